This is an optimization exercise on Yosys and OpenROAD, whose aim is small area and few clock cycles, not a production implementation.
In this exercise RTL edits were held to simulation tests only and were not proved equivalent to the original.
Order is by start time. A run may have started before the one above it ended, and the first run may already hold edits.
Not every run is shown, and edits may drop behaviour that the tests do not exercise.
Power figures rest on the tool's default switching activity, not on a simulated workload.

[flow/run.sh]
#!/bin/bash
# synth_recipe.tcl (not shown) runs the flow's synth.tcl, then flattens the netlist and writes it again
# the make line also repeats each setting of config.mk as NAME=value (left out here)
make -C /OpenROAD-flow-scripts/flow DESIGN_CONFIG=/design/flow/config.mk WORK_HOME=/design/flow/orfs CLKGATE_MAP_FILE= SYNTH_SCRIPT=/design/flow/synth_recipe.tcl finish
[flow/config.mk]
export PLATFORM = sky130hd
export DESIGN_NAME = softphy_rx
export DESIGN_NICKNAME = softphy_rx
export VERILOG_FILES = /design/flow/design.v
export SDC_FILE = /design/flow/constraint.sdc
export NUM_CORES = 4
export LEC_CHECK = 0
export CAP_MARGIN = 20
export CORE_MARGIN = 2
export CORE_UTILIZATION = 40
export SLEW_MARGIN = 20
[flow/constraint.sdc]
create_clock -name core_clock -period 12.0 [get_ports {clk}]
set_input_delay 2.4000 -clock core_clock [delete_from_list [all_inputs] [get_ports {clk}]]
set_output_delay 2.4000 -clock core_clock [all_outputs]
set_load 0.01 [all_outputs]
[flow/design.v]
module softphy_rx (
    input             clk,
    input             rst,           
    input      [1:0]  cfg_coding,    
    input      [11:0] cfg_leadin,
    input      [15:0] cfg_pollbud,
    input      [31:0] cfg_rxtmo,
    input      [15:0] cfg_th_short,
    input      [15:0] cfg_th_long,
    input      [15:0] cfg_th_viol,
    input      [15:0] cfg_th_short_t,
    input      [15:0] cfg_th_long_t,
    input      [15:0] cfg_th_viol_t,
    input             start,
    output            busy,
    output reg        done,
    input             s_valid,
    output            s_ready,
    input             s_end,         
    input      [31:0] s_time,
    input             s_level,
    output reg [2:0]  rx_stat,
    output reg [9:0]  rx_count,
    output reg [14:0] rx_npulse,
    output reg [14:0] rx_synth,
    input      [3:0]  win_addr,
    output reg [31:0] win_data
);
    localparam [2:0] ST_OK       = 3'd0,
                     ST_NORESP   = 3'd1,
                     ST_PREAMBLE = 3'd2,
                     ST_STOPBIT  = 3'd3,
                     ST_PROTOCOL = 3'd5;
    localparam [2:0] S_IDLE  = 3'd0,
                     S_FIRST = 3'd1,    
                     S_WAIT  = 3'd2,    
                     S_RUN   = 3'd3,    
                     S_REC   = 3'd4,    
                     S_FIN   = 3'd5;    
    localparam [1:0] C_SHORT = 2'd0,
                     C_LONG  = 2'd1,
                     C_VIOL  = 2'd2,
                     C_END   = 2'd3;
    localparam [14:0] HP_MAX = 15'd16384;
    reg [2:0]   state;
    reg [511:0] rxbits;
    reg         idle_lvl;
    reg         lvl;
    reg [31:0]  t0;
    reg [31:0]  t_edge;
    reg [31:0]  t_prev;
    reg         began;
    reg         ovf;
    reg         lead_bad;
    reg [14:0]  hp;           
    reg [3:0]   pos;          
    reg [13:0]  nb;           
    reg         a_lvl;        
    reg         cur_bit;      
    reg         pend_bit;     
    reg         r0_v, r0_lvl;
    reg [1:0]   r0_n;
    reg         r1_v, r1_lvl;
    reg         rec_first;
    reg [1:0]   ent_left;
    reg [3:0] m_half;         
    always @(*) begin
        case (cfg_coding)
            2'd0:    m_half = 4'd1;
            2'd1:    m_half = 4'd2;
            2'd2:    m_half = 4'd4;
            default: m_half = 4'd8;
        endcase
    end
    wire [4:0] m_full = {m_half, 1'b0};            
    wire in_leadin = ({3'd0, rx_npulse} < {6'd0, cfg_leadin});
    reg mand;
    always @(*) begin
        if (m_half == 4'd1)
            mand = (pos == 4'd1);
        else
            mand = ({1'b0, pos} != {1'b0, m_half} - 5'd1) && ({1'b0, pos} != m_full - 5'd1);
    end
    wire tight = in_leadin || mand;
    wire [15:0] th_s = tight ? cfg_th_short_t : cfg_th_short;
    wire [15:0] th_l = tight ? cfg_th_long_t  : cfg_th_long;
    wire [15:0] th_v = tight ? cfg_th_viol_t  : cfg_th_viol;
    wire [31:0] consumed = s_time - t_prev;
    wire [31:0] elapsed  = s_time - t_edge;
    wire [31:0] waited   = s_time - t0;
    wire        overrun  = consumed > {16'd0, cfg_pollbud};
    wire [31:0] d        = overrun ? {1'b0, elapsed[31:1]} : elapsed;
    reg [1:0] cls;
    always @(*) begin
        if (d < {16'd0, th_s})      cls = C_SHORT;
        else if (d < {16'd0, th_l}) cls = C_LONG;
        else if (d < {16'd0, th_v}) cls = C_VIOL;
        else                        cls = C_END;
    end
    wire [1:0] cls_n = cls + 2'd1;                  
    wire       h_lvl   = r0_v ? r0_lvl : r1_lvl;
    wire [1:0] h_n     = r0_v ? r0_n : 2'd1;
    wire       h_synth = !r0_v;
    wire [15:0] hp_sum = {1'b0, hp} + {14'd0, h_n};
    wire       at_mid_lo = ({1'b0, pos} == {1'b0, m_half} - 5'd1);
    wire       at_mid_hi = (pos == m_half);
    wire       at_last   = ({1'b0, pos} == m_full - 5'd1);
    wire       bit_val   = at_mid_hi ? (h_lvl == a_lvl) : cur_bit;
    assign busy    = (state != S_IDLE);
    assign s_ready = (state == S_FIRST) || (state == S_WAIT) || (state == S_RUN);
    wire   take    = s_valid && s_ready;
    integer k;
    always @(*) begin
        for (k = 0; k < 32; k = k + 1)
            win_data[31 - k] = rxbits[{win_addr, k[4:0]}];
    end
    always @(posedge clk) begin
        if (rst) begin
            state     <= S_IDLE;
            done      <= 1'b0;
            rxbits    <= 512'd0;
            rx_stat   <= ST_OK;
            rx_count  <= 10'd0;
            rx_npulse <= 15'd0;
            rx_synth  <= 15'd0;
            r0_v      <= 1'b0;
            r1_v      <= 1'b0;
        end else begin
            done <= 1'b0;
            case (state)
                S_IDLE: begin
                    if (start) begin
                        rxbits    <= 512'd0;
                        rx_count  <= 10'd0;
                        rx_npulse <= 15'd0;
                        rx_synth  <= 15'd0;
                        began     <= 1'b0;
                        ovf       <= 1'b0;
                        lead_bad  <= 1'b0;
                        hp        <= 15'd0;
                        pos       <= 4'd0;
                        nb        <= 14'd0;
                        cur_bit   <= 1'b0;
                        pend_bit  <= 1'b0;
                        a_lvl     <= 1'b0;
                        r0_v      <= 1'b0;
                        r1_v      <= 1'b0;
                        state     <= S_FIRST;
                    end
                end
                S_FIRST: begin
                    if (take) begin
                        if (s_end) begin
                            state <= S_FIN;
                        end else begin
                            idle_lvl <= s_level;
                            t0       <= s_time;
                            state    <= S_WAIT;
                        end
                    end
                end
                S_WAIT: begin
                    if (take) begin
                        if (s_end || waited > cfg_rxtmo) begin
                            state <= S_FIN;
                        end else if (s_level != idle_lvl) begin
                            began  <= 1'b1;
                            lvl    <= s_level;
                            t_edge <= s_time;
                            t_prev <= s_time;
                            state  <= S_RUN;
                        end
                    end
                end
                S_RUN: begin
                    if (take) begin
                        t_prev <= s_time;
                        if (s_end) begin
                            state <= S_FIN;
                        end else if (overrun) begin
                            if (cls == C_END) begin
                                state <= S_FIN;
                            end else begin
                                r0_v      <= 1'b1;
                                r0_lvl    <= lvl;
                                r0_n      <= cls_n;
                                r1_v      <= (s_level == lvl);
                                r1_lvl    <= !lvl;
                                lvl       <= s_level;
                                t_edge    <= s_time;
                                rec_first <= 1'b1;
                                state     <= S_REC;
                            end
                        end else if (s_level != lvl) begin
                            if (cls == C_END) begin
                                state <= S_FIN;
                            end else begin
                                r0_v      <= 1'b1;
                                r0_lvl    <= lvl;
                                r0_n      <= cls_n;
                                r1_v      <= 1'b0;
                                lvl       <= s_level;
                                t_edge    <= s_time;
                                rec_first <= 1'b1;
                                state     <= S_REC;
                            end
                        end else if (elapsed >= {16'd0, th_v}) begin
                            state <= S_FIN;
                        end
                    end
                end
                S_REC: begin
                    if (rec_first && hp_sum > {1'b0, HP_MAX}) begin
                        ovf   <= 1'b1;
                        state <= S_FIN;
                    end else if (rec_first && in_leadin) begin
                        hp        <= hp_sum[14:0];
                        rx_npulse <= rx_npulse + 15'd1;
                        if (h_synth) rx_synth <= rx_synth + 15'd1;
                        if (h_n != 2'd1) lead_bad <= 1'b1;
                        if (r0_v) begin
                            r0_v <= 1'b0;
                            if (!r1_v) state <= S_RUN;
                        end else begin
                            r1_v  <= 1'b0;
                            state <= S_RUN;
                        end
                    end else begin
                        if (rec_first) begin
                            hp        <= hp_sum[14:0];
                            rx_npulse <= rx_npulse + 15'd1;
                            if (h_synth) rx_synth <= rx_synth + 15'd1;
                        end
                        if (at_mid_lo) a_lvl <= h_lvl;
                        if (at_mid_hi) cur_bit <= (h_lvl == a_lvl);
                        if (at_last) begin
                            if (nb != 14'd0 && nb <= 14'd512)
                                rxbits[nb[8:0] - 9'd1] <= pend_bit;
                            pend_bit <= bit_val;
                            nb       <= nb + 14'd1;
                            pos      <= 4'd0;
                        end else begin
                            pos <= pos + 4'd1;
                        end
                        if ((rec_first ? h_n : ent_left) == 2'd1) begin
                            rec_first <= 1'b1;
                            if (r0_v) begin
                                r0_v <= 1'b0;
                                if (!r1_v) state <= S_RUN;
                            end else begin
                                r1_v  <= 1'b0;
                                state <= S_RUN;
                            end
                        end else begin
                            rec_first <= 1'b0;
                            ent_left  <= (rec_first ? h_n : ent_left) - 2'd1;
                        end
                    end
                end
                S_FIN: begin
                    done  <= 1'b1;
                    state <= S_IDLE;
                    if (!began) begin
                        rx_stat <= ST_NORESP;
                    end else if (ovf) begin
                        rx_stat <= ST_PROTOCOL;
                    end else if (in_leadin || lead_bad) begin
                        rx_stat <= ST_PREAMBLE;
                    end else if (nb > 14'd513) begin
                        rx_stat <= ST_PROTOCOL;
                    end else if (nb < 14'd9) begin
                        rx_stat <= ST_NORESP;
                    end else if (!pend_bit) begin
                        rx_stat <= ST_STOPBIT;
                    end else begin
                        rx_stat  <= ST_OK;
                        rx_count <= nb[9:0] - 10'd1;
                    end
                    if (!(began && !ovf && !in_leadin && !lead_bad &&
                          nb <= 14'd513 && nb >= 14'd9 && pend_bit))
                        rxbits <= 512'd0;
                end
                default: state <= S_IDLE;
            endcase
        end
    end
endmodule
==> results.txt, run 1 <==
- The run finished with no timing, DRC or antenna violations.
- The post-route netlist has 8.24% of its cells at a drive strength greater than 1.
- The number of nets still failing antenna checks after routing is 0.
- The global-route wire length before repair is 210000 µm.
- A synthesized cell averages 8.48 µm².
- The initial antenna violation count came to 3.
- The worst setup path is captured at a flip-flop.
- Dividing the final minimum period by the clock period gives 87.4%.
- Hold is met by 0.462 ns.
- The clock transition at the register clock pins on the worst setup and hold paths after CTS is 0.06 ns.
- The worst setup slack for register-to-register paths is 3.57 ns.
- The number of DRC violations after detailed-routing iteration 0 is 3581.
- The most critical setup path has its startpoint at s_time[1].
- The mean routed wirelength per cell is 20.7 µm.
- The height of the die is 328 µm.
- The number of flops mapped to enable cells by yosys is 144.
- Post-CTS timing repair inserted 0 buffers for setup.
- Setup violations remaining at the end of the flow were counted as 0.
- STA puts the critical path data required time at 12.57 ns.
- The maximum clock rate is 95.3 MHz.
- The number of distinct library cells after synthesis is 90.
- The classification of the worst-slack hold path is flip-flop to flip-flop.
- The standby leakage power is 0.0177 µW.
- TritonCTS built the clock tree.
- After synthesis the netlist holds a flip-flop and latch count of 705.
- No sink is reached through more buffers than the 3 on the longest clock path.
- The detailed placer's ending HPWL is 87300 µm.
- On the worst path, the slowest cell contributes a delay of 0.73 ns.
- In the synthesized netlist the dominant register cell turns out to be dfxtp_1.
- For this run, the share of the core covered by cells in the final layout is 46.8%.
- The net count of the finished layout is 5510.
- For the pin with the worst max-slew slack, the measured transition is 1.19 ns.
- The path type of the worst setup path is input port to flip-flop.
- The highest ir drop seen on vdd is 0.123 mV.
- By area the synthesized netlist is led by dfxtp_1 27%, edfxtp_1 10%, mux4_2 8.6%, o21ai_0 7.9%, a21oi_1 7.9%.
- The count of cells resized by post-cts repair is 0.
- The cell count after synthesis is 4957.
- The most frequently used cell type in the post-synthesis netlist is nand2_1.
- Between clock sinks in the finished design, the worst skew comes to 0.0471 ns.
- STA classifies the critical path startpoint as an input port.
- The number of vias per cell after detailed routing is 5.80.
- The number of optimization iterations in the first detailed-route pass is 7.
- During placement, the flow inserted port buffers numbering 277.
- Sorting the synthesized cells by how often they occur yields 745 x nand2_1, 663 x o21ai_0, 661 x a21oi_1.
- The max-slew violation count is 0.
- The sequential-to-total area share from yosys stat is 37.0%.
- The total DRC errors in the routed layout is 0.
- The leftover overflow at the end of global routing is 0.
- The headroom to the max-slew limit is 19.9%.
- When the netlist entered floorplanning its net count stood at 5389.
- The combined area of all synthesized cells is 42000 µm².
- The total number of vias is 37900.
- In this run the critical register-to-register path is launched from t_prev[0]$_DFFE_PP_.
- The core footprint is 104000 µm².
- The root buffer cell chosen for the clock tree is clkbuf_16.
- The count of pins on the block boundary is 278.
- The floorplan step defined a die boundary enclosing 108000 µm².
- For this run, the number of Yosys warnings is 1.
- The final weighted congestion in routability-driven placement is 0.914.
- The library cell occupying the most area in the post-synthesis netlist is dfxtp_1.
- For this run, the total global-route usage over all layers was measured as 24.4%.
- Hold repair after CTS inserted 0 buffers.
- The clock insertion delay at the later pin of the skew report is 0.68 ns.
- After synthesis, the share of flip-flops with an asynchronous set or reset is 0%.
- The max-cap check violation count is 0.
- The total length of routed wires is 135000 µm.
- The floorplan has 118 rows.
- Setup repair after global routing left no endpoint under its margin.
- The slowest cell on the critical path is clkdlybuf4s50_1.
- The die boundary width is 328 µm.
- Along the worst path, the maximum fanout reaches 21.
- The time the worst path needs with I/O delays and setup is 10.49 ns.
- The largest net degree at the start of global routing is 129.
- Dividing total power by cell area gives a power density of 146 nW/µm².
- For the worst setup path, the data arrival time is 11.06 ns.
- The via count of the first global-routing pass is 36100.
- The number of sinks handled by clock tree synthesis is 705.
- The H-tree was split into 3 levels.
- The start point of the worst hold path is rxbits[256]$_SDFFE_PP0P_.
- The initial cell density of the core is 40.4%.
- The clock buffer count from CTS is 84.
- Relative to the synthesized area, the layout overhead comes to 15.8%.
- Adding up every negative setup slack in the final design gives 0 ns.
- The most common cell type on the critical path is a21oi_1.
- The count of final hold-check violations is 0.
- The fraction of synthesized cell area taken by the top area cell type is 26.7%.
- Overall power consumption after layout is estimated at 7090 µW.
## cells by family after synthesis
kind of cell	synth area share (%)
AOI/OAI and AO/OA	21.0
xor gates and xnor gates	3.02
and+or+nand+nor	16.6
buffers and inverters	5.01
DFF	37.0
adders and majority gates	6.98
muxes	10.3
## cell type report
type                       count  area (µm²)
fill                       10000       55200
clock inverter                32         404
timing repair buffer         344        3310
clock buffer                 119        2380
multi-input combinational   3723       24500
tap                         1380        1730
antenna                        2        5.00
sequential                   705       15600
inverter                     220         827
## report_power, final
group | internal (µW) | total, µW | leakage, µW | switching [µW]
logic | 572 | 1930 | 0.0105 | 1360
clock network | 1540 | 2610 | 0.00136 | 1080
registers | 2480 | 2540 | 0.00583 | 60.3
total | 4590 | 7090 | 0.0177 | 2500
## sequential cells by signal (all words and copies together) (netlist names), 2 cells and up
name       cells
rx_count      10
nb            14
t_edge        32
hp            15
rxbits       512
rx_synth      15
rx_npulse     15
ent_left       2
state          3
t_prev        32
t0            32
pos            4
r0_n           2
rx_stat        3
## worst max-delay path, delay by kind of cell
kind,cells,cell delay [ns]
AND/OR/NAND/NOR,17,3.17
AO/OA/AOI/OAI,13,2.41
adder cells (fa/ha/maj),4,1.31
buffers and inverters,3,1.19
multiplexers,1,0.41
XOR/XNOR,1,0.16
## placed cells by master, fill, tap and decap left out, types with 74 or more instances in the layout
| cell | Yosys | routed |
|---|---|---|
| clkdlybuf4s50_1 | 0 | 272 |
| a21oi_1 | 661 | 661 |
| xnor2_1 | 85 | 85 |
| nand3b_1 | 139 | 139 |
| dfxtp_1 | 561 | 561 |
| edfxtp_1 | 144 | 144 |
| nor2_1 | 260 | 248 |
| clkbuf_16 | 0 | 85 |
| o21ai_1 | 74 | 74 |
| inv_1 | 220 | 219 |
| o21ai_0 | 663 | 663 |
| ha_1 | 228 | 228 |
| mux4_2 | 160 | 160 |
| nand2_1 | 745 | 741 |
## routing by layer
metal | track usage (%) | up-vias | part of all wire [%] | wire length [µm]
met1 | 33.6 | 18300 | 44 | 59100
met3 | 3.58 | 234 | 6.8 | 9220
met5 | 0 | - | 0.0052 | 7
met4 | 7.49 | 2 | 2.8 | 3730
li1 | - | 18000 | - | -
met2 | 39.5 | 1349 | 47 | 63200
## worst paths after layout
path                              end  depth (start not counted)
max                 r1_v$_SDFFE_PP0P_                         39
min          rxbits[256]$_SDFFE_PP0P_                          2
max reg2reg         r1_v$_SDFFE_PP0P_                         38
min reg2reg  rxbits[256]$_SDFFE_PP0P_                          2
## through the flow
stage	area (µm²)	setup slack (ns)	cells
floorplan	42000	0.811	4957
global placement	45800	1.10	6369
detailed placement	45800	1.01	6370
CTS	48600	1.68	6521
global route	48700	0.703	6525
finish	48700	1.51	6525
Testbench counts, summed over its fixed seeds: cycles 4,341,064.
==> inputs of run 2 (changes only) <==
==> flow/design.v (replaced) <==
module softphy_rx (
    input             clk,
    input             rst,           
    input      [1:0]  cfg_coding,    
    input      [11:0] cfg_leadin,
    input      [15:0] cfg_pollbud,
    input      [31:0] cfg_rxtmo,
    input      [15:0] cfg_th_short,
    input      [15:0] cfg_th_long,
    input      [15:0] cfg_th_viol,
    input      [15:0] cfg_th_short_t,
    input      [15:0] cfg_th_long_t,
    input      [15:0] cfg_th_viol_t,
    input             start,
    output            busy,
    output reg        done,
    input             s_valid,
    output            s_ready,
    input             s_end,         
    input      [31:0] s_time,
    input             s_level,
    output reg [2:0]  rx_stat,
    output reg [9:0]  rx_count,
    output reg [14:0] rx_npulse,
    output reg [14:0] rx_synth,
    input      [3:0]  win_addr,
    output     [31:0] win_data
);
    localparam [2:0] ST_OK       = 3'd0,
                     ST_NORESP   = 3'd1,
                     ST_PREAMBLE = 3'd2,
                     ST_STOPBIT  = 3'd3,
                     ST_PROTOCOL = 3'd5;
    localparam [2:0] S_IDLE  = 3'd0,
                     S_FIRST = 3'd1,    
                     S_WAIT  = 3'd2,    
                     S_RUN   = 3'd3,    
                     S_PEND  = 3'd4;    
    reg [2:0]   state;
    reg [511:0] rxbits;
    reg         lvl;          
    reg [31:0]  t_ref;        
    reg [15:0]  e_prev;       
    reg         lead_bad;
    reg [14:0]  hp;           
    reg [3:0]   pos;          
    reg [9:0]   nb;           
    reg         a_lvl;        
    reg         cur_bit;      
    reg         last_bit;     
    reg         pend_bit;     
    wire m1 = (cfg_coding == 2'd0);
    reg [3:0] m_lo;           
    always @(*) begin
        case (cfg_coding)
            2'd0:    m_lo = 4'd0;
            2'd1:    m_lo = 4'd1;
            2'd2:    m_lo = 4'd3;
            default: m_lo = 4'd7;
        endcase
    end
    wire [3:0] m_hi   = m_lo + 4'd1;                
    wire [3:0] m_last = {m_lo[2:0], 1'b1};          
    wire in_leadin = ({3'd0, rx_npulse} < {6'd0, cfg_leadin});
    wire [14:0] np1 = rx_npulse + 15'd1;
    wire in_leadin1 = ({3'd0, np1} < {6'd0, cfg_leadin});
    wire mand = m1 ? (pos == 4'd1) : ((pos != m_lo) && (pos != m_last));
    wire tight = in_leadin || mand;
    wire [15:0] th_s = tight ? cfg_th_short_t : cfg_th_short;
    wire [15:0] th_l = tight ? cfg_th_long_t  : cfg_th_long;
    wire [15:0] th_v = tight ? cfg_th_viol_t  : cfg_th_viol;
    wire [31:0] diff    = s_time - t_ref;           
    wire        overrun = (diff[31:16] != 16'd0) || (diff[15:0] > cfg_pollbud);
    wire [17:0] esum    = {2'd0, e_prev} + {1'b0, diff[16:0]};
    wire        e_hi    = (diff[31:17] != 15'd0) || esum[17];
    wire        d_big   = overrun ? e_hi : (e_hi || esum[16]);
    wire [15:0] d       = overrun ? esum[16:1] : esum[15:0];
    wire lt_s = d < th_s;
    wire lt_l = d < th_l;
    wire lt_v = d < th_v;
    wire c_end = d_big || !(lt_s || lt_l || lt_v);    
    wire e_end = d_big || !lt_v;                      
    wire [1:0] n_a = (lt_s ? 2'd1 : (lt_l ? 2'd2 : 2'd3));  
    wire edge_ev = overrun || (s_level != lvl);     
    wire syn     = overrun && (s_level == lvl);     
    wire [15:0] hp_a  = {1'b0, hp} + {14'd0, n_a};
    wire [15:0] hp_b  = hp_a + 16'd1;
    wire        ovf_a = hp_a > 16'd16384;
    wire        ovf_b = syn && hp_b > 16'd16384;
    wire a_data = !in_leadin;
    wire b_data = syn && !in_leadin1;
    wire [3:0] act = {b_data, a_data && n_a == 2'd3, a_data && n_a[1], a_data};
    reg [3:0] p;
    reg       al, cb, x;
    reg [1:0] ncomp;
    reg       v1, v2;
    integer i;
    always @(*) begin
        p = pos; al = a_lvl; cb = cur_bit; ncomp = 2'd0; v1 = 1'b0; v2 = 1'b0;
        for (i = 0; i < 4; i = i + 1) begin
            x = (i == 3) ? !lvl : lvl;
            if (act[i]) begin
                if (p == m_lo) al = x;
                if (p == m_hi) cb = (x == al);
                if (p == m_last) begin
                    p = 4'd0;
                    if (ncomp == 2'd0) v1 = cb; else v2 = cb;
                    ncomp = ncomp + 2'd1;
                end else begin
                    p = p + 4'd1;
                end
            end
        end
    end
    wire take    = s_valid && (state == S_FIRST || state == S_WAIT || state == S_RUN);
    wire run_b   = take && (state == S_RUN) && !s_end;
    wire stop_rn = take && (state == S_RUN) &&
                   (s_end || (edge_ev ? (c_end || ovf_a) : e_end));
    wire rec_a   = run_b && edge_ev && !c_end && !ovf_a;
    wire rec_b   = rec_a && syn && !ovf_b;
    wire stop    = stop_rn || (rec_a && ovf_b) ||
                   (take && (state == S_FIRST) && s_end) ||
                   (take && (state == S_WAIT) && (s_end || diff > cfg_rxtmo));
    wire nb_hi = nb > 10'd513;
    wire nb_lo = nb < 10'd9;
    reg [2:0] stat;
    always @(*) begin
        if (state != S_RUN)                  stat = ST_NORESP;
        else if (rec_a || edge_ev && ovf_a && !s_end && !c_end)
                                             stat = ST_PROTOCOL;   
        else if (in_leadin || lead_bad)      stat = ST_PREAMBLE;
        else if (nb_hi)                      stat = ST_PROTOCOL;
        else if (nb_lo)                      stat = ST_NORESP;
        else if (!last_bit)                  stat = ST_STOPBIT;
        else                                 stat = ST_OK;
    end
    wire       wr_now = (state == S_PEND) || (rec_a && ncomp != 2'd0);
    wire       wr_val = (state == S_PEND) ? pend_bit : v1;
    wire       wr_en  = wr_now && !nb[9];
    wire [3:0] rd_sel = busy ? nb[8:5] : win_addr;
    wire [31:0] rd_word = rxbits[{rd_sel, 5'd0} +: 32];
    reg  [31:0] wr_word;
    always @(*) begin
        wr_word = rd_word;
        wr_word[nb[4:0]] = wr_val;
    end
    integer w;
    always @(posedge clk) begin
        for (w = 0; w < 16; w = w + 1)
            if (wr_en && nb[8:5] == w[3:0])
                rxbits[32*w +: 32] <= wr_word;
    end
    genvar g;
    generate
        for (g = 0; g < 32; g = g + 1) begin : g_win
            assign win_data[31 - g] = rd_word[g] && ({1'b0, win_addr, g[4:0]} < rx_count);
        end
    endgenerate
    assign busy    = (state != S_IDLE);
    assign s_ready = (state == S_FIRST) || (state == S_WAIT) || (state == S_RUN);
    always @(posedge clk) begin
        if (rst) begin
            state     <= S_IDLE;
            done      <= 1'b0;
            rx_stat   <= ST_OK;
            rx_count  <= 10'd0;
            rx_npulse <= 15'd0;
            rx_synth  <= 15'd0;
        end else begin
            done <= 1'b0;
            if (take) t_ref <= s_time;
            if (wr_now && nb != 10'h3ff) nb <= nb + 10'd1;
            case (state)
                S_IDLE: begin
                    if (start) begin
                        rx_npulse <= 15'd0;
                        rx_synth  <= 15'd0;
                        lead_bad  <= 1'b0;
                        hp        <= 15'd0;
                        pos       <= 4'd0;
                        nb        <= 10'd0;
                        state     <= S_FIRST;
                    end
                end
                S_FIRST: begin
                    if (take) begin
                        lvl <= s_level;
                        if (!s_end) state <= S_WAIT;
                    end
                end
                S_WAIT: begin
                    if (take) begin
                        t_ref <= s_time;
                        if (s_level != lvl) begin
                            lvl    <= s_level;
                            e_prev <= 16'd0;
                            state  <= S_RUN;
                        end else begin
                            t_ref <= t_ref;
                        end
                    end
                end
                S_RUN: begin
                    if (run_b)
                        e_prev <= rec_a ? 16'd0 : esum[15:0];
                    if (rec_a) begin
                        lvl       <= s_level;
                        hp        <= rec_b ? hp_b[14:0] : hp_a[14:0];
                        rx_npulse <= rec_b ? np1 + 15'd1 : np1;
                        if (rec_b) rx_synth <= rx_synth + 15'd1;
                        if (in_leadin && n_a != 2'd1) lead_bad <= 1'b1;
                        pos     <= p;
                        a_lvl   <= al;
                        cur_bit <= cb;
                        if (ncomp != 2'd0) last_bit <= (ncomp == 2'd2) ? v2 : v1;
                        pend_bit <= v2;
                        if (ncomp == 2'd2 && !stop) state <= S_PEND;
                    end
                end
                S_PEND: state <= S_RUN;
                default: state <= S_IDLE;
            endcase
            if (stop) begin
                state   <= S_IDLE;
                done    <= 1'b1;
                rx_stat <= stat;
                rx_count <= (stat == ST_OK) ? nb - 10'd1 : 10'd0;
            end
        end
    end
endmodule
==> results.txt, run 2 <==
- In this run the tightest slew margin relative to its limit is 29.8%.
- For this run, the leading register cell type out of synthesis is edfxtp_1.
- Row generation in the floorplan step produced 109 rows.
- Synthesis produced a netlist with a net count of 3313.
- The detailed placer's ending HPWL is 76300 µm.
- The fraction of synthesized cell area taken by the top area cell type is 50.1%.
- The routed layout has 27100 vias.
- The max-slew violation count came to 0.
- At the end of the flow the core is filled with cells to 52.6%.
- The register share of total power is 40.7%.
- In this run, the number of DRC markers left after iteration 0 of detailed routing was 2128.
- The worst path needs 11.85 ns of the cycle, external delays included.
- The largest driver fanout on the critical path is 6.
- The yosys synthesis warning count is 1.
- The worst clock skew on the final layout is 0.0466 ns.
- edfxtp_1 is the most common cell in the netlist.
- For this run, design rule violations remaining after detail routing come to 0.
- The number of distinct library cells after synthesis is 115.
- The die covers 91500 µm².
- Based on the critical path, the design can be clocked at up to 84.4 MHz.
- The final weighted congestion in routability-driven placement is 0.919.
- The detail route stage leaves a number of antenna-violating nets equal to 0.
- The initial antenna violation count is 4.
- Setup repair after global routing could not meet its margin everywhere.
- In the layout the commonest cells are 595 x edfxtp_1, 382 x buf_4, 286 x nand2_1.
- Across the run, the number of max-cap violations was 0.
- Clock-pin slew was measured on the worst setup and hold paths at 0.06 ns.
- The family of cells with the greatest summed delay on the critical path is simple AND/OR/NAND/NOR gates.
- On the worst path, the slowest cell contributes a delay of 0.56 ns.
- TritonCTS built the clock tree.
- Counting flops and latches in the post-synthesis netlist gives 642.
- The switching fraction of total power is 27.8%.
- For the worst setup path, the data required time is 12.54 ns.
- The sequential-to-total area share from yosys stat is 52.7%.
- The min-delay analysis places its worst path in the category flip-flop to flip-flop.
- The path type of the worst setup path is input port to flip-flop.
- The clock buffer count from CTS is 73.
- The largest registers in the layout are rxbits (512), e_prev (16).
- The first TritonRoute pass finished after 7 iterations.
- The CTS H-tree depth is 3.
- Global routing used 23.0% of the available tracks.
- The via count of the first global-routing pass is 27200.
- The power share of the combinational group is 24.2%.
- The start point of the worst hold path is rx_synth[14]$_SDFFE_PP0P_.
- The final clock period utilization by the worst path is 98.8%.
- The flow ran to the end and the layout has no timing, DRC or antenna violations.
- Entering global routing, the biggest net connects 66 pins.
- The clock reaches the later pin of the worst-skew pair after 0.64 ns.
- The library cell occupying the most area in the post-synthesis netlist is edfxtp_1.
- Counting every instance in the synthesized netlist gives 2921.
- Ranked by total cell area, the synthesized netlist is headed by edfxtp_1 50%, mux4_2 8.1%, ha_1 6.6%, nand2_1 3.1%, dfxtp_1 2.6%.
- A synthesized cell averages 12.2 µm².
- The clock network accounts for 35.1% of the total power.
- The combined area of all synthesized cells is 35700 µm².
- The core footprint is 88400 µm².
- The count of pins on the block boundary is 278.
- The leftover overflow at the end of global routing is 0.
- The flip-flop count of the largest register after layout is 512.
- In this run the deepest clock path goes through 3 buffers.
- The mean routed wirelength per cell is 22.6 µm.
- The standby leakage power is 0.0175 µW.
- In this run the power spent charging and discharging nets is 1770 µW.
- The die boundary width is 303 µm.
- rxbits holds more flip-flops than any other register.
- For this design the ratio of total power to cell area is 137 nW/µm².
- The global-route wire length before repair is 161000 µm.
- Tracing the worst setup path back leads to its startpoint at s_time[7].
- STA classifies the critical path startpoint as an input port.
- The number of endpoints failing setup at the final stage is 0.
- After detailed routing, the total wire length is 108000 µm.
- The initial cell density of the core is 40.3%.
- The count of final hold-check violations is 0.
- The final layout net count is 3979.
- At the pin with the least slew margin, the transition time is 1.05 ns.
- Leaving out fill and tap cells, the most frequent cell in the layout is edfxtp_1.
- The cell chosen for the clock root is clkbuf_16.
- In this run the tool buffered the top-level ports with 277 buffer cells.
- The post-synthesis to final-layout area growth is 30.3%.
- The critical path endpoint category is a flip-flop.
- By count the netlist is led by 595 x edfxtp_1, 291 x nand2_1, 189 x ha_1.
- IR analysis of the VDD net gives a maximum drop of 0.146 mV.
- The design draws 6340 µW.
- The proportion of layout cells with a drive suffix above 1 is 24.2%.
- The post-route worst hold slack is 0.522 ns.
- The worst endpoint data arrival time is 12.39 ns.
- The tree built by TritonCTS fans out to 642 sinks.
- The critical path contains buffers and inverters numbering 7 combined.
- The slowest cell on the critical path is or4_4.
- The height of the die is 303 µm.
- Yosys mapped a number of flops with a built-in enable equal to 595.
- The async set or reset register ratio after synthesis is 0%.
- The number of vias per cell after detailed routing is 5.64.
- The internal portion of total power is 4580 µW.
- The hold buffer count at cts is 0.
==> run 2: cell types whose count changed in the layout (fill, tap and decap cells not counted), sizes merged, moves of 93 or more <==
cell    delta
buf      +361
nor2      -93
nand3b   -134
dfxtp    -514
o21ai    -601
nand2    -454
a21oi    -527
edfxtp   +451
==> run 2: final timing paths <==
| kind | endpoint | slack, ns | cells after the start |
|---|---|---|---|
| setup / recovery | rx_synth[5]$_SDFFE_PP0P_ | 0.15 | 49 |
| hold / removal | rx_synth[14]$_SDFFE_PP0P_ | 0.52 | 2 |
| setup reg to reg | rx_synth[5]$_SDFFE_PP0P_ | 1.56 | 51 |
| hold reg to reg | rx_synth[14]$_SDFFE_PP0P_ | 0.52 | 2 |
==> run 2: logic make-up after synthesis <==
kind of cell | after synthesis | synth area share (%)
compound gates | 597 | 11.3
xor+xnor | 116 | 2.87
fa+ha+maj | 192 | 6.80
buf+inv | 273 | 3.37
flops | 642 | 52.7
mux | 220 | 10.7
simple gates | 881 | 12.2
==> run 2: layout make-up <==
type / instances / area (µm²)
Multi-Input combinational cell: 2006 / 16700
Inverter: 156 / 593
Clock inverter: 33 / 462
Antenna cell: 1 / 2.50
Tap cell: 1165 / 1460
Clock buffer: 97 / 1940
Fill cell: 7512 / 41900
Timing Repair Buffer: 708 / 6510
Sequential cell: 642 / 18800
==> run 2: worst reg2reg max path, delay by kind of cell (launching register included) <==
family / cells / cell delay [ns]
AO/OA/AOI/OAI: 18 / 2.86
multiplexers: 1 / 0.36
adder cells (fa/ha/maj): 5 / 1.28
AND/OR/NAND/NOR: 16 / 4.05
flip-flops: 1 / 0.43
XOR/XNOR: 3 / 0.38
buffers and inverters: 8 / 1.00
==> run 2: stage by stage <==
| stage | worst slack [ns] | setup TNS, ns | instances | instance area [µm²] |
|---|---|---|---|---|
| floorplan | -0.334 | -59.97 | 2921 | 36000 |
| global placement | -0.869 | -408.74 | 4644 | 43100 |
| detailed placement | -1.09 | -569.15 | 4645 | 43100 |
| CTS | 0.00201 | 0 | 4779 | 45600 |
| global route | -0.337 | -5.20 | 4808 | 46500 |
| finish | 0.147 | 0 | 4808 | 46500 |
==> run 2: metal layers <==
| layer | routed length, µm | track usage [%] | vias up | part of all wire, % |
|---|---|---|---|---|
| li1 | - | - | 12600 | - |
| met1 | 45500 | 30.4 | 13400 | 42 |
| met2 | 52500 | 39.2 | 963 | 48 |
| met3 | 7450 | 3.96 | 172 | 6.9 |
| met4 | 2950 | 6.44 | 4 | 2.7 |
| met5 | 27 | 0 | - | 0.025 |
==> run 2: timing repair <==
action / CTS / global route
pin swaps: 13 / 56
gates resized for setup: 18 / 135
cloned: 0 / 1
setup buffers: 4 / 27
setup endpoints to repair: 539 / 582
==> run 2: power groups by stage <==
stage          Clock (µW)  Sequential (µW)  Combinational [µW]
3_3_place_gp            0             2630                1440
6_report             2230             2580                1530
4_1_cts              2270             2580                1480
5_1_grt              2350             2580                1670
3_5_place_dp            0             2630                1460
2_1_floorplan           0             2630                 815
Testbench counts for the RTL of run 2, summed over its fixed seeds: cycles 4,003,738.
==> inputs of run 3 (changes only) <==
--- a/flow/design.v
+++ b/flow/design.v
@@ -40,11 +40,13 @@
     reg [511:0] rxbits;
     reg         lvl;          
     reg [31:0]  t_ref;        
-    reg [15:0]  e_prev;       
+    reg [17:0]  t_edge;       
     reg         lead_bad;
     reg [14:0]  hp;           
     reg [3:0]   pos;          
     reg [9:0]   nb;           
+    reg         wq;           
+    reg         wq_val;
     reg         a_lvl;        
     reg         cur_bit;      
     reg         last_bit;     
@@ -71,22 +73,25 @@
     wire [15:0] th_v = tight ? cfg_th_viol_t  : cfg_th_viol;
     wire [31:0] diff    = s_time - t_ref;           
     wire        overrun = (diff[31:16] != 16'd0) || (diff[15:0] > cfg_pollbud);
-    wire [17:0] esum    = {2'd0, e_prev} + {1'b0, diff[16:0]};
-    wire        e_hi    = (diff[31:17] != 15'd0) || esum[17];
-    wire        d_big   = overrun ? e_hi : (e_hi || esum[16]);
-    wire [15:0] d       = overrun ? esum[16:1] : esum[15:0];
-    wire lt_s = d < th_s;
-    wire lt_l = d < th_l;
-    wire lt_v = d < th_v;
-    wire c_end = d_big || !(lt_s || lt_l || lt_v);    
-    wire e_end = d_big || !lt_v;                      
+    wire [17:0] el      = s_time[17:0] - t_edge;    
+    wire        e_hi    = (diff[31:17] != 15'd0) || el[17];
+    wire big0 = e_hi || el[16];
+    wire lt_s = overrun ? !e_hi && (el[16:1] < th_s) : !big0 && (el[15:0] < th_s);
+    wire lt_l = overrun ? !e_hi && (el[16:1] < th_l) : !big0 && (el[15:0] < th_l);
+    wire lt_v = overrun ? !e_hi && (el[16:1] < th_v) : !big0 && (el[15:0] < th_v);
+    wire c_end = !(lt_s || lt_l || lt_v);             
+    wire e_end = !lt_v;                               
     wire [1:0] n_a = (lt_s ? 2'd1 : (lt_l ? 2'd2 : 2'd3));  
     wire edge_ev = overrun || (s_level != lvl);     
     wire syn     = overrun && (s_level == lvl);     
-    wire [15:0] hp_a  = {1'b0, hp} + {14'd0, n_a};
-    wire [15:0] hp_b  = hp_a + 16'd1;
-    wire        ovf_a = hp_a > 16'd16384;
-    wire        ovf_b = syn && hp_b > 16'd16384;
+    wire        hp_k1 = hp[14];
+    wire        hp_k2 = hp_k1 || (hp[13:0] == 14'h3fff);
+    wire        hp_k3 = hp_k2 || (hp[13:0] == 14'h3ffe);
+    wire        hp_k4 = hp_k3 || (hp[13:0] == 14'h3ffd);
+    wire        ovf_a = lt_s ? hp_k1 : (lt_l ? hp_k2 : hp_k3);
+    wire        ovf_b = syn && (lt_s ? hp_k2 : (lt_l ? hp_k3 : hp_k4));
+    wire [2:0]  hp_n  = {1'b0, n_a} + {2'd0, syn};
+    wire [14:0] hp_nx = hp + {12'd0, hp_n};
     wire a_data = !in_leadin;
     wire b_data = syn && !in_leadin1;
     wire [3:0] act = {b_data, a_data && n_a == 2'd3, a_data && n_a[1], a_data};
@@ -121,8 +126,9 @@
     wire stop    = stop_rn || (rec_a && ovf_b) ||
                    (take && (state == S_FIRST) && s_end) ||
                    (take && (state == S_WAIT) && (s_end || diff > cfg_rxtmo));
-    wire nb_hi = nb > 10'd513;
-    wire nb_lo = nb < 10'd9;
+    wire nb_hi = wq ? (nb > 10'd512) : (nb > 10'd513);
+    wire nb_lo = wq ? (nb < 10'd8) : (nb < 10'd9);
+    wire [9:0] cnt = wq ? nb : nb - 10'd1;
     reg [2:0] stat;
     always @(*) begin
         if (state != S_RUN)                  stat = ST_NORESP;
@@ -134,9 +140,8 @@
         else if (!last_bit)                  stat = ST_STOPBIT;
         else                                 stat = ST_OK;
     end
-    wire       wr_now = (state == S_PEND) || (rec_a && ncomp != 2'd0);
-    wire       wr_val = (state == S_PEND) ? pend_bit : v1;
-    wire       wr_en  = wr_now && !nb[9];
+    wire       wr_en  = wq && !nb[9];
+    wire       wr_val = wq_val;
     wire [3:0] rd_sel = busy ? nb[8:5] : win_addr;
     wire [31:0] rd_word = rxbits[{rd_sel, 5'd0} +: 32];
     reg  [31:0] wr_word;
@@ -150,10 +155,18 @@
             if (wr_en && nb[8:5] == w[3:0])
                 rxbits[32*w +: 32] <= wr_word;
     end
+    wire        w_all = rx_count[9] || (win_addr < rx_count[8:5]);
+    wire        w_eq  = (win_addr == rx_count[8:5]);
+    reg  [31:0] w_mask;
+    integer j;
+    always @(*) begin
+        for (j = 0; j < 32; j = j + 1)
+            w_mask[j] = w_all || (w_eq && (j[4:0] < rx_count[4:0]));
+    end
     genvar g;
     generate
         for (g = 0; g < 32; g = g + 1) begin : g_win
-            assign win_data[31 - g] = rd_word[g] && ({1'b0, win_addr, g[4:0]} < rx_count);
+            assign win_data[31 - g] = rd_word[g] && w_mask[g];
         end
     endgenerate
     assign busy    = (state != S_IDLE);
@@ -169,7 +182,8 @@
         end else begin
             done <= 1'b0;
             if (take) t_ref <= s_time;
-            if (wr_now && nb != 10'h3ff) nb <= nb + 10'd1;
+            if (wq && nb != 10'h3ff) nb <= nb + 10'd1;
+            wq <= 1'b0;
             case (state)
                 S_IDLE: begin
                     if (start) begin
@@ -179,6 +193,7 @@
                         hp        <= 15'd0;
                         pos       <= 4'd0;
                         nb        <= 10'd0;
+                        wq        <= 1'b0;
                         state     <= S_FIRST;
                     end
                 end
@@ -193,7 +208,7 @@
                         t_ref <= s_time;
                         if (s_level != lvl) begin
                             lvl    <= s_level;
-                            e_prev <= 16'd0;
+                            t_edge <= s_time[17:0];
                             state  <= S_RUN;
                         end else begin
                             t_ref <= t_ref;
@@ -201,11 +216,10 @@
                     end
                 end
                 S_RUN: begin
-                    if (run_b)
-                        e_prev <= rec_a ? 16'd0 : esum[15:0];
                     if (rec_a) begin
                         lvl       <= s_level;
-                        hp        <= rec_b ? hp_b[14:0] : hp_a[14:0];
+                        t_edge    <= s_time[17:0];
+                        hp        <= hp_nx;
                         rx_npulse <= rec_b ? np1 + 15'd1 : np1;
                         if (rec_b) rx_synth <= rx_synth + 15'd1;
                         if (in_leadin && n_a != 2'd1) lead_bad <= 1'b1;
@@ -213,18 +227,25 @@
                         a_lvl   <= al;
                         cur_bit <= cb;
                         if (ncomp != 2'd0) last_bit <= (ncomp == 2'd2) ? v2 : v1;
+                        wq       <= (ncomp != 2'd0);
+                        wq_val   <= v1;
                         pend_bit <= v2;
                         if (ncomp == 2'd2 && !stop) state <= S_PEND;
                     end
                 end
-                S_PEND: state <= S_RUN;
+                S_PEND: begin
+                    wq     <= 1'b1;
+                    wq_val <= pend_bit;
+                    state  <= S_RUN;
+                end
                 default: state <= S_IDLE;
             endcase
             if (stop) begin
                 state   <= S_IDLE;
                 done    <= 1'b1;
                 rx_stat <= stat;
-                rx_count <= (stat == ST_OK) ? nb - 10'd1 : 10'd0;
+                rx_count <= (stat == ST_OK) ? cnt : 10'd0;
+                wq       <= 1'b0;
             end
         end
     end
==> results.txt, run 3 <==
- For this design the total switching power over the nets is 2310 µW.
- The largest net degree at the start of global routing is 129.
- The headroom to the max-slew limit is 27.8%.
- For this run, design rule violations remaining after detail routing come to 0.
- The floorplan has 110 rows.
- The part of the total power dissipated in the clock network is 30.5%.
- Setup violations remaining at the end of the flow were counted as 0.
- The clock tree buffer depth is 3.
- The largest total area in the synthesized netlist belongs to edfxtp_1.
- The clock tree from TritonCTS is built.
- The async set or reset register ratio after synthesis is 0%.
- In this run, post-CTS repair resized a total of 0 instances.
- The commonest register cell after synthesis is edfxtp_1.
- The detailed placer's ending HPWL is 71100 µm.
- The critical path endpoint category is a flip-flop.
- The die boundary width is 306 µm.
- The via count of the first global-routing pass is 25600.
- After synthesis, the netlist uses 112 different library cells.
- During placement, the flow inserted port buffers numbering 277.
- The synthesized netlist occupies a cell area of 36500 µm².
- The number of optimization iterations in the first detailed-route pass is 5.
- The post-placement worst setup slack is 1.24 ns.
- The number of flops mapped to enable cells by yosys is 599.
- The flow ran to the end and the layout has no timing, DRC or antenna violations.
- At the pin with the least slew margin, the transition time is 1.08 ns.
- The clock transition at the register clock pins on the worst setup and hold paths after CTS is 0.06 ns.
- The count of final hold-check violations was 0.
- The register with the most flip-flops is rxbits.
- The clock buffer count from CTS is 68.
- At the worst endpoint, the arrival time is 10.70 ns.
- Global routing used 21.8% of the available tracks.
- The standby leakage power is 0.0152 µW.
- The detailed router placed 25900 vias in this run.
- STA classifies the critical path startpoint as an input port.
- The mean instance size in the synthesized netlist is 12.2 µm².
- The final clock period utilization by the worst path is 85.8%.
- The H-tree was split into 3 levels.
- In this run the vertical extent of the chip is 306 µm.
- In the layout the commonest cells are 599 x edfxtp_1, 277 x clkdlybuf4s50_1, 237 x nand2_1.
- On the worst path, the slowest cell contributes a delay of 0.71 ns.
- Setup repair after global routing left no endpoint under its margin.
- Max-cap violations in this run came to 0.
- The initial antenna violation count is 7.
- Setup slack closes at 1.71 ns.
- The highest ir drop seen on vdd is 0.144 mV.
- The family of cells with the greatest summed delay on the critical path is simple AND/OR/NAND/NOR gates.
- In the post-synthesis netlist, the biggest area contributors are edfxtp_1 49%, mux4_2 7.9%, ha_1 7.7%, dfxtp_1 2.6%, nand2_1 2.4%.
- After synthesis the netlist holds a flip-flop and latch count of 646.
- The number of DRC violations after detailed-routing iteration 0 is 1955.
- The maximum clock rate is 97.2 MHz.
- Of the synthesized area, sequential elements account for 51.9%.
- In this run, post-CTS hold repair placed 0 buffers.
- The total design power is 7280 µW.
- The net count after synthesis is 3411.
- The yosys synthesis warning count is 1.
- In the final layout, the registers with the most flip-flops are rxbits (512), t_edge (18).
- The first global-routing pass estimated 157000 µm of wire.
- Internal power comes to 4970 µW.
- The time the worst path needs with I/O delays and setup is 10.29 ns.
- In the synthesized netlist, the cells that appear most often are 599 x edfxtp_1, 238 x nand2_1, 225 x ha_1.
- The number of sinks handled by clock tree synthesis is 646.
- The library cell used most frequently in the layout, excluding fill and tap cells, is edfxtp_1.
- After clock tree synthesis, the setup repair step added 0 buffers.
- The core footprint is 90100 µm².
- The number of nets still failing antenna checks after routing is 0.
- The total length of routed wires is 104000 µm.
- The min-delay analysis places its worst path in the category flip-flop to flip-flop.
- The post-route worst hold slack is 0.470 ns.
- After detailed routing, the number of vias per cell comes to 5.77.
- The worst clock skew on the final layout is 0.0294 ns.
- The area growth from synthesis to layout is 18.6%.
- The path type of the worst setup path is input port to flip-flop.
- For the worst-skew pair, the clock arrives at the later sink with an insertion delay of 0.64 ns.
- The proportion of layout cells with a drive suffix above 1 is 12.1%.
- The mean routed wirelength per cell is 23.0 µm.
- The max-slew violation count is 0.
- The flip-flop count of the largest register after layout is 512.
- The final weighted congestion in routability-driven placement is 0.948.
- The cell chosen for the clock root is clkbuf_16.
- Synthesis produced a netlist whose cell count is 2982.
- During I/O placement, the number of pins put on the boundary was 278.
- The area of the die is 93600 µm².
- The largest driver fanout on the critical path is 15.
- The register share of total power is 40.3%.
- In the post-synthesis netlist, the cell with the most instances is edfxtp_1.
- The final layout net count is 3693.
- The leftover overflow at the end of global routing is 0.
- The initial cell density of the core is 40.5%.
- The most common cell type on the critical path is ha_1.
- For this design, the slowest cell found on the critical path is o2111ai_2.
- The worst path buffer plus inverter count is 1.
- The fraction of synthesized cell area taken by the top area cell type is 49.3%.
- The critical path required time is 12.41 ns.
- The switching fraction of total power is 31.7%.
- The summed negative setup slack over all endpoints is 0 ns.
- The power density over the cells is 168 nW/µm².
- Combinational logic burns 29.2% of the power.
==> run 3: cell count changes after synthesis, sizes merged, moves of 16 or more <==
cell / change
a21o: +16
and3: -19
ha: +36
nand2: -51
nand4: +22
o21a: +21
o31ai: -36
==> run 3: logic make-up after synthesis <==
kind of cell / synth area share (%)
and+or+nand+nor: 11.5
AOI/OAI and AO/OA: 12.4
DFF: 51.9
buffers and inverters: 3.10
adders and majority gates: 8.05
muxes: 10.4
xor gates and xnor gates: 2.63
==> run 3: cell type report <==
type	count	area (µm²)
Fill cell	8023	46900
Sequential cell	646	18900
Multi-Input combinational cell	2049	16600
Timing Repair Buffer	336	3240
Clock buffer	81	1760
Tap cell	1176	1470
Inverter	163	612
Clock inverter	44	607
Antenna cell	1	2.50
==> run 3: worst register-to-register path, delay by kind of cell, from the launching register on <==
family,cells,cell delay [ns]
AO/OA/AOI/OAI,10,2.80
XOR/XNOR,1,0.12
adder cells (fa/ha/maj),3,0.74
buffers and inverters,1,0.08
flip-flops,1,0.42
AND/OR/NAND/NOR,13,3.99
==> run 3: layer usage <==
metal | vias up | part of all wire, % | global-route usage, % | wire, µm
li1 | 12100 | - | - | -
met1 | 12800 | 44 | 29.8 | 45100
met2 | 869 | 48 | 37.0 | 50200
met3 | 128 | 5.9 | 2.62 | 6080
met4 | 4 | 2.1 | 5.74 | 2140
met5 | - | 0.035 | 0 | 36
==> run 3: final timing paths <==
kind | start | endpoint | slack, ns | cells past startpoint
min | rx_stat[0]$_SDFFE_PP0P_ | rx_stat[0]$_SDFFE_PP0P_ | 0.47 | 2
max | s_time[1] | last_bit$_DFFE_PP_ | 1.71 | 28
min reg2reg | rx_stat[0]$_SDFFE_PP0P_ | rx_stat[0]$_SDFFE_PP0P_ | 0.47 | 2
max reg2reg | flip-flop | last_bit$_DFFE_PP_ | 3.66 | 28
==> run 3: power groups by stage <==
| stage | Sequential [µW] | Clock, µW | Combinational [µW] |
|---|---|---|---|
| after global routing | 2940 | 2350 | 2330 |
| after detailed placement | 2980 | 0 | 2110 |
| after floorplan | 2950 | 0 | 1360 |
| after global placement | 2980 | 0 | 2110 |
| final | 2930 | 2220 | 2130 |
| after CTS | 2930 | 2270 | 2120 |
==> run 3: metrics by stage <==
step	util (%)	instance area, µm²	cells
final	48.0	43200	4496
after global routing	48.0	43200	4496
after CTS	47.9	43200	4493
after detailed placement	45.3	40800	4368
after global placement	45.3	40800	4368
after floorplan	-	36500	2982
Testbench counts for the RTL of run 3, summed over its fixed seeds: cycles 4,003,738.
==> inputs of run 4 (changes only) <==
--- a/flow/design.v
+++ b/flow/design.v
@@ -35,22 +35,44 @@
                      S_FIRST = 3'd1,    
                      S_WAIT  = 3'd2,    
                      S_RUN   = 3'd3,    
-                     S_PEND  = 3'd4;    
+                     S_DRAIN = 3'd4;    
+    localparam integer NINS = 1;
+    localparam integer ISTEP = 16 / NINS;
     reg [2:0]   state;
-    reg [511:0] rxbits;
+    reg [511:0] ring;         
+    reg [3:0]   ph;
     reg         lvl;          
     reg [31:0]  t_ref;        
     reg [17:0]  t_edge;       
     reg         lead_bad;
     reg [14:0]  hp;           
     reg [3:0]   pos;          
-    reg [9:0]   nb;           
-    reg         wq;           
-    reg         wq_val;
+    reg [9:0]   wp;           
+    reg [2:0]   qn;           
+    reg [3:0]   qv;           
     reg         a_lvl;        
     reg         cur_bit;      
     reg         last_bit;     
-    reg         pend_bit;     
+    function automatic lt16(input [15:0] a, input [15:0] b);
+        integer k;
+        reg r;
+        begin
+            r = 1'b0;
+            for (k = 0; k < 16; k = k + 1)
+                r = (~a[k] & b[k]) | (~a[k] & r) | (b[k] & r);
+            lt16 = r;
+        end
+    endfunction
+    function automatic lt32(input [31:0] a, input [31:0] b);
+        integer k;
+        reg r;
+        begin
+            r = 1'b0;
+            for (k = 0; k < 32; k = k + 1)
+                r = (~a[k] & b[k]) | (~a[k] & r) | (b[k] & r);
+            lt32 = r;
+        end
+    endfunction
     wire m1 = (cfg_coding == 2'd0);
     reg [3:0] m_lo;           
     always @(*) begin
@@ -72,13 +94,13 @@
     wire [15:0] th_l = tight ? cfg_th_long_t  : cfg_th_long;
     wire [15:0] th_v = tight ? cfg_th_viol_t  : cfg_th_viol;
     wire [31:0] diff    = s_time - t_ref;           
-    wire        overrun = (diff[31:16] != 16'd0) || (diff[15:0] > cfg_pollbud);
+    wire        overrun = (diff[31:16] != 16'd0) || lt16(cfg_pollbud, diff[15:0]);
     wire [17:0] el      = s_time[17:0] - t_edge;    
     wire        e_hi    = (diff[31:17] != 15'd0) || el[17];
     wire big0 = e_hi || el[16];
-    wire lt_s = overrun ? !e_hi && (el[16:1] < th_s) : !big0 && (el[15:0] < th_s);
-    wire lt_l = overrun ? !e_hi && (el[16:1] < th_l) : !big0 && (el[15:0] < th_l);
-    wire lt_v = overrun ? !e_hi && (el[16:1] < th_v) : !big0 && (el[15:0] < th_v);
+    wire lt_s = overrun ? !e_hi && lt16(el[16:1], th_s) : !big0 && lt16(el[15:0], th_s);
+    wire lt_l = overrun ? !e_hi && lt16(el[16:1], th_l) : !big0 && lt16(el[15:0], th_l);
+    wire lt_v = overrun ? !e_hi && lt16(el[16:1], th_v) : !big0 && lt16(el[15:0], th_v);
     wire c_end = !(lt_s || lt_l || lt_v);             
     wire e_end = !lt_v;                               
     wire [1:0] n_a = (lt_s ? 2'd1 : (lt_l ? 2'd2 : 2'd3));  
@@ -117,7 +139,7 @@
             end
         end
     end
-    wire take    = s_valid && (state == S_FIRST || state == S_WAIT || state == S_RUN);
+    wire take    = s_valid && s_ready;
     wire run_b   = take && (state == S_RUN) && !s_end;
     wire stop_rn = take && (state == S_RUN) &&
                    (s_end || (edge_ev ? (c_end || ovf_a) : e_end));
@@ -125,10 +147,11 @@
     wire rec_b   = rec_a && syn && !ovf_b;
     wire stop    = stop_rn || (rec_a && ovf_b) ||
                    (take && (state == S_FIRST) && s_end) ||
-                   (take && (state == S_WAIT) && (s_end || diff > cfg_rxtmo));
-    wire nb_hi = wq ? (nb > 10'd512) : (nb > 10'd513);
-    wire nb_lo = wq ? (nb < 10'd8) : (nb < 10'd9);
-    wire [9:0] cnt = wq ? nb : nb - 10'd1;
+                   (take && (state == S_WAIT) && (s_end || lt32(cfg_rxtmo, diff)));
+    wire [10:0] nbt  = {1'b0, wp} + {8'd0, qn};
+    wire nb_hi = nbt > 11'd513;
+    wire nb_lo = nbt < 11'd9;
+    wire [9:0] cnt = nbt[9:0] - 10'd1;
     reg [2:0] stat;
     always @(*) begin
         if (state != S_RUN)                  stat = ST_NORESP;
@@ -140,20 +163,50 @@
         else if (!last_bit)                  stat = ST_STOPBIT;
         else                                 stat = ST_OK;
     end
-    wire       wr_en  = wq && !nb[9];
-    wire       wr_val = wq_val;
-    wire [3:0] rd_sel = busy ? nb[8:5] : win_addr;
-    wire [31:0] rd_word = rxbits[{rd_sel, 5'd0} +: 32];
-    reg  [31:0] wr_word;
-    always @(*) begin
-        wr_word = rd_word;
-        wr_word[nb[4:0]] = wr_val;
-    end
-    integer w;
-    always @(posedge clk) begin
-        for (w = 0; w < 16; w = w + 1)
-            if (wr_en && nb[8:5] == w[3:0])
-                rxbits[32*w +: 32] <= wr_word;
+    wire [3:0] ins_pl = wp[8:5] + wp[3:0] - ph - 4'd1;    
+    wire       ins_ok = (ins_pl % ISTEP) == 0;
+    wire       wr     = (qn != 3'd0) && (wp[9] || ins_ok);
+    wire       wr_en  = wr && !wp[9];
+    genvar gj, gp;
+    generate
+        for (gj = 0; gj < 32; gj = gj + 1) begin : g_ring
+            for (gp = 0; gp < 16; gp = gp + 1) begin : g_place
+                if (gp % ISTEP == 0) begin : g_ins
+                    always @(posedge clk)
+                        ring[16*gj + gp] <= (wr_en && wp[4:0] == gj && ins_pl == gp) ?
+                                            qv[0] : ring[16*gj + (gp + 1) % 16];
+                end else begin : g_rot
+                    always @(posedge clk)
+                        ring[16*gj + gp] <= ring[16*gj + (gp + 1) % 16];
+                end
+            end
+        end
+    endgenerate
+    wire [2:0] qn_s = qn - {2'd0, wr};
+    reg  [3:0] qv_nx;
+    reg  [2:0] qn_nx;
+    always @(*) begin
+        qv_nx = wr ? {1'b0, qv[3:1]} : qv;
+        qn_nx = qn_s;
+        if (rec_a && ncomp != 2'd0) begin
+            qv_nx[qn_s[1:0]] = v1;
+            qn_nx = qn_s + 3'd1;
+            if (ncomp == 2'd2) begin
+                qv_nx[qn_s[1:0] + 2'd1] = v2;
+                qn_nx = qn_s + 3'd2;
+            end
+        end
+    end
+    wire [3:0]  rd_pl = win_addr - ph;
+    reg  [31:0] rd_word;
+    reg  [15:0] rd_turn;
+    integer r, q;
+    always @(*) begin
+        for (r = 0; r < 32; r = r + 1) begin
+            for (q = 0; q < 16; q = q + 1)
+                rd_turn[q] = ring[16*r + (q + r) % 16];
+            rd_word[r] = rd_turn[rd_pl];
+        end
     end
     wire        w_all = rx_count[9] || (win_addr < rx_count[8:5]);
     wire        w_eq  = (win_addr == rx_count[8:5]);
@@ -170,7 +223,8 @@
         end
     endgenerate
     assign busy    = (state != S_IDLE);
-    assign s_ready = (state == S_FIRST) || (state == S_WAIT) || (state == S_RUN);
+    assign s_ready = ((state == S_FIRST) || (state == S_WAIT) || (state == S_RUN)) &&
+                     (qn <= 3'd2);
     always @(posedge clk) begin
         if (rst) begin
             state     <= S_IDLE;
@@ -179,11 +233,14 @@
             rx_count  <= 10'd0;
             rx_npulse <= 15'd0;
             rx_synth  <= 15'd0;
+            ph        <= 4'd0;
         end else begin
+            ph <= ph + 4'd1;
             done <= 1'b0;
             if (take) t_ref <= s_time;
-            if (wq && nb != 10'h3ff) nb <= nb + 10'd1;
-            wq <= 1'b0;
+            if (wr && wp != 10'h3ff) wp <= wp + 10'd1;
+            qv <= qv_nx;
+            qn <= qn_nx;
             case (state)
                 S_IDLE: begin
                     if (start) begin
@@ -192,8 +249,8 @@
                         lead_bad  <= 1'b0;
                         hp        <= 15'd0;
                         pos       <= 4'd0;
-                        nb        <= 10'd0;
-                        wq        <= 1'b0;
+                        wp        <= 10'd0;
+                        qn        <= 3'd0;
                         state     <= S_FIRST;
                     end
                 end
@@ -227,25 +284,27 @@
                         a_lvl   <= al;
                         cur_bit <= cb;
                         if (ncomp != 2'd0) last_bit <= (ncomp == 2'd2) ? v2 : v1;
-                        wq       <= (ncomp != 2'd0);
-                        wq_val   <= v1;
-                        pend_bit <= v2;
-                        if (ncomp == 2'd2 && !stop) state <= S_PEND;
-                    end
-                end
-                S_PEND: begin
-                    wq     <= 1'b1;
-                    wq_val <= pend_bit;
-                    state  <= S_RUN;
+                    end
+                end
+                S_DRAIN: begin
+                    if (qn_s <= 3'd1) begin
+                        state <= S_IDLE;
+                        done  <= 1'b1;
+                        qn    <= 3'd0;
+                    end
                 end
                 default: state <= S_IDLE;
             endcase
             if (stop) begin
-                state   <= S_IDLE;
-                done    <= 1'b1;
-                rx_stat <= stat;
+                rx_stat  <= stat;
                 rx_count <= (stat == ST_OK) ? cnt : 10'd0;
-                wq       <= 1'b0;
+                if (stat == ST_OK && qn_s > 3'd1) begin
+                    state <= S_DRAIN;
+                end else begin
+                    state <= S_IDLE;
+                    done  <= 1'b1;
+                    qn    <= 3'd0;
+                end
             end
         end
     end
==> results.txt, run 4 <==
- For this run, the post-layout net count is 3488.
- The initial cell density of the core is 40.3%.
- The multi-input logic area is 16000 µm².
- Detailed placement ended at an HPWL of 63600 µm.
- The flip-flop count of the largest register after layout is 512.
- Headroom to the max-slew limit came out at 34.4%.
- In the final layout, the registers with the most flip-flops are ring (512), t_edge (18).
- The last element of the critical path is qv[3]$_DFFE_PN_.
- Setup repair after global routing left no endpoint under its margin.
- The clock arrives with 0.0548 ns of skew.
- The worst register-to-register path ends at qv[3]$_DFFE_PN_.
- Compared with the post-synthesis result, the final layout area differs by 19.9%.
- The core region is 77200 µm².
- The count of buffers added on input and output ports is 277.
- The critical path required time is 12.48 ns.
- The number of DRC violations after detailed-routing iteration 0 is 1450.
- The detailed-route wire length on metal 1 is 38000 µm.
- In the final layout, the share of cells above drive strength 1 is 13.4%.
- The first global-routing pass estimated 136000 µm of wire.
- The clock transition at the register clock pins on the worst setup and hold paths after CTS is 0.06 ns.
- The total DRC errors in the routed layout is 0.
- The routed wire length on met3 is 4680 µm.
- The worst endpoint data arrival time is 11.27 ns.
- The commonest register cell after synthesis is dfxtp_1.
- Of the post-synthesis cell area, the part taken by muxes is 14.0%.
- The initial antenna violation count came to 6.
- STA classifies the critical path startpoint as an input port.
- The critical path endpoint category is a flip-flop.
- The arithmetic-cell share of the synthesized area counting full adders, half adders and majority gates is 6.49%.
- The largest net degree at the start of global routing is 61.
- The die is 283 µm tall.
- The mean routed wirelength per cell is 20.4 µm.
- The via count of the first global-routing pass is 24000.
- The library cell occupying the most area in the post-synthesis netlist is dfxtp_1.
- The time the worst path needs with I/O delays and setup is 10.79 ns.
- The final clock period utilization by the worst path is 89.9%.
- The area of the die is 80000 µm².
- Ranked by instance count, the synthesized netlist is headed by 563 x dfxtp_1, 225 x nor2_1, 195 x nand2_1.
- The total of fill cells in the finished design is 7025.
- The die is 283 µm wide.
- 278 I/O pins were placed.
- The fraction of synthesized cell area taken by the top area cell type is 36.3%.
- The count of cells resized by post-cts repair is 0.
- Of all nets on the critical path, the largest fanout is 11.
- TritonCTS built the clock tree.
- The most frequently used cell type in the post-synthesis netlist is dfxtp_1.
- The top layer used by detailed routing is met5.
- Setup total negative slack on the finished layout was measured at 0 ns.
- The classification of the worst-slack hold path is flip-flop to flip-flop.
- The placement row count is 102.
- The register with the most flip-flops is ring.
- In the layout the commonest cells are 563 x dfxtp_1, 277 x clkdlybuf4s50_1, 225 x nor2_1.
- The sequential-to-total area share from yosys stat is 45.0%.
- In this run the number of cells on the critical path is 27.
- The routed layout has 23600 vias.
- The worst setup slack for register-to-register paths is 3.19 ns.
- At the later pin of the worst-skew pair, clock insertion delay measures 0.62 ns.
- The synthesized design contains 654 register bits.
- In this run the worst setup path begins at s_time[0].
- The number of optimization iterations in the first detailed-route pass is 5.
- The mean instance size in the synthesized netlist is 10.6 µm².
- In this run the number of H-tree levels came out at 3.
- The number of sinks handled by clock tree synthesis is 654.
- In this run the post-CTS setup repair buffer count came out at 0.
- The depth of the worst register-to-register path is 25.
- The largest family of logic cells by synthesized area is multiplexers.
- The worst-case IR drop observed on VDD is 0.122 mV.
- For this design, the slowest cell found on the critical path is o22ai_1.
- In this run the power density over the cells is 144 nW/µm².
- After clock tree synthesis, the flow added hold-fix buffers numbering 0.
- Yosys mapped the design onto 126 distinct sky130hd cell types.
- For this run, the number of Yosys warnings is 1.
- At the pin with the least slew margin, the transition time is 0.978 ns.
- The max-cap check violation count is 0.
- Counting every net in the synthesized netlist gives 3241.
- The met2 wire length is 41800 µm.
- Of the total synthesized cell area, the portion taken by XOR and XNOR cells is 4.11%.
- The cell chosen for the clock root is clkbuf_16.
- The synthesized design contains 91 enable-type register cells.
- In this run, CTS created clock tree buffers numbering 70.
- Leaving out fill and tap cells, the most frequent cell in the layout is dfxtp_1.
- For this run, the slowest stage of the critical path takes 0.66 ns.
- The total overflow left after global routing is 0.
- The standby leakage power is 0.0140 µW.
- The critical path is of the input port to flip-flop type.
- The sequential cell area is 14000 µm².
- Among cell families on the critical path, the largest total delay comes from compound AO/OA/AOI/OAI gates.
- In the routed layout, each cell is associated on average with a via count of 5.54.
- For this run, asynchronously set or reset flops after synthesis account for 0%.
- After synthesis the cells add up to 31100 µm².
- The number of endpoints failing setup at the final stage is 0.
- Ranked by total cell area, the synthesized netlist is headed by dfxtp_1 36%, mux4_2 9.7%, edfxtp_1 8.8%, ha_1 4.5%, nor2_1 2.7%.
- The worst path buffer plus inverter count is 2.
- The synthesized netlist devotes 14.0% of its cell area to compound gates.
- The max-slew violation count is 0.
- The cell count after synthesis is 2920.
- Once layout is complete, the utilization of the core stands at 48.3%.
- The total length of routed wires is 87100 µm.
- Final hold analysis gives a worst-case slack of 0.314 ns.
- The maximum clock rate is 92.7 MHz.
- The number of nets still failing antenna checks after routing is 0.
- In the global route stage, overall resource usage came out at 21.6%.
- The count of final hold-check violations was 0.
- The clock tree buffer depth is 3.
- The run finished with no timing, DRC or antenna violations.
- The synthesized netlist devotes 12.7% of its cell area to simple gates.
- The final weighted congestion in routability-driven placement is 0.921.
run 4: changes by cell type in the layout (fill, tap and decap cells not counted), sizes merged, moves of 21 or more:
cell	change
mux2	+25
buf	-31
edfxtp	-508
dfxtp	+516
maj3	+37
nand4	-35
xnor2	+21
o21ai	-24
nand2	-44
and2	-39
nor2	+52
ha	-114
run 4: cell type report:
class                      count  share of cell area, %
sequential                   654                   37.6
inverter                     143                   1.44
timing repair buffer         305                   8.04
antenna                        3                 0.0201
tap                         1040                   3.49
multi-input combinational   1993                   43.0
clock inverter                28                  0.923
clock buffer                  99                   5.51
run 4: layer usage:
metal / track usage [%] / up-vias
met5: 0 / -
met4: 7.50 / 6
met3: 3.24 / 130
met2: 37.0 / 664
met1: 27.8 / 11600
li1: - / 11300
run 4: stage by stage:
step                setup slack [ns]  instance area (µm²)  total power, µW  std cells
floorplan                       2.96                31100             2910       2920
global placement                1.09                34800             3170       4135
detailed placement             0.745                34800             3180       4135
CTS                             1.39                37200             5400       4262
global route                   0.482                37300             5570       4265
finish                          1.21                37300             5350       4265
run 4: logic make-up after synthesis:
group	Yosys count
AO/OA/AOI/OAI	629
AND/OR/NAND/NOR	796
buffers and inverters	273
flip-flops	654
XOR/XNOR	146
multiplexers	260
adder cells (fa/ha/maj)	162
run 4: worst reg2reg max path, cell delays in order, from the launching register on:
cell and delay [ns]:
edfxtp_1 0.37, ha_1 0.23, fa_1 0.40, nand2b_1 0.18
a21oi_1 0.40, o2111ai_1 0.26, a21oi_2 0.36, o21ai_2 0.14
a21o_1 0.19, a211oi_1 0.43, o2111ai_1 0.23, nor4b_1 0.64
nand4_2 0.39, o21ai_2 0.47, mux2_2 0.45, ha_1 0.25
nor3b_2 0.16, o21a_1 0.21, o22ai_1 0.66, o2111ai_2 0.27
a31oi_2 0.48, mux2_4 0.38, nor2_1 0.39, nand2_1 0.13
a2111oi_0 0.41, a211o_1 0.18
run 4: worst min-delay path by stage:
| stage | from | end | slack (ns) | cells past startpoint |
|---|---|---|---|---|
| finish | ring[171]$_DFF_P_ | ring[170]$_DFF_P_ | 0.31 | 0 |
| CTS | ring[171]$_DFF_P_ | ring[170]$_DFF_P_ | 0.31 | 0 |
| global route | ring[171]$_DFF_P_ | ring[170]$_DFF_P_ | 0.33 | 0 |
| global placement | ring[328]$_DFF_P_ | ring[327]$_DFF_P_ | 0.33 | 0 |
| floorplan | ring[103]$_DFF_P_ | ring[102]$_DFF_P_ | 0.33 | 0 |
| detailed placement | ring[136]$_DFF_P_ | ring[135]$_DFF_P_ | 0.33 | 0 |
run 4: power by group:
part	switching, µW	internal, µW
clock	924	1280
sequential	28.6	2250
combinational	498	366
total	1450	3900
Testbench counts for the RTL of run 4, summed over its fixed seeds: cycles 4,003,738.
==> inputs of run 5 (changes only) <==
--- a/flow/config.mk
+++ b/flow/config.mk
@@ -8,4 +8,5 @@
 export CAP_MARGIN = 20
 export CORE_MARGIN = 2
 export CORE_UTILIZATION = 40
+export CTS_BUF_LIST = sky130_fd_sc_hd__clkbuf_8
 export SLEW_MARGIN = 20
==> results.txt, run 5 <==
- The max-slew violation count is 0.
- The H-tree was split into 3 levels.
- The headroom to the max-slew limit is 34.7%.
- After the last flow step, the layout net total stands at 3525.
- The area of the die is 80000 µm².
- The combined area of all synthesized cells is 31100 µm².
- The power density over the cells is 138 nW/µm².
- The area growth from synthesis to layout is 19.4%.
- The core footprint is 77200 µm².
- The count of cells resized by post-cts repair is 0.
- The largest registers in the layout are ring (512), t_edge (18).
- Yosys attributes the largest share of cell area to dfxtp_1 36%, mux4_2 9.7%, edfxtp_1 8.8%, ha_1 4.5%, nor2_1 2.7%.
- For this run, the slowest stage of the critical path takes 0.66 ns.
- The element type at the critical path start is an input port.
- The maximum clock rate is 93.8 MHz.
- The number of hold buffers added after CTS was 0.
- The worst setup path is captured at a flip-flop.
- The classification of the worst-slack hold path is flip-flop to flip-flop.
- Clock tree synthesis inserted a total of 107 buffers.
- After clock tree synthesis, the setup repair step added 0 buffers.
- The total DRC errors in the routed layout is 0.
- The synthesized design contains 654 register bits.
- The total length of routed wires is 87200 µm.
- The slowest cell on the critical path is o22ai_1.
- The mean routed wirelength per cell is 20.1 µm.
- The most common cell in the synthesized netlist is dfxtp_1.
- The post-route worst hold slack is 0.320 ns.
- The commonest register cell after synthesis is dfxtp_1.
- Setup repair after global routing left no endpoint under its margin.
- The initial antenna violation count is 7.
- Once the floorplan was initialized, standard cells occupied 40.3% of the core.
- Counting flops with a built-in enable in the synthesized netlist gives 91.
- The height of the die is 283 µm.
- The most common library cell in the layout ignoring fill and taps is dfxtp_1.
- The number of sinks handled by clock tree synthesis is 654.
- The mean instance size in the synthesized netlist is 10.6 µm².
- Subtracting the final worst setup slack from the clock period gives 10.66 ns.
- Setup violations remaining at the end of the flow were counted as 0.
- The slew at the pin with the worst max-slew slack is 0.973 ns.
- The standby leakage power is 0.0141 µW.
- The run finished with no timing, DRC or antenna violations.
- The finished layout holds 4333 standard cells, fillers aside.
- The count of nets left with antenna violations once routing finished came out at 0.
- The clock tree buffer depth is 3.
- In this run the tool buffered the top-level ports with 277 buffer cells.
- The worst endpoint data arrival time is 11.11 ns.
- The commonest cells after synthesis are 563 x dfxtp_1, 225 x nor2_1, 195 x nand2_1.
- After synthesis, the share of flip-flops with an asynchronous set or reset is 0%.
- The placement row count is 102.
- The number of DRC violations after detailed-routing iteration 0 is 1462.
- The number of optimization iterations in the first detailed-route pass is 6.
- In this run the biggest area consumer among cell types represents 36.3% of the synthesized area.
- Summed over all layers, the global routing overflow is 0.
- The critical path required time is 12.45 ns.
- The via count of the first global-routing pass is 24200.
- The max-cap check violation count is 0.
- 278 I/O pins were placed.
- Counting the fill cells in the layout gives 7073.
- In the global route stage, overall resource usage came out at 21.6%.
- The cell count after synthesis is 2920.
- The count of final hold-check violations is 0.
- Routability-driven placement finished with a final weighted congestion of 0.921.
- The largest driver fanout on the critical path is 11.
- The library cells used most frequently in the layout, excluding fill and tap cells, are 563 x dfxtp_1, 277 x clkdlybuf4s50_1, 225 x nor2_1.
- In this run the clock root is driven by a clkbuf_8.
- After routing, the total negative slack on setup checks comes to 0 ns.
- The path type of the worst setup path is input port to flip-flop.
- The die boundary width is 283 µm.
- The first global-routing pass estimated 136000 µm of wire.
- The biggest area contributor in the post-synthesis netlist is dfxtp_1.
- The yosys synthesis warning count is 1.
- TritonCTS built the clock tree.
- The final clock period utilization by the worst path is 88.8%.
- The register with the most flip-flops is ring.
- The number of distinct library cells after synthesis is 126.
- The worst register-to-register path has a setup slack of 3.26 ns.
- The proportion of layout cells with a drive suffix above 1 is 14.2%.
- The clock insertion delay at the later pin of the skew report is 0.71 ns.
- The sequential-to-total area share from yosys stat is 45.0%.
- The worst clock skew on the final layout is 0.0658 ns.
- Summing over every cut layer, the via total after detailed routing is 23900.
- The number of nets in the synthesized netlist is 3241.
- The number of vias per cell after detailed routing is 5.51.
- The register with the most flip-flops in the layout has 512 of them.
- Entering global routing, the biggest net connects 61 pins.
- Detailed placement ended at an HPWL of 63600 µm.
- The highest ir drop seen on vdd is 0.147 mV.
- The total placed cells including tap cells is 4135.
- The clock transition at the register clock pins on the worst setup and hold paths after CTS is 0.06 ns.
[run 5: cell counts after synthesis]
Identical to the previous run, type by type.
[run 5: path summary, 6_finish.rpt]
kind / start / to / cells past startpoint
setup / recovery: s_time[0] / qv[0]$_DFFE_PN_ / 26
hold / removal: ring[240]$_DFF_P_ / ring[255]$_DFF_P_ / 0
setup reg to reg: flip-flop / qv[0]$_DFFE_PN_ / 24
hold reg to reg: ring[240]$_DFF_P_ / ring[255]$_DFF_P_ / 0
[run 5: routing by layer]
metal	routed length, µm	global-route usage [%]
met5	33	0
met4	2470	7.23
met3	4260	3.62
met2	41900	36.9
met1	38600	27.8
[run 5: power by group]
group | internal (µW) | switching, µW
clock | 1090 | 907
combinational | 366 | 499
sequential | 2250 | 28.5
total | 3700 | 1430
[run 5: metrics by stage]
step / utilization, % / cell area [µm²] / power [µW] / setup slack [ns]
after floorplan: - / 31100 / 2910 / 2.96
final: 48.1 / 37100 / 5140 / 1.34
after global routing: 48.1 / 37100 / 5370 / 0.620
after CTS: 48.1 / 37100 / 5190 / 1.50
after detailed placement: 45.1 / 34800 / 3180 / 0.745
after global placement: 45.1 / 34800 / 3170 / 1.09
[run 5: final cells by class]
type	count	area, µm²	share of cell area (%)
antenna	4	10.0	0.0270
clock buffer	135	1860	5.00
clock inverter	59	405	1.09
inverter	143	537	1.45
multi-input combinational	1993	16000	43.1
sequential	654	14000	37.7
tap	1040	1300	3.50
timing repair buffer	305	3000	8.07
[run 5: kinds of logic after synthesis]
family | share of synthesized area (%)
buffers and inverters | 3.71
and+or+nand+nor | 12.7
DFF | 45.0
AOI/OAI and AO/OA | 14.0
xor gates and xnor gates | 4.11
adders and majority gates | 6.49
muxes | 14.0
[run 5: worst max-delay path, delay by kind of cell]
| kind | cells | cell delay [ns] |
|---|---|---|
| and+or+nand+nor | 6 | 1.87 |
| muxes | 2 | 0.82 |
| buffers and inverters | 2 | 0.57 |
| AOI/OAI and AO/OA | 13 | 4.51 |
| adders and majority gates | 3 | 0.89 |
==> inputs of run 6 (changes only) <==
==> flow/flow/run.sh (new file) <==
#!/bin/bash
# The standard layout, with small port buffers and a clock tree of small
# buffers without dummy loads. Each tool's output is kept in the ORFS logs;
# make's own output goes to flow.log.
set -euo pipefail
export BUFFER_PORTS_ARGS="-buffer_cell sky130_fd_sc_hd__buf_1"
export CTS_ARGS="-sink_clustering_enable -repair_clock_nets -dont_use_dummy_load -buf_list {sky130_fd_sc_hd__clkbuf_4 sky130_fd_sc_hd__clkbuf_8}"
bash standard.sh > flow.log 2>&1
==> flow/standard.sh (new file) <==
#!/bin/bash
# synth_recipe.tcl (not shown) runs the flow's synth.tcl, then flattens the netlist and writes it again
# the make line also repeats each setting of config.mk as NAME=value (left out here)
make -C /OpenROAD-flow-scripts/flow DESIGN_CONFIG=/design/flow/config.mk WORK_HOME=/design/flow/orfs CLKGATE_MAP_FILE= SYNTH_SCRIPT=/design/flow/synth_recipe.tcl "${@:-finish}"
--- a/flow/config.mk
+++ b/flow/config.mk
@@ -8,5 +8,4 @@
 export CAP_MARGIN = 20
 export CORE_MARGIN = 2
 export CORE_UTILIZATION = 40
-export CTS_BUF_LIST = sky130_fd_sc_hd__clkbuf_8
 export SLEW_MARGIN = 20
removed: flow/run.sh
==> results.txt, run 6 <==
- The run finished with no timing, DRC or antenna violations.
- The number of post-CTS setup repair buffers is 0.
- The detailed placer's ending HPWL is 57700 µm.
- The max-cap check violation count is 0.
- The count of final hold-check violations is 0.
- For this run the aggregate overflow at the end of global routing stands at 0.
- Net switching is 27.8% of the power.
- The global-route wire length before repair is 125000 µm.
- Counting every sink on the clock net gives 654.
- The number of hold buffers added after CTS was 0.
- The setup path with the least slack is of type input port to flip-flop.
- Routability-driven placement finished with a final weighted congestion of 0.937.
- The most frequently used cell type in the post-synthesis netlist is dfxtp_1.
- After detailed routing, the number of remaining DRC violations is 0.
- Dividing the detail-routed wire length by the instance count gives 18.9 µm.
- The worst path buffer plus inverter count is 2.
- The die boundary width is 283 µm.
- The switching power summed over all nets is 1290 µW.
- The internal portion of total power is 3340 µW.
- The worst-case IR drop observed on VDD is 0.112 mV.
- The largest driver fanout on the critical path is 25.
- The slowest cell on the critical path is and2_1.
- Among all flip-flop cells after synthesis, the most frequent one is dfxtp_1.
- The net count after synthesis is 3241.
- The tightest min-delay check is of the flip-flop to flip-flop type.
- In this run, flip-flops and latches consume 49.3% of the power.
- In the post-synthesis netlist, the biggest area contributors are dfxtp_1 36%, mux4_2 9.7%, edfxtp_1 8.8%, ha_1 4.5%, nor2_1 2.7%.
- The async set or reset register ratio after synthesis is 0%.
- In this run the cell area of the synthesized design comes to 31100 µm².
- Counting the buffers created by CTS gives 106.
- The critical path endpoint category is a flip-flop.
- Pin placement for this block handled 278 I/O pins.
- Grouping stages by cell kind, the critical path spends the most delay in compound AO/OA/AOI/OAI gates.
- The proportion of layout cells with a drive suffix above 1 is 13.2%.
- The number of distinct library cells after synthesis is 126.
- The sequential-to-total area share from yosys stat is 45.0%.
- The critical path required time is 12.50 ns.
- Along the worst hold path, the cell count comes to 0.
- The post-synthesis to final-layout area growth is 11.2%.
- After synthesis, the most frequently instantiated cells are 563 x dfxtp_1, 225 x nor2_1, 195 x nand2_1.
- TritonCTS built the clock tree.
- The worst endpoint data arrival time is 10.71 ns.
- The headroom to the max-slew limit is 34.2%.
- The count of buffers added on input and output ports is 277.
- The placement row count is 102.
- Dividing the synthesized area by the synthesized cell count gives 10.6 µm².
- The fraction of synthesized cell area taken by the top area cell type is 36.3%.
- In this run the number of cells on the critical path is 25.
- The total of fill cells in the finished design is 7392.
- The cell count after synthesis is 2920.
- Setup repair after global routing left no endpoint under its margin.
- Measured in cells, the most critical reg-to-reg path has a length of 26.
- After clock tree synthesis, the clock-pin slew on the worst setup and hold paths is 0.06 ns.
- The register with the most flip-flops is ring.
- In the final timing run, aggregate negative setup slack is 0 ns.
- The area of the die is 80000 µm².
- The maximum cell stage delay along the critical path is 0.75 ns.
- Post-CTS repair changed the size of 0 cells.
- The synthesized design contains 654 register bits.
- The final clock period utilization by the worst path is 85.1%.
- The clock reaches the later pin of the worst-skew pair after 0.73 ns.
- The time the worst path needs with I/O delays and setup is 10.21 ns.
- At the pin with the least slew margin, the transition time is 0.986 ns.
- The yosys synthesis warning count is 1.
- The library cell used most frequently in the layout, excluding fill and tap cells, is dfxtp_1.
- The element type at the critical path start is an input port.
- The final core utilization is 44.8%.
- The initial cell density of the core is 40.3%.
- The number of endpoints failing setup at the final stage is 0.
- The routed design has 80200 µm of wire.
- The flip-flop count of the largest register after layout is 512.
- The number of vias per cell after detailed routing is 5.45.
- The tree is rooted in a clkbuf_8.
- After floorplanning, the core was sized to cover 77200 µm².
- The library cell occupying the most area in the post-synthesis netlist is dfxtp_1.
- The floorplan step set the die height to 283 µm.
- For this design the ratio of total power to cell area is 134 nW/µm².
- Once detail routing completed, the nets flagged for antenna violations numbered 0.
- Clock skew on the completed layout was measured at 0.129 ns.
- The via count of the first global-routing pass was 22300.
- Per report_power, the clock group accounts for 33.5% of the total.
- The max-slew violation count is 0.
- The first TritonRoute pass finished after 5 iterations.
- Combinational cells account for 17.2% of the total power.
- The number of flops mapped to enable cells by yosys is 91.
- The detailed router finished its first iteration with 1317 violations.
- The final route contains 23100 vias.
- The total global-route track usage is 19.7%.
- The top cell types in the final layout, fill and taps aside, are 563 x dfxtp_1, 276 x buf_1, 225 x nor2_1.
- Entering global routing, the biggest net connects 93 pins.
- In this run the number of H-tree levels came out at 3.
- The largest registers in the layout are ring (512), t_edge (18).
- The final layout net count is 3522.
- The maximum clock rate is 98.0 MHz.
- The initial antenna violation count is 10.
- In this run the static leakage power is 0.0129 µW.
- The clock tree buffer depth is 3.
==> run 6: cell counts after synthesis <==
Identical to the previous run, type by type.
==> run 6: worst paths after layout <==
check	startpoint	end	slack, ns
worst min-delay path	ring[480]$_DFF_P_	ring[495]$_DFF_P_	0.28
worst max-delay path	cfg_coding[0]	qv[3]$_DFFE_PN_	1.79
worst min register to register	ring[480]$_DFF_P_	ring[495]$_DFF_P_	0.28
worst max register to register	pos[1]$_SDFFCE_PN0P_	qv[3]$_DFFE_PN_	3.16
==> run 6: routing by layer <==
| layer | up-vias | part of all wire (%) | track usage, % |
|---|---|---|---|
| met5 | - | 0.070 | 0 |
| met4 | 10 | 2.5 | 6.25 |
| met3 | 133 | 5.5 | 3.83 |
| met2 | 572 | 46 | 32.2 |
| met1 | 11100 | 46 | 26.4 |
| li1 | 11300 | - | - |
==> run 6: final cells by class <==
| type | instances | area, µm² | share of cell area [%] |
|---|---|---|---|
| timing repair buffer | 303 | 1250 | 3.61 |
| inverter | 143 | 537 | 1.55 |
| antenna | 7 | 17.5 | 0.0507 |
| multi-input combinational | 1993 | 16000 | 46.3 |
| sequential | 654 | 14000 | 40.5 |
| tap | 1040 | 1300 | 3.76 |
| clock buffer | 106 | 1460 | 4.22 |
==> run 6: power by group through the flow <==
stage / registers (µW) / logic [µW] / clock network [µW]
floorplan: 2310 / 594 / 0
global placement: 2330 / 795 / 0
detailed placement: 2330 / 793 / 0
CTS: 2280 / 799 / 1610
global route: 2280 / 880 / 1690
finish: 2280 / 798 / 1550
==> run 6: worst register-to-register path, cell delays in order, from the launching register on <==
cell and delay, ns:
edfxtp_1 0.55, inv_1 0.21, ha_1 0.16, or3b_1 0.34, a32oi_1 0.44, and2_1 0.75, nor2_4 0.23, buf_4 0.34
o31ai_1 0.38, o32ai_1 0.16, a211oi_1 0.36, o311ai_0 0.21, a21oi_1 0.20, mux2i_2 0.15, o21ai_2 0.34, mux2_2 0.45
ha_1 0.26, nor3b_2 0.17, o21a_1 0.19, o22ai_1 0.63, o2111ai_2 0.25, a31oi_2 0.50, mux2_4 0.37, nor2_1 0.40
nand2_1 0.16, a2111oi_0 0.37, a211o_1 0.16
==> run 6: cells by family after synthesis <==
family / synth area share [%]
simple gates: 12.7
fa+ha+maj: 6.49
buf+inv: 3.71
flops: 45.0
xor+xnor: 4.11
compound gates: 14.0
mux: 14.0
==> run 6: stage by stage <==
step	cell area, µm²	std cells	hold WS, ns	worst slack [ns]	power, µW
6_report	34600	4246	0.278	1.79	4630
5_1_grt	34600	4244	0.283	1.17	4860
4_1_cts	34600	4239	0.270	1.93	4690
3_5_place_dp	33100	4133	0.331	1.27	3120
3_3_place_gp	33100	4133	0.327	1.49	3120
2_1_floorplan	31100	2920	0.326	2.96	2910
==> inputs of run 7 (changes only) <==
--- a/flow/design.v
+++ b/flow/design.v
@@ -20,7 +20,7 @@
     input      [31:0] s_time,
     input             s_level,
     output reg [2:0]  rx_stat,
-    output reg [9:0]  rx_count,
+    output     [9:0]  rx_count,
     output reg [14:0] rx_npulse,
     output reg [14:0] rx_synth,
     input      [3:0]  win_addr,
@@ -50,7 +50,6 @@
     reg [9:0]   wp;           
     reg [2:0]   qn;           
     reg [3:0]   qv;           
-    reg         a_lvl;        
     reg         cur_bit;      
     reg         last_bit;     
     function automatic lt16(input [15:0] a, input [15:0] b);
@@ -85,9 +84,9 @@
     end
     wire [3:0] m_hi   = m_lo + 4'd1;                
     wire [3:0] m_last = {m_lo[2:0], 1'b1};          
-    wire in_leadin = ({3'd0, rx_npulse} < {6'd0, cfg_leadin});
+    wire in_leadin = lt16({1'b0, rx_npulse}, {4'd0, cfg_leadin});
     wire [14:0] np1 = rx_npulse + 15'd1;
-    wire in_leadin1 = ({3'd0, np1} < {6'd0, cfg_leadin});
+    wire in_leadin1 = in_leadin && (np1 != {3'd0, cfg_leadin});
     wire mand = m1 ? (pos == 4'd1) : ((pos != m_lo) && (pos != m_last));
     wire tight = in_leadin || mand;
     wire [15:0] th_s = tight ? cfg_th_short_t : cfg_th_short;
@@ -97,10 +96,12 @@
     wire        overrun = (diff[31:16] != 16'd0) || lt16(cfg_pollbud, diff[15:0]);
     wire [17:0] el      = s_time[17:0] - t_edge;    
     wire        e_hi    = (diff[31:17] != 15'd0) || el[17];
-    wire big0 = e_hi || el[16];
-    wire lt_s = overrun ? !e_hi && lt16(el[16:1], th_s) : !big0 && lt16(el[15:0], th_s);
-    wire lt_l = overrun ? !e_hi && lt16(el[16:1], th_l) : !big0 && lt16(el[15:0], th_l);
-    wire lt_v = overrun ? !e_hi && lt16(el[16:1], th_v) : !big0 && lt16(el[15:0], th_v);
+    wire        big0  = e_hi || el[16];
+    wire        d_big = overrun ? e_hi : big0;
+    wire [15:0] d     = overrun ? el[16:1] : el[15:0];
+    wire lt_s = !d_big && lt16(d, th_s);
+    wire lt_l = !d_big && lt16(d, th_l);
+    wire lt_v = !d_big && lt16(d, th_v);
     wire c_end = !(lt_s || lt_l || lt_v);             
     wire e_end = !lt_v;                               
     wire [1:0] n_a = (lt_s ? 2'd1 : (lt_l ? 2'd2 : 2'd3));  
@@ -116,29 +117,32 @@
     wire [14:0] hp_nx = hp + {12'd0, hp_n};
     wire a_data = !in_leadin;
     wire b_data = syn && !in_leadin1;
-    wire [3:0] act = {b_data, a_data && n_a == 2'd3, a_data && n_a[1], a_data};
-    reg [3:0] p;
-    reg       al, cb, x;
-    reg [1:0] ncomp;
-    reg       v1, v2;
-    integer i;
+    wire [4:0] m_two = {1'b0, m_last} + 5'd1;      
+    wire       a_v1  = cur_bit && (pos != m_hi);   
+    reg  [3:0] pa_n  [1:3];
+    reg  [2:0] a_c_n [1:3];                         
+    reg  [4:0] sa;
+    integer n;
     always @(*) begin
-        p = pos; al = a_lvl; cb = cur_bit; ncomp = 2'd0; v1 = 1'b0; v2 = 1'b0;
-        for (i = 0; i < 4; i = i + 1) begin
-            x = (i == 3) ? !lvl : lvl;
-            if (act[i]) begin
-                if (p == m_lo) al = x;
-                if (p == m_hi) cb = (x == al);
-                if (p == m_last) begin
-                    p = 4'd0;
-                    if (ncomp == 2'd0) v1 = cb; else v2 = cb;
-                    ncomp = ncomp + 2'd1;
-                end else begin
-                    p = p + 4'd1;
-                end
-            end
+        for (n = 1; n <= 3; n = n + 1) begin
+            sa        = {1'b0, pos} + n[4:0];
+            a_c_n[n]  = {1'b0, m1 && sa[2], sa >= m_two};
+            pa_n[n]   = sa[3:0] & m_last;
         end
     end
+    wire [1:0] a_cc  = a_data ? (lt_s ? a_c_n[1][1:0] : (lt_l ? a_c_n[2][1:0] : a_c_n[3][1:0])) : 2'b00;
+    wire       a_c1  = a_cc[0];
+    wire       a_c2  = a_cc[1];
+    wire [3:0] pa    = a_data ? (lt_s ? pa_n[1] : (lt_l ? pa_n[2] : pa_n[3])) : pos;
+    wire       ca    = a_data ? (a_c1 || a_v1) : cur_bit;
+    wire       b_c   = (pa == m_last);             
+    wire       b_v   = ca && (pa != m_hi);
+    wire       b_cc  = b_data && b_c;
+    wire [1:0] ncomp = (a_c1 && (a_c2 || b_cc)) ? 2'd2 : {1'b0, a_c1 || b_cc};
+    wire       v1    = a_c1 ? a_v1 : b_v;
+    wire       v2    = a_c2 || b_v;
+    wire [3:0] p  = b_data ? ((pa + 4'd1) & m_last) : pa;
+    wire       cb = b_data ? (b_c || b_v) : ca;
     wire take    = s_valid && s_ready;
     wire run_b   = take && (state == S_RUN) && !s_end;
     wire stop_rn = take && (state == S_RUN) &&
@@ -151,7 +155,6 @@
     wire [10:0] nbt  = {1'b0, wp} + {8'd0, qn};
     wire nb_hi = nbt > 11'd513;
     wire nb_lo = nbt < 11'd9;
-    wire [9:0] cnt = nbt[9:0] - 10'd1;
     reg [2:0] stat;
     always @(*) begin
         if (state != S_RUN)                  stat = ST_NORESP;
@@ -208,6 +211,7 @@
             rd_word[r] = rd_turn[rd_pl];
         end
     end
+    assign rx_count = (rx_stat == ST_OK) ? wp - 10'd1 : 10'd0;
     wire        w_all = rx_count[9] || (win_addr < rx_count[8:5]);
     wire        w_eq  = (win_addr == rx_count[8:5]);
     reg  [31:0] w_mask;
@@ -230,7 +234,8 @@
             state     <= S_IDLE;
             done      <= 1'b0;
             rx_stat   <= ST_OK;
-            rx_count  <= 10'd0;
+            wp        <= 10'd1;
+            qn        <= 3'd0;
             rx_npulse <= 15'd0;
             rx_synth  <= 15'd0;
             ph        <= 4'd0;
@@ -249,6 +254,7 @@
                         lead_bad  <= 1'b0;
                         hp        <= 15'd0;
                         pos       <= 4'd0;
+                        cur_bit   <= 1'b1;
                         wp        <= 10'd0;
                         qn        <= 3'd0;
                         state     <= S_FIRST;
@@ -277,11 +283,10 @@
                         lvl       <= s_level;
                         t_edge    <= s_time[17:0];
                         hp        <= hp_nx;
-                        rx_npulse <= rec_b ? np1 + 15'd1 : np1;
+                        rx_npulse <= rx_npulse + {13'd0, rec_b, !rec_b};
                         if (rec_b) rx_synth <= rx_synth + 15'd1;
                         if (in_leadin && n_a != 2'd1) lead_bad <= 1'b1;
                         pos     <= p;
-                        a_lvl   <= al;
                         cur_bit <= cb;
                         if (ncomp != 2'd0) last_bit <= (ncomp == 2'd2) ? v2 : v1;
                     end
@@ -291,19 +296,20 @@
                         state <= S_IDLE;
                         done  <= 1'b1;
                         qn    <= 3'd0;
+                        wp    <= nbt[9:0];
                     end
                 end
                 default: state <= S_IDLE;
             endcase
             if (stop) begin
                 rx_stat  <= stat;
-                rx_count <= (stat == ST_OK) ? cnt : 10'd0;
                 if (stat == ST_OK && qn_s > 3'd1) begin
                     state <= S_DRAIN;
                 end else begin
                     state <= S_IDLE;
                     done  <= 1'b1;
                     qn    <= 3'd0;
+                    wp    <= nbt[9:0];
                 end
             end
         end
==> results.txt, run 7 <==
- The flow ran to the end and the layout has no timing, DRC or antenna violations.
- The final core utilization is 44.9%.
- The post-route worst hold slack is 0.281 ns.
- The area of the die is 79000 µm².
- The highest ir drop seen on vdd is 0.0883 mV.
- The floorplan step set the die height to 281 µm.
- The summed negative setup slack over all endpoints is 0 ns.
- Routability-driven placement finished with a final weighted congestion of 0.893.
- The commonest register cell after synthesis is dfxtp_1.
- After detailed routing, the met2 layer carries 34700 µm of wire.
- Of all flip-flops after synthesis, the portion carrying an async set or reset was 0%.
- The number of sinks handled by clock tree synthesis is 643.
- The number of post-CTS setup repair buffers is 0.
- The clock insertion delay at the later pin of the skew report is 0.71 ns.
- Sorting the synthesized cells by how often they occur yields 566 x dfxtp_1, 195 x nor2_1, 167 x nand2_1.
- The first TritonRoute pass finished after 7 iterations.
- The total number of vias is 22800.
- The clock tree from TritonCTS is built.
- The slowest cell on the critical path is and4_1.
- The register with the most flip-flops in the layout has 512 of them.
- The number of nets in the synthesized netlist is 3213.
- The number of distinct library cells after synthesis is 122.
- By instance count, the leading cell after synthesis is dfxtp_1.
- The sequential cell area is 13600 µm².
- The placement row count is 101.
- After clock tree synthesis, the clock-pin slew on the worst setup and hold paths is 0.06 ns.
- Synthesis inferred 643 register bits.
- The max-slew violation count came to 0.
- The initial utilization of the core area, before any placement, comes to 40.4%.
- The proportion of layout cells with a drive suffix above 1 is 12.4%.
- The maximum clock rate is 103 MHz.
- The top layer used by detailed routing is met5.
- The Yosys step of the flow raised 3 warnings.
- The initial antenna violation count is 4.
- Setup repair after global routing left no endpoint under its margin.
- The count of port buffers added during placement is 277.
- The number of clock buffers added by TritonCTS is 101.
- The sequential-to-total area share from yosys stat is 44.4%.
- The clock passes through at most 3 buffers.
- The number of nets still failing antenna checks after routing is 0.
- The finished layout cell area is 34100 µm².
- The count of cells resized by post-cts repair is 0.
- The total DRC errors in the routed layout is 0.
- After detailed placement, the design holds a cell count of 4097.
- The largest registers in the layout are ring (512), t_edge (18).
- The CTS H-tree depth is 3.
- After filler insertion, the fill cell instance count of the layout stands at 7284.
- The largest net degree at the start of global routing is 88.
- The most common library cell in the layout ignoring fill and taps is dfxtp_1.
- The multi-input logic area is 16000 µm².
- From synthesis to final layout, the design area changed by 11.1%.
- The count of final hold-check violations is 0.
- The largest driver fanout on the critical path is 25.
- The number of vias per cell after detailed routing is 5.44.
- The final non-filler cell total is 4200.
- For this design the static power due to leakage is 0.0126 µW.
- Data on the critical path is required at its endpoint by 12.50 ns.
- dfxtp_1 takes more of the synthesized area than any other cell.
- The final layout net count is 3481.
- The via count of the first global-routing pass is 22000.
- The path type of the worst setup path is input port to flip-flop.
- Detailed routing placed a total of 3470 µm of wire on met3.
- In the post-synthesis netlist, the biggest area contributors are dfxtp_1 37%, mux4_2 9.4%, edfxtp_1 7.5%, ha_1 4.1%, mux2i_1 3.2%.
- The top cell type by area accounts for 36.9% of the synthesized area.
- In the synthesized netlist, the number of instances is 2902.
- More flip-flops sit in one register than any other, and that register is ring.
- Subtracting the final worst setup slack from the clock period gives 9.74 ns.
- The number of DRC violations after detailed-routing iteration 0 is 1286.
- Global routing used 19.5% of the available tracks across all layers.
- The largest single stage delay on the critical path is 0.98 ns.
- The global-route wire length before repair is 123000 µm.
- The wire-length estimate of the detail-placed layout is 56700 µm.
- The cell area reported after detailed placement is 32700 µm².
- For the pin with the worst max-slew slack, the measured transition is 1.11 ns.
- The total length of routed wires is 77800 µm.
- The classification of the worst-slack hold path is flip-flop to flip-flop.
- The worst setup path is launched from an input port.
- Setup violations remaining at the end of the flow were counted as 0.
- Across the run, the number of max-cap violations was 0.
- The cell area that synthesis handed to floorplanning was 30700 µm².
- After layout, the worst path uses 81.2% of the clock period.
- At the worst endpoint, the arrival time is 10.24 ns.
- Leaving out fill and tap cells, the most frequent cells in the layout are 566 x dfxtp_1, 277 x buf_1, 194 x nor2_1.
- The core footprint is 75900 µm².
- Measured against its own limit, the worst slew margin works out to 24.6%.
- The worst setup path is captured at a flip-flop.
- The detailed-route wire length on metal 1 is 37700 µm.
- The die boundary width is 281 µm.
- The tree is rooted in a clkbuf_8.
- Counting flops with a built-in enable in the synthesized netlist gives 77.
- The mean routed wirelength per cell is 18.5 µm.
- The worst clock skew on the final layout is 0.139 ns.
- For this design the top-level I/O count stands at 278.
- Averaged over all synthesized cells, the footprint is 10.6 µm².
- The power density over the cells is 132 nW/µm².
- The hold buffer count at cts is 0.
- The leftover overflow at the end of global routing is 0.
[run 7: cell count changes in the layout (fill, tap and decap cells not counted), moves of 20 or more]
cell | previous run | this run
mux2i_1 | 78 | 99
nand2_1 | 195 | 167
nor2_1 | 225 | 194
nor3_1 | 39 | 65
xnor2_1 | 81 | 61
xor2_1 | 63 | 41
[run 7: cell families after synthesis]
kind of cell / synth area share (%)
fa+ha+maj: 5.41
flops: 44.4
xor+xnor: 2.97
mux: 14.8
simple gates: 13.4
compound gates: 15.4
buf+inv: 3.62
[run 7: metal layers]
| layer | vias to the layer above | global-route usage, % |
|---|---|---|
| li1 | 11300 | - |
| met1 | 11000 | 28.0 |
| met2 | 492 | 30.2 |
| met3 | 122 | 2.69 |
| met4 | 4 | 6.21 |
| met5 | - | 0 |
[run 7: cell type report]
type	instances	share of cell area, %
Tap cell	1030	3.78
Inverter	146	1.61
Clock buffer	101	4.07
Timing Repair Buffer	297	3.56
Sequential cell	643	40.0
Multi-Input combinational cell	1981	47.0
Antenna cell	2	0.0147
[run 7: path summary, 6_finish.rpt]
path | start | to | slack, ns | depth (start not counted)
setup / recovery | s_time[0] | rx_npulse[13]$_SDFFE_PP0P_ | 2.26 | 29
hold reg to reg | ring[143]$_DFF_P_ | ring[142]$_DFF_P_ | 0.28 | 0
hold / removal | ring[143]$_DFF_P_ | ring[142]$_DFF_P_ | 0.28 | 0
setup reg to reg | flip-flop | rx_npulse[13]$_SDFFE_PP0P_ | 3.88 | 27
[run 7: per-stage QoR]
stage / worst slack [ns] / power (µW)
after detailed placement: 1.64 / 3060
final: 2.26 / 4500
after global routing: 1.65 / 4720
after floorplan: 3.30 / 2810
after global placement: 1.84 / 3060
after CTS: 2.26 / 4560
[run 7: worst max-delay path: cells and delay by family]
| family | cells | cell delay (ns) |
|---|---|---|
| AND/OR/NAND/NOR | 8 | 2.92 |
| AO/OA/AOI/OAI | 13 | 3.18 |
| adder cells (fa/ha/maj) | 3 | 0.78 |
| multiplexers | 2 | 0.54 |
| buffers and inverters | 3 | 0.40 |
[run 7: power by group]
part,internal (µW),switching [µW]
registers,2190,10.4
clock network,738,747
logic,299,518
Testbench counts for the RTL of run 7, summed over its fixed seeds: cycles 4,003,738.
==> inputs of run 8 (changes only) <==
==> flow/flow/run.sh (replaced) <==
#!/bin/bash
# The standard layout, with small port buffers and a clock tree of small
# buffers without dummy loads. Each tool's output is kept in the ORFS logs;
# make's own output goes to flow.log.
set -euo pipefail
export BUFFER_PORTS_ARGS="-buffer_cell sky130_fd_sc_hd__buf_1"
export CTS_ARGS="-sink_clustering_enable -repair_clock_nets -dont_use_dummy_load -sink_clustering_size 24 -sink_clustering_max_diameter 80 -buf_list {sky130_fd_sc_hd__clkbuf_8 sky130_fd_sc_hd__clkbuf_16}"
bash standard.sh > flow.log 2>&1
==> results.txt, run 8 <==
- The run finished with no timing, DRC or antenna violations.
- The total design power is 4230 µW.
- The clock tree from TritonCTS is built.
- Global routing consumed, over all layers together, 19.2% of the routing resources.
- The net count after synthesis is 3213.
- The CTS H-tree depth is 2.
- In this run the post-CTS setup repair buffer count came out at 0.
- In the layout the commonest cells are 566 x dfxtp_1, 277 x buf_1, 194 x nor2_1.
- Of all flip-flops after synthesis, the portion carrying an async set or reset was 0%.
- After synthesis, the largest area contributor takes up 36.9% of total cell area.
- The number of endpoints failing setup at the final stage is 0.
- After synthesis, the cell types taking the most area are dfxtp_1 37%, mux4_2 9.4%, edfxtp_1 7.5%, ha_1 4.1%, mux2i_1 3.2%.
- The critical path endpoint category is a flip-flop.
- The register with the most flip-flops in the final layout is ring.
- The final clock period utilization by the worst path is 81.6%.
- Clock latency on the worst-skew pair, taken at its later pin, is 0.61 ns.
- The slowest cell on the critical path is and4_1.
- The number of distinct library cells after synthesis is 122.
- Counting every instance in the synthesized netlist gives 2902.
- The post-synthesis to final-layout area growth is 9.60%.
- The library cell occupying the most area in the post-synthesis netlist is dfxtp_1.
- The maximum cell stage delay along the critical path is 0.99 ns.
- The worst pin sits at a relative slew slack of 25.7%.
- Summing every instance area after synthesis gives 30700 µm².
- The first detailed-routing pass took 5 iterations.
- Dividing the detail-routed via count by the number of cells gives 5.46.
- In the final layout, the registers with the most flip-flops are ring (512), t_edge (18).
- The largest net degree at the start of global routing is 88.
- The max-slew violation count is 0.
- The count of final hold-check violations is 0.
- The number of DRC violations after detailed-routing iteration 0 is 1437.
- Based on the critical path, the design can be clocked at up to 102 MHz.
- The die covers 79000 µm².
- The met2 wire length is 34600 µm.
- Summed over all cells, the static leakage comes to 0.0123 µW.
- The final layout net count is 3417.
- The core region is 75900 µm².
- The total length of routed wires is 76700 µm.
- The classification of the worst-slack hold path is flip-flop to flip-flop.
- The die boundary width is 281 µm.
- The first global-routing pass estimated 121000 µm of wire.
- After detailed routing, the wire length on met1 is 37500 µm.
- The worst-case IR drop observed on VDD is 0.123 mV.
- The time the worst path needs with I/O delays and setup is 9.79 ns.
- The initial antenna violation count came to 3.
- The clock tree buffer depth is 3.
- The max-cap check violation count is 0.
- After detailed routing, the number of remaining DRC violations is 0.
- The slew at the pin with the worst max-slew slack is 1.11 ns.
- In this run the remaining antenna-violating nets after routing total 0.
- In this run the power density over the cells is 126 nW/µm².
- The top layer used by detailed routing is met5.
- The average instance in the mapped netlist occupies 10.6 µm².
- The hold buffer count at cts is 0.
- The register with the most flip-flops in the layout has 512 of them.
- The proportion of layout cells with a drive suffix above 1 is 10.6%.
- The number of clock buffers added by TritonCTS is 37.
- The via count of the first global-routing pass is 21400.
- Counting flops and latches in the post-synthesis netlist gives 643.
- The number of flops mapped to enable cells by yosys is 77.
- The number of gates resized after CTS was 0.
- For this configuration, the core starts out at a cell density of 40.4%.
- The count of port buffers added during placement is 277.
- Counting every sink on the clock net gives 643.
- For this run, the leading register cell type out of synthesis is dfxtp_1.
- The library cell used most frequently in the layout, excluding fill and tap cells, is dfxtp_1.
- The most frequently used cell type in the post-synthesis netlist is dfxtp_1.
- After synthesis, the most frequently instantiated cells are 566 x dfxtp_1, 195 x nor2_1, 167 x nand2_1.
- The post-route worst hold slack is 0.296 ns.
- Detailed routing placed a total of 3000 µm of wire on met3.
- The detailed placer's ending HPWL is 56700 µm.
- The floorplan has 101 rows.
- The sequential-to-total area share from yosys stat is 44.4%.
- The worst setup path is launched from an input port.
- The mean routed wirelength per cell is 18.6 µm.
- The worst clock skew on the final layout is 0.0882 ns.
- The total of fill cells in the finished design is 7288.
- The total number of vias is 22600.
- In this run the clock root is driven by a clkbuf_16.
- For this run, the number of Yosys warnings is 3.
- Along the worst path, the maximum fanout reaches 25.
- For the worst setup path, the data required time is 12.46 ns.
- The congestion estimate from routability-driven global placement came to 0.893.
- 278 I/O pins were placed.
- After clock tree synthesis, the clock-pin slew on the worst setup and hold paths is 0.09 ns.
- Setup repair after global routing left no endpoint under its margin.
- The worst endpoint data arrival time is 10.24 ns.
- The height of the die is 281 µm.
- The leftover overflow at the end of global routing is 0.
- The critical path in this run is classified as input port to flip-flop.
- The summed negative setup slack over all endpoints is 0 ns.
run 8: cell counts after synthesis:
Identical to the previous run, type by type.
run 8: kinds of logic (layout without fill, tap and decap cells):
kind of cell	Yosys count	count (layout)	synth area share, %
other	0	2	0
xor gates and xnor gates	104	104	2.97
adders and majority gates	130	130	5.41
muxes	286	286	14.8
DFF	643	643	44.4
and+or+nand+nor	802	802	13.4
buffers and inverters	278	480	3.62
AOI/OAI and AO/OA	659	659	15.4
run 8: worst max-delay path, delay by kind of cell:
family          cells  cell delay [ns]
compound gates     13             3.17
fa+ha+maj           3             0.79
simple gates        8             2.93
buf+inv             3             0.39
mux                 2             0.54
run 8: metal layers:
layer | vias to the layer above | track usage (%)
met2 | 391 | 30.1
met4 | 2 | 4.43
met1 | 10900 | 28.1
met3 | 78 | 2.23
met5 | - | 0
li1 | 11100 | -
run 8: stage by stage:
step | std cells | instance area (µm²) | util, % | setup slack, ns
6_report | 4136 | 33700 | 44.3 | 2.21
5_1_grt | 4135 | 33700 | 44.3 | 1.59
4_1_cts | 4134 | 33700 | 44.3 | 2.19
3_5_place_dp | 4097 | 32700 | 43.1 | 1.64
3_3_place_gp | 4097 | 32700 | 43.1 | 1.84
2_1_floorplan | 2902 | 30700 | - | 3.30
run 8: area by class of cell:
| type | instances | area (µm²) | share of cell area (%) |
|---|---|---|---|
| multi-input combinational | 1981 | 16000 | 47.6 |
| sequential | 643 | 13600 | 40.5 |
| tap | 1030 | 1290 | 3.83 |
| timing repair buffer | 297 | 1210 | 3.61 |
| clock buffer | 37 | 926 | 2.75 |
| antenna | 2 | 5.00 | 0.0149 |
| inverter | 146 | 548 | 1.63 |
run 8: final timing paths:
| path | start | endpoint | slack [ns] | cells past startpoint |
|---|---|---|---|---|
| setup reg to reg | flip-flop | rx_npulse[13]$_SDFFE_PP0P_ | 3.95 | 27 |
| hold reg to reg | ring[491]$_DFF_P_ | ring[490]$_DFF_P_ | 0.30 | 0 |
| setup / recovery | s_time[0] | rx_npulse[13]$_SDFFE_PP0P_ | 2.21 | 29 |
| hold / removal | ring[491]$_DFF_P_ | ring[490]$_DFF_P_ | 0.30 | 0 |
run 8: power breakdown:
part | switching [µW] | internal, µW
Clock | 670 | 550
Sequential | 10.3 | 2190
Combinational | 517 | 300
==> inputs of run 9 (changes only) <==
==> flow/flow/run.sh (replaced) <==
#!/bin/bash
# The standard layout, with small port buffers and a clock tree of small
# buffers without dummy loads. Each tool's output is kept in the ORFS logs;
# make's own output goes to flow.log.
set -euo pipefail
export BUFFER_PORTS_ARGS="-buffer_cell sky130_fd_sc_hd__buf_1"
export CTS_ARGS="-sink_clustering_enable -repair_clock_nets -dont_use_dummy_load -sink_clustering_size 16 -sink_clustering_max_diameter 60 -buf_list {sky130_fd_sc_hd__clkbuf_8}"
bash standard.sh > flow.log 2>&1
==> results.txt, run 9 <==
- The flow ran to the end and the layout has no timing, DRC or antenna violations.
- The sequential cell area is 13600 µm².
- The register with the most flip-flops is ring.
- After the first detailed-routing iteration, the DRC count stood at 1362.
- The count of final hold-check violations was 0.
- Synthesis inferred 643 register bits.
- The hold buffer count at cts is 0.
- Sorting the synthesized cells by area gives the leading types as dfxtp_1 37%, mux4_2 9.4%, edfxtp_1 7.5%, ha_1 4.1%, mux2i_1 3.2%.
- Counting every net in the synthesized netlist gives 3213.
- The most frequently used cell type in the post-synthesis netlist is dfxtp_1.
- After detailed routing, the average wire length per cell comes to 18.5 µm.
- The library cell occupying the most area in the post-synthesis netlist is dfxtp_1.
- Counting the fill cells in the layout gives 7320.
- The total overflow left after global routing is 0.
- Global routing used 19.2% of the available tracks.
- The proportion of layout cells with a drive suffix above 1 is 11.1%.
- The final clock period utilization by the worst path is 80.4%.
- The final core utilization is 44.1%.
- The height of the die is 281 µm.
- Subtracting the final worst setup slack from the clock period gives 9.65 ns.
- The register with the most flip-flops in the layout has 512 of them.
- The path type of the worst setup path is input port to flip-flop.
- The slowest cell on the critical path is and4_1.
- In this run the static leakage power is 0.0122 µW.
- Summing the areas of all xor and xnor instances in the mapped netlist gives 2.97% of the synthesized area.
- The clock tree synthesis step divided the H-tree into 2 levels.
- The portion of netlist area occupied by mux cells is 14.8%.
- Max-cap violations in this run came to 0.
- The number of cells on the worst reg-to-reg path is 27.
- In the synthesized netlist, the cells that appear most often are 566 x dfxtp_1, 195 x nor2_1, 167 x nand2_1.
- The largest family of logic cells by synthesized area is compound AO/OA/AOI/OAI gates.
- In this run the tightest slew margin relative to its limit is 25.2%.
- The largest driver fanout on the critical path is 25.
- Detailed placement finished with a half-perimeter wire length of 56700 µm.
- The commonest register cell after synthesis is dfxtp_1.
- In this run the most critical hold path is launched from ring[500]$_DFF_P_.
- The number of cells on the worst hold path is 0.
- The mean instance size in the synthesized netlist is 10.6 µm².
- Timing would allow up to 104 MHz.
- After Yosys synthesis, full adders, half adders and majority gates account for 5.41% of the synthesized area.
- The worst setup slack for register-to-register paths is 4.01 ns.
- The cell count after synthesis is 2902.
- The global-route wire length before repair is 121000 µm.
- The element type at the critical path start is an input port.
- The die is 281 µm wide.
- In this run the critical register-to-register path is captured at rx_npulse[13]$_SDFFE_PP0P_.
- The synthesized design devotes to its leading area cell type 36.9% of total area.
- After synthesis, flip-flops and latches occupy 44.4% of the total area.
- The yosys synthesis warning count is 3.
- At the worst endpoint, the required time is 12.59 ns.
- Dividing the detail-routed via count by the number of cells gives 5.44.
- The number of optimization iterations in the first detailed-route pass is 5.
- The number of post-CTS setup repair buffers is 0.
- The async set or reset register ratio after synthesis is 0%.
- STA classifies the critical path endpoint as a flip-flop.
- The end of the worst hold path is ring[499]$_DFF_P_.
- Yosys mapped a number of flops with a built-in enable equal to 77.
- For this run, the post-layout net count is 3433.
- The classification of the worst-slack hold path is flip-flop to flip-flop.
- The die covers 79000 µm².
- The max-slew violation count is 0.
- The top cell types in the final layout, fill and taps aside, are 566 x dfxtp_1, 277 x buf_1, 194 x nor2_1.
- Entering global routing, the biggest net connects 88 pins.
- The count of cells resized by post-cts repair is 0.
- The total number of vias is 22600.
- The initial antenna violation count is 6.
- Between clock sinks in the finished design, the worst skew comes to 0.100 ns.
- The tree is rooted in a clkbuf_8.
- The worst endpoint data arrival time is 10.24 ns.
- Counting the buffers created by CTS gives 53.
- The total DRC errors in the routed layout is 0.
- The detail route stage leaves a number of antenna-violating nets equal to 0.
- Summed over all failing endpoints, the final setup total negative slack is 0 ns.
- The multi-input logic area is 16000 µm².
- The number of endpoints failing setup at the final stage is 0.
- The highest ir drop seen on vdd is 0.0711 mV.
- Row generation in the floorplan step produced 101 rows.
- The count of buffers added on input and output ports is 277.
- The number of sinks handled by clock tree synthesis is 643.
- After detailed routing, the total wire length is 76800 µm.
- The largest registers in the layout are ring (512), t_edge (18).
- The final weighted congestion in routability-driven placement is 0.893.
- The via count of the first global-routing pass came to 21500.
- TritonCTS built the clock tree.
- Relative to the synthesized area, the layout overhead comes to 8.97%.
- Setup repair after global routing left no endpoint under its margin.
- Summing the areas of all compound-gate instances in the mapped netlist gives 15.4% of the synthesized area.
- In this run the count of I/O pins placed on the die edge is 278.
- The power density over the cells is 121 nW/µm².
- In this run, distinct cell masters in the synthesized netlist total 122.
- The clock tree buffer depth is 3.
- The initial cell density of the core is 40.4%.
- After clock tree synthesis, the clock-pin slew on the worst setup and hold paths is 0.10 ns.
- In this run the cell area of the synthesized design comes to 30700 µm².
- The clock insertion delay at the later pin of the skew report is 0.70 ns.
- The simple-gate share of the synthesized area is 13.4%.
- Leaving out fill and tap cells, the most frequent cell in the layout is dfxtp_1.
- The maximum cell stage delay along the critical path is 0.98 ns.
- At the pin with the least slew margin, the transition time is 1.12 ns.
- The core footprint is 75900 µm².
- The design draws 4060 µW.
==> run 9: cell counts after synthesis <==
No cell type changed its count.
==> run 9: power by group <==
group          total [µW]  internal [µW]  switching, µW  leakage, µW
Clock                1050            393            657     0.000381
Combinational         817            299            517      0.00657
Sequential           2200           2190           10.3      0.00526
==> run 9: how the worst max path moves through the flow <==
stage | startpoint | endpoint
floorplan | cfg_coding[1] | rx_npulse[13]$_SDFFE_PP0P_
global placement | s_time[0] | rx_npulse[13]$_SDFFE_PP0P_
detailed placement | s_time[0] | rx_npulse[13]$_SDFFE_PP0P_
CTS | s_time[0] | rx_npulse[13]$_SDFFE_PP0P_
global route | s_time[0] | rx_npulse[13]$_SDFFE_PP0P_
finish | s_time[0] | rx_npulse[13]$_SDFFE_PP0P_
==> run 9: kinds of logic after synthesis <==
family,Yosys count
and+or+nand+nor,802
muxes,286
DFF,643
AOI/OAI and AO/OA,659
xor gates and xnor gates,104
buffers and inverters,278
adders and majority gates,130
==> run 9: layer usage <==
layer  GRT usage [%]  wire length, µm  vias up
li1                -                -    11200
met1            28.1            37600    10900
met2            29.8            34100      437
met3            2.41             3110      107
met4            5.13             1980        4
met5               0               23        -
==> run 9: final cells by class <==
class / count / area share, %
Antenna cell: 4 / 0.0299
Clock buffer: 53 / 2.18
Inverter: 146 / 1.64
Multi-Input combinational cell: 1981 / 47.9
Sequential cell: 643 / 40.8
Tap cell: 1030 / 3.85
Timing Repair Buffer: 297 / 3.63
==> run 9: metrics by stage <==
stage                     worst slack (ns)  instance area, µm²  cells  hold slack, ns
after floorplan                       3.30               30700   2902           0.326
after global placement                1.84               32700   4097           0.328
after detailed placement              1.64               32700   4097           0.331
after CTS                             2.36               33500   4150           0.266
after global routing                  1.75               33500   4154           0.265
final                                 2.35               33500   4154           0.272
==> run 9: worst max-delay path: cells and delay by family <==
kind,cells,cell delay (ns)
muxes,2,0.54
buffers and inverters,3,0.39
AOI/OAI and AO/OA,13,3.16
adders and majority gates,3,0.79
and+or+nand+nor,8,2.92
==> inputs of run 10 (changes only) <==
--- a/flow/design.v
+++ b/flow/design.v
@@ -152,19 +152,21 @@
     wire stop    = stop_rn || (rec_a && ovf_b) ||
                    (take && (state == S_FIRST) && s_end) ||
                    (take && (state == S_WAIT) && (s_end || lt32(cfg_rxtmo, diff)));
-    wire [10:0] nbt  = {1'b0, wp} + {8'd0, qn};
-    wire nb_hi = nbt > 11'd513;
-    wire nb_lo = nbt < 11'd9;
+    localparam [2:0] ST_BITS = 3'd7;
     reg [2:0] stat;
     always @(*) begin
         if (state != S_RUN)                  stat = ST_NORESP;
         else if (rec_a || edge_ev && ovf_a && !s_end && !c_end)
                                              stat = ST_PROTOCOL;   
         else if (in_leadin || lead_bad)      stat = ST_PREAMBLE;
-        else if (nb_hi)                      stat = ST_PROTOCOL;
-        else if (nb_lo)                      stat = ST_NORESP;
-        else if (!last_bit)                  stat = ST_STOPBIT;
-        else                                 stat = ST_OK;
+        else                                 stat = ST_BITS;
+    end
+    reg [2:0] stat_bits;
+    always @(*) begin
+        if (wp > 10'd513)                    stat_bits = ST_PROTOCOL;
+        else if (wp < 10'd9)                 stat_bits = ST_NORESP;
+        else if (!last_bit)                  stat_bits = ST_STOPBIT;
+        else                                 stat_bits = ST_OK;
     end
     wire [3:0] ins_pl = wp[8:5] + wp[3:0] - ph - 4'd1;    
     wire       ins_ok = (ins_pl % ISTEP) == 0;
@@ -292,24 +294,22 @@
                     end
                 end
                 S_DRAIN: begin
-                    if (qn_s <= 3'd1) begin
-                        state <= S_IDLE;
-                        done  <= 1'b1;
-                        qn    <= 3'd0;
-                        wp    <= nbt[9:0];
+                    if (qn == 3'd0) begin
+                        state   <= S_IDLE;
+                        done    <= 1'b1;
+                        rx_stat <= stat_bits;
                     end
                 end
                 default: state <= S_IDLE;
             endcase
             if (stop) begin
-                rx_stat  <= stat;
-                if (stat == ST_OK && qn_s > 3'd1) begin
+                if (stat == ST_BITS && qn != 3'd0) begin
                     state <= S_DRAIN;
                 end else begin
-                    state <= S_IDLE;
-                    done  <= 1'b1;
-                    qn    <= 3'd0;
-                    wp    <= nbt[9:0];
+                    state   <= S_IDLE;
+                    done    <= 1'b1;
+                    qn      <= 3'd0;
+                    rx_stat <= (stat == ST_BITS) ? stat_bits : stat;
                 end
             end
         end
==> flow/flow/run.sh (replaced) <==
#!/bin/bash
# The standard layout, with small port buffers and a clock tree of small
# buffers without dummy loads. Each tool's output is kept in the ORFS logs;
# make's own output goes to flow.log.
set -euo pipefail
export BUFFER_PORTS_ARGS="-buffer_cell sky130_fd_sc_hd__buf_1"
export CTS_ARGS="-sink_clustering_enable -repair_clock_nets -dont_use_dummy_load -sink_clustering_size 20 -sink_clustering_max_diameter 80 -buf_list {sky130_fd_sc_hd__clkbuf_8}"
bash standard.sh > flow.log 2>&1
==> results.txt, run 10 <==
- The largest driver fanout on the critical path is 16.
- Counting flops with a built-in enable in the synthesized netlist gives 77.
- The count of cells resized by post-cts repair is 0.
- The count of port buffers added during placement is 277.
- Clock latency on the worst-skew pair, taken at its later pin, is 0.69 ns.
- The initial utilization of the core area, before any placement, comes to 40.4%.
- The number of cells on the worst hold path is 0.
- The total of fill cells in the finished design is 7144.
- The number of sinks handled by clock tree synthesis is 643.
- The most frequently used cell type in the post-synthesis netlist is dfxtp_1.
- The floorplan step set the die width to 278 µm.
- STA classifies the critical path startpoint as an input port.
- The critical path endpoint category is a flip-flop.
- Leaving out fill and tap cells, the most frequent cells in the layout are 566 x dfxtp_1, 277 x buf_1, 224 x nand2_1.
- The detail route stage leaves a number of antenna-violating nets equal to 0.
- The initial antenna violation count is 4.
- The commonest register cell after synthesis is dfxtp_1.
- The max-slew violation count is 0.
- The commonest cells after synthesis are 566 x dfxtp_1, 224 x nand2_1, 200 x nor2_1.
- The power density over the cells is 121 nW/µm².
- The clock transition at the register clock pins on the worst setup and hold paths after CTS is 0.12 ns.
- The start point of the worst hold path is ring[69]$_DFF_P_.
- Summed over all cells, the static leakage comes to 0.0118 µW.
- The total DRC errors in the routed layout is 0.
- The floorplan step defined a die boundary enclosing 77200 µm².
- The total of flip-flops plus latches after synthesis is 643.
- The global-route wire length before repair is 123000 µm.
- By area the synthesized netlist is led by dfxtp_1 38%, mux4_2 9.6%, edfxtp_1 7.7%, ha_1 3.9%, nand2_1 2.8%.
- The number of optimization iterations in the first detailed-route pass is 7.
- The floorplan step defined a core boundary enclosing 74300 µm².
- Pin placement for this block handled 278 I/O pins.
- For the worst setup path, the data required time is 12.42 ns.
- The proportion of layout cells with a drive suffix above 1 is 10.2%.
- The total number of vias is 22600.
- The CTS H-tree depth is 2.
- The number of vias per cell after detailed routing is 5.56.
- The largest family of logic cells by synthesized area is compound AO/OA/AOI/OAI gates.
- The worst clock skew on the final layout is 0.112 ns.
- The fraction of synthesized cell area taken by the top area cell type is 37.8%.
- The switching fraction of total power is 29.2%.
- After Yosys synthesis, full adders, half adders and majority gates account for 5.49% of the synthesized area.
- Setup violations remaining at the end of the flow were counted as 0.
- Data on the critical path arrives at its endpoint at 10.04 ns.
- The async set or reset register ratio after synthesis is 0%.
- The register with the most flip-flops in the layout has 512 of them.
- The portion of netlist area occupied by mux cells is 13.9%.
- At the end of the flow, the number of nets in the layout was 3399.
- The routed design has 78700 µm of wire.
- The clock tree from TritonCTS is built.
- The total global-route track usage is 20.0%.
- The most common library cell in the layout ignoring fill and taps is dfxtp_1.
- For this design the total switching power over the nets is 1160 µW.
- The depth of the worst register-to-register path is 25.
- The register with the most flip-flops is ring.
- The count of final hold-check violations came to 0.
- The cell chosen for the clock root is clkbuf_8.
- The path type of the worst setup path is input port to flip-flop.
- The tightest hold path in the finished design has a slack of 0.256 ns.
- The internal portion of total power is 2800 µW.
- During synthesis, Yosys emitted a total of 3 warnings.
- Row generation in the floorplan step produced 100 rows.
- The clock tree buffer depth is 3.
- The via count of the first global-routing pass came to 21800.
- The library cell occupying the most area in the post-synthesis netlist is dfxtp_1.
- The wire-length estimate of the detail-placed layout is 57900 µm.
- The number of DRC violations after detailed-routing iteration 0 is 1930.
- The maximum clock rate is 104 MHz.
- The mean routed wirelength per cell is 19.3 µm.
- The leftover overflow at the end of global routing is 0.
- The height of the die is 278 µm.
- Entering global routing, the biggest net connects 91 pins.
- Counting every net in the synthesized netlist gives 3176.
- The number of clock buffers added by TritonCTS is 44.
- Setup repair after global routing left no endpoint under its margin.
- The summed negative setup slack over all endpoints is 0 ns.
- The number of post-CTS setup repair buffers is 0.
- The worst setup slack for register-to-register paths is 4.04 ns.
- For the pin with the worst max-slew slack, the measured transition is 1.05 ns.
- In this run the cell area of the synthesized design comes to 30000 µm².
- The worst register-to-register path ends at qv[2]$_DFFE_PN_.
- The worst path uses 80.1% of the clock period.
- The cell count after synthesis came out at 2872.
- After layout, the minimum clock period comes to 9.62 ns.
- The clock network is responsible for 24.6% of the overall power.
- The tightest min-delay check is of the flip-flop to flip-flop type.
- Yosys mapped the design onto 99 distinct sky130hd cell types.
- Combinational logic burns 19.9% of the power.
- The synthesized netlist devotes 14.7% of its cell area to compound gates.
- For this design, the CTS-stage hold fixing added 0 buffers.
- The fraction of synthesized cell area in xor and xnor cells is 3.44%.
- At the end of routability-driven placement, the weighted congestion stood at 0.934.
- The run finished with no timing, DRC or antenna violations.
- Compared with the post-synthesis result, the final layout area differs by 8.98%.
- The highest ir drop seen on vdd is 0.0894 mV.
- Per report_power, the sequential group accounts for 55.5% of the total.
- The average instance in the mapped netlist occupies 10.5 µm².
- The simple-gate share of the synthesized area is 13.7%.
- Measured against its own limit, the worst slew margin works out to 30.0%.
- Max-cap violations in this run came to 0.
- In the final layout, the registers with the most flip-flops are ring (512), t_edge (18).
- The sequential-to-total area share from yosys stat is 45.5%.
- The path with the worst hold slack has its endpoint at ring[68]$_DFF_P_.
[run 10: cell types whose count changed in the layout (fill, tap and decap cells not counted), moves of 11 or more]
cell / change
nand2_1: +57
mux2i_1: -32
inv_1: -17
nor3_1: +17
o21ai_0: +13
a22oi_1: -11
xnor2_1: +11
[run 10: final cells by class]
type / count / area [µm²] / area share [%]
Timing Repair Buffer: 305 / 1270 / 3.90
Sequential cell: 643 / 13600 / 41.7
Antenna cell: 4 / 10.0 / 0.0306
Tap cell: 969 / 1210 / 3.71
Clock buffer: 44 / 606 / 1.85
Inverter: 130 / 488 / 1.49
Multi-Input combinational cell: 1971 / 15500 / 47.3
[run 10: cell families (layout without fill, tap and decap cells)]
logic type / Yosys count / after routing
AND/OR/NAND/NOR: 842 / 842
flip-flops: 643 / 643
AO/OA/AOI/OAI: 632 / 632
buffers and inverters: 258 / 479
multiplexers: 249 / 249
adder cells (fa/ha/maj): 131 / 131
XOR/XNOR: 117 / 117
other: 0 / 4
[run 10: per-stage QoR]
step / utilization [%] / instance area [µm²] / cells / total power [µW] / worst slack, ns
2_1_floorplan: - / 30000 / 2872 / 2770 / 3.26
3_3_place_gp: 43.2 / 32100 / 4018 / 3030 / 2.06
3_5_place_dp: 43.2 / 32100 / 4018 / 3030 / 1.88
4_1_cts: 44.0 / 32700 / 4062 / 4010 / 2.58
5_1_grt: 44.0 / 32700 / 4065 / 4150 / 1.78
6_report: 44.0 / 32700 / 4066 / 3950 / 2.38
[run 10: worst max-delay path by stage]
stage             startpoint                    endpoint  cells after the start
4_1_cts            s_time[0]   rx_npulse[9]$_SDFFE_PP0P_                     29
3_5_place_dp       s_time[1]   rx_npulse[9]$_SDFFE_PP0P_                     28
6_report           s_time[0]             qv[2]$_DFFE_PN_                     27
2_1_floorplan  cfg_coding[1]  rx_npulse[14]$_SDFFE_PP0P_                     29
3_3_place_gp       s_time[0]   rx_npulse[9]$_SDFFE_PP0P_                     29
5_1_grt            s_time[0]  rx_npulse[11]$_SDFFE_PP0P_                     29
[run 10: layer usage]
layer  vias to the layer above  routed length [µm]  track usage, %
met4                         2                2300            6.42
met5                         -                  13               0
li1                      11000                   -               -
met1                     10800               37500            28.7
met2                       648               34400            30.5
met3                       122                4480            3.36
[run 10: power groups by stage]
stage	combinational, µW	clock [µW]	sequential, µW
2_1_floorplan	535	0	2240
3_3_place_gp	783	0	2250
3_5_place_dp	783	0	2250
4_1_cts	786	1020	2200
5_1_grt	861	1090	2200
6_report	786	972	2200
[run 10: critical path, cell delays in order]
cell	delay, ns
buf_1	0.12
inv_1	0.08
ha_1	0.22
fa_1	0.40
nand2b_1	0.18
a21oi_1	0.32
o31ai_2	0.14
o211a_2	0.34
o21ai_0	0.15
nor3b_2	0.40
o2111ai_1	0.18
or4_4	0.48
a2111oi_4	0.84
buf_4	0.36
mux2i_1	0.11
o31ai_2	0.28
a22oi_2	0.14
o41ai_4	0.61
nand3_1	0.13
and3_1	0.21
inv_2	0.09
o2111ai_1	0.17
a211oi_4	0.39
o21a_2	0.36
or3b_1	0.38
or4_1	0.40
o211ai_1	0.11
Testbench counts for the RTL of run 10, summed over its fixed seeds: cycles 4,003,742.
==> inputs of run 11 (changes only) <==
==> flow/flow/run.sh (replaced) <==
#!/bin/bash
# The standard layout, with small port buffers and a clock tree of small
# buffers without dummy loads. Each tool's output is kept in the ORFS logs;
# make's own output goes to flow.log.
set -euo pipefail
export BUFFER_PORTS_ARGS="-buffer_cell sky130_fd_sc_hd__buf_1"
export CTS_ARGS="-sink_clustering_enable -repair_clock_nets -dont_use_dummy_load -sink_clustering_size 10 -sink_clustering_max_diameter 50 -buf_list {sky130_fd_sc_hd__clkbuf_4}"
bash standard.sh > flow.log 2>&1
==> results.txt, run 11 <==
- The depth of the worst register-to-register path is 27.
- The max-cap check violation count is 0.
- The final layout contains 3436 nets.
- The worst setup slack for register-to-register paths is 4.08 ns.
- The register with the most flip-flops is ring.
- The total overflow left after global routing is 0.
- The floorplan step defined a die boundary enclosing 77200 µm².
- The total length of routed wires is 79200 µm.
- Sequential elements use 45.5% of the synthesized area.
- After synthesis, the cell types taking the most area are dfxtp_1 38%, mux4_2 9.6%, edfxtp_1 7.7%, ha_1 3.9%, nand2_1 2.8%.
- The number of DRC violations after detailed-routing iteration 0 is 1921.
- The maximum cell stage delay along the critical path is 0.82 ns.
- Clock tree synthesis inserted a total of 81 buffers.
- The run finished with no timing, DRC or antenna violations.
- The hold buffer count at cts is 0.
- The count of final hold-check violations is 0.
- The number of flops mapped to enable cells by yosys is 77.
- In the final layout, the registers with the most flip-flops are ring (512), t_edge (18).
- The mean instance size in the synthesized netlist is 10.5 µm².
- The via count of the first global-routing pass is 22200.
- Summing all flip-flop and latch instances after layout gives 13600 µm².
- After detailed placement, the design holds a cell count of 4018.
- Across all layers, the routed design uses 22900 vias.
- The yosys synthesis warning count is 3.
- The critical path required time is 12.71 ns.
- The internal power of the cells totals 2780 µW.
- The clock network accounts for 24.8% of the total power.
- The time the worst path needs with I/O delays and setup is 9.39 ns.
- The final non-filler cell total is 4103.
- After synthesis the cells add up to 30000 µm².
- Setup violations remaining at the end of the flow were counted as 0.
- In the synthesized netlist, the cells that appear most often are 566 x dfxtp_1, 224 x nand2_1, 200 x nor2_1.
- The classification of the worst-slack hold path is flip-flop to flip-flop.
- The largest individual stage delay along the critical path comes from the cell a2111oi_4.
- The total global-route track usage is 20.2%.
- STA classifies the critical path startpoint as an input port.
- In this run the count of I/O pins placed on the die edge is 278.
- The power density over the cells is 121 nW/µm².
- The tree built by TritonCTS fans out to 643 sinks.
- The CTS H-tree depth is 3.
- The critical path is of the input port to flip-flop type.
- Setup repair after global routing left no endpoint under its margin.
- In this run the tightest slew margin relative to its limit is 30.6%.
- The first global-routing pass estimated 124000 µm of wire.
- The total DRC errors in the routed layout is 0.
- The highest ir drop seen on vdd is 0.0899 mV.
- The placement row count is 100.
- For this design the total switching power over the nets is 1190 µW.
- The tree is rooted in a clkbuf_4.
- The critical path endpoint category is a flip-flop.
- In the post-synthesis netlist, the cell with the most instances is dfxtp_1.
- The clock arrives with 0.0900 ns of skew.
- Of the available clock period, the critical path in the final layout requires 78.3%.
- In this run the vertical extent of the chip is 278 µm.
- In this run, distinct cell masters in the synthesized netlist total 99.
- The initial antenna violation count was 4.
- At the end of routability-driven placement, the weighted congestion stood at 0.934.
- The maximum clock rate is 106 MHz.
- The most common library cell in the layout ignoring fill and taps is dfxtp_1.
- For this run, asynchronously set or reset flops after synthesis account for 0%.
- In this run, synthesis produced a sequential element count of 643.
- Once the clock tree was built, the setup fixing pass inserted 0 buffers.
- Cells fill 44.0% of the core in the end.
- The mean routed wirelength per cell is 19.3 µm.
- Summing all multi-input logic gate instances after layout gives 15500 µm².
- After clock tree synthesis, the clock-pin slew on the worst setup and hold paths is 0.11 ns.
- The post-synthesis to final-layout area growth is 8.98%.
- dfxtp_1 takes more of the synthesized area than any other cell.
- The detailed placer's ending HPWL is 57900 µm.
- The clock passes through at most 3 buffers.
- The power share of the combinational group is 19.8%.
- Leaving out fill and tap cells, the most frequent cells in the layout are 566 x dfxtp_1, 277 x buf_1, 224 x nand2_1.
- Entering global routing, the biggest net connects 91 pins.
- The max-slew violation count is 0.
- Registers are responsible for 55.4% of the overall power.
- After filler insertion, the fill cell instance count of the layout stands at 7184.
- Counting every instance in the synthesized netlist gives 2872.
- Cells with a size suffix above 1 make up 11.3% of the layout.
- The count of cells resized by post-cts repair is 0.
- Adding up every negative setup slack in the final design gives 0 ns.
- The largest driver fanout on the critical path is 16.
- The die boundary width is 278 µm.
- The register with the most flip-flops in the layout has 512 of them.
- The worst endpoint data arrival time is 10.11 ns.
- Counting every net in the synthesized netlist gives 3176.
- The number of cells on the worst hold path is 0.
- In the synthesized netlist the dominant register cell turns out to be dfxtp_1.
- The switching fraction of total power is 29.9%.
- The clock insertion delay at the later pin of the skew report is 0.87 ns.
- The region available for standard cell placement spans 74300 µm².
- The count of port buffers added during placement is 277.
- The detail route stage leaves a number of antenna-violating nets equal to 0.
- The fraction of synthesized cell area taken by the top area cell type is 37.8%.
- After detailed routing, the number of vias per cell comes to 5.59.
- The slew at the pin with the worst max-slew slack is 1.04 ns.
- The initial cell density of the core is 40.4%.
- TritonCTS built the clock tree.
- The number of optimization iterations in the first detailed-route pass is 6.
- The standby leakage power is 0.0119 µW.
[run 11: stage by stage]
stage | total power, µW | hold WS [ns] | instance area, µm² | worst slack, ns
after floorplan | 2770 | 0.326 | 30000 | 3.26
after global placement | 3030 | 0.326 | 32100 | 2.06
after detailed placement | 3030 | 0.331 | 32100 | 1.88
after CTS | 4020 | 0.262 | 32700 | 2.80
after global routing | 4180 | 0.269 | 32700 | 1.99
final | 3960 | 0.265 | 32700 | 2.61
[run 11: final cells by class]
cell class / instances / area share [%]
Antenna cell: 4 / 0.0306
Clock buffer: 81 / 1.86
Inverter: 130 / 1.49
Multi-Input combinational cell: 1971 / 47.3
Sequential cell: 643 / 41.7
Tap cell: 969 / 3.71
Timing Repair Buffer: 305 / 3.90
[run 11: worst paths after layout]
check | from | to
worst max-delay path | s_time[0] | rx_npulse[9]$_SDFFE_PP0P_
worst min-delay path | ring[406]$_DFF_P_ | ring[405]$_DFF_P_
worst max register to register | flip-flop | rx_npulse[9]$_SDFFE_PP0P_
worst min register to register | ring[406]$_DFF_P_ | ring[405]$_DFF_P_
[run 11: logic make-up after synthesis]
logic type	synth area share, %
XOR/XNOR	3.44
buffers and inverters	3.28
AND/OR/NAND/NOR	13.7
AO/OA/AOI/OAI	14.7
multiplexers	13.9
adder cells (fa/ha/maj)	5.49
flip-flops	45.5
[run 11: per-layer routing]
| metal | vias up | share of wire [%] | global-route usage, % | wire length (µm) |
|---|---|---|---|---|
| met4 | 2 | 3.4 | 8.15 | 2680 |
| met3 | 150 | 6.1 | 3.73 | 4830 |
| li1 | 11100 | - | - | - |
| met2 | 663 | 44 | 30.5 | 34500 |
| met1 | 11000 | 47 | 28.6 | 37200 |
| met5 | - | 0.016 | 0 | 13 |
[run 11: critical path: cells and delay by family]
family / cells / cell delay (ns)
compound gates: 12 / 4.04
xor+xnor: 1 / 0.14
fa+ha+maj: 3 / 0.78
buf+inv: 3 / 0.55
mux: 1 / 0.11
simple gates: 9 / 2.05
[run 11: power by group through the flow]
stage	logic (µW)	clock network (µW)	registers (µW)
floorplan	535	0	2240
global placement	783	0	2250
detailed placement	783	0	2250
CTS	786	1030	2200
global route	861	1120	2200
finish	786	982	2200
==> inputs of run 12 (changes only) <==
==> flow/flow/run.sh (replaced) <==
#!/bin/bash
# The standard layout, with small port buffers and a clock tree of small
# buffers without dummy loads. Each tool's output is kept in the ORFS logs;
# make's own output goes to flow.log.
set -euo pipefail
export BUFFER_PORTS_ARGS="-buffer_cell sky130_fd_sc_hd__buf_1"
export CTS_ARGS="-sink_clustering_enable -repair_clock_nets -dont_use_dummy_load -sink_clustering_size 16 -sink_clustering_max_diameter 60 -buf_list {sky130_fd_sc_hd__clkbuf_8}"
bash standard.sh > flow.log 2>&1
==> results.txt, run 12 <==
- The cell count after synthesis came out at 2872.
- The library cells used most frequently in the layout, excluding fill and tap cells, are 566 x dfxtp_1, 277 x buf_1, 224 x nand2_1.
- The power density over the cells is 123 nW/µm².
- The max-cap check violation count is 0.
- Entering global routing, the biggest net connects 91 pins.
- Net switching is 29.2% of the power.
- The number of endpoints failing setup at the final stage is 0.
- The clock reaches the later pin of the worst-skew pair after 0.67 ns.
- The number of flops mapped to enable cells by yosys is 77.
- In the synthesized netlist the dominant register cell turns out to be dfxtp_1.
- The via count of the first global-routing pass is 21800.
- The die boundary width is 278 µm.
- TritonCTS built the clock tree.
- Detailed routing inserted a total of 22800 vias.
- The register with the most flip-flops is ring.
- In this run, synthesis produced a sequential element count of 643.
- The critical path endpoint category is a flip-flop.
- Summing internal, switching and leakage power gives 4030 µW.
- The total length of routed wires is 78800 µm.
- In the global route stage, met1 resource usage came out at 28.7%.
- The flip-flop count of the largest register after layout is 512.
- The classification of the worst-slack hold path is flip-flop to flip-flop.
- The largest registers in the layout are ring (512), t_edge (18).
- The count of port buffers added during placement is 277.
- The async set or reset register ratio after synthesis is 0%.
- The count of cells resized by post-cts repair is 0.
- The met2 usage in global routing is 30.2%.
- After clock tree synthesis, the clock-pin slew on the worst setup and hold paths is 0.09 ns.
- The initial cell density of the core is 40.4%.
- The fraction of synthesized cell area taken by the top area cell type is 37.8%.
- The clock arrives with 0.0847 ns of skew.
- The most frequently used cell type in the post-synthesis netlist is dfxtp_1.
- The yosys synthesis warning count is 3.
- The count of nets left with antenna violations once routing finished came out at 0.
- After synthesis, the most frequently instantiated cells are 566 x dfxtp_1, 224 x nand2_1, 200 x nor2_1.
- The placement row count is 100.
- For this run, global-route usage on met3 was measured as 3.50%.
- In this run the register-to-register setup slack is 4.06 ns.
- For this design the total switching power over the nets is 1170 µW.
- The first routing iteration left 1886 violations.
- The final layout net count is 3407.
- The final weighted congestion in routability-driven placement is 0.934.
- The net count after synthesis is 3176.
- The initial antenna violation count is 5.
- Averaged over all synthesized cells, the footprint is 10.5 µm².
- At the end of the flow the core is filled with cells to 44.2%.
- The detailed placer's ending HPWL is 57900 µm.
- Along the worst path, the maximum fanout reaches 16.
- After routing, the total negative slack on setup checks comes to 0 ns.
- The number of distinct library cells after synthesis is 99.
- Setup repair after global routing left no endpoint under its margin.
- TritonCTS created 52 clock buffers.
- The sequential-to-total area share from yosys stat is 45.5%.
- The number of hold buffers added after CTS was 0.
- The depth of the worst register-to-register path is 27.
- The worst endpoint data arrival time is 10.10 ns.
- Compared with the post-synthesis result, the final layout area differs by 9.34%.
- For this design, the slowest cell found on the critical path is a2111oi_4.
- After global routing the overflow that remains totals 0.
- After synthesis, the cell types taking the most area are dfxtp_1 38%, mux4_2 9.6%, edfxtp_1 7.7%, ha_1 3.9%, nand2_1 2.8%.
- The count of pins on the block boundary is 278.
- The layer with the highest usage is met2.
- The filler cells instantiated in the layout total 7134.
- The area of the die is 77200 µm².
- For this run, the detailed router's first-pass iteration total came to 5.
- In the finished design, the share of the clock period the worst path needs comes to 79.6%.
- The clock tree buffer depth is 3.
- Along the worst hold path, the cell count comes to 0.
- The element type at the critical path start is an input port.
- The CTS H-tree depth is 2.
- The cell chosen for the clock root is clkbuf_8.
- The critical path required time is 12.54 ns.
- The slew at the pin with the worst max-slew slack is 1.04 ns.
- The maximum clock rate is 105 MHz.
- Of the total power, registers draw 54.5%.
- The headroom to the max-slew limit is 30.5%.
- The max-slew violation count is 0.
- The time the worst path needs with I/O delays and setup is 9.56 ns.
- The number of vias per cell after detailed routing is 5.58.
- The critical path is of the input port to flip-flop type.
- The power share of the combinational group is 19.5%.
- The maximum cell stage delay along the critical path is 0.83 ns.
- Leaving out fill and tap cells, the most frequent cell in the layout is dfxtp_1.
- The core footprint is 74300 µm².
- The global-route wire length before repair is 124000 µm.
- Global routing consumed, over all layers together, 20.0% of the routing resources.
- After detailed placement, the total cell area comes to 32100 µm².
- The library cell occupying the most area in the post-synthesis netlist is dfxtp_1.
- In the routed design, unresolved DRC markers number 0.
- The highest ir drop seen on vdd is 0.102 mV.
- The number of post-CTS setup repair buffers is 0.
- After detailed routing, the average wire length per cell comes to 19.3 µm.
- The standby leakage power is 0.0119 µW.
- Hold timing on the final database bottoms out at a slack of 0.303 ns.
- The finished cells cover 32800 µm².
- The count of final hold-check violations came to 0.
- The height of the die is 278 µm.
- The synthesized netlist occupies a cell area of 30000 µm².
- The tree built by TritonCTS fans out to 643 sinks.
- The internal portion of total power is 2850 µW.
- The flow ran to the end and the layout has no timing, DRC or antenna violations.
- In the final layout, the share of cells above drive strength 1 is 10.5%.
- The part of the total power dissipated in the clock network is 26.0%.
-- run 12: cell counts after synthesis --
No cell type changed its count.
-- run 12: cell type report --
type / instances / area, µm² / share of cell area [%]
Antenna cell: 4 / 10.0 / 0.0305
Clock buffer: 52 / 716 / 2.18
Inverter: 130 / 488 / 1.49
Multi-Input combinational cell: 1971 / 15500 / 47.2
Sequential cell: 643 / 13600 / 41.6
Tap cell: 969 / 1210 / 3.69
Timing Repair Buffer: 305 / 1270 / 3.89
-- run 12: final timing paths --
path | start | to
worst max-delay path | s_time[0] | rx_npulse[9]$_SDFFE_PP0P_
worst min-delay path | ring[434]$_DFF_P_ | ring[433]$_DFF_P_
worst max register to register | flip-flop | rx_npulse[9]$_SDFFE_PP0P_
worst min register to register | ring[434]$_DFF_P_ | ring[433]$_DFF_P_
-- run 12: critical path, delay by kind of cell --
family,cells,cell delay [ns]
AOI/OAI and AO/OA,12,4.02
and+or+nand+nor,9,2.02
adders and majority gates,3,0.81
buffers and inverters,3,0.54
xor gates and xnor gates,1,0.14
muxes,1,0.11
-- run 12: per-stage QoR --
step,worst slack (ns),cells
2_1_floorplan,3.26,2872
3_3_place_gp,2.06,4018
3_5_place_dp,1.88,4018
4_1_cts,2.60,4070
5_1_grt,1.80,4074
6_report,2.44,4074
-- run 12: layer usage --
metal	up-vias	wire (µm)
met5	-	13
met4	2	2750
met3	147	4490
met2	645	34100
met1	10900	37400
li1	11000	-
-- run 12: kinds of logic (layout without fill, tap and decap cells) --
logic type	after synthesis	in the layout	synth area share (%)
AND/OR/NAND/NOR	842	842	13.7
flip-flops	643	643	45.5
AO/OA/AOI/OAI	632	632	14.7
buffers and inverters	258	487	3.28
multiplexers	249	249	13.9
adder cells (fa/ha/maj)	131	131	5.49
XOR/XNOR	117	117	3.44
other	0	4	0
-- run 12: power groups by stage --
stage | Clock, µW | Combinational, µW | Sequential, µW
2_1_floorplan | 0 | 535 | 2240
5_1_grt | 1170 | 861 | 2200
6_report | 1050 | 786 | 2200
3_3_place_gp | 0 | 783 | 2250
3_5_place_dp | 0 | 783 | 2250
4_1_cts | 1100 | 786 | 2200
==> inputs of run 13 (changes only) <==
==> flow/flow/run.sh (replaced) <==
#!/bin/bash
# The standard layout, with three changes: synthesis maps adders and
# comparators with Yosys's own Brent-Kung carry tree instead of the
# Kogge-Stone one (the registers are unchanged), ports get small buffers,
# and the clock tree uses clkbuf_8 clusters without dummy loads.
# Each tool's output is kept in the ORFS logs; make's own output goes to
# flow.log.
set -euo pipefail
export SYNTH_OPERATIONS_ARGS="-nofsm"
export BUFFER_PORTS_ARGS="-buffer_cell sky130_fd_sc_hd__buf_1"
export CTS_ARGS="-sink_clustering_enable -repair_clock_nets -dont_use_dummy_load -sink_clustering_size 16 -sink_clustering_max_diameter 60 -buf_list {sky130_fd_sc_hd__clkbuf_8}"
bash standard.sh > flow.log 2>&1
--- a/flow/config.mk
+++ b/flow/config.mk
@@ -5,6 +5,7 @@
 export SDC_FILE = /design/flow/constraint.sdc
 export NUM_CORES = 4
 export LEC_CHECK = 0
+export ABC_AREA = 1
 export CAP_MARGIN = 20
 export CORE_MARGIN = 2
 export CORE_UTILIZATION = 40
==> results.txt, run 13 <==
- The number of flops mapped to enable cells by yosys is 77.
- The final clock period utilization by the worst path is 90.9%.
- Timing analysis after detailed placement gives a worst setup slack of -0.287 ns.
- The cell chosen for the clock root is clkbuf_8.
- The cell area that synthesis handed to floorplanning was 28100 µm².
- The worst path buffer plus inverter count is 11.
- The run finished with no timing, DRC or antenna violations.
- The clock tree from TritonCTS is built.
- Setup violations remaining at the end of the flow were counted as 0.
- Internal power comes to 3120 µW.
- Once the floorplan was initialized, standard cells occupied 40.2% of the core.
- The slowest cell on the critical path is or4_4.
- The largest family of logic cells by synthesized area is simple AND/OR/NAND/NOR gates.
- Power spread over the standard cell area amounts to 156 nW/µm².
- The path type of the worst setup path is input port to flip-flop.
- Averaged over all synthesized cells, the footprint is 8.39 µm².
- The total of flip-flops plus latches after synthesis is 643.
- The number of sinks handled by clock tree synthesis is 643.
- Detailed routing inserted a total of 22600 vias.
- Counting flops with an async set or reset pin after synthesis yields a share of 0%.
- The standby leakage power is 0.0132 µW.
- After synthesis, the share of cell area in mux cells is 1.21%.
- The count of final hold-check violations is 0.
- The total design power is 4820 µW.
- More flip-flops sit in one register than any other, and that register is ring.
- The initial antenna violation count is 3.
- In this run, CTS created clock tree buffers numbering 57.
- The global-route wire length before repair is 115000 µm.
- Ranked by instance count, the synthesized netlist is headed by 566 x dfxtp_1, 497 x nand2_1, 422 x nor2_1.
- The worst endpoint data arrival time is 11.47 ns.
- The die covers 72300 µm².
- The final worst slack is 1.10 ns.
- In this run the horizontal extent of the chip is 269 µm.
- The proportion of layout cells with a drive suffix above 1 is 5.30%.
- Of the total power, combinational logic draws 29.9%.
- The total DRC errors in the routed layout is 0.
- The cell count after synthesis came out at 3344.
- The net count after synthesis is 3699.
- After clock tree synthesis, the clock-pin slew on the worst setup and hold paths is 0.10 ns.
- The element type at the critical path start is an input port.
- In this run, the number of DRC markers left after iteration 0 of detailed routing was 1624.
- The clock network is responsible for 23.1% of the overall power.
- Across the VDD grid, the largest voltage drop is 0.0806 mV.
- Timing would allow up to 91.7 MHz.
- After detailed routing, the number of vias per cell comes to 4.99.
- The leftover overflow at the end of global routing is 0.
- The H-tree generated during clock tree synthesis spans 2 levels.
- For this run, the slowest stage of the critical path takes 0.55 ns.
- The count of port buffers added during placement is 277.
- The largest driver fanout on the critical path is 13.
- After clock tree synthesis, the flow added hold-fix buffers numbering 0.
- The worst path in the final design needs a cycle of 10.90 ns, including I/O delays and setup.
- Net switching is 35.3% of the power.
- The clock insertion delay at the later pin of the skew report is 0.73 ns.
- On the critical path the largest part of the delay comes from simple AND/OR/NAND/NOR gates.
- The region available for standard cell placement spans 69800 µm².
- For this design the top-level I/O count stands at 278.
- The classification of the worst-slack hold path is flip-flop to flip-flop.
- Entering global routing, the biggest net connects 119 pins.
- In this run the deepest clock path goes through 3 buffers.
- From synthesis to final layout, the design area changed by 10.3%.
- In the post-synthesis netlist, the biggest area contributors are dfxtp_1 40%, edfxtp_1 8.2%, o21ai_0 7.3%, nand2_1 6.6%, nor2_1 5.6%.
- The final core utilization is 44.3%.
- The number of distinct library cells after synthesis is 58.
- From bottom edge to top edge, the die measures 269 µm.
- The largest registers in the layout are ring (512), t_edge (18).
- After detailed routing, the average wire length per cell comes to 16.1 µm.
- The slew at the pin with the worst max-slew slack is 1.02 ns.
- After legalization and detailed placement, the total HPWL measured 50600 µm.
- The switching power summed over all nets is 1700 µW.
- The routed design has 72800 µm of wire.
- The number of nets still failing antenna checks after routing is 0.
- For this run, the leading register cell type out of synthesis is dfxtp_1.
- The complex-gate fraction of the synthesized area is 16.0%.
- The via count of the first global-routing pass came to 21300.
- The fraction of synthesized cell area taken by the top area cell type is 40.4%.
- The arithmetic-cell share of the synthesized area counting full adders, half adders and majority gates is 7.82%.
- The most common library cell in the layout ignoring fill and taps is dfxtp_1.
- Global routing consumed, over all layers together, 20.0% of the routing resources.
- The tool flagged a number of max-cap violations equal to 0.
- The final layout net count is 3945.
- The register with the most flip-flops in the layout has 512 of them.
- The critical path required time is 12.56 ns.
- The sequential-to-total area share from yosys stat is 48.6%.
- The library cell occupying the most area in the post-synthesis netlist is dfxtp_1.
- The simple-gate share of the synthesized area is 17.1%.
- The top cell types in the final layout, fill and taps aside, are 566 x dfxtp_1, 496 x nand2_1, 418 x nor2_1.
- The max-slew violation count came to 0.
- STA classifies the critical path endpoint as a flip-flop.
- The final weighted congestion in routability-driven placement is 0.864.
- Row generation in the floorplan step produced 97 rows.
- The most frequently used cell type in the post-synthesis netlist is dfxtp_1.
- After Yosys synthesis, XOR and XNOR cells account for 1.94% of the synthesized area.
- The headroom to the max-slew limit is 31.7%.
- The number of optimization iterations in the first detailed-route pass is 5.
- Of the total power, registers draw 47.0%.
- The worst clock skew on the final layout is 0.131 ns.
- For this run, the number of Yosys warnings is 3.
- By instance count, the cell type seen most on the critical path is nand2_1.
[run 13: cell count changes after synthesis, sizes merged, moves of 48 or more]
cell and delta:
a211oi -49, inv +257, mux2 -54, mux4 -128, nand2 +290, nor2 +226, nor2b -48, nor3 -56
o21ai +299, o221ai +53, o22ai +58
[run 13: kinds of logic after synthesis]
family                     count (synthesis)
and+or+nand+nor                         1155
adders and majority gates                155
DFF                                      643
muxes                                     34
AOI/OAI and AO/OA                        773
buffers and inverters                    522
xor gates and xnor gates                  62
[run 13: worst paths after layout]
kind / slack [ns] / startpoint / depth (start not counted) / to
max: 1.10 / s_time[0] / 76 / rx_npulse[13]$_SDFFE_PP0P_
min: 0.22 / ring[38]$_DFF_P_ / 0 / ring[37]$_DFF_P_
max reg2reg: 2.57 / flip-flop / 74 / rx_npulse[13]$_SDFFE_PP0P_
min reg2reg: 0.22 / ring[38]$_DFF_P_ / 0 / ring[37]$_DFF_P_
[run 13: cell type report]
| type | instances | area [µm²] |
|---|---|---|
| inverters | 389 | 1470 |
| flip-flops and latches | 643 | 13600 |
| well taps | 940 | 1180 |
| fillers | 7059 | 38800 |
| clock buffers | 57 | 785 |
| multi-input cells | 2179 | 12500 |
| diodes | 2 | 5.00 |
| repair buffers | 320 | 1380 |
[run 13: what timing repair did]
| action | in CTS | in global routing |
|---|---|---|
| gates resized for setup | 0 | 18 |
| setup buffers | 0 | 5 |
| endpoints found under the hold margin | 0 | 0 |
| setup endpoints to repair | 0 | 21 |
[run 13: power by group through the flow]
stage	Clock, µW	Combinational (µW)	Sequential [µW]
detailed placement	0	1440	2310
finish	1110	1440	2270
floorplan	0	972	2310
global route	1230	1630	2270
CTS	1150	1450	2270
global placement	0	1430	2310
[run 13: worst register-to-register path: cells and delay by family (launching register included)]
kind | cells | cell delay (ns)
compound gates | 16 | 1.81
fa+ha+maj | 5 | 1.60
buf+inv | 9 | 0.86
flops | 1 | 0.40
simple gates | 44 | 4.67
[run 13: through the flow]
step	hold WS [ns]	area [µm²]	setup TNS [ns]	instances
after global placement	0.328	30100	-0.0530	4466
after floorplan	0.326	28100	0	3344
after CTS	0.215	30800	0	4523
final	0.217	30900	0	4530
after detailed placement	0.330	30100	-0.512	4466
after global routing	0.225	30900	-0.00611	4529
[run 13: per-layer routing]
metal	global-route usage (%)	routed length (µm)	vias up
met4	5.29	1590	2
li1	-	-	11600
met3	3.23	3940	104
met5	0	16	-
met1	27.3	34100	10400
met2	32.7	33100	527
==> inputs of run 14 (changes only) <==
--- a/flow/design.v
+++ b/flow/design.v
@@ -144,6 +144,7 @@
     wire [3:0] p  = b_data ? ((pa + 4'd1) & m_last) : pa;
     wire       cb = b_data ? (b_c || b_v) : ca;
     wire take    = s_valid && s_ready;
+    wire t_ld    = take && !(state == S_WAIT && s_level == lvl);
     wire run_b   = take && (state == S_RUN) && !s_end;
     wire stop_rn = take && (state == S_RUN) &&
                    (s_end || (edge_ev ? (c_end || ovf_a) : e_end));
@@ -244,7 +245,7 @@
         end else begin
             ph <= ph + 4'd1;
             done <= 1'b0;
-            if (take) t_ref <= s_time;
+            if (t_ld) t_ref <= s_time;
             if (wr && wp != 10'h3ff) wp <= wp + 10'd1;
             qv <= qv_nx;
             qn <= qn_nx;
@@ -270,13 +271,10 @@
                 end
                 S_WAIT: begin
                     if (take) begin
-                        t_ref <= s_time;
                         if (s_level != lvl) begin
                             lvl    <= s_level;
                             t_edge <= s_time[17:0];
                             state  <= S_RUN;
-                        end else begin
-                            t_ref <= t_ref;
                         end
                     end
                 end
==> results.txt, run 14 <==
- The slew at the pin with the worst max-slew slack is 1.08 ns.
- The maximum clock rate is 92.0 MHz.
- The most common library cell in the layout ignoring fill and taps is dfxtp_1.
- After detailed routing, the wire length on met1 is 34400 µm.
- In this run, the number of DRC markers left after iteration 0 of detailed routing was 1337.
- The mean routed wirelength per cell is 16.0 µm.
- The number of optimization iterations in the first detailed-route pass is 6.
- After synthesis, the share of flip-flops with an asynchronous set or reset is 0%.
- Summed over all failing endpoints, the final setup total negative slack is 0 ns.
- Clock tree synthesis found a total of 643 sinks.
- The count of final hold-check violations is 0.
- Once detail routing completed, the nets flagged for antenna violations numbered 0.
- After detailed routing, the met2 layer carries 33200 µm of wire.
- The floorplan step set the die width to 270 µm.
- The clock tree buffer depth is 3.
- The register with the most flip-flops in the layout has 512 of them.
- The routed wire length on met3 is 2930 µm.
- IR analysis of the VDD net gives a maximum drop of 0.0789 mV.
- The via count of the first global-routing pass was 21800.
- dfxtp_1 takes more of the synthesized area than any other cell.
- The final clock period utilization by the worst path is 90.6%.
- At the worst endpoint, the required time is 12.52 ns.
- At the end of the flow, the number of nets in the layout was 3961.
- At the placement stage, the worst setup path has a slack of -0.233 ns.
- During synthesis, Yosys emitted a total of 3 warnings.
- The total global-route track usage is 19.7%.
- After routing the design area is 31200 µm².
- Along the worst path, the maximum fanout reaches 4.
- On the final layout, the worst clock skew is 0.0906 ns.
- The total number of vias is 22700.
- Among all stages on the critical path, the largest delay is contributed by fa_1.
- The standby leakage power is 0.0134 µW.
- The cell area reported after detailed placement is 30400 µm².
- Ranked by instance count, the synthesized netlist is headed by 566 x dfxtp_1, 474 x nand2_1, 420 x nor2_1.
- The clock buffer count from CTS is 54.
- The post-synthesis to final-layout area growth is 10.3%.
- After global routing the overflow that remains totals 0.
- In this run the top signal layer used is met5.
- The clock transition at the register clock pins on the worst setup and hold paths after CTS is 0.10 ns.
- The most common cell type on the critical path is nand2_1.
- The cell chosen for the clock root is clkbuf_8.
- For this run, the leading register cell type out of synthesis is dfxtp_1.
- Entering global routing, the biggest net connects 193 pins.
- The fraction of synthesized cell area taken by the top area cell type is 40.0%.
- In the routed design, unresolved DRC markers number 0.
- The path type of the worst setup path is input port to flip-flop.
- The final worst slack is 1.13 ns.
- At the end of routability-driven placement, the weighted congestion stood at 0.889.
- Counting distinct cell types in the post-synthesis netlist gives 74.
- The initial cell density of the core is 40.4%.
- Among all cell types in the netlist, the one instantiated most often is dfxtp_1.
- The height of the die is 270 µm.
- The wire-length estimate of the detail-placed layout is 50900 µm.
- The worst endpoint data arrival time is 11.39 ns.
- The classification of the worst-slack hold path is flip-flop to flip-flop.
- The clock insertion delay at the later pin of the skew report is 0.70 ns.
- Setup violations remaining at the end of the flow were counted as 0.
- By area the synthesized netlist is led by dfxtp_1 40%, edfxtp_1 8.2%, o21ai_0 6.9%, nand2_1 6.3%, nor2_1 5.6%.
- Measured against its own limit, the worst slew margin works out to 28.2%.
- The core region is 70000 µm².
- The top cell types in the final layout, fill and taps aside, are 566 x dfxtp_1, 471 x nand2_1, 418 x nor2_1.
- The tool flagged a number of max-cap violations equal to 0.
- The power density over the cells is 157 nW/µm².
- The synthesized netlist occupies a cell area of 28300 µm².
- The time the worst path needs with I/O delays and setup is 10.87 ns.
- The element type at the critical path start is an input port.
- The critical path endpoint category is a flip-flop.
- The H-tree was split into 2 levels.
- During placement, the flow inserted port buffers numbering 277.
- The global-route wire length before repair is 116000 µm.
- The max-slew violation count is 0.
- Counting flops with a built-in enable in the synthesized netlist gives 77.
- The clock tree from TritonCTS is built.
- After synthesis, flip-flops and latches occupy 48.2% of the total area.
- The number of vias per cell after detailed routing is 5.00.
- The maximum cell stage delay along the critical path is 0.47 ns.
- The initial antenna violation count is 3.
- The final layout contains routed wiring with a total length of 72800 µm.
- The flow ran to the end and the layout has no timing, DRC or antenna violations.
- The proportion of layout cells with a drive suffix above 1 is 5.99%.
- The mean instance size in the synthesized netlist is 8.43 µm².
- The die covers 72900 µm².
- The register with the most flip-flops is ring.
- The total of flip-flops plus latches after synthesis is 643.
- The count of pins on the block boundary is 278.
- The net count after synthesis is 3710.
- The cell count after synthesis is 3355.
- The largest registers in the layout are ring (512), t_ref (32), t_edge (18).
- The initialized floorplan defines 97 standard-cell rows.
## run 14: cell count changes after synthesis, sizes merged, moves of 8 or more
cell / change
nand4: -8
a21oi: +27
o21ai: -18
nor4: +23
nand2: -20
o221ai: -8
nand3: -12
o211ai: +8
## run 14: cell type report
class	count	area [µm²]
Inverter	395	1500
Fill cell	7075	38800
Multi-Input combinational cell	2183	12700
Tap cell	940	1180
Clock buffer	54	743
Timing Repair Buffer	329	1440
Sequential cell	643	13600
Antenna cell	1	2.50
## run 14: routing by layer
| layer | GRT usage, % | vias to the layer above |
|---|---|---|
| met2 | 32.4 | 445 |
| met1 | 26.6 | 10500 |
| li1 | - | 11700 |
| met3 | 2.71 | 117 |
| met4 | 6.46 | 4 |
| met5 | 0 | - |
## run 14: logic make-up after synthesis
logic type | Yosys count | synth area share, %
compound gates | 785 | 16.1
xor+xnor | 63 | 1.98
fa+ha+maj | 157 | 7.83
buf+inv | 529 | 7.37
flops | 643 | 48.2
mux | 35 | 1.26
simple gates | 1143 | 17.3
## run 14: worst paths after layout
path	start	end	slack, ns	cells past startpoint
setup / recovery	s_time[0]	rx_npulse[13]$_SDFFE_PP0P_	1.13	79
hold / removal	ring[228]$_DFF_P_	ring[227]$_DFF_P_	0.28	0
setup reg to reg	t_ref[0]$_DFFE_PP_	rx_npulse[13]$_SDFFE_PP0P_	2.69	77
hold reg to reg	ring[228]$_DFF_P_	ring[227]$_DFF_P_	0.28	0
## run 14: power by group
| group | internal (µW) | leakage, µW | switching (µW) | total, µW |
|---|---|---|---|---|
| Combinational | 501 | 0.00770 | 1040 | 1540 |
| Sequential | 2240 | 0.00528 | 36.3 | 2270 |
| Clock | 400 | 0.000388 | 683 | 1080 |
| Total | 3140 | 0.0134 | 1760 | 4900 |
## run 14: stage by stage
step	util (%)	instances	hold slack [ns]	power, µW
3_5_place_dp	43.4	4489	0.331	3870
3_3_place_gp	43.4	4489	0.328	3860
6_report	44.5	4545	0.277	4900
4_1_cts	44.4	4543	0.282	4950
5_1_grt	44.5	4545	0.255	5230
2_1_floorplan	-	3355	0.326	3350
## run 14: what timing repair did
action	in CTS	in global routing
setup buffers	0	1
endpoints found under the hold margin	0	0
gates resized for setup	0	20
hold buffers	0	0
setup endpoints to repair	0	30
## run 14: critical path, delay by kind of cell
kind	cells	cell delay, ns
buf+inv	6	0.53
compound gates	24	2.98
simple gates	43	3.96
fa+ha+maj	6	1.50
Testbench counts for the RTL of run 14, summed over its fixed seeds: cycles 4,003,742.
==> inputs of run 15 (changes only) <==
--- a/flow/config.mk
+++ b/flow/config.mk
@@ -8,5 +8,5 @@
 export ABC_AREA = 1
 export CAP_MARGIN = 20
 export CORE_MARGIN = 2
-export CORE_UTILIZATION = 40
+export CORE_UTILIZATION = 55
 export SLEW_MARGIN = 20
==> results.txt, run 15 <==
- The run finished with no timing, DRC or antenna violations.
- By area the synthesized netlist is led by dfxtp_1 40%, edfxtp_1 8.2%, o21ai_0 6.9%, nand2_1 6.3%, nor2_1 5.6%.
- Synthesis produced a netlist whose cell count is 3355.
- The total placed cells including tap cells is 4224.
- During I/O placement, the number of pins put on the boundary was 278.
- The number of vias per cell after detailed routing is 5.44.
- The top cell types in the final layout, fill and taps aside, are 566 x dfxtp_1, 470 x nand2_1, 419 x nor2_1.
- The proportion of layout cells with a drive suffix above 1 is 5.83%.
- The total DRC errors in the routed layout is 0.
- The classification of the worst-slack hold path is flip-flop to flip-flop.
- For this run, the slowest stage of the critical path takes 0.47 ns.
- The critical path starts at s_time[0].
- The cell chosen for the clock root is clkbuf_8.
- The clock transition at the register clock pins on the worst setup and hold paths after CTS is 0.09 ns.
- ring holds more flip-flops than any other register.
- The number of sinks handled by clock tree synthesis is 643.
- After detailed routing, the average wire length per cell comes to 17.2 µm.
- The via count of the first global-routing pass is 23000.
- The post-placement worst setup slack is -0.479 ns.
- The multi-input combinational cells in the finished layout cover a total of 12700 µm².
- Global routing used 27.5% of the available tracks.
- In this run, synthesis produced a sequential element count of 643.
- The final layout contains routed wiring with a total length of 73600 µm.
- In the synthesized netlist, mux cells make up 1.26% of the area.
- TritonCTS built the clock tree.
- The flip-flop count of the largest register after layout is 512.
- The later pin in the worst-skew pair is clocked with a latency of 0.66 ns.
- The number of hold buffers added after CTS was 0.
- For the final database, setup skew stands at 0.0873 ns.
- The critical path required time is 12.50 ns.
- In this run the static leakage power is 0.0134 µW.
- The global-route wire length before repair is 119000 µm.
- The total number of vias is 23300.
- The smallest clock period supported by the final layout is computed as 11.01 ns.
- The mean instance size in the synthesized netlist is 8.43 µm².
- The max-slew violation count was 0.
- The combined area of all synthesized cells is 28300 µm².
- STA classifies the critical path endpoint as a flip-flop.
- The count of port buffers added during placement is 277.
- The biggest area contributor in the post-synthesis netlist is dfxtp_1.
- The most frequently used cell type in the post-synthesis netlist is dfxtp_1.
- By area, the combinational part of the netlist is dominated by simple AND/OR/NAND/NOR gates.
- At the end of routability-driven placement, the weighted congestion stood at 0.945.
- The worst hold path begins at ring[463]$_DFF_P_.
- The power density over the cells is 158 nW/µm².
- The number of nets still failing antenna checks after routing is 0.
- The layout has 4568 filler cells.
- In this run, CTS created clock tree buffers numbering 52.
- The die boundary width is 231 µm.
- The arithmetic-cell share of the synthesized area counting full adders, half adders and majority gates is 7.83%.
- The post-synthesis to final-layout area growth is 8.91%.
- The final non-filler cell total is 4280.
- The initial cell density of the core is 55.4%.
- The most used flip-flop cell after synthesis is dfxtp_1.
- The worst register-to-register path begins at t_ref[2]$_DFFE_PP_.
- IR analysis of the VDD net gives a maximum drop of 0.0993 mV.
- In the synthesized netlist the async set-or-reset flop fraction comes to 0%.
- The worst pin sits at a relative slew slack of 25.9%.
- The largest net degree at the start of global routing is 120.
- The detailed placer's ending HPWL is 52000 µm.
- Across all setup checks in the final design, the least slack found is 0.990 ns.
- The number of DRC violations after detailed-routing iteration 0 is 1554.
- The simple-gate share of the synthesized area is 17.3%.
- In the final layout, the registers with the most flip-flops are ring (512), t_ref (32), t_edge (18).
- The number of distinct library cells after synthesis is 74.
- Of all nets on the critical path, the largest fanout is 4.
- The synthesized netlist devotes 16.1% of its cell area to compound gates.
- The sequential cell area is 13600 µm².
- Of the total synthesized cell area, the portion taken by XOR and XNOR cells is 1.98%.
- The cell that appears most often on the critical path is nand2_1.
- In the finished design, the share of the clock period the worst path needs comes to 91.7%.
- The die covers 53300 µm².
- The element type at the critical path start is an input port.
- For this run, the detailed router's first-pass iteration total came to 5.
- The sequential-to-total area share from yosys stat is 48.2%.
- Grouping stages by cell kind, the critical path spends the most delay in simple AND/OR/NAND/NOR gates.
- Max-cap violations in this run came to 0.
- For the pin with the worst max-slew slack, the measured transition is 1.10 ns.
- The critical path is of the input port to flip-flop type.
- The floorplan step set the die height to 231 µm.
- The total area inside the core boundary comes to 51100 µm².
- The initial antenna violation count came to 2.
- The CTS H-tree depth is 2.
- The leftover overflow at the end of global routing is 0.
- The most common library cell in the layout ignoring fill and taps is dfxtp_1.
- The maximum clock rate is 90.8 MHz.
- Data on the critical path arrives at its endpoint at 11.51 ns.
- The fraction of synthesized cell area taken by the top area cell type is 40.0%.
- The number of flops mapped to enable cells by yosys is 77.
- The clock tree buffer depth is 3.
- In the synthesized netlist, the cells that appear most often are 566 x dfxtp_1, 474 x nand2_1, 420 x nor2_1.
- Setup violations remaining at the end of the flow were counted as 0.
- Counting every net in the synthesized netlist gives 3710.
- The placement row count is 83.
- The number of buffers and inverters on the critical path is 5.
- The yosys synthesis warning count is 3.
- The slowest cell on the critical path is fa_1.
- The final layout net count is 3956.
- The count of final hold-check violations is 0.
run 15: worst register-to-register path, delay by kind of cell, from the launching register on:
family	cells	cell delay [ns]
AO/OA/AOI/OAI	17	2.32
flip-flops	1	0.38
AND/OR/NAND/NOR	56	5.09
adder cells (fa/ha/maj)	4	1.31
buffers and inverters	3	0.25
run 15: report_power, final:
part / switching [µW] / internal [µW] / total [µW]
clock: 661 / 386 / 1050
combinational: 1050 / 504 / 1550
sequential: 36.6 / 2240 / 2270
total: 1750 / 3130 / 4870
run 15: path summary, 6_finish.rpt:
path	to	slack (ns)	depth (start not counted)
setup / recovery	rx_npulse[13]$_SDFFE_PP0P_	0.99	83
hold / removal	ring[462]$_DFF_P_	0.29	0
setup reg to reg	rx_npulse[13]$_SDFFE_PP0P_	2.58	80
hold reg to reg	ring[462]$_DFF_P_	0.29	0
run 15: cell families after synthesis:
logic type | after synthesis
flip-flops | 643
AO/OA/AOI/OAI | 785
AND/OR/NAND/NOR | 1143
XOR/XNOR | 63
buffers and inverters | 529
multiplexers | 35
adder cells (fa/ha/maj) | 157
run 15: timing repair:
action                     4_1_cts  5_1_grt
setup buffers                    0        3
setup endpoints to repair        0       56
resized for setup                0       21
run 15: stage by stage:
step | hold WS [ns] | utilization [%] | cell area (µm²) | power, µW | TNS, ns
final | 0.294 | 60.3 | 30800 | 4870 | 0
after global routing | 0.292 | 60.3 | 30800 | 5170 | -0.0388
after global placement | 0.327 | 58.7 | 30000 | 3840 | -0.0425
after floorplan | 0.326 | - | 28300 | 3350 | 0
after CTS | 0.279 | 60.1 | 30700 | 4900 | 0
after detailed placement | 0.330 | 58.7 | 30000 | 3860 | -2.44
run 15: final cells by class:
cell class	instances	area share, %
Antenna cell	1	0.00812
Clock buffer	52	2.32
Inverter	395	4.86
Multi-Input combinational cell	2183	41.2
Sequential cell	643	44.3
Tap cell	680	2.76
Timing Repair Buffer	326	4.57
run 15: routing by layer:
metal  vias to the layer above  track usage, %  wire length [µm]
li1                      11600               -                 -
met1                     11000            35.3             32700
met2                       556            48.5             35700
met3                       116            3.24              3190
met4                         2            8.35              2060
met5                         -               0                13
==> inputs of run 16 (changes only) <==
--- a/flow/config.mk
+++ b/flow/config.mk
@@ -8,5 +8,5 @@
 export ABC_AREA = 1
 export CAP_MARGIN = 20
 export CORE_MARGIN = 2
-export CORE_UTILIZATION = 55
+export CORE_UTILIZATION = 65
 export SLEW_MARGIN = 20
==> results.txt, run 16 <==
- Each instance of the synthesized netlist takes up on average 8.43 µm².
- Ranked by flip-flop count, first place goes to ring.
- The highest ir drop seen on vdd is 0.0916 mV.
- The count of inserted antenna diode cells is 0.
- The headroom to the max-slew limit is 23.4%.
- The placement row count is 76.
- The slowest cell on the critical path is fa_1.
- Timing would allow up to 89.8 MHz.
- For this design the top-level I/O count stands at 278.
- The most common library cell in the layout ignoring fill and taps is dfxtp_1.
- The first global-routing pass estimated 115000 µm of wire.
- The max-cap check violation count is 0.
- The largest net degree at the start of global routing is 137.
- For this design, the sink count on the clock tree is 643.
- The detailed placer's ending HPWL is 51200 µm.
- The sequential-to-total area share from yosys stat is 48.2%.
- The die boundary width is 213 µm.
- Detailed routing inserted a total of 23800 vias.
- The switching power summed over all nets is 1740 µW.
- The region available for standard cell placement spans 43000 µm².
- For the worst-skew pair, the clock arrives at the later sink with an insertion delay of 0.68 ns.
- By count the netlist is led by 566 x dfxtp_1, 474 x nand2_1, 420 x nor2_1.
- The initial utilization of the core area, before any placement, comes to 65.8%.
- The standby leakage power is 0.0134 µW.
- The proportion of layout cells with a drive suffix above 1 is 5.89%.
- The cell chosen for the clock root is clkbuf_8.
- The H-tree was split into 2 levels.
- The floorplan step defined a die boundary enclosing 45200 µm².
- The number of optimization iterations in the first detailed-route pass is 6.
- Dividing the detail-routed wire length by the instance count gives 17.2 µm.
- The final weighted congestion in routability-driven placement is 0.962.
- The max-slew violation count is 0.
- The via count of the first global-routing pass is 23200.
- The total placed cells including tap cells is 4129.
- In the post-synthesis netlist, the biggest area contributors are dfxtp_1 40%, edfxtp_1 8.2%, o21ai_0 6.9%, nand2_1 6.3%, nor2_1 5.6%.
- For the worst setup path, the data required time is 12.49 ns.
- The number of distinct library cells after synthesis is 74.
- The area growth from synthesis to layout is 8.51%.
- The height of the die is 213 µm.
- The internal portion of the total power is 3120 µW.
- For this run, asynchronously set or reset flops after synthesis account for 0%.
- The fraction of synthesized cell area taken by the top area cell type is 40.0%.
- The top cell types in the final layout, fill and taps aside, are 566 x dfxtp_1, 470 x nand2_1, 418 x nor2_1.
- The register share of total power is 46.7%.
- The leftover overflow at the end of global routing is 0.
- In the routed design, unresolved DRC markers number 0.
- The combined area of all synthesized cells is 28300 µm².
- The worst setup path is of the input port to flip-flop kind.
- The worst setup path is captured at a flip-flop.
- The element type at the critical path start is an input port.
- By instance count, the cell type seen most on the critical path is nand2_1.
- For the pin with the worst max-slew slack, the measured transition is 1.14 ns.
- After synthesis the netlist holds a flip-flop and latch count of 643.
- The total length of routed wires is 72100 µm.
- The initial antenna violation count was 0.
- Net switching is 35.8% of the power.
- The register with the most flip-flops in the layout has 512 of them.
- When the netlist entered floorplanning its net count stood at 3710.
- Clock skew on the completed layout was measured at 0.115 ns.
- The cell area reported after detailed placement is 29900 µm².
- The number of vias per cell after detailed routing is 5.70.
- Power spread over the standard cell area amounts to 158 nW/µm².
- The part of the total power dissipated in the clock network is 21.3%.
- The number of endpoints failing setup at the final stage is 0.
- The clock tree buffer depth is 3.
- The synthesized design contains 77 enable-type register cells.
- The worst endpoint data arrival time is 11.63 ns.
- The run finished with no timing, DRC or antenna violations.
- In this run, the number of DRC markers left after iteration 0 of detailed routing was 1907.
- TritonCTS built the clock tree.
- The summed negative setup slack over all endpoints is 0 ns.
- The power share of the combinational group is 31.9%.
- The number of nets still failing antenna checks after routing is 0.
- The commonest register cell after synthesis is dfxtp_1.
- The largest registers in the layout are ring (512), t_ref (32), t_edge (18).
- The library cell occupying the most area in the post-synthesis netlist is dfxtp_1.
- After clock tree synthesis, the clock-pin slew on the worst setup and hold paths is 0.10 ns.
- The post-route worst hold slack is 0.295 ns.
- The net count of the finished layout is 3957.
- The cell count after synthesis is 3355.
- Port buffering added 277 buffers.
- The time the worst path needs with I/O delays and setup is 11.14 ns.
- On the worst path, the slowest cell contributes a delay of 0.47 ns.
- Counting the buffers created by CTS gives 51.
- The yosys synthesis warning count is 3.
- The count of final hold-check violations was 0.
- The finished layout cell area is 30700 µm².
- In the post-synthesis netlist, the cell with the most instances is dfxtp_1.
- The final clock period utilization by the worst path is 92.8%.
- The count of cells in the finished layout, fillers not included, comes to 4185.
- The path class of the tightest hold or removal check is flip-flop to flip-flop.
- The total global-route track usage is 31.6%.
- The largest driver fanout on the critical path is 10.
## run 16: logic make-up after synthesis
| family | count (synthesis) | share of synthesized area (%) |
|---|---|---|
| simple gates | 1143 | 17.3 |
| compound gates | 785 | 16.1 |
| flops | 643 | 48.2 |
| mux | 35 | 1.26 |
| fa+ha+maj | 157 | 7.83 |
| buf+inv | 529 | 7.37 |
| xor+xnor | 63 | 1.98 |
## run 16: path summary, 6_finish.rpt
| path | start | end | slack, ns | depth (start not counted) |
|---|---|---|---|---|
| worst max-delay path | s_time[0] | rx_npulse[11]$_SDFFE_PP0P_ | 0.86 | 83 |
| worst min-delay path | ring[235]$_DFF_P_ | ring[234]$_DFF_P_ | 0.29 | 0 |
| worst max register to register | t_ref[2]$_DFFE_PP_ | rx_npulse[11]$_SDFFE_PP0P_ | 2.37 | 80 |
| worst min register to register | ring[235]$_DFF_P_ | ring[234]$_DFF_P_ | 0.29 | 0 |
## run 16: per-layer routing
layer	vias to the layer above	global-route usage [%]	wire length, µm
li1	11600	-	-
met3	156	4.05	4070
met5	-	0	0
met4	0	12.0	2640
met2	734	55.5	35200
met1	11300	39.6	30200
## run 16: power groups by stage
stage,combinational (µW),clock [µW],sequential (µW)
2_1_floorplan,1040,0,2310
3_3_place_gp,1490,0,2320
3_5_place_dp,1530,0,2320
4_1_cts,1540,1060,2270
5_1_grt,1730,1130,2280
6_report,1550,1040,2270
## run 16: final cells by class
type,instances,area [µm²]
tap,585,732
inverter,395,1500
timing repair buffer,328,1440
multi-input combinational,2183,12700
fill,3481,12300
sequential,643,13600
clock buffer,51,702
## run 16: worst max-delay path: cells and delay by family
| family | cells | cell delay, ns |
|---|---|---|
| AO/OA/AOI/OAI | 17 | 2.36 |
| adder cells (fa/ha/maj) | 5 | 1.37 |
| buffers and inverters | 5 | 0.37 |
| AND/OR/NAND/NOR | 56 | 5.12 |
## run 16: repair_timing
action                     4_1_cts  5_1_grt
hold buffers                     0        0
resized for setup                0       21
setup buffers                    0        5
setup endpoints to repair        0       18
hold endpoints to repair         0        0
## run 16: through the flow
step	utilization (%)	total power [µW]	setup slack, ns
3_3_place_gp	69.5	3810	0.0131
6_report	71.4	4860	0.862
2_1_floorplan	-	3350	1.02
4_1_cts	71.1	4860	0.150
5_1_grt	71.4	5140	-0.0662
3_5_place_dp	69.5	3850	-0.488

-- re-timing with driven ports --
The results above use ideal ports. As a check the final layouts listed here were re-extracted and re-timed, cells and wires unchanged.
Step 1 sets driving cells, clkbuf_16 on the clock port and buf_2 on the other inputs (assumed; they add their load-dependent delay and slew).
Step 2 moves the port delays by t, midway between the first and last clock arrival at a register: inputs arrive t later, outputs are due t later. That takes back most of the time a late clock gives input paths.
Three values: ideal ports, drivers, drivers and shift; two values: the first two.
| run | t (ns) | setup slack, ns | clock arrival spread, ns |
|---|---|---|---|
| run 1 | 0.722 | 1.510 / 1.555 / 0.833 | 0.047 / 0.047 |
| run 2 | 0.674 | 0.147 / 0.175 / -0.500 | 0.047 / 0.047 |
| run 3 | 0.682 | 1.709 / 1.746 / 1.064 | 0.035 / 0.035 |
| run 4 | 0.657 | 1.209 / 1.241 / 0.583 | 0.056 / 0.055 |
| run 5 | 0.744 | 1.339 / 1.367 / 0.623 | 0.069 / 0.068 |
| run 6 | 0.724 | 1.792 / 1.826 / 1.102 | 0.134 / 0.134 |
| run 7 | 0.697 | 2.260 / 2.296 / 1.600 | 0.140 / 0.139 |
| run 8 | 0.624 | 2.213 / 2.250 / 1.626 | 0.092 / 0.092 |
| run 9 | 0.698 | 2.351 / 2.390 / 1.692 | 0.140 / 0.140 |
| run 10 | 0.678 | 2.383 / 2.410 / 1.732 | 0.142 / 0.142 |
| run 11 | 0.856 | 2.608 / 2.636 / 1.780 | 0.144 / 0.145 |
| run 12 | 0.705 | 2.444 / 2.472 / 1.768 | 0.109 / 0.109 |
| run 13 | 0.725 | 1.098 / 1.136 / 0.412 | 0.133 / 0.133 |
| run 14 | 0.707 | 1.128 / 1.162 / 0.456 | 0.103 / 0.103 |
| run 15 | 0.688 | 0.990 / 1.024 / 0.336 | 0.119 / 0.118 |
| run 16 | 0.674 | 0.862 / 0.898 / 0.224 | 0.116 / 0.116 |
Met with ideal ports but missed after step 2: setup timing in run 2. The setup slack of run 11, which loses most, moves by +0.028 ns with the drivers and by -0.828 ns with both steps.
